From an optimization exercise on the open Yosys and OpenROAD flow, aimed at small area; shortcuts taken in it are not production practice.
Where RTL was checked, it was by simulation tests only, not by an equivalence proof against the original.
Order is by start time. A run may have started before the one above it ended, and the first run may already hold edits.
Not every run is shown, and edits may drop behaviour that the tests do not exercise.
No functional check of the RTL was part of runs 2 to 4, 7 and 12.
Power and IR drop assume default switching activity.

==> flow/design.v <==
module addrmap_cfg (
    input  wire         clk,
    input  wire         rst,
    input  wire         cfg_we,
    input  wire [16:0]  cfg_geom,
    output reg          cfg_err,
    output reg          ag_valid,
    output reg  [16:0]  ag_geom,
    output reg          mstr_half,
    output reg  [1:0]   mstr_ranks,
    output reg  [11:0]  map_bg,     
    output reg  [53:0]  map_col,    
    output reg  [17:0]  map_bank,   
    output reg  [107:0] map_row,    
    output reg  [5:0]   map_rank    
);
    localparam [5:0] DISABLED = 6'h3F;
    wire [3:0] g_cols  = cfg_geom[3:0];
    wire [3:0] g_banks = cfg_geom[7:4];
    wire [1:0] g_bg    = cfg_geom[9:8];
    wire [4:0] g_rows  = cfg_geom[14:10];
    wire       g_rankw = cfg_geom[15];
    wire       g_half  = cfg_geom[16];
    wire g_valid = (g_cols >= 4'd8) && (g_cols <= 4'd12) &&
                   (g_banks == 4'd2 || g_banks == 4'd3) &&
                   (g_bg <= 2'd2) &&
                   (g_rows >= 5'd14) && (g_rows <= 5'd18);
    reg [11:0]  n_bg;
    reg [53:0]  n_col;
    reg [17:0]  n_bank;
    reg [107:0] n_row;
    reg [5:0]   n_rank;
    reg [5:0]   off;
    integer i;
    always @(*) begin
        off = 6'd3;
        for (i = 0; i < 2; i = i + 1)
            n_bg[i*6 +: 6] = (i < g_bg) ? off + i[5:0] : DISABLED;
        off = off + {4'd0, g_bg};
        for (i = 3; i < 12; i = i + 1)
            n_col[(i-3)*6 +: 6] = (i < g_cols) ? off + (i[5:0] - 6'd3) : DISABLED;
        off = off + {2'd0, g_cols} - 6'd3;
        for (i = 0; i < 3; i = i + 1)
            n_bank[i*6 +: 6] = (i < g_banks) ? off + i[5:0] : DISABLED;
        off = off + {2'd0, g_banks};
        for (i = 0; i < 18; i = i + 1)
            n_row[i*6 +: 6] = (i < g_rows) ? off + i[5:0] : DISABLED;
        off = off + {1'b0, g_rows};
        n_rank = g_rankw ? off : DISABLED;
    end
    always @(posedge clk) begin
        if (rst) begin
            cfg_err    <= 1'b0;
            ag_valid   <= 1'b0;
            ag_geom    <= 17'd0;
            mstr_half  <= 1'b0;
            mstr_ranks <= 2'b00;
            map_bg     <= {2{DISABLED}};
            map_col    <= {9{DISABLED}};
            map_bank   <= {3{DISABLED}};
            map_row    <= {18{DISABLED}};
            map_rank   <= DISABLED;
        end else begin
            cfg_err <= cfg_we && !g_valid;
            if (cfg_we && g_valid) begin
                ag_valid   <= 1'b1;
                ag_geom    <= cfg_geom;
                mstr_half  <= g_half;
                mstr_ranks <= g_rankw ? 2'b11 : 2'b01;
                map_bg     <= n_bg;
                map_col    <= n_col;
                map_bank   <= n_bank;
                map_row    <= n_row;
                map_rank   <= n_rank;
            end
        end
    end
endmodule
module addrmap_decode (
    input  wire         clk,
    input  wire         rst,
    input  wire         ag_valid,
    input  wire [16:0]  ag_geom,
    input  wire [11:0]  map_bg,
    input  wire [53:0]  map_col,
    input  wire [17:0]  map_bank,
    input  wire [107:0] map_row,
    input  wire [5:0]   map_rank,
    input  wire         req_valid,
    input  wire [37:0]  req_addr,
    input  wire [1:0]   req_size,
    output reg          rsp_valid,
    output reg  [1:0]   rsp_fault,
    output reg          rsp_rank,
    output reg  [1:0]   rsp_bg,
    output reg  [2:0]   rsp_bank,
    output reg  [17:0]  rsp_row,
    output reg  [11:0]  rsp_col,
    output reg  [1:0]   rsp_lane
);
    localparam [1:0] F_OK = 2'd0, F_MISALIGNED = 2'd1, F_NOT_READY = 2'd2, F_RANGE = 2'd3;
    wire       half = ag_geom[16];
    wire [5:0] nbits = {2'd0, ag_geom[3:0]} + {2'd0, ag_geom[7:4]} + {4'd0, ag_geom[9:8]} +
                       {1'b0, ag_geom[14:10]} + {5'd0, ag_geom[15]};
    wire [5:0] cap_log = nbits + (half ? 6'd1 : 6'd2);
    wire [37:0] w    = half ? {1'b0, req_addr[37:1]} : {2'b00, req_addr[37:2]};
    wire [1:0]  lane = half ? {1'b0, req_addr[0]} : req_addr[1:0];
    function sel;
        input [37:0] word;
        input [5:0]  pos;
        begin
            sel = (pos < 6'd38) ? word[pos] : 1'b0;
        end
    endfunction
    reg [1:0]  d_bg;
    reg [11:0] d_col;
    reg [2:0]  d_bank;
    reg [17:0] d_row;
    reg        d_rank;
    integer i;
    always @(*) begin
        for (i = 0; i < 2; i = i + 1)
            d_bg[i] = sel(w, map_bg[i*6 +: 6]);
        d_col[2:0] = w[2:0];
        for (i = 0; i < 9; i = i + 1)
            d_col[i+3] = sel(w, map_col[i*6 +: 6]);
        for (i = 0; i < 3; i = i + 1)
            d_bank[i] = sel(w, map_bank[i*6 +: 6]);
        for (i = 0; i < 18; i = i + 1)
            d_row[i] = sel(w, map_row[i*6 +: 6]);
        d_rank = sel(w, map_rank);
    end
    wire [3:0]  size_mask  = (4'd1 << req_size) - 4'd1;
    wire        misaligned = |(req_addr[2:0] & size_mask[2:0]);
    wire        out_range  = |(req_addr >> cap_log);
    wire [1:0] fault = misaligned ? F_MISALIGNED :
                       !ag_valid  ? F_NOT_READY  :
                       out_range  ? F_RANGE      : F_OK;
    always @(posedge clk) begin
        if (rst) begin
            rsp_valid <= 1'b0;
        end else begin
            rsp_valid <= req_valid;
        end
        rsp_fault <= fault;
        rsp_rank  <= d_rank;
        rsp_bg    <= d_bg;
        rsp_bank  <= d_bank;
        rsp_row   <= d_row;
        rsp_col   <= d_col;
        rsp_lane  <= lane;
    end
endmodule
module dram_addrmap (
    input  wire         clk,
    input  wire         rst,
    input  wire         cfg_we,
    input  wire [16:0]  cfg_geom,
    output wire         cfg_err,
    output wire         ag_valid,
    output wire [16:0]  ag_geom,
    output wire         mstr_half,
    output wire [1:0]   mstr_ranks,
    output wire [11:0]  map_bg,
    output wire [53:0]  map_col,
    output wire [17:0]  map_bank,
    output wire [107:0] map_row,
    output wire [5:0]   map_rank,
    input  wire         req_valid,
    input  wire [37:0]  req_addr,
    input  wire [1:0]   req_size,
    output wire         rsp_valid,
    output wire [1:0]   rsp_fault,
    output wire         rsp_rank,
    output wire [1:0]   rsp_bg,
    output wire [2:0]   rsp_bank,
    output wire [17:0]  rsp_row,
    output wire [11:0]  rsp_col,
    output wire [1:0]   rsp_lane
);
    addrmap_cfg u_cfg (
        .clk(clk), .rst(rst),
        .cfg_we(cfg_we), .cfg_geom(cfg_geom),
        .cfg_err(cfg_err), .ag_valid(ag_valid), .ag_geom(ag_geom),
        .mstr_half(mstr_half), .mstr_ranks(mstr_ranks),
        .map_bg(map_bg), .map_col(map_col), .map_bank(map_bank),
        .map_row(map_row), .map_rank(map_rank)
    );
    addrmap_decode u_dec (
        .clk(clk), .rst(rst),
        .ag_valid(ag_valid), .ag_geom(ag_geom),
        .map_bg(map_bg), .map_col(map_col), .map_bank(map_bank),
        .map_row(map_row), .map_rank(map_rank),
        .req_valid(req_valid), .req_addr(req_addr), .req_size(req_size),
        .rsp_valid(rsp_valid), .rsp_fault(rsp_fault), .rsp_rank(rsp_rank),
        .rsp_bg(rsp_bg), .rsp_bank(rsp_bank), .rsp_row(rsp_row),
        .rsp_col(rsp_col), .rsp_lane(rsp_lane)
    );
endmodule
==> flow/run.sh <==
#!/bin/bash
# synth_recipe.tcl (not shown) runs the flow's synth.tcl, then flattens the netlist and writes it again
# the make line also repeats each setting of config.mk as NAME=value (left out here)
make -C /OpenROAD-flow-scripts/flow DESIGN_CONFIG=/design/flow/config.mk WORK_HOME=/design/flow/orfs CLKGATE_MAP_FILE= SYNTH_SCRIPT=/design/flow/synth_recipe.tcl finish
==> flow/config.mk <==
export PLATFORM = sky130hd
export DESIGN_NAME = dram_addrmap
export DESIGN_NICKNAME = dram_addrmap
export VERILOG_FILES = /design/flow/design.v
export SDC_FILE = /design/flow/constraint.sdc
export NUM_CORES = 4
export LEC_CHECK = 0
export CAP_MARGIN = 20
export CORE_MARGIN = 2
export CORE_UTILIZATION = 40
export SLEW_MARGIN = 20
==> flow/constraint.sdc <==
create_clock -name core_clock -period 7.0 [get_ports {clk}]
set_input_delay 1.4000 -clock core_clock [delete_from_list [all_inputs] [get_ports {clk}]]
set_output_delay 1.4000 -clock core_clock [all_outputs]
set_load 0.01 [all_outputs]
==> results of run 1 <==
worst reg2reg max path, cell delays in order, from the launching register on:
cell and delay, ns:
dfxtp_1 0.45, ha_1 0.22, inv_1 0.06, fa_1 0.50, inv_1 0.06, fa_1 0.48
inv_1 0.05, fa_1 0.45, inv_1 0.07, ha_1 0.16, inv_1 0.05, fa_1 1.00
inv_1 0.42, o32ai_1 0.39, nand3_1 0.17, o311ai_1 0.30, o31ai_1 0.12, a211oi_1 0.34
a31oi_1 0.14
layer usage:
metal  vias to the layer above  part of all wire  track usage
li1                       7479                 -            -
met1                      8730              0.39        0.380
met2                      1198              0.47        0.468
met3                       229              0.10       0.0685
met4                         0             0.040        0.115
met5                         -                 0            0
report_power, final:
part           switching, mW  internal [mW]  leakage, nW
clock                  0.648          0.948        0.481
sequential           0.00761           1.34         1.90
combinational          0.678          0.502         6.65
total                   1.33           2.79         9.03
worst paths after layout:
check	start	endpoint
hold / removal	u_cfg.map_col[23]	u_dec.rsp_col[6]
setup reg to reg	u_cfg.ag_geom[4]	u_dec.rsp_fault[1]
setup / recovery	cfg_geom[9]	u_cfg.map_row[17]
hold reg to reg	u_cfg.map_col[23]	u_dec.rsp_col[6]
layout by cell type, fill, tap and decap left out, drive strengths merged, types with 8 or more instances in the layout:
cell / netlist / layout
ha: 54 / 54
nor2: 198 / 198
a21oi: 97 / 97
dfxtp: 235 / 235
o21ai: 78 / 78
nand2b: 53 / 53
nand4: 8 / 8
fa: 10 / 10
mux2i: 53 / 53
xnor2: 39 / 39
clkdlybuf4s50: 0 / 315
a21o: 37 / 37
a211o: 36 / 36
inv: 58 / 59
buf: 62 / 58
o31ai: 9 / 9
o22ai: 15 / 15
nor3b: 10 / 10
clkbuf: 197 / 38
a211oi: 17 / 17
xor2: 25 / 25
mux4: 273 / 273
nand2: 122 / 122
a31oi: 8 / 8
nor2b: 17 / 17
mux2: 8 / 8
nand3: 29 / 29
o21bai: 50 / 50
nor3: 65 / 65
per-stage QoR:
stage / std cells / instance area, um^2 / worst slack [ns]
floorplan: 1944 / 19300 / 0.896
global placement: 2673 / 22600 / 0.709
detailed placement: 2673 / 22600 / 0.551
CTS: 2725 / 23600 / 1.12
global route: 2725 / 23600 / 0.768
finish: 2725 / 23600 / 1.12
logic make-up (layout without fill, tap and decap cells):
family / Yosys count / count (layout) / share of synthesized area
compound gates: 383 / 383 / 0.130
xor+xnor: 64 / 64 / 0.0290
fa+ha+maj: 65 / 65 / 0.0458
buf+inv: 317 / 483 / 0.0708
flops: 235 / 235 / 0.243
mux: 334 / 334 / 0.351
other cells: 1 / 5 / 0.000194
simple gates: 541 / 541 / 0.130
synthesized netlist by cell type, drive strengths merged (9+ instances only):
master	number
a211o	36
a211oi	17
a21o	37
a21oi	97
buf	62
clkbuf	197
dfxtp	235
fa	10
ha	54
inv	58
mux2i	53
mux4	273
nand2	122
nand2b	53
nand3	29
nor2	198
nor2b	17
nor3	65
nor3b	10
o21ai	78
o21bai	50
o22ai	15
o31ai	9
xnor2	39
xor2	25
layout make-up:
type | instances | area share
multi-input combinational | 1392 | 0.566
sequential | 235 | 0.199
timing repair buffer | 373 | 0.152
clock buffer | 38 | 0.0338
tap | 615 | 0.0326
inverter | 58 | 0.00922
clock inverter | 14 | 0.00773
state kept, by name (all words and copies together) (netlist names), 2 cells and up:
signal	count
u_dec.rsp_fault	2
u_dec.rsp_lane	2
u_cfg.map_row	108
u_cfg.map_rank	6
u_dec.rsp_bank	3
u_cfg.map_bg	2
u_cfg.ag_geom	16
u_dec.rsp_col	12
u_dec.rsp_bg	2
u_cfg.map_bank	18
u_cfg.map_col	41
u_dec.rsp_row	18
==> flow_metrics.tcl, run 1 <==
set metrics [dict create \
    multiInputGateArea_um2 13400 \
    fill_cells 4386 \
    cts_tree "done" \
    maxSlewViolCount 0 \
    synth-main-ff-cell "dfxtp_1" \
    period_share 0.841 \
    cts_buffers 29 \
    setup_viol 0 \
    synth_seq_area_share 0.243 \
    hold_ws_ns 0.456 \
    grt_remaining_overflow 0 \
    ys_types 69 \
    clkSinkCount 235 \
    fp.coreArea_um2 47700 \
    yosysWarnings 2 \
    yosysTopAreaCellShare 0.317 \
    grt_max_degree 72 \
    synth_area_um2 19300 \
    setup_tns_ns 0 \
    final_util 0.495 \
    r2r_cells 18 \
    die_area_um2 50100 \
    maxSlewHeadroom 0.362 \
    timing.fmax_mhz 170 \
    dr_total_vias 17636 \
    antenna_found_initial 2 \
    crit_fanout 16 \
    die_h_um 224 \
    critPathBufInv 4 \
    synth_area_leaders "mux4_2, dfxtp_1, nor2_1" \
    hold_buffers 0 \
    power_density_nw_per_um2 175 \
    cts_max_path_buffers 3 \
    fin_skew_ns 0.0143 \
    leakage_nw 9.03 \
    dp_hpwl_um 49400 \
    path_depth 16 \
    critical_path.cell_chain "clkdlybuf4s50_1, inv_1, ha_1, inv_1, ha_1, ha_1, inv_1, fa_1, xnor2_1, ha_1, xnor2_2, ha_1, nand2_1, xor2_1, nor2_1, a211o_1" \
    ir_drop_v 0.000175 \
    dr.pass1.iters 6 \
    viasPerCell 6.47 \
    cts.repair.resized 0 \
    ios 322 \
    portBuffers 316 \
    fp.dieW_um 224 \
    grt_pass1_vias 17058 \
    post_cts_buffers 0 \
    rsz0062_at_grt "false" \
    min_path_cells 1 \
    n_antenna_cell 0 \
    wl_um 74900 \
    drive_above_1_share 0.199 \
    cap_viol_max_count 0 \
    gp_congestion 0.900 \
    crit_top_cell "ha_1" \
    clk_pin_slew_ns 0.06 \
    root_buffer "clkbuf_16" \
    drt_iter0_drc 2012 \
    cp-end-kind "flip-flop" \
    tightest_slew_ns 0.952 \
    avgSynthCellArea_um2 9.96 \
    criticalPathCategory "in -> reg" \
    total_power_mw 4.13 \
    status "complete, no violations" \
    synth.ff_latch_count 235 \
    worstPathArrival_ns 6.34 \
    cts_htree_levels 1 \
    crit_slowest_cell "ha_1" \
    grt_usage 0.291 \
    crit_family "adder cells" \
    fp-row-count 80 \
    synth_top_cell_by_area "mux4_2" \
    hold_class "reg -> reg" \
    initial_core_util 0.405 \
    hold_viol 0 \
    crit_path_start_kind "primary input" \
    syn2layout_area_growth_pct 22.2 \
    ff_latch_area_um2 4710 \
    drc_errors 0 \
    synthArstFlopShare 0 \
    grt_pass1_wl_um 111000 \
    critical_path.max_stage_delay_ns 0.66 \
    clk_latency_ns 0.58 \
    fin_nets 2214 \
    wl_per_cell_um 27.5 \
    reg2reg_setup_slack_ns 1.43 \
    cp.required_ns 7.46 \
    fin_crit_ns 5.88 \
    ant_nets 0 \
    synth_edf_count 0 \
    synthCells 1940 \
]
==> run 2, diff against run 1 <==
==> flow/design.v (replaced) <==
module addrmap_cfg (
    input  wire         clk,
    input  wire         rst,
    input  wire         cfg_we,
    input  wire [16:0]  cfg_geom,
    output reg          cfg_err,
    output wire         g_v,       
    output reg  [2:0]   g_c,       
    output reg          g_b,       
    output reg  [1:0]   g_g,       
    output wire [2:0]   g_r,       
    output reg          g_k,       
    output reg          g_h,       
    output wire         ag_valid,
    output wire [16:0]  ag_geom,
    output wire         mstr_half,
    output wire [1:0]   mstr_ranks,
    output wire [11:0]  map_bg,     
    output wire [53:0]  map_col,    
    output wire [17:0]  map_bank,   
    output wire [107:0] map_row,    
    output wire [5:0]   map_rank    
);
    localparam [5:0] DISABLED = 6'h3F;
    wire [3:0] n_cols  = cfg_geom[3:0];
    wire [3:0] n_banks = cfg_geom[7:4];
    wire [1:0] n_bg    = cfg_geom[9:8];
    wire [4:0] n_rows  = cfg_geom[14:10];
    wire n_valid = (n_cols >= 4'd8) && (n_cols <= 4'd12) &&
                   (n_banks == 4'd2 || n_banks == 4'd3) &&
                   (n_bg <= 2'd2) &&
                   (n_rows >= 5'd14) && (n_rows <= 5'd18);
    reg r4, r1, r0;
    always @(posedge clk) begin
        if (rst) begin
            cfg_err <= 1'b0;
            g_c <= 3'd0; g_b <= 1'b0; g_g <= 2'd0;
            r4 <= 1'b0; r1 <= 1'b0; r0 <= 1'b0;
            g_k <= 1'b0; g_h <= 1'b0;
        end else begin
            cfg_err <= cfg_we && !n_valid;
            if (cfg_we && n_valid) begin
                g_c <= cfg_geom[2:0];
                g_b <= cfg_geom[4];
                g_g <= cfg_geom[9:8];
                r4  <= cfg_geom[14];
                r1  <= cfg_geom[11];
                r0  <= cfg_geom[10];
                g_k <= cfg_geom[15];
                g_h <= cfg_geom[16];
            end
        end
    end
    wire r32 = r1 & ~r4;                  
    assign g_v = r4 | r1;
    assign g_r = {r4 & r1, r4 & ~r1, r0};
    assign ag_valid   = g_v;
    assign ag_geom    = {g_h, g_k, r4, r32, r32, r1, r0, g_g, 2'b00, g_v, g_b, g_v, g_c};
    assign mstr_half  = g_h;
    assign mstr_ranks = {g_k, g_v};
    wire [5:0] cols  = {2'd0, g_c} + 6'd8;
    wire [5:0] banks = {5'd0, g_b} + 6'd2;
    wire [5:0] rows  = {1'b0, r4, r32, r32, r1, r0};
    wire [5:0] o_col  = {4'd0, g_g} + 6'd3;
    wire [5:0] o_bank = {4'd0, g_g} + cols;
    wire [5:0] o_row  = o_bank + banks;
    wire [5:0] o_rank = o_row + rows;
    genvar i;
    generate
        for (i = 0; i < 2; i = i + 1) begin : gbg
            assign map_bg[i*6 +: 6] = (g_v && i < g_g) ? 6'd3 + i : DISABLED;
        end
        for (i = 3; i < 12; i = i + 1) begin : gcol
            assign map_col[(i-3)*6 +: 6] = (g_v && i < cols) ? o_col + (i - 3) : DISABLED;
        end
        for (i = 0; i < 3; i = i + 1) begin : gbank
            assign map_bank[i*6 +: 6] = (g_v && i < banks) ? o_bank + i : DISABLED;
        end
        for (i = 0; i < 18; i = i + 1) begin : grow
            assign map_row[i*6 +: 6] = (g_v && i < rows) ? o_row + i : DISABLED;
        end
    endgenerate
    assign map_rank = (g_v && g_k) ? o_rank : DISABLED;
endmodule
module addrmap_decode (
    input  wire         clk,
    input  wire         rst,
    input  wire         g_v,       
    input  wire [2:0]   g_c,       
    input  wire         g_b,       
    input  wire [1:0]   g_g,       
    input  wire [2:0]   g_r,       
    input  wire         g_k,       
    input  wire         g_h,       
    input  wire         req_valid,
    input  wire [37:0]  req_addr,
    input  wire [1:0]   req_size,
    output reg          rsp_valid,
    output wire [1:0]   rsp_fault,
    output wire         rsp_rank,
    output wire [1:0]   rsp_bg,
    output wire [2:0]   rsp_bank,
    output wire [17:0]  rsp_row,
    output wire [11:0]  rsp_col,
    output wire [1:0]   rsp_lane
);
    localparam [1:0] F_OK = 2'd0, F_MISALIGNED = 2'd1, F_NOT_READY = 2'd2, F_RANGE = 2'd3;
    wire [3:0] size_mask = (4'd1 << req_size) - 4'd1;
    reg [37:0] a;       
    reg        mis;     
    always @(posedge clk) begin
        if (rst) rsp_valid <= 1'b0;
        else     rsp_valid <= req_valid;
        a   <= req_addr;
        mis <= |(req_addr[2:0] & size_mask[2:0]);
    end
    wire [5:0] cap_log = 6'd24 + g_c + g_b + g_g + g_r + g_k + (g_h ? 6'd1 : 6'd2);
    wire out_range = |(a >> cap_log);
    assign rsp_fault = mis       ? F_MISALIGNED :
                       !g_v      ? F_NOT_READY  :
                       out_range ? F_RANGE      : F_OK;
    wire [37:0] w  = g_h ? {1'b0, a[37:1]} : {2'b00, a[37:2]};
    wire [37:0] wc = w >> g_g;                                   
    wire [37:0] wb = wc >> (g_c + 4'd8);                         
    wire [37:0] wr = wb >> (g_b + 2'd2);                         
    wire [37:0] wk = wr >> (g_r + 5'd14);                        
    assign rsp_lane   = g_h ? {1'b0, a[0]} : a[1:0];
    assign rsp_col[2:0] = w[2:0];
    assign rsp_bg     = {g_g[1], g_g != 2'd0} & w[4:3];
    genvar i;
    generate
        for (i = 3; i < 12; i = i + 1) begin : gcol
            assign rsp_col[i] = (i < 8 || (i - 8) < g_c) ? wc[i] : 1'b0;
        end
        for (i = 0; i < 18; i = i + 1) begin : grow
            assign rsp_row[i] = (i < 14 || (i - 14) < g_r) ? wr[i] : 1'b0;
        end
    endgenerate
    assign rsp_bank = {g_b & wb[2], wb[1:0]};
    assign rsp_rank = g_k & wk[0];
endmodule
module dram_addrmap (
    input  wire         clk,
    input  wire         rst,
    input  wire         cfg_we,
    input  wire [16:0]  cfg_geom,
    output wire         cfg_err,
    output wire         ag_valid,
    output wire [16:0]  ag_geom,
    output wire         mstr_half,
    output wire [1:0]   mstr_ranks,
    output wire [11:0]  map_bg,
    output wire [53:0]  map_col,
    output wire [17:0]  map_bank,
    output wire [107:0] map_row,
    output wire [5:0]   map_rank,
    input  wire         req_valid,
    input  wire [37:0]  req_addr,
    input  wire [1:0]   req_size,
    output wire         rsp_valid,
    output wire [1:0]   rsp_fault,
    output wire         rsp_rank,
    output wire [1:0]   rsp_bg,
    output wire [2:0]   rsp_bank,
    output wire [17:0]  rsp_row,
    output wire [11:0]  rsp_col,
    output wire [1:0]   rsp_lane
);
    wire       g_v, g_b, g_k, g_h;
    wire [2:0] g_c, g_r;
    wire [1:0] g_g;
    addrmap_cfg u_cfg (
        .clk(clk), .rst(rst),
        .cfg_we(cfg_we), .cfg_geom(cfg_geom), .cfg_err(cfg_err),
        .g_v(g_v), .g_c(g_c), .g_b(g_b), .g_g(g_g), .g_r(g_r), .g_k(g_k), .g_h(g_h),
        .ag_valid(ag_valid), .ag_geom(ag_geom),
        .mstr_half(mstr_half), .mstr_ranks(mstr_ranks),
        .map_bg(map_bg), .map_col(map_col), .map_bank(map_bank),
        .map_row(map_row), .map_rank(map_rank)
    );
    addrmap_decode u_dec (
        .clk(clk), .rst(rst),
        .g_v(g_v), .g_c(g_c), .g_b(g_b), .g_g(g_g), .g_r(g_r), .g_k(g_k), .g_h(g_h),
        .req_valid(req_valid), .req_addr(req_addr), .req_size(req_size),
        .rsp_valid(rsp_valid), .rsp_fault(rsp_fault), .rsp_rank(rsp_rank),
        .rsp_bg(rsp_bg), .rsp_bank(rsp_bank), .rsp_row(rsp_row),
        .rsp_col(rsp_col), .rsp_lane(rsp_lane)
    );
endmodule
==> flow_metrics.tcl, run 2 <==
set metrics [dict create \
    cp-end-kind "output pin" \
    final_cell_area_um2 10500 \
    viasPerCell 5.50 \
    cts_buffers 5 \
    grt_usage 0.279 \
    cts_htree_levels 2 \
    fin_nets 1352 \
    yosysTopAreaCellShare 0.139 \
    synth_area_um2 7490 \
    maxSlewViolCount 0 \
    fin_crit_ns 6.63 \
    ys_types 71 \
    synthCells 1030 \
    synthArstFlopShare 0 \
    period_share 0.948 \
    wl_um 28700 \
    root_buffer "clkbuf_16" \
    synth_area_leaders "dfxtp_1, nand2_1, ha_1" \
    n_antenna_cell 0 \
    syn2layout_area_growth_pct 40.3 \
    fp-row-count 50 \
    crit_slowest_cell "fa_1" \
    hold_buffers 0 \
    critical_path.cell_chain "fa_1, inv_1, fa_1, inv_1, ha_1, fa_1, mux4_2, or3_1, or4_1, a32oi_1, a21oi_1, clkdlybuf4s50_1" \
    dr_total_vias 8124 \
    timing.fmax_mhz 151 \
    fp.dieW_um 141 \
    grt_max_degree 67 \
    fin_skew_ns 0 \
    criticalPathCategory "reg -> out" \
    drc_errors 0 \
    dpl-instance-area_um2 10300 \
    drt_iter0_drc 590 \
    synth.ff_latch_count 52 \
    yosysWarnings 2 \
    wl_per_cell_um 19.5 \
    grt_pass1_vias 7512 \
    final_cell_mix "clkdlybuf4s50_1, nand2_1, nor2_1" \
    status "complete, no violations" \
    fp.coreArea_um2 18500 \
    clk_latency_ns 0.29 \
    final_common_cell "clkdlybuf4s50_1" \
    gp_congestion 0.905 \
    avgSynthCellArea_um2 7.27 \
    top_register "u_dec.a" \
    ios 322 \
    hold_ws_ns 0.678 \
    portBuffers 314 \
    setup_slack_ns 0.367 \
    hold_viol 0 \
    synth_top_cell_by_area "dfxtp_1" \
    fill_cells 1779 \
    crit_path_start_kind "flip-flop" \
    cts_max_path_buffers 2 \
    final_util 0.567 \
    clk_pin_slew_ns 0.07 \
    setup_tns_ns 0 \
    drive_above_1_share 0.0870 \
    hold_class "reg -> reg" \
    grt_pass1_wl_um 44300 \
    dp_hpwl_um 22400 \
    ant_nets 0 \
    grt_remaining_overflow 0 \
    critical_path.max_stage_delay_ns 0.86 \
    largest_reg_flops 38 \
    die_h_um 141 \
    dr.pass1.iters 5 \
    cts_tree "done" \
    cap_viol_max_count 0 \
    post_cts_buffers 0 \
    synth.most_common_cell "nand2_1" \
    rsz0062_at_grt "false" \
    initial_core_util 0.404 \
    maxSlewHeadroom 0.449 \
    synth_common_cells "nand2_1, nor2_1, a21oi_1" \
    cts.repair.resized 0 \
    place_ws_ns 0.623 \
    worstPathArrival_ns 5.23 \
    antenna_found_initial 0 \
    synth-main-ff-cell "dfxtp_1" \
    tightest_slew_ns 0.826 \
    synth_edf_count 0 \
    ir_drop_v 0.000123 \
    leakage_nw 4.05 \
    reg_top3 "u_dec.a x38, u_cfg.g_c x3, u_cfg.g_g x2" \
    setup_viol 0 \
    crit_fanout 14 \
    cp.required_ns 5.60 \
    die_area_um2 19800 \
    crit_top_cell "fa_1" \
    synth_seq_area_share 0.139 \
    clkSinkCount 52 \
    power_density_nw_per_um2 73.5 \
]
run 2: power breakdown:
| group | total, mW | internal [mW] | switching (mW) |
|---|---|---|---|
| logic | 0.168 | 0.0931 | 0.0749 |
| registers | 0.325 | 0.309 | 0.0161 |
| clock network | 0.280 | 0.168 | 0.112 |
| total | 0.773 | 0.570 | 0.203 |
run 2: critical path: cells and delay by family (launching register included):
kind / cells / cell delay [ns]
AOI/OAI and AO/OA: 2 / 0.49
and+or+nand+nor: 2 / 0.90
buffers and inverters: 3 / 0.60
DFF: 1 / 0.33
adders and majority gates: 4 / 2.05
muxes: 1 / 0.56
run 2: worst paths after layout:
path,start,to,slack (ns),cells past startpoint
max reg2reg,u_cfg.g_g[0],u_cfg.g_g[0],5.36,5
max,u_cfg.g_g[0],rsp_fault[1],0.37,12
min reg2reg,u_cfg.r1,u_cfg.r1,0.68,3
min,u_cfg.r1,u_cfg.r1,0.68,3
run 2: cell type report:
cell class,instances,area (um^2),share of cell area
tap,234,293,0.0279
inverter,41,155,0.0148
multi-input combinational,805,5530,0.527
timing repair buffer,336,3310,0.315
clock buffer,5,125,0.0119
sequential,52,1040,0.0994
clock inverter,3,42.5,0.00405
run 2: logic make-up (layout without fill, tap and decap cells):
kind of cell	count (synthesis)	in the layout	share of synthesized area
buffers and inverters	178	385	0.126
other	2	7	0.00100
flip-flops	52	52	0.139
multiplexers	103	103	0.172
AO/OA/AOI/OAI	189	189	0.163
adder cells (fa/ha/maj)	50	50	0.0916
AND/OR/NAND/NOR	400	400	0.242
XOR/XNOR	56	56	0.0655
run 2: through the flow:
stage               total power [mW]  cells
floorplan                      0.416   1035
CTS                            0.778   1475
global route                   0.809   1476
finish                         0.773   1476
detailed placement             0.496   1467
global placement               0.497   1467
run 2: per-layer routing:
| layer | part of all wire | wire [um] | GRT usage |
|---|---|---|---|
| met1 | 0.42 | 12100 | 0.369 |
| met2 | 0.49 | 14100 | 0.483 |
| met3 | 0.069 | 1980 | 0.0391 |
| met4 | 0.020 | 563 | 0.0642 |
| met5 | 0 | 0 | 0 |
==> run 3, diff against run 2 <==
--- a/flow/design.v
+++ b/flow/design.v
@@ -12,4 +12,7 @@
     output reg          g_k,       
     output reg          g_h,       
+    output wire [2:0]   g_y,       
+    output wire [2:0]   g_x,       
+    output wire [3:0]   g_z,       
     output wire         ag_valid,
     output wire [16:0]  ag_geom,
@@ -55,31 +58,27 @@
     assign g_v = r4 | r1;
     assign g_r = {r4 & r1, r4 & ~r1, r0};
+    assign g_y = {1'b0, g_g} + g_c;
+    assign g_x = g_y + {2'b00, g_b};
+    assign g_z = {1'b0, g_x} + {1'b0, g_r};
     assign ag_valid   = g_v;
     assign ag_geom    = {g_h, g_k, r4, r32, r32, r1, r0, g_g, 2'b00, g_v, g_b, g_v, g_c};
     assign mstr_half  = g_h;
     assign mstr_ranks = {g_k, g_v};
-    wire [5:0] cols  = {2'd0, g_c} + 6'd8;
-    wire [5:0] banks = {5'd0, g_b} + 6'd2;
-    wire [5:0] rows  = {1'b0, r4, r32, r32, r1, r0};
-    wire [5:0] o_col  = {4'd0, g_g} + 6'd3;
-    wire [5:0] o_bank = {4'd0, g_g} + cols;
-    wire [5:0] o_row  = o_bank + banks;
-    wire [5:0] o_rank = o_row + rows;
     genvar i;
     generate
         for (i = 0; i < 2; i = i + 1) begin : gbg
-            assign map_bg[i*6 +: 6] = (g_v && i < g_g) ? 6'd3 + i : DISABLED;
+            assign map_bg[i*6 +: 6] = (i < g_g) ? 6'd3 + i : DISABLED;
         end
         for (i = 3; i < 12; i = i + 1) begin : gcol
-            assign map_col[(i-3)*6 +: 6] = (g_v && i < cols) ? o_col + (i - 3) : DISABLED;
+            assign map_col[(i-3)*6 +: 6] = (g_v && (i < 8 || (i - 8) < g_c)) ? g_g + i : DISABLED;
         end
         for (i = 0; i < 3; i = i + 1) begin : gbank
-            assign map_bank[i*6 +: 6] = (g_v && i < banks) ? o_bank + i : DISABLED;
+            assign map_bank[i*6 +: 6] = (g_v && (i < 2 || g_b)) ? 6'd8 + i + g_y : DISABLED;
         end
         for (i = 0; i < 18; i = i + 1) begin : grow
-            assign map_row[i*6 +: 6] = (g_v && i < rows) ? o_row + i : DISABLED;
+            assign map_row[i*6 +: 6] = (g_v && (i < 14 || (i - 14) < g_r)) ? 6'd10 + i + g_x : DISABLED;
         end
     endgenerate
-    assign map_rank = (g_v && g_k) ? o_rank : DISABLED;
+    assign map_rank = g_k ? 6'd24 + g_z : DISABLED;
 endmodule
 module addrmap_decode (
@@ -93,4 +92,7 @@
     input  wire         g_k,       
     input  wire         g_h,       
+    input  wire [2:0]   g_y,       
+    input  wire [2:0]   g_x,       
+    input  wire [3:0]   g_z,       
     input  wire         req_valid,
     input  wire [37:0]  req_addr,
@@ -115,28 +117,32 @@
         mis <= |(req_addr[2:0] & size_mask[2:0]);
     end
-    wire [5:0] cap_log = 6'd24 + g_c + g_b + g_g + g_r + g_k + (g_h ? 6'd1 : 6'd2);
-    wire out_range = |(a >> cap_log);
+    wire       hb = ~g_h;
+    wire [1:0] s1 = {1'b0, hb} + g_g;           
+    wire [2:0] s2 = {2'b0, hb} + g_y;           
+    wire [3:0] s3 = {3'b0, hb} + g_x;           
+    wire [3:0] s4 = {3'b0, hb} + g_z;           
+    wire [3:0] s5 = s4 + {3'b0, g_k};           
+    wire out_range = |(a[37:25] >> s5);
     assign rsp_fault = mis       ? F_MISALIGNED :
                        !g_v      ? F_NOT_READY  :
                        out_range ? F_RANGE      : F_OK;
-    wire [37:0] w  = g_h ? {1'b0, a[37:1]} : {2'b00, a[37:2]};
-    wire [37:0] wc = w >> g_g;                                   
-    wire [37:0] wb = wc >> (g_c + 4'd8);                         
-    wire [37:0] wr = wb >> (g_b + 2'd2);                         
-    wire [37:0] wk = wr >> (g_r + 5'd14);                        
-    assign rsp_lane   = g_h ? {1'b0, a[0]} : a[1:0];
-    assign rsp_col[2:0] = w[2:0];
-    assign rsp_bg     = {g_g[1], g_g != 2'd0} & w[4:3];
+    wire [33:0] ac = a[37:4]  >> s1;
+    wire [28:0] ab = a[37:9]  >> s2;
+    wire [26:0] ar = a[37:11] >> s3;
+    wire [12:0] ak = a[37:25] >> s4;
+    assign rsp_lane     = {hb & a[1], a[0]};
+    assign rsp_col[2:0] = g_h ? a[3:1] : a[4:2];
+    assign rsp_bg       = {g_g[1], g_g != 2'd0} & (g_h ? a[5:4] : a[6:5]);
     genvar i;
     generate
         for (i = 3; i < 12; i = i + 1) begin : gcol
-            assign rsp_col[i] = (i < 8 || (i - 8) < g_c) ? wc[i] : 1'b0;
+            assign rsp_col[i] = (i < 8 || (i - 8) < g_c) ? ac[i-3] : 1'b0;
         end
         for (i = 0; i < 18; i = i + 1) begin : grow
-            assign rsp_row[i] = (i < 14 || (i - 14) < g_r) ? wr[i] : 1'b0;
+            assign rsp_row[i] = (i < 14 || (i - 14) < g_r) ? ar[i] : 1'b0;
         end
     endgenerate
-    assign rsp_bank = {g_b & wb[2], wb[1:0]};
-    assign rsp_rank = g_k & wk[0];
+    assign rsp_bank = {g_b & ab[2], ab[1:0]};
+    assign rsp_rank = g_k & ak[0];
 endmodule
 module dram_addrmap (
@@ -168,10 +174,11 @@
 );
     wire       g_v, g_b, g_k, g_h;
-    wire [2:0] g_c, g_r;
+    wire [2:0] g_c, g_r, g_y, g_x;
+    wire [3:0] g_z;
     wire [1:0] g_g;
     addrmap_cfg u_cfg (
         .clk(clk), .rst(rst),
         .cfg_we(cfg_we), .cfg_geom(cfg_geom), .cfg_err(cfg_err),
-        .g_v(g_v), .g_c(g_c), .g_b(g_b), .g_g(g_g), .g_r(g_r), .g_k(g_k), .g_h(g_h),
+        .g_v(g_v), .g_c(g_c), .g_b(g_b), .g_g(g_g), .g_r(g_r), .g_k(g_k), .g_h(g_h), .g_y(g_y), .g_x(g_x), .g_z(g_z),
         .ag_valid(ag_valid), .ag_geom(ag_geom),
         .mstr_half(mstr_half), .mstr_ranks(mstr_ranks),
@@ -181,5 +188,5 @@
     addrmap_decode u_dec (
         .clk(clk), .rst(rst),
-        .g_v(g_v), .g_c(g_c), .g_b(g_b), .g_g(g_g), .g_r(g_r), .g_k(g_k), .g_h(g_h),
+        .g_v(g_v), .g_c(g_c), .g_b(g_b), .g_g(g_g), .g_r(g_r), .g_k(g_k), .g_h(g_h), .g_y(g_y), .g_x(g_x), .g_z(g_z),
         .req_valid(req_valid), .req_addr(req_addr), .req_size(req_size),
         .rsp_valid(rsp_valid), .rsp_fault(rsp_fault), .rsp_rank(rsp_rank),
==> flow/flow/run.sh (new file) <==
#!/bin/bash
# Standard ORFS layout, with the port buffers made from the smallest buffer.
cp standard.sh standard_sh.log
export BUFFER_PORTS_ARGS="-buffer_cell sky130_fd_sc_hd__buf_1"
bash standard.sh > standard.log 2>&1
==> flow/standard.sh (new file) <==
#!/bin/bash
# synth_recipe.tcl (not shown) runs the flow's synth.tcl, then flattens the netlist and writes it again
# the make line also repeats each setting of config.mk as NAME=value (left out here)
make -C /OpenROAD-flow-scripts/flow DESIGN_CONFIG=/design/flow/config.mk WORK_HOME=/design/flow/orfs CLKGATE_MAP_FILE= SYNTH_SCRIPT=/design/flow/synth_recipe.tcl "${@:-finish}"
removed: flow/run.sh
==> flow_metrics.tcl, run 3 <==
set metrics [dict create \
    setup_viol 0 \
    r2r-start "u_cfg.g_c[2]" \
    post_cts_buffers 0 \
    switching_share 0.269 \
    synth_common_cells "buf_4, nand2_1, dfxtp_1" \
    ant_nets 0 \
    synthAdderAreaFrac 0.0850 \
    min_path_cells 2 \
    portBuffers 300 \
    die_h_um 119 \
    fin_nets 926 \
    leakage_nw 2.35 \
    dr.pass1.iters 5 \
    r2r_cells 2 \
    fin_crit_ns 6.11 \
    worstPathArrival_ns 4.71 \
    wl_per_cell_um 16.7 \
    fin_skew_ns 0 \
    syn2layout_area_growth_pct 11.2 \
    setup_tns_ns 0 \
    dr_total_vias 5106 \
    reg2reg_setup_slack_ns 5.99 \
    criticalPathCategory "reg -> out" \
    rsz0062_at_grt "false" \
    synth_top_cell_by_area "dfxtp_1" \
    cts_buffers 5 \
    synthCells 648 \
    synth.ff_latch_count 52 \
    ys_types 52 \
    gp_congestion 0.854 \
    viasPerCell 5.07 \
    period_share 0.873 \
    drive_above_1_share 0.0770 \
    root_buffer "clkbuf_16" \
    power_density_nw_per_um2 112 \
    fp.coreArea_um2 13100 \
    tightest_slew_ns 1.02 \
    fp-row-count 42 \
    clkSinkCount 52 \
    rr_endpoint "u_cfg.g_c[2]" \
    crit_path_start_kind "flip-flop" \
    switchingPower_mw 0.178 \
    synth_area_leaders "dfxtp_1, buf_4, mux4_2" \
    yosysWarnings 2 \
    synth.most_common_cell "buf_4" \
    grt_pass1_vias 4370 \
    maxSlewViolCount 0 \
    grt_pass1_wl_um 24700 \
    drc_errors 0 \
    final_cell_mix "buf_1, nand2_1, dfxtp_1" \
    synth_area_um2 5330 \
    synth_edf_count 0 \
    synthMuxAreaShare 0.199 \
    ir_drop_v 0.0000866 \
    synth_compound_area_frac 0.106 \
    avgSynthCellArea_um2 8.23 \
    synth_seq_area_share 0.195 \
    clk_latency_ns 0.30 \
    crit_fanout 9 \
    dp_hpwl_um 13400 \
    reg_top3 "u_dec.a x38, u_cfg.g_c x3, u_cfg.g_g x2" \
    pwr-share-clk 0.374 \
    hold_viol 0 \
    drt_iter0_drc 213 \
    hold_class "reg -> reg" \
    cts_htree_levels 2 \
    min_to "u_cfg.g_c[0]" \
    yosysTopAreaCellShare 0.195 \
    cp-end-kind "output pin" \
    status "complete, no violations" \
    cts_max_path_buffers 2 \
    initial_core_util 0.406 \
    final_util 0.451 \
    ios 322 \
    die_area_um2 14300 \
    hold_buffers 0 \
    cp.required_ns 5.60 \
    p_comb_frac 0.135 \
    p_seq_frac 0.490 \
    synth_xor_area_frac 0.0223 \
    synthArstFlopShare 0 \
    grt_max_degree 60 \
    largest_reg_flops 38 \
    synth_comb_area_leader "buffers and inverters" \
    grt_remaining_overflow 0 \
    cts.repair.resized 0 \
    maxSlewHeadroom 0.320 \
    grt_usage 0.222 \
    synthSimpleGateAreaFrac 0.187 \
    clk_pin_slew_ns 0.08 \
    final_common_cell "buf_1" \
    cts_tree "done" \
    n_antenna_cell 0 \
    wl_um 16800 \
    antenna_found_initial 0 \
    synth-main-ff-cell "dfxtp_1" \
    fp.dieW_um 119 \
    intPower_mw 0.483 \
    timing.fmax_mhz 164 \
    min-delay-start "u_cfg.g_c[0]" \
    cap_viol_max_count 0 \
    top_register "u_dec.a" \
]
==> run 3: cell count changes in the layout (fill, tap and decap cells not counted), moves of 18 or more <==
cell / change
mux2_2: -18
inv_1: -21
clkdlybuf4s50_1: -314
nand2_1: -77
buf_1: +300
a21oi_1: -47
xnor2_1: -42
nor2_1: -67
==> run 3: power by group through the flow <==
| stage | Sequential, mW | Clock (mW) | Combinational, mW |
|---|---|---|---|
| after floorplan | 0.325 | 0 | 0.0681 |
| after global placement | 0.331 | 0 | 0.0886 |
| after detailed placement | 0.331 | 0 | 0.0885 |
| after CTS | 0.324 | 0.255 | 0.0890 |
| after global routing | 0.326 | 0.265 | 0.0983 |
| final | 0.324 | 0.247 | 0.0895 |
==> run 3: worst max path at each step <==
stage | cells after the start | start | slack (ns) | to
2_1_floorplan | 15 | u_cfg.g_g[0] | 1.53 | rsp_fault[1]
6_report | 15 | u_cfg.g_g[0] | 0.89 | rsp_fault[1]
4_1_cts | 15 | u_cfg.g_g[0] | 0.83 | rsp_fault[1]
5_1_grt | 15 | u_cfg.g_g[0] | 0.62 | rsp_fault[1]
3_3_place_gp | 15 | u_cfg.g_g[0] | 1.23 | rsp_fault[1]
3_5_place_dp | 15 | u_cfg.g_g[0] | 1.18 | rsp_fault[1]
==> run 3: cell type report <==
class	instances	area, um^2
inverter	17	63.8
clock inverter	2	13.8
clock buffer	6	129
tap	176	220
fill	1420	7210
multi-input combinational	446	3270
timing repair buffer	308	1190
sequential	52	1040
==> run 3: through the flow <==
| stage | std cells | total power [mW] | instance area [um^2] | hold slack [ns] | setup slack (ns) |
|---|---|---|---|---|---|
| after detailed placement | 999 | 0.419 | 5780 | 0.574 | 1.18 |
| final | 1007 | 0.661 | 5930 | 0.589 | 0.892 |
| after CTS | 1007 | 0.668 | 5930 | 0.587 | 0.835 |
| after global routing | 1007 | 0.689 | 5930 | 0.663 | 0.617 |
| after global placement | 999 | 0.419 | 5780 | 0.561 | 1.23 |
| after floorplan | 667 | 0.393 | 5400 | 0.550 | 1.53 |
==> run 3: worst max-delay path: stages, from the launching register on <==
cell and delay, ns:
dfxtp_1 0.30, buf_4 0.15, ha_1 0.19, fa_1 0.56, ha_1 0.35, inv_1 0.12, fa_1 0.59, inv_1 0.06
ha_1 0.39, ha_1 0.44, nor4_1 0.31, a211o_1 0.14, nand4_1 0.08, a31oi_1 0.43, a21oi_1 0.13, buf_1 0.16
==> run 3: cells by family after synthesis <==
family	count (synthesis)
buffers and inverters	169
and+or+nand+nor	208
xor gates and xnor gates	10
adders and majority gates	35
other	2
AOI/OAI and AO/OA	93
DFF	52
muxes	79
==> run 3: layer usage <==
metal	wire [um]	GRT usage	share of wire	up-vias
met5	0	0	0	-
met4	207	0.0493	0.012	0
met3	918	0.0316	0.055	15
met2	8150	0.370	0.49	207
met1	7530	0.305	0.45	2429
li1	-	-	-	2455
==> run 4, diff against run 3 <==
--- a/flow/design.v
+++ b/flow/design.v
@@ -108,5 +108,4 @@
 );
     localparam [1:0] F_OK = 2'd0, F_MISALIGNED = 2'd1, F_NOT_READY = 2'd2, F_RANGE = 2'd3;
-    wire [3:0] size_mask = (4'd1 << req_size) - 4'd1;
     reg [37:0] a;       
     reg        mis;     
@@ -115,20 +114,26 @@
         else     rsp_valid <= req_valid;
         a   <= req_addr;
-        mis <= |(req_addr[2:0] & size_mask[2:0]);
+        mis <= (req_addr[0] & (req_size != 2'd0)) | (req_addr[1] & req_size[1]) |
+               (req_addr[2] & (req_size == 2'd3));
     end
     wire       hb = ~g_h;
-    wire [1:0] s1 = {1'b0, hb} + g_g;           
-    wire [2:0] s2 = {2'b0, hb} + g_y;           
-    wire [3:0] s3 = {3'b0, hb} + g_x;           
-    wire [3:0] s4 = {3'b0, hb} + g_z;           
-    wire [3:0] s5 = s4 + {3'b0, g_k};           
-    wire out_range = |(a[37:25] >> s5);
-    assign rsp_fault = mis       ? F_MISALIGNED :
-                       !g_v      ? F_NOT_READY  :
-                       out_range ? F_RANGE      : F_OK;
-    wire [33:0] ac = a[37:4]  >> s1;
-    wire [28:0] ab = a[37:9]  >> s2;
-    wire [26:0] ar = a[37:11] >> s3;
-    wire [12:0] ak = a[37:25] >> s4;
+    wire [1:0] s1 = {1'b0, hb} + g_g;
+    wire [2:0] s2 = {2'b0, hb} + g_y;
+    wire [3:0] s3 = {3'b0, hb} + {1'b0, g_x};
+    wire [3:0] s4 = {3'b0, hb} + g_z;
+    wire [3:0]  sc = 4'd1 << s1;                        
+    wire [7:0]  sb = 8'd1 << s2;                        
+    wire [2:0]  sp = (s3 >= 4'd6) ? 3'b100 : (s3 >= 4'd3) ? 3'b010 : 3'b001;    
+    wire [2:0]  sq = (s3 == 4'd0 || s3 == 4'd3 || s3 == 4'd6) ? 3'b001 :
+                     (s3 == 4'd1 || s3 == 4'd4 || s3 == 4'd7) ? 3'b010 : 3'b100;  
+    wire [4:0]  sr = 5'd1 << g_r;                       
+    reg  [11:0] th;                                     
+    integer k;
+    always @(*)
+        for (k = 0; k < 12; k = k + 1)
+            th[k] = (s4 <= k);
+    wire [3:0] ncm = ~{g_c == 3'd4, g_c >= 3'd3, g_c >= 3'd2, g_c != 3'd0};    
+    wire       nbm = ~g_b;                                                       
+    wire [3:0] rm  = {g_r == 3'd4, g_r >= 3'd3, g_r >= 3'd2, g_r != 3'd0};      
     assign rsp_lane     = {hb & a[1], a[0]};
     assign rsp_col[2:0] = g_h ? a[3:1] : a[4:2];
@@ -136,13 +141,102 @@
     genvar i;
     generate
-        for (i = 3; i < 12; i = i + 1) begin : gcol
-            assign rsp_col[i] = (i < 8 || (i - 8) < g_c) ? ac[i-3] : 1'b0;
-        end
-        for (i = 0; i < 18; i = i + 1) begin : grow
-            assign rsp_row[i] = (i < 14 || (i - 14) < g_r) ? ar[i] : 1'b0;
+        for (i = 0; i < 9; i = i + 1) begin : gcol
+            if (i < 5) begin : u
+                dm_pick4 p (.s(sc), .d(a[4+i +: 4]), .y(rsp_col[3+i]));
+            end else begin : m
+                dm_pick4m p (.nm(ncm[i-5]), .s(sc), .d(a[4+i +: 4]), .y(rsp_col[3+i]));
+            end
+        end
+        for (i = 0; i < 3; i = i + 1) begin : gbank
+            if (i < 2) begin : u
+                dm_pick8 p (.s(sb), .d(a[9+i +: 8]), .y(rsp_bank[i]));
+            end else begin : m
+                dm_pick8m p (.nm(nbm), .s(sb), .d(a[9+i +: 8]), .y(rsp_bank[i]));
+            end
         end
     endgenerate
-    assign rsp_bank = {g_b & ab[2], ab[1:0]};
-    assign rsp_rank = g_k & ak[0];
+    wire [24:0] nt;
+    wire [18:0] rx;
+    generate
+        for (i = 0; i < 25; i = i + 1) begin : grA
+            dm_aoi222 g (.a1(sq[0]), .a2(a[11+i]), .b1(sq[1]), .b2(a[12+i]),
+                         .c1(sq[2]), .c2(a[13+i]), .y(nt[i]));
+        end
+        for (i = 0; i < 19; i = i + 1) begin : grB
+            dm_aoi222 g (.a1(sp[0]), .a2(nt[i]), .b1(sp[1]), .b2(nt[i+3]),
+                         .c1(sp[2]), .c2(nt[i+6]), .y(rx[i]));
+        end
+    endgenerate
+    assign rsp_row = {rm & rx[17:14], rx[13:0]};
+    wire rank_bit;
+    dm_pick5 u_rank (.s(sr), .d(rx[18:14]), .y(rank_bit));
+    assign rsp_rank = rank_bit;
+    wire above;
+    dm_pick12 u_above (.s(th), .d(a[37:26]), .y(above));
+    wire out_range = above | (~g_k & rank_bit);
+    assign rsp_fault = mis       ? F_MISALIGNED :
+                       !g_v      ? F_NOT_READY  :
+                       out_range ? F_RANGE      : F_OK;
+endmodule
+module dm_aoi222 (input wire a1, a2, b1, b2, c1, c2, output wire y);
+    assign y = ~((a1 & a2) | (b1 & b2) | (c1 & c2));
+endmodule
+module dm_aoi22 (input wire a1, a2, b1, b2, output wire y);
+    assign y = ~((a1 & a2) | (b1 & b2));
+endmodule
+module dm_nand2 (input wire a, b, output wire y);
+    assign y = ~(a & b);
+endmodule
+module dm_nand3 (input wire a, b, c, output wire y);
+    assign y = ~(a & b & c);
+endmodule
+module dm_nand4 (input wire a, b, c, d, output wire y);
+    assign y = ~(a & b & c & d);
+endmodule
+module dm_aoi21 (input wire a1, a2, b, output wire y);
+    assign y = ~((a1 & a2) | b);
+endmodule
+module dm_aoi31 (input wire a1, a2, a3, b, output wire y);
+    assign y = ~((a1 & a2 & a3) | b);
+endmodule
+module dm_pick4 (input wire [3:0] s, input wire [3:0] d, output wire y);
+    wire n0, n1;
+    dm_aoi222 g0 (.a1(s[0]), .a2(d[0]), .b1(s[1]), .b2(d[1]), .c1(s[2]), .c2(d[2]), .y(n0));
+    dm_nand2  g1 (.a(s[3]), .b(d[3]), .y(n1));
+    dm_nand2  g2 (.a(n0), .b(n1), .y(y));
+endmodule
+module dm_pick4m (input wire nm, input wire [3:0] s, input wire [3:0] d, output wire y);
+    wire n0, n1;
+    dm_aoi222 g0 (.a1(s[0]), .a2(d[0]), .b1(s[1]), .b2(d[1]), .c1(s[2]), .c2(d[2]), .y(n0));
+    dm_nand2  g1 (.a(s[3]), .b(d[3]), .y(n1));
+    dm_aoi21  g2 (.a1(n0), .a2(n1), .b(nm), .y(y));
+endmodule
+module dm_pick8 (input wire [7:0] s, input wire [7:0] d, output wire y);
+    wire n0, n1, n2;
+    dm_aoi222 g0 (.a1(s[0]), .a2(d[0]), .b1(s[1]), .b2(d[1]), .c1(s[2]), .c2(d[2]), .y(n0));
+    dm_aoi222 g1 (.a1(s[3]), .a2(d[3]), .b1(s[4]), .b2(d[4]), .c1(s[5]), .c2(d[5]), .y(n1));
+    dm_aoi22  g2 (.a1(s[6]), .a2(d[6]), .b1(s[7]), .b2(d[7]), .y(n2));
+    dm_nand3  g3 (.a(n0), .b(n1), .c(n2), .y(y));
+endmodule
+module dm_pick8m (input wire nm, input wire [7:0] s, input wire [7:0] d, output wire y);
+    wire n0, n1, n2;
+    dm_aoi222 g0 (.a1(s[0]), .a2(d[0]), .b1(s[1]), .b2(d[1]), .c1(s[2]), .c2(d[2]), .y(n0));
+    dm_aoi222 g1 (.a1(s[3]), .a2(d[3]), .b1(s[4]), .b2(d[4]), .c1(s[5]), .c2(d[5]), .y(n1));
+    dm_aoi22  g2 (.a1(s[6]), .a2(d[6]), .b1(s[7]), .b2(d[7]), .y(n2));
+    dm_aoi31  g3 (.a1(n0), .a2(n1), .a3(n2), .b(nm), .y(y));
+endmodule
+module dm_pick5 (input wire [4:0] s, input wire [4:0] d, output wire y);
+    wire n0, n1;
+    dm_aoi222 g0 (.a1(s[0]), .a2(d[0]), .b1(s[1]), .b2(d[1]), .c1(s[2]), .c2(d[2]), .y(n0));
+    dm_aoi22  g1 (.a1(s[3]), .a2(d[3]), .b1(s[4]), .b2(d[4]), .y(n1));
+    dm_nand2  g2 (.a(n0), .b(n1), .y(y));
+endmodule
+module dm_pick12 (input wire [11:0] s, input wire [11:0] d, output wire y);
+    wire n0, n1, n2, n3;
+    dm_aoi222 g0 (.a1(s[0]), .a2(d[0]), .b1(s[1]), .b2(d[1]), .c1(s[2]), .c2(d[2]), .y(n0));
+    dm_aoi222 g1 (.a1(s[3]), .a2(d[3]), .b1(s[4]), .b2(d[4]), .c1(s[5]), .c2(d[5]), .y(n1));
+    dm_aoi222 g2 (.a1(s[6]), .a2(d[6]), .b1(s[7]), .b2(d[7]), .c1(s[8]), .c2(d[8]), .y(n2));
+    dm_aoi222 g3 (.a1(s[9]), .a2(d[9]), .b1(s[10]), .b2(d[10]), .c1(s[11]), .c2(d[11]), .y(n3));
+    dm_nand4  g4 (.a(n0), .b(n1), .c(n2), .d(n3), .y(y));
 endmodule
 module dram_addrmap (
==> flow/flow/run.sh (replaced) <==
#!/bin/bash
# Layout flow: the standard ORFS flow (standard.sh) with these changes:
#  - synthesis maps the logic with an area-oriented ABC script (abc.script)
#    in place of ORFS's; everything else in synthesis, including the
#    flip-flop mapping and the standard flow's flatten and rename steps, is unchanged,
#    but adders are not pulled out into full- and half-adder cells first;
#  - the port buffers are the smallest buffer, sky130_fd_sc_hd__buf_1;
#  - clock tree synthesis adds no dummy loads.
# Each tool's output goes to a log file in the work folder.
set -euo pipefail
W=$PWD
F=$W/flow

# synthesis script: the standard flow's, with yosys's abc command given our ABC script
{
  head -n 1 synth_recipe.tcl
  cat <<EOF
proc abc {args} {
  set a {}
  set skip 0
  foreach x \$args {
    if {\$skip} { set skip 0; lappend a $F/abc.script; continue }
    if {\$x eq "-script"} { set skip 1 }
    lappend a \$x
  }
  yosys abc {*}\$a
}
proc extract_fa {args} {}
EOF
  tail -n +2 synth_recipe.tcl
} > my_synth.tcl

sed "s|SYNTH_SCRIPT=[^ ]*|SYNTH_SCRIPT=$W/my_synth.tcl|" standard.sh > my_standard.sh
grep -q "SYNTH_SCRIPT=$W/my_synth.tcl" my_standard.sh

export BUFFER_PORTS_ARGS="-buffer_cell sky130_fd_sc_hd__buf_1"
export CTS_ARGS="-sink_clustering_enable -repair_clock_nets -dont_use_dummy_load -buf_list {sky130_fd_sc_hd__clkbuf_8 sky130_fd_sc_hd__clkbuf_16}"
bash my_standard.sh > flow.log 2>&1
==> flow/flow/abc.script (new file) <==
strash
dc2
dch -f
amap
--- a/flow/config.mk
+++ b/flow/config.mk
@@ -6,6 +6,11 @@
 export NUM_CORES = 4
 export LEC_CHECK = 0
+export ABC_AREA = 1
 export CAP_MARGIN = 20
-export CORE_MARGIN = 2
-export CORE_UTILIZATION = 40
+export CELL_PAD_IN_SITES_DETAIL_PLACEMENT = 1
+export CELL_PAD_IN_SITES_GLOBAL_PLACEMENT = 1
+export CORE_AREA = 5 5 155 155
+export DIE_AREA = 0 0 160 160
+export PLACE_DENSITY = 0.4
 export SLEW_MARGIN = 20
+export SYNTH_HIERARCHICAL = 1
==> flow_metrics.tcl, run 4 <==
set metrics [dict create \
    grt_pass1_vias 5106 \
    ios 322 \
    final_util 0.237 \
    dr.pass1.iters 10 \
    cap_viol_max_count 0 \
    switching_share 0.289 \
    fin_crit_ns 6.53 \
    synth_top_cell_by_area "buf_4" \
    final_common_cell "buf_1" \
    hold_class "reg -> reg" \
    n_antenna_cell 0 \
    setup_viol 0 \
    portBuffers 300 \
    fp-row-count 54 \
    leakage_nw 1.60 \
    final_cell_mix "buf_1, nand2_1, a222oi_1" \
    grt_usage 0.148 \
    cts_tree "done" \
    clkSinkCount 52 \
    ys_types 28 \
    initial_core_util 0.197 \
    p_seq_frac 0.480 \
    clk_latency_ns 0.29 \
    timing.fmax_mhz 153 \
    setup_tns_ns 0 \
    fp.dieW_um 160 \
    dp.cells 1077 \
    ant_nets 0 \
    avgSynthCellArea_um2 7.18 \
    tightest_slew_ns 0.778 \
    antenna_found_initial 1 \
    r2r-start "u_cfg.g_g[1]" \
    synth_seq_area_share 0.240 \
    synth_edf_count 0 \
    dp_hpwl_um 16700 \
    stdcell_count 1087 \
    maxSlewHeadroom 0.479 \
    switchingPower_mw 0.195 \
    drive_above_1_share 0.0558 \
    hold_viol 0 \
    cp.required_ns 5.60 \
    grt_remaining_overflow 0 \
    synth.most_common_cell "buf_4" \
    wl_um 20200 \
    synth_area_um2 4330 \
    drc_errors 0 \
    fp.coreArea_um2 22000 \
    fin_nets 870 \
    gp_congestion 0.801 \
    min-delay-start "u_cfg.g_g[0]" \
    cp-end-kind "output pin" \
    crit_path_start_kind "flip-flop" \
    die_h_um 160 \
    syn2layout_area_growth_pct 19.9 \
    criticalPathCategory "reg -> out" \
    root_buffer "clkbuf_16" \
    synthArstFlopShare 0 \
    dpl-instance-area_um2 4990 \
    rr_endpoint "u_cfg.g_g[1]" \
    cts_max_path_buffers 2 \
    synthCells 604 \
    r2r_cells 4 \
    final_cell_area_um2 5200 \
    viasPerCell 4.71 \
    ir_drop_v 0.0000771 \
    reg2reg_setup_slack_ns 5.86 \
    intPower_mw 0.481 \
    grt_pass1_wl_um 30600 \
    synth-main-ff-cell "dfxtp_1" \
    wl_per_cell_um 18.6 \
    power_density_nw_per_um2 130 \
    p_comb_frac 0.171 \
    drt_iter0_drc 553 \
    setup_slack_ns 0.470 \
    grt_max_degree 35 \
    status "complete, no violations" \
    crit_fanout 26 \
    maxSlewViolCount 0 \
    top_register "u_dec.a" \
    yosysTopAreaCellShare 0.241 \
    cts_htree_levels 2 \
    crit_start "u_cfg.g_g[1]" \
    synth.ff_latch_count 52 \
    worstPathArrival_ns 5.13 \
    min_path_cells 2 \
    dr_total_vias 5120 \
    total_power_mw 0.677 \
    period_share 0.933 \
    clk_pin_slew_ns 0.06 \
    fin_skew_ns 0 \
    hold_ws_ns 0.517 \
    synth_common_cells "buf_4, nand2_1, nor2_1" \
    min_to "u_cfg.g_g[0]" \
    synth_area_leaders "buf_4, dfxtp_1, a222oi_1" \
    place_ws_ns -0.126 \
    largest_reg_flops 38 \
    yosysWarnings 8 \
    reg_top3 "u_dec.a x38, u_cfg.g_c x3, u_cfg.g_g x2" \
    pwr-share-clk 0.349 \
    die_area_um2 25600 \
    cts_buffers 5 \
]
==> run 4: cells by family (layout without fill, tap and decap cells) <==
group / Yosys count / count (layout) / synth area share
AO/OA/AOI/OAI: 163 / 163 / 0.280
buffers and inverters: 202 / 386 / 0.295
flip-flops: 52 / 52 / 0.240
other: 2 / 21 / 0.00173
AND/OR/NAND/NOR: 185 / 185 / 0.183
==> run 4: worst max-delay path by stage <==
| stage | to | cells past startpoint |
|---|---|---|
| 2_1_floorplan | rsp_fault[1] | 18 |
| 3_3_place_gp | rsp_fault[1] | 17 |
| 3_5_place_dp | rsp_fault[1] | 17 |
| 4_1_cts | rsp_fault[1] | 22 |
| 5_1_grt | rsp_fault[1] | 24 |
| 6_report | rsp_fault[1] | 21 |
==> run 4: layout make-up <==
cell class / instances / area [um^2]
fill: 2807 / 16800
multi-input combinational: 369 / 2140
timing repair buffer: 323 / 1310
sequential: 52 / 1040
tap: 280 / 350
inverter: 58 / 226
clock buffer: 5 / 125
==> run 4: critical path, stage by stage, from the launching register on <==
cell        delay (ns)
dfxtp_1           0.31
buf_4             0.18
clkinv_1          0.12
o22ai_2           0.16
clkinv_1          0.12
o21ai_1           0.24
clkinv_2          0.17
o21ai_0           0.21
buf_4             0.19
clkinvlp_4        0.18
clkinv_1          0.12
nor2_1            0.06
a211oi_1          0.51
o32ai_2           0.17
buf_4             0.25
a222oi_1          0.55
a222oi_1          0.17
a222oi_1          0.46
nand2_1           0.15
a21oi_1           0.24
a21oi_1           0.10
buf_1             0.15
==> run 4: power groups by stage <==
stage	Clock (mW)	Sequential (mW)	Combinational [mW]
after floorplan	0	0.326	0.0891
after global placement	0	0.332	0.111
after detailed placement	0	0.332	0.112
after CTS	0.253	0.325	0.113
after global routing	0.259	0.327	0.128
final	0.236	0.325	0.115
==> run 4: modules after synthesis, one instance, submodules excluded, excerpt <==
module	flops+latches	cells inside	cell area [um^2]	copies in the design
dm_aoi22	0	1	7.51	4
addrmap_cfg	12	339	2100	1
dm_nand2	0	1	3.75	15
addrmap_decode	40	174	1460	1
dm_aoi222	0	1	10.0	64
dm_aoi31	0	1	6.26	1
dm_nand4	0	1	6.26	1
dm_nand3	0	1	5.00	2
dm_aoi21	0	1	5.00	4
==> run 4: what timing repair did <==
action / CTS / global route
pin swaps: 2 / 8
setup endpoints to repair: 3 / 4
gates resized for setup: 3 / 17
setup buffers: 1 / 4
hold buffers: 0 / 0
==> run 4: metal layers <==
| layer | part of all wire | vias to the layer above | global-route usage |
|---|---|---|---|
| met1 | 0.40 | 2446 | 0.179 |
| met5 | 0.00035 | - | 0 |
| met3 | 0.075 | 13 | 0.0381 |
| met2 | 0.51 | 245 | 0.270 |
| li1 | - | 2414 | - |
| met4 | 0.0095 | 2 | 0.0235 |
==> run 5, diff against run 4 <==
==> flow/design.v (replaced) <==
module addrmap_cfg (
    input  wire [16:0] cfg_geom,
    output wire        legal
);
    wire [3:0] cols  = cfg_geom[3:0];
    wire [3:0] banks = cfg_geom[7:4];
    wire [1:0] bg    = cfg_geom[9:8];
    wire [4:0] rows  = cfg_geom[14:10];
    assign legal = (cols >= 4'd8) && (cols <= 4'd12) &&
                   (banks == 4'd2 || banks == 4'd3) &&
                   (bg <= 2'd2) &&
                   (rows >= 5'd14) && (rows <= 5'd18);
endmodule
module dm_aoi222 (input wire a1, a2, b1, b2, c1, c2, output wire y);
    assign y = ~((a1 & a2) | (b1 & b2) | (c1 & c2));
endmodule
module dm_aoi22 (input wire a1, a2, b1, b2, output wire y);
    assign y = ~((a1 & a2) | (b1 & b2));
endmodule
module dm_nand2 (input wire a, b, output wire y);
    assign y = ~(a & b);
endmodule
module dm_nand3 (input wire a, b, c, output wire y);
    assign y = ~(a & b & c);
endmodule
module dm_nand4 (input wire a, b, c, d, output wire y);
    assign y = ~(a & b & c & d);
endmodule
module dm_aoi221 (input wire a1, a2, b1, b2, c, output wire y);
    assign y = ~((a1 & a2) | (b1 & b2) | c);
endmodule
module dm_aoi211 (input wire a1, a2, b, c, output wire y);
    assign y = ~((a1 & a2) | b | c);
endmodule
module dm_aoi21 (input wire a1, a2, b, output wire y);
    assign y = ~((a1 & a2) | b);
endmodule
module dm_aoi31 (input wire a1, a2, a3, b, output wire y);
    assign y = ~((a1 & a2 & a3) | b);
endmodule
module dm_pick4 (input wire [3:0] s, input wire [3:0] d, output wire y);
    wire n0, n1;
    dm_aoi222 g0 (.a1(s[0]), .a2(d[0]), .b1(s[1]), .b2(d[1]), .c1(s[2]), .c2(d[2]), .y(n0));
    dm_nand2  g1 (.a(s[3]), .b(d[3]), .y(n1));
    dm_nand2  g2 (.a(n0), .b(n1), .y(y));
endmodule
module dm_pick4m (input wire nm, input wire [3:0] s, input wire [3:0] d, output wire y);
    wire n0, n1;
    dm_aoi222 g0 (.a1(s[0]), .a2(d[0]), .b1(s[1]), .b2(d[1]), .c1(s[2]), .c2(d[2]), .y(n0));
    dm_nand2  g1 (.a(s[3]), .b(d[3]), .y(n1));
    dm_aoi21  g2 (.a1(n0), .a2(n1), .b(nm), .y(y));
endmodule
module dm_pick8 (input wire [7:0] s, input wire [7:0] d, output wire y);
    wire n0, n1, n2;
    dm_aoi222 g0 (.a1(s[0]), .a2(d[0]), .b1(s[1]), .b2(d[1]), .c1(s[2]), .c2(d[2]), .y(n0));
    dm_aoi222 g1 (.a1(s[3]), .a2(d[3]), .b1(s[4]), .b2(d[4]), .c1(s[5]), .c2(d[5]), .y(n1));
    dm_aoi22  g2 (.a1(s[6]), .a2(d[6]), .b1(s[7]), .b2(d[7]), .y(n2));
    dm_nand3  g3 (.a(n0), .b(n1), .c(n2), .y(y));
endmodule
module dm_pick8m (input wire nm, input wire [7:0] s, input wire [7:0] d, output wire y);
    wire n0, n1, n2;
    dm_aoi222 g0 (.a1(s[0]), .a2(d[0]), .b1(s[1]), .b2(d[1]), .c1(s[2]), .c2(d[2]), .y(n0));
    dm_aoi222 g1 (.a1(s[3]), .a2(d[3]), .b1(s[4]), .b2(d[4]), .c1(s[5]), .c2(d[5]), .y(n1));
    dm_aoi22  g2 (.a1(s[6]), .a2(d[6]), .b1(s[7]), .b2(d[7]), .y(n2));
    dm_aoi31  g3 (.a1(n0), .a2(n1), .a3(n2), .b(nm), .y(y));
endmodule
module dm_pick5 (input wire [4:0] s, input wire [4:0] d, output wire y);
    wire n0, n1;
    dm_aoi222 g0 (.a1(s[0]), .a2(d[0]), .b1(s[1]), .b2(d[1]), .c1(s[2]), .c2(d[2]), .y(n0));
    dm_aoi22  g1 (.a1(s[3]), .a2(d[3]), .b1(s[4]), .b2(d[4]), .y(n1));
    dm_nand2  g2 (.a(n0), .b(n1), .y(y));
endmodule
module dm_pick12 (input wire [11:0] s, input wire [11:0] d, output wire y);
    wire n0, n1, n2, n3;
    dm_aoi222 g0 (.a1(s[0]), .a2(d[0]), .b1(s[1]), .b2(d[1]), .c1(s[2]), .c2(d[2]), .y(n0));
    dm_aoi222 g1 (.a1(s[3]), .a2(d[3]), .b1(s[4]), .b2(d[4]), .c1(s[5]), .c2(d[5]), .y(n1));
    dm_aoi222 g2 (.a1(s[6]), .a2(d[6]), .b1(s[7]), .b2(d[7]), .c1(s[8]), .c2(d[8]), .y(n2));
    dm_aoi222 g3 (.a1(s[9]), .a2(d[9]), .b1(s[10]), .b2(d[10]), .c1(s[11]), .c2(d[11]), .y(n3));
    dm_nand4  g4 (.a(n0), .b(n1), .c(n2), .d(n3), .y(y));
endmodule
module dram_addrmap (
    input  wire         clk,
    input  wire         rst,
    input  wire         cfg_we,
    input  wire [16:0]  cfg_geom,
    output reg          cfg_err,
    output wire         ag_valid,
    output wire [16:0]  ag_geom,
    output wire         mstr_half,
    output wire [1:0]   mstr_ranks,
    output wire [11:0]  map_bg,
    output wire [53:0]  map_col,
    output wire [17:0]  map_bank,
    output wire [107:0] map_row,
    output wire [5:0]   map_rank,
    input  wire         req_valid,
    input  wire [37:0]  req_addr,
    input  wire [1:0]   req_size,
    output wire         rsp_valid,
    output wire [1:0]   rsp_fault,
    output wire         rsp_rank,
    output wire [1:0]   rsp_bg,
    output wire [2:0]   rsp_bank,
    output wire [17:0]  rsp_row,
    output wire [11:0]  rsp_col,
    output wire [1:0]   rsp_lane
);
    localparam [5:0] DISABLED = 6'h3F;
    localparam [1:0] F_OK = 2'd0, F_MISALIGNED = 2'd1, F_NOT_READY = 2'd2, F_RANGE = 2'd3;
    wire legal;
    addrmap_cfg u_chk (.cfg_geom(cfg_geom), .legal(legal));
    reg [2:0] g_c;
    reg       g_b;
    reg [1:0] g_g;
    reg       r4, r1, r0;
    reg       g_k;
    reg       g_h;
    always @(posedge clk) begin
        if (rst) begin
            cfg_err <= 1'b0;
            g_c <= 3'd0; g_b <= 1'b0; g_g <= 2'd0;
            r4 <= 1'b0; r1 <= 1'b0; r0 <= 1'b0;
            g_k <= 1'b0; g_h <= 1'b0;
        end else begin
            cfg_err <= cfg_we && !legal;
            if (cfg_we && legal) begin
                g_c <= cfg_geom[2:0];
                g_b <= cfg_geom[4];
                g_g <= cfg_geom[9:8];
                r4  <= cfg_geom[14];
                r1  <= cfg_geom[11];
                r0  <= cfg_geom[10];
                g_k <= cfg_geom[15];
                g_h <= cfg_geom[16];
            end
        end
    end
    wire       g_v = r4 | r1;                        
    wire       r32 = r1 & ~r4;                       
    wire [2:0] g_r = {r4 & r1, r4 & ~r1, r0};        
    assign ag_valid   = g_v;
    assign ag_geom    = {g_h, g_k, r4, r32, r32, r1, r0, g_g, 2'b00, g_v, g_b, g_v, g_c};
    assign mstr_half  = g_h;
    assign mstr_ranks = {g_k, g_v};
    wire [2:0] g_y = {1'b0, g_g} + g_c;
    wire [2:0] g_x = g_y + {2'b00, g_b};
    wire [3:0] g_z = {1'b0, g_x} + {1'b0, g_r};
    genvar i;
    generate
        for (i = 0; i < 2; i = i + 1) begin : gmbg
            assign map_bg[i*6 +: 6] = (i < g_g) ? 6'd3 + i : DISABLED;
        end
        for (i = 3; i < 12; i = i + 1) begin : gmcol
            assign map_col[(i-3)*6 +: 6] = (g_v && (i < 8 || (i - 8) < g_c)) ? g_g + i : DISABLED;
        end
        for (i = 0; i < 3; i = i + 1) begin : gmbank
            assign map_bank[i*6 +: 6] = (g_v && (i < 2 || g_b)) ? 6'd8 + i + g_y : DISABLED;
        end
        for (i = 0; i < 18; i = i + 1) begin : gmrow
            assign map_row[i*6 +: 6] = (g_v && (i < 14 || (i - 14) < g_r)) ? 6'd10 + i + g_x : DISABLED;
        end
    endgenerate
    assign map_rank = g_k ? 6'd24 + g_z : DISABLED;
    reg [37:0] a;
    reg        rv;
    wire mis = (req_addr[0] & (req_size != 2'd0)) | (req_addr[1] & req_size[1]) |
               (req_addr[2] & (req_size == 2'd3));
    always @(posedge clk) begin
        rv        <= !rst && req_valid && !mis;
        a[0]      <= !rst && req_valid && (req_addr[0] || mis);
        a[37:1]   <= req_addr[37:1];
    end
    assign rsp_valid = rv | a[0];
    wire       hb = ~g_h;
    wire [1:0] s1 = {1'b0, hb} + g_g;
    wire [3:0] s3 = {3'b0, hb} + {1'b0, g_x};
    wire [3:0] sc = 4'd1 << s1;                         
    wire [2:0] sp = (s3 >= 4'd6) ? 3'b100 : (s3 >= 4'd3) ? 3'b010 : 3'b001;    
    wire [2:0] sq = (s3 == 4'd0 || s3 == 4'd3 || s3 == 4'd6) ? 3'b001 :
                    (s3 == 4'd1 || s3 == 4'd4 || s3 == 4'd7) ? 3'b010 : 3'b100;  
    wire [4:0] sr = 5'd1 << g_r;                        
    wire [3:0] ncm = ~{g_c == 3'd4, g_c >= 3'd3, g_c >= 3'd2, g_c != 3'd0};    
    wire [3:0] rm  = {g_r == 3'd4, g_r >= 3'd3, g_r >= 3'd2, g_r != 3'd0};      
    assign rsp_lane     = {hb & a[1], a[0]};
    assign rsp_col[2:0] = g_h ? a[3:1] : a[4:2];
    assign rsp_bg       = {g_g[1], g_g != 2'd0} & (g_h ? a[5:4] : a[6:5]);
    generate
        for (i = 0; i < 9; i = i + 1) begin : gcol
            if (i < 5) begin : u
                dm_pick4 p (.s(sc), .d(a[4+i +: 4]), .y(rsp_col[3+i]));
            end else begin : m
                dm_pick4m p (.nm(ncm[i-5]), .s(sc), .d(a[4+i +: 4]), .y(rsp_col[3+i]));
            end
        end
    endgenerate
    wire [29:0] nt;      
    wire [29:0] rx;      
    generate
        for (i = 0; i < 28; i = i + 1) begin : grA
            dm_aoi222 g (.a1(sq[0]), .a2(a[8+i]), .b1(sq[1]), .b2(a[9+i]),
                         .c1(sq[2]), .c2(a[10+i]), .y(nt[i]));
        end
        dm_aoi22 grA28 (.a1(sq[0]), .a2(a[36]), .b1(sq[1]), .b2(a[37]), .y(nt[28]));
        dm_nand2 grA29 (.a(sq[0]), .b(a[37]), .y(nt[29]));
        for (i = 0; i < 24; i = i + 1) begin : grB
            dm_aoi222 g (.a1(sp[0]), .a2(nt[i]), .b1(sp[1]), .b2(nt[i+3]),
                         .c1(sp[2]), .c2(nt[i+6]), .y(rx[i]));
        end
        for (i = 24; i < 27; i = i + 1) begin : grB2
            dm_aoi221 g (.a1(sp[0]), .a2(nt[i]), .b1(sp[1]), .b2(nt[i+3]), .c(sp[2]), .y(rx[i]));
        end
        for (i = 27; i < 30; i = i + 1) begin : grB3
            dm_aoi211 g (.a1(sp[0]), .a2(nt[i]), .b(sp[1]), .c(sp[2]), .y(rx[i]));
        end
    endgenerate
    assign rsp_bank = g_b ? rx[2:0] : {1'b0, rx[2:1]};
    assign rsp_row  = {rm & rx[20:17], rx[16:3]};
    wire rank_bit;
    dm_pick5 u_rank (.s(sr), .d(rx[21:17]), .y(rank_bit));
    assign rsp_rank = rank_bit;
    wire [3:0] gle = {~g_r[2], ~(g_r[2] | (g_r[1] & g_r[0])), ~(g_r[2] | g_r[1]), g_r == 3'd0};
    wire above = |rx[29:22] | |(gle & rx[21:18]);
    wire out_range = above | (~g_k & rank_bit);
    assign rsp_fault = !rv       ? F_MISALIGNED :
                       !g_v      ? F_NOT_READY  :
                       out_range ? F_RANGE      : F_OK;
endmodule
--- a/flow/flow/run.sh
+++ b/flow/flow/run.sh
@@ -6,5 +6,6 @@
 #    but adders are not pulled out into full- and half-adder cells first;
 #  - the port buffers are the smallest buffer, sky130_fd_sc_hd__buf_1;
-#  - clock tree synthesis adds no dummy loads.
+#  - clock tree synthesis adds no dummy loads, and uses clkbuf_8 buffers;
+#  - timing-driven global placement keeps none of its trial buffers.
 # Each tool's output goes to a log file in the work folder.
 set -euo pipefail
@@ -35,4 +36,5 @@
 
 export BUFFER_PORTS_ARGS="-buffer_cell sky130_fd_sc_hd__buf_1"
-export CTS_ARGS="-sink_clustering_enable -repair_clock_nets -dont_use_dummy_load -buf_list {sky130_fd_sc_hd__clkbuf_8 sky130_fd_sc_hd__clkbuf_16}"
+export CTS_ARGS="-sink_clustering_enable -sink_clustering_size 30 -repair_clock_nets -dont_use_dummy_load -buf_list {sky130_fd_sc_hd__clkbuf_8}"
+export GPL_KEEP_OVERFLOW=0
 bash my_standard.sh > flow.log 2>&1
==> flow_metrics.tcl, run 5 <==
set metrics [dict create \
    switching_share 0.322 \
    power_density_nw_per_um2 119 \
    hold_class "reg -> reg" \
    maxSlewHeadroom 0.454 \
    final_util 0.238 \
    yosysWarnings 7 \
    fin_nets 834 \
    syn2layout_area_growth_pct 29.3 \
    crit_family "compound AO/OA/AOI/OAI gates" \
    dr.pass1.iters 8 \
    synth.most_common_cell "buf_4" \
    synth_seq_area_share 0.252 \
    dr_total_vias 5043 \
    leakage_nw 1.63 \
    clkSinkCount 51 \
    crit_path_start_kind "flip-flop" \
    critPathBufInv 7 \
    status "complete, no violations" \
    n_antenna_cell 0 \
    crit_slowest_cell "a222oi_1" \
    maxSlewViolCount 0 \
    drc_errors 0 \
    synth_common_cells "buf_4, nand2_1, a222oi_1" \
    critical_path.max_stage_delay_ns 0.45 \
    die_h_um 160 \
    cts_tree "done" \
    largest_reg_flops 38 \
    viasPerCell 4.80 \
    gp_congestion 0.780 \
    top_register "a" \
    cp.required_ns 5.60 \
    fp.dieW_um 160 \
    cts_htree_levels 2 \
    synth_edf_count 0 \
    synth_area_um2 4050 \
    drt_iter0_drc 876 \
    fp.coreArea_um2 22000 \
    grt_max_degree 33 \
    p_comb_frac 0.224 \
    wl_per_cell_um 20.5 \
    worstPathArrival_ns 5.22 \
    cts_buffers 5 \
    timing.fmax_mhz 151 \
    synthArstFlopShare 0 \
    reg_top3 "a x38, g_c x3, g_g x2" \
    crit_top_cell "a222oi_1" \
    ios 322 \
    rsz0062_at_grt "false" \
    root_buffer "clkbuf_8" \
    synth_area_leaders "dfxtp_1, buf_4, a222oi_1" \
    yosysTopAreaCellShare 0.252 \
    fill_cells 2807 \
    p_seq_frac 0.509 \
    grt_pass1_wl_um 31900 \
    fin_skew_ns 0 \
    cts_max_path_buffers 2 \
    criticalPathCategory "reg -> out" \
    synth_top_cell_by_area "dfxtp_1" \
    setup_slack_ns 0.382 \
    synthCells 550 \
    final_common_cell "buf_1" \
    grt_pass1_vias 5119 \
    portBuffers 300 \
    critical_path.cell_chain "clkinv_1, nor2_2, a21oi_4, clkinv_2, nor2_1, a21oi_4, clkinv_2, nor2_2, inv_4, o21ai_4, o221ai_4, o21ai_4, o22ai_4, buf_4, buf_4, a222oi_1, a222oi_1, a222oi_1, nand2_1, a22o_1, nor4_4, o21ai_0, buf_1" \
    fp-row-count 54 \
    setup_tns_ns 0 \
    ys_types 31 \
    drive_above_1_share 0.101 \
    clk_latency_ns 0.31 \
    crit_fanout 8 \
    ir_drop_v 0.0000742 \
    fin_crit_ns 6.62 \
    final_cell_mix "buf_1, nand2_1, a222oi_1" \
    period_share 0.945 \
    synth.ff_latch_count 51 \
    clk_pin_slew_ns 0.08 \
    cp-end-kind "output pin" \
    place_ws_ns -2.19 \
    wl_um 21600 \
    antenna_found_initial 0 \
    grt_usage 0.156 \
    synth-main-ff-cell "dfxtp_1" \
    ant_nets 0 \
    dp_hpwl_um 16400 \
    pwr-share-clk 0.267 \
    die_area_um2 25600 \
    hold_viol 0 \
    switchingPower_mw 0.200 \
    cap_viol_max_count 0 \
    setup_viol 0 \
    intPower_mw 0.422 \
    hold_buffers 0 \
    grt_remaining_overflow 0 \
    total_power_mw 0.622 \
    avgSynthCellArea_um2 7.35 \
    initial_core_util 0.184 \
    tightest_slew_ns 0.817 \
]
==> run 5: path summary, 6_finish.rpt <==
kind	from	endpoint	slack (ns)	cells after the start
min	g_c[1]	g_c[1]	0.59	2
min reg2reg	g_c[1]	g_c[1]	0.59	2
max	g_c[0]	rsp_fault[0]	0.38	23
max reg2reg	g_h	g_h	5.44	2
==> run 5: metrics by stage <==
step / hold WS (ns) / instances / cell area [um^2]
2_1_floorplan: 0.474 / 569 / 4160
3_3_place_gp: 0.516 / 1013 / 4640
3_5_place_dp: 0.527 / 1016 / 4760
4_1_cts: 0.555 / 1044 / 5140
5_1_grt: 0.616 / 1051 / 5230
6_report: 0.593 / 1051 / 5230
==> run 5: metal layers <==
metal	up-vias	track usage	share of wire
li1	2336	-	-
met1	2398	0.187	0.39
met2	298	0.281	0.51
met3	11	0.0492	0.093
met4	0	0.0215	0.0081
met5	-	0	0
==> run 5: modules after synthesis (local to each module, per instance), excerpt <==
module,area (um^2),cells,flip-flops and latches
addrmap_cfg,45.0,7,0
dm_aoi21,5.00,1,0
dm_aoi211,7.51,1,0
dm_aoi22,7.51,1,0
dm_aoi221,8.76,1,0
dm_aoi222,10.0,1,0
dm_nand2,3.75,1,0
dram_addrmap,3240,453,51
==> run 5: cell families after synthesis <==
family | after synthesis | share of synthesized area
AO/OA/AOI/OAI | 163 | 0.296
flip-flops | 51 | 0.252
other | 2 | 0.00186
buffers and inverters | 180 | 0.288
AND/OR/NAND/NOR | 154 | 0.162
==> run 5: what timing repair did <==
action	CTS	global route
setup buffers	21	6
gates cloned	2	1
gates resized for setup	36	12
setup endpoints to repair	24	2
pin swaps	15	7
==> run 5: power by group through the flow <==
stage | logic (mW) | clock network (mW) | registers, mW
4_1_cts | 0.137 | 0.178 | 0.317
5_1_grt | 0.152 | 0.189 | 0.319
3_3_place_gp | 0.123 | 0 | 0.324
2_1_floorplan | 0.0984 | 0 | 0.318
3_5_place_dp | 0.124 | 0 | 0.324
6_report | 0.139 | 0.166 | 0.317
==> run 5: cell type report <==
type | instances | area, um^2 | share of cell area
clock buffer | 5 | 68.8 | 0.0132
inverter | 44 | 184 | 0.0352
multi-input combinational | 341 | 2190 | 0.418
sequential | 51 | 1030 | 0.196
tap | 280 | 350 | 0.0670
timing repair buffer | 330 | 1410 | 0.270
==> run 5: tightest hold or removal path, stage by stage, from the launching register on <==
cell and delay [ns]:
dfxtp_2 0.37, clkinv_1 0.11, a21oi_1 0.07
==> run 6, diff against run 5 <==
--- a/flow/flow/run.sh
+++ b/flow/flow/run.sh
@@ -6,6 +6,5 @@
 #    but adders are not pulled out into full- and half-adder cells first;
 #  - the port buffers are the smallest buffer, sky130_fd_sc_hd__buf_1;
-#  - clock tree synthesis adds no dummy loads, and uses clkbuf_8 buffers;
-#  - timing-driven global placement keeps none of its trial buffers.
+#  - clock tree synthesis adds no dummy loads.
 # Each tool's output goes to a log file in the work folder.
 set -euo pipefail
@@ -36,5 +35,4 @@
 
 export BUFFER_PORTS_ARGS="-buffer_cell sky130_fd_sc_hd__buf_1"
-export CTS_ARGS="-sink_clustering_enable -sink_clustering_size 30 -repair_clock_nets -dont_use_dummy_load -buf_list {sky130_fd_sc_hd__clkbuf_8}"
-export GPL_KEEP_OVERFLOW=0
+export CTS_ARGS="-sink_clustering_enable -repair_clock_nets -dont_use_dummy_load -buf_list {sky130_fd_sc_hd__clkbuf_8 sky130_fd_sc_hd__clkbuf_16}"
 bash my_standard.sh > flow.log 2>&1
==> flow_metrics.tcl, run 6 <==
set metrics [dict create \
    status "complete, no violations" \
    wl_per_cell_um 19.4 \
    grt_usage 0.149 \
    synth_top_cell_by_area "dfxtp_1" \
    fin_skew_ns 0 \
    leakage_nw 1.61 \
    cap_viol_max_count 0 \
    dr_total_vias 4967 \
    fin_crit_ns 6.59 \
    cts_tree "done" \
    yosysTopAreaCellShare 0.252 \
    maxSlewViolCount 0 \
    cts_buffers 5 \
    root_buffer "clkbuf_16" \
    cp.required_ns 5.60 \
    largest_reg_flops 38 \
    drc_errors 0 \
    maxSlewHeadroom 0.327 \
    hold_buffers 0 \
    ys_types 31 \
    antenna_found_initial 1 \
    worstPathArrival_ns 5.19 \
    yosysWarnings 7 \
    synth_area_um2 4050 \
    reg2reg_setup_slack_ns 5.60 \
    initial_core_util 0.184 \
    grt_pass1_vias 5100 \
    cp-end-kind "output pin" \
    drt_iter0_drc 514 \
    hold_viol 0 \
    endpoint "rsp_fault[0]" \
    synth.most_common_cell "buf_4" \
    synth_area_leaders "dfxtp_1, buf_4, a222oi_1" \
    cts_htree_levels 2 \
    fp-row-count 54 \
    crit_start "g_c[1]" \
    gp_congestion 0.769 \
    fp.dieW_um 160 \
    setup_viol 0 \
    final_cell_mix "buf_1, nand2_1, a222oi_1" \
    crit_path_start_kind "flip-flop" \
    synth-main-ff-cell "dfxtp_1" \
    portBuffers 300 \
    synth_edf_count 0 \
    fp.coreArea_um2 22000 \
    dp.cells 1034 \
    synthArstFlopShare 0 \
    setup_slack_ns 0.415 \
    fin_nets 833 \
    stdcell_count 1050 \
    criticalPathCategory "reg -> out" \
    wl_um 20400 \
    final_common_cell "buf_1" \
    dr.pass1.iters 8 \
    clk_latency_ns 0.28 \
    crit_fanout 11 \
    crit_slowest_cell "a222oi_1" \
    top_register "a" \
    period_share 0.941 \
    reg_top3 "a x38, g_c x3, g_g x2" \
    synth_seq_area_share 0.252 \
    timing.fmax_mhz 152 \
    viasPerCell 4.73 \
    synthCells 550 \
    total_power_mw 0.688 \
    place_ws_ns -0.230 \
    synth_common_cells "buf_4, nand2_1, a222oi_1" \
    grt_remaining_overflow 0 \
    critical_path.max_stage_delay_ns 0.51 \
    clkSinkCount 51 \
    n_antenna_cell 0 \
    clk_pin_slew_ns 0.08 \
    drive_above_1_share 0.0727 \
    grt_pass1_wl_um 30600 \
    syn2layout_area_growth_pct 25.2 \
    power_density_nw_per_um2 136 \
    hold_class "reg -> reg" \
    tightest_slew_ns 1.01 \
    rr_endpoint "g_h" \
    grt_max_degree 53 \
    ant_nets 0 \
    avgSynthCellArea_um2 7.35 \
    ios 322 \
    synth.ff_latch_count 51 \
    critical_path.cell_chain "clkinv_1, o22ai_1, clkinv_1, nand2_1, o21ai_0, a21oi_1, buf_4, o22ai_2, buf_4, nor2_1, clkinv_1, o22ai_4, nor2_2, a222oi_1, a222oi_1, a222oi_1, nand2_1, a22o_1, nor4_4, o21ai_0, buf_1" \
    r2r_cells 2 \
    die_area_um2 25600 \
    ir_drop_v 0.0000834 \
    r2r-start "g_h" \
    cts_max_path_buffers 2 \
    dp_hpwl_um 16300 \
    die_h_um 160 \
]
==> run 6: cell counts after synthesis <==
Identical to the previous run, type by type.
==> run 6: modules after synthesis, one instance, submodules excluded, excerpt <==
module,cell area (um^2),times used
dm_aoi222,10.0,62
dm_aoi221,8.76,3
dm_nand2,3.75,16
dm_aoi211,7.51,3
dm_aoi22,7.51,2
dm_aoi21,5.00,4
dram_addrmap,3240,1
addrmap_cfg,45.0,1
==> run 6: what timing repair did <==
action,CTS,global route
setup buffers,2,9
endpoints found under the setup margin,2,2
resized for setup,6,10
pin swaps,5,8
==> run 6: worst min-delay path by stage <==
stage	from	to	slack (ns)	cells past startpoint
floorplan	r1	r1	0.47	2
global placement	g_c[1]	g_c[1]	0.48	2
detailed placement	g_c[1]	g_c[1]	0.51	2
CTS	g_c[1]	g_c[1]	0.52	2
global route	g_c[1]	g_c[1]	0.54	2
finish	g_c[1]	g_c[1]	0.52	2
==> run 6: per-stage QoR <==
step | util | TNS [ns] | instance area (um^2) | hold slack [ns]
2_1_floorplan | - | 0 | 4160 | 0.474
3_3_place_gp | 0.219 | 0 | 4810 | 0.480
3_5_place_dp | 0.219 | -0.428 | 4810 | 0.506
4_1_cts | 0.226 | 0 | 4960 | 0.519
5_1_grt | 0.231 | -0.0108 | 5060 | 0.541
6_report | 0.231 | 0 | 5060 | 0.517
==> run 6: final cells by class <==
cell class,count,area [um^2]
clock buffer,5,125
fill,2802,16900
sequential,51,1020
inverter,44,173
tap,280,350
timing repair buffer,332,1370
multi-input combinational,338,2030
==> run 6: logic make-up after synthesis <==
| family | after synthesis | synth area share |
|---|---|---|
| compound gates | 163 | 0.296 |
| buf+inv | 180 | 0.288 |
| flops | 51 | 0.252 |
| other cells | 2 | 0.00186 |
| simple gates | 154 | 0.162 |
==> run 6: critical path, delay by kind of cell (launching register included) <==
family / cells / cell delay (ns)
AO/OA/AOI/OAI: 10 / 2.57
flip-flops: 1 / 0.34
AND/OR/NAND/NOR: 5 / 0.90
buffers and inverters: 6 / 1.07
==> run 6: report_power, final <==
| group | switching (mW) | leakage (nW) | internal (mW) |
|---|---|---|---|
| sequential | 0.0133 | 0.426 | 0.303 |
| combinational | 0.0815 | 1.12 | 0.0496 |
| clock | 0.113 | 0.0616 | 0.127 |
| total | 0.208 | 1.61 | 0.480 |
==> run 6: per-layer routing <==
layer,vias to the layer above,part of all wire,track usage
met5,-,0.00054,0
met4,2,0.011,0.0250
met3,16,0.084,0.0443
met2,263,0.52,0.277
met1,2364,0.39,0.170
li1,2322,-,-
==> run 7, diff against run 6 <==
--- a/flow/design.v
+++ b/flow/design.v
@@ -110,5 +110,5 @@
     wire legal;
     addrmap_cfg u_chk (.cfg_geom(cfg_geom), .legal(legal));
-    reg [2:0] g_c;
+    reg [2:0] g_x;           
     reg       g_b;
     reg [1:0] g_g;
@@ -119,5 +119,5 @@
         if (rst) begin
             cfg_err <= 1'b0;
-            g_c <= 3'd0; g_b <= 1'b0; g_g <= 2'd0;
+            g_x <= 3'd0; g_b <= 1'b0; g_g <= 2'd0;
             r4 <= 1'b0; r1 <= 1'b0; r0 <= 1'b0;
             g_k <= 1'b0; g_h <= 1'b0;
@@ -125,5 +125,5 @@
             cfg_err <= cfg_we && !legal;
             if (cfg_we && legal) begin
-                g_c <= cfg_geom[2:0];
+                g_x <= {1'b0, cfg_geom[9:8]} + cfg_geom[2:0] + {2'b00, cfg_geom[4]};
                 g_b <= cfg_geom[4];
                 g_g <= cfg_geom[9:8];
@@ -143,6 +143,6 @@
     assign mstr_half  = g_h;
     assign mstr_ranks = {g_k, g_v};
-    wire [2:0] g_y = {1'b0, g_g} + g_c;
-    wire [2:0] g_x = g_y + {2'b00, g_b};
+    wire [2:0] g_y = g_x - {2'b00, g_b};
+    wire [2:0] g_c = g_y - {1'b0, g_g};
     wire [3:0] g_z = {1'b0, g_x} + {1'b0, g_r};
     genvar i;
==> flow_metrics.tcl, run 7 <==
set metrics [dict create \
    rr_endpoint "g_b" \
    cts_buffers 5 \
    worstPathArrival_ns 5.00 \
    n_antenna_cell 0 \
    cts_tree "done" \
    intPower_mw 0.472 \
    reg_top3 "a x38, g_x x3, g_g x2" \
    synth_area_um2 4100 \
    fp.coreArea_um2 22000 \
    wl_um 20300 \
    largest_reg_flops 38 \
    portBuffers 300 \
    critical_path.cell_chain "clkinv_1, nor2_1, nor2_1, clkinv_1, nor2_1, o21ai_2, buf_4, nor2_1, buf_4, a222oi_1, a222oi_1, a222oi_1, nand2_1, nand2_1, nand4_1, nor4_2, a21boi_0, buf_1" \
    avgSynthCellArea_um2 7.33 \
    fin_crit_ns 6.40 \
    synth-main-ff-cell "dfxtp_1" \
    drc_errors 0 \
    synth_edf_count 0 \
    status "complete, no violations" \
    synth.ff_latch_count 51 \
    ant_nets 0 \
    rsz0062_at_grt "false" \
    drive_above_1_share 0.0290 \
    ff_latch_area_um2 1020 \
    cap_viol_max_count 0 \
    p_seq_frac 0.480 \
    fp-row-count 54 \
    r2r_cells 2 \
    grt_pass1_vias 5003 \
    maxSlewViolCount 0 \
    critical_path.max_stage_delay_ns 0.59 \
    die_area_um2 25600 \
    grt_max_degree 50 \
    synthArstFlopShare 0 \
    cts_htree_levels 2 \
    fp.dieW_um 160 \
    r2r-start "g_b" \
    cp-end-kind "output pin" \
    clkSinkCount 51 \
    pwr-share-clk 0.341 \
    crit_family "compound AO/OA/AOI/OAI gates" \
    cts.repair.resized 0 \
    grt_remaining_overflow 0 \
    reg2reg_setup_slack_ns 5.45 \
    final_common_cell "buf_1" \
    antenna_found_initial 1 \
    viasPerCell 4.77 \
    endpoint "rsp_fault[1]" \
    syn2layout_area_growth_pct 19.1 \
    drt_iter0_drc 581 \
    dp_hpwl_um 16400 \
    cp.required_ns 5.60 \
    synth_seq_area_share 0.249 \
    fin_skew_ns 0 \
    final_cell_mix "buf_1, nand2_1, a222oi_1" \
    hold_buffers 0 \
    synthCells 559 \
    crit_path_start_kind "flip-flop" \
    post_cts_buffers 0 \
    power_density_nw_per_um2 135 \
    synth_area_leaders "dfxtp_1, buf_4, a222oi_1" \
    cts_max_path_buffers 2 \
    multiInputGateArea_um2 2030 \
    synth_top_cell_by_area "dfxtp_1" \
    gp_congestion 0.767 \
    crit_slowest_cell "dfxtp_1" \
    tightest_slew_ns 1.00 \
    initial_core_util 0.187 \
    clk_pin_slew_ns 0.06 \
    crit_top_cell "nor2_1" \
    setup_viol 0 \
    yosysTopAreaCellShare 0.249 \
    fill_cells 2841 \
    crit_fanout 31 \
    synth_common_cells "buf_4, nand2_1, a222oi_1" \
    p_comb_frac 0.179 \
    criticalPathCategory "reg -> out" \
    grt_pass1_wl_um 30400 \
    fin_nets 821 \
    die_h_um 160 \
    hold_ws_ns 0.558 \
    dr_total_vias 4955 \
    top_register "a" \
    synth.most_common_cell "buf_4" \
    dr.pass1.iters 6 \
    critPathBufInv 5 \
    leakage_nw 1.53 \
    ir_drop_v 0.0000753 \
    clk_latency_ns 0.28 \
    ios 322 \
    period_share 0.915 \
    path_depth 18 \
    hold_viol 0 \
    wl_per_cell_um 19.5 \
    hold_class "reg -> reg" \
    ys_types 29 \
    switchingPower_mw 0.188 \
    timing.fmax_mhz 156 \
    yosysWarnings 7 \
    maxSlewHeadroom 0.324 \
    total_power_mw 0.661 \
    switching_share 0.285 \
    crit_start "g_x[1]" \
    root_buffer "clkbuf_16" \
    setup_tns_ns 0 \
    grt_usage 0.146 \
]
-- run 7: power by group through the flow --
| stage | clock (mW) | sequential (mW) | combinational [mW] |
|---|---|---|---|
| 2_1_floorplan | 0 | 0.318 | 0.0914 |
| 5_1_grt | 0.247 | 0.319 | 0.130 |
| 6_report | 0.225 | 0.317 | 0.118 |
| 3_3_place_gp | 0 | 0.324 | 0.117 |
| 4_1_cts | 0.236 | 0.317 | 0.119 |
| 3_5_place_dp | 0 | 0.323 | 0.118 |
-- run 7: through the flow --
stage / worst slack, ns / instance area (um^2) / cells / utilization
finish: 0.596 / 4880 / 1038 / 0.222
CTS: 0.254 / 4880 / 1038 / 0.222
global placement: 0.995 / 4750 / 1033 / 0.216
detailed placement: 0.597 / 4750 / 1033 / 0.216
floorplan: 0.109 / 4170 / 578 / -
global route: 0.223 / 4880 / 1038 / 0.222
-- run 7: cells by family after synthesis --
kind of cell | share of synthesized area
buffers and inverters | 0.280
AND/OR/NAND/NOR | 0.174
other | 0.00183
AO/OA/AOI/OAI | 0.295
flip-flops | 0.249
-- run 7: per-module statistics from Yosys (local to each module, per instance), excerpt --
module | copies in the design | flops+latches
dm_aoi222 | 62 | 0
dram_addrmap | 1 | 51
dm_aoi221 | 3 | 0
dm_aoi22 | 2 | 0
addrmap_cfg | 1 | 0
dm_aoi21 | 4 | 0
-- run 7: worst min path at each step --
stage               from  endpoint  slack, ns  cells after the start
floorplan             r1        r1       0.47                      2
global placement      r1        r1       0.56                      2
detailed placement    r1        r1       0.56                      2
CTS                   r1        r1       0.57                      2
global route          r1        r1       0.59                      2
finish                r1        r1       0.56                      2
-- run 7: worst min-delay path: cells and delay by family (launching register included) --
kind	cells	cell delay [ns]
AO/OA/AOI/OAI	1	0.06
buffers and inverters	1	0.09
flip-flops	1	0.36
-- run 7: layout make-up --
class | count | share of cell area
Clock buffer | 5 | 0.0256
Inverter | 40 | 0.0308
Multi-Input combinational cell | 351 | 0.415
Sequential cell | 51 | 0.209
Tap cell | 280 | 0.0718
Timing Repair Buffer | 311 | 0.248
-- run 7: per-layer routing --
metal  routed length (um)  share of wire  global-route usage
met1                 8380           0.41               0.180
met2                10200           0.50               0.264
met3                 1510          0.075              0.0353
met4                  115         0.0057              0.0199
met5                   13        0.00064                   0
==> run 8, diff against run 7 <==
--- a/flow/design.v
+++ b/flow/design.v
@@ -152,11 +152,23 @@
         end
         for (i = 3; i < 12; i = i + 1) begin : gmcol
-            assign map_col[(i-3)*6 +: 6] = (g_v && (i < 8 || (i - 8) < g_c)) ? g_g + i : DISABLED;
+            if (i < 8) begin : u
+                assign map_col[(i-3)*6 +: 6] = (g_g + i) | ({6{~g_v}} & ~(6'd0 + i));
+            end else begin : m
+                assign map_col[(i-3)*6 +: 6] = ((i - 8) < g_c) ? g_g + i : DISABLED;
+            end
         end
         for (i = 0; i < 3; i = i + 1) begin : gmbank
-            assign map_bank[i*6 +: 6] = (g_v && (i < 2 || g_b)) ? 6'd8 + i + g_y : DISABLED;
+            if (i < 2) begin : u
+                assign map_bank[i*6 +: 6] = (6'd8 + i + g_y) | ({6{~g_v}} & ~(6'd8 + i));
+            end else begin : m
+                assign map_bank[i*6 +: 6] = g_b ? 6'd8 + i + g_y : DISABLED;
+            end
         end
         for (i = 0; i < 18; i = i + 1) begin : gmrow
-            assign map_row[i*6 +: 6] = (g_v && (i < 14 || (i - 14) < g_r)) ? 6'd10 + i + g_x : DISABLED;
+            if (i < 14) begin : u
+                assign map_row[i*6 +: 6] = (6'd10 + i + g_x) | ({6{~g_v}} & ~(6'd10 + i));
+            end else begin : m
+                assign map_row[i*6 +: 6] = ((i - 14) < g_r) ? 6'd10 + i + g_x : DISABLED;
+            end
         end
     endgenerate
--- a/flow/flow/run.sh
+++ b/flow/flow/run.sh
@@ -6,5 +6,7 @@
 #    but adders are not pulled out into full- and half-adder cells first;
 #  - the port buffers are the smallest buffer, sky130_fd_sc_hd__buf_1;
-#  - clock tree synthesis adds no dummy loads.
+#  - clock tree synthesis adds no dummy loads, and clusters all flip-flops
+#    under one buffer if it can;
+#  - one tie cell drives all constant-1 outputs, one all constant-0 outputs.
 # Each tool's output goes to a log file in the work folder.
 set -euo pipefail
@@ -35,4 +37,5 @@
 
 export BUFFER_PORTS_ARGS="-buffer_cell sky130_fd_sc_hd__buf_1"
-export CTS_ARGS="-sink_clustering_enable -repair_clock_nets -dont_use_dummy_load -buf_list {sky130_fd_sc_hd__clkbuf_8 sky130_fd_sc_hd__clkbuf_16}"
+export CTS_ARGS="-sink_clustering_enable -sink_clustering_size 64 -sink_clustering_max_diameter 400 -repair_clock_nets -dont_use_dummy_load -buf_list {sky130_fd_sc_hd__clkbuf_16}"
+export SKIP_REPAIR_TIE_FANOUT=1
 bash my_standard.sh > flow.log 2>&1
--- a/flow/config.mk
+++ b/flow/config.mk
@@ -12,5 +12,5 @@
 export CORE_AREA = 5 5 155 155
 export DIE_AREA = 0 0 160 160
-export PLACE_DENSITY = 0.4
+export PLACE_DENSITY = 0.3
 export SLEW_MARGIN = 20
 export SYNTH_HIERARCHICAL = 1
==> flow_metrics.tcl, run 8 <==
set metrics [dict create \
    status "complete, no violations" \
    power_density_nw_per_um2 144 \
    synth_common_cells "buf_4, nand2_1, a222oi_1" \
    cp.required_ns 5.60 \
    synth_xor_area_frac 0 \
    fp.dieW_um 160 \
    ant_nets 0 \
    ios 322 \
    dr.pass1.iters 8 \
    maxSlewViolCount 0 \
    crit_fanout 30 \
    synth_edf_count 0 \
    yosysWarnings 7 \
    initial_core_util 0.182 \
    root_buffer "clkbuf_16" \
    syn2layout_area_growth_pct 18.1 \
    cp-end-kind "output pin" \
    portBuffers 300 \
    wl_um 20100 \
    ys_types 30 \
    period_share 0.930 \
    cts_tree "done" \
    timing.fmax_mhz 154 \
    fin_skew_ns 0 \
    synth-main-ff-cell "dfxtp_1" \
    top_register "a" \
    synth.most_common_cell "buf_4" \
    synth_comb_area_leader "buffers and inverters" \
    fin_nets 778 \
    synthCells 540 \
    synth_area_leaders "dfxtp_1, buf_4, a222oi_1" \
    die_h_um 160 \
    tightest_slew_ns 0.814 \
    cts_htree_levels 2 \
    die_area_um2 25600 \
    grt_usage 0.147 \
    hold_class "reg -> reg" \
    viasPerCell 4.74 \
    hold_viol 0 \
    crit_path_start_kind "flip-flop" \
    drc_errors 0 \
    wl_per_cell_um 20.2 \
    rsz0062_at_grt "false" \
    clk_pin_slew_ns 0.07 \
    final_cell_mix "buf_1, nand2_1, a222oi_1" \
    synth_top_cell_by_area "dfxtp_1" \
    synthAdderAreaFrac 0 \
    largest_reg_flops 38 \
    clkSinkCount 51 \
    grt_max_degree 33 \
    dr_total_vias 4723 \
    final_common_cell "buf_1" \
    setup_viol 0 \
    synthArstFlopShare 0 \
    reg_top3 "a x38, g_x x3, g_g x2" \
    cap_viol_max_count 0 \
    fin_crit_ns 6.51 \
    synth_compound_area_frac 0.298 \
    cts_max_path_buffers 2 \
    synthMuxAreaShare 0 \
    drt_iter0_drc 468 \
    worstPathArrival_ns 5.11 \
    antenna_found_initial 2 \
    leakage_nw 1.46 \
    criticalPathCategory "reg -> out" \
    fill_cells 2808 \
    synth.ff_latch_count 51 \
    avgSynthCellArea_um2 7.41 \
    gp_congestion 0.734 \
    yosysTopAreaCellShare 0.255 \
    clk_latency_ns 0.29 \
    fp-row-count 54 \
    dp_hpwl_um 16500 \
    synth_seq_area_share 0.255 \
    grt_pass1_vias 4832 \
    synthSimpleGateAreaFrac 0.146 \
    fp.coreArea_um2 22000 \
    drive_above_1_share 0.0364 \
    setup_tns_ns 0 \
    ir_drop_v 0.0000763 \
    hold_buffers 0 \
    synth_area_um2 4000 \
    final_util 0.215 \
    grt_pass1_wl_um 30100 \
    maxSlewHeadroom 0.454 \
    cts_buffers 5 \
    grt_remaining_overflow 0 \
]
-- run 8: kinds of logic after synthesis --
kind of cell,after synthesis
AO/OA/AOI/OAI,158
buffers and inverters,187
flip-flops,51
other,2
AND/OR/NAND/NOR,142
-- run 8: worst paths after layout --
kind / cells past startpoint / slack, ns / end / from
worst max-delay path: 18 / 0.49 / rsp_fault[1] / g_x[1]
worst min register to register: 2 / 0.54 / g_x[0] / g_x[0]
worst min-delay path: 2 / 0.54 / g_x[0] / g_x[0]
worst max register to register: 2 / 5.51 / g_b / g_b
-- run 8: stage by stage --
step                hold WS (ns)  cells  instance area [um^2]  setup WS [ns]  total power, mW
finish                     0.538    996                  4730          0.491            0.680
global route               0.581    995                  4730         0.0544            0.718
CTS                        0.533    995                  4710          0.103            0.694
detailed placement         0.523    990                  4590          0.230            0.450
global placement           0.501    990                  4590          0.483            0.452
floorplan                  0.474    540                  4020          0.430            0.416
-- run 8: area by class of cell --
type | instances | area [um^2] | area share
antenna | 1 | 2.50 | 0.000529
clock buffer | 5 | 125 | 0.0265
inverter | 45 | 170 | 0.0360
multi-input combinational | 302 | 1840 | 0.390
sequential | 51 | 1020 | 0.216
tap | 280 | 350 | 0.0741
timing repair buffer | 312 | 1220 | 0.257
-- run 8: critical path, cell delays in order (launching register included) --
cell	delay, ns
dfxtp_1	0.48
clkinv_2	0.27
nor2_2	0.25
nor2_1	0.09
clkinv_1	0.17
a21oi_1	0.19
o32ai_4	0.24
buf_4	0.34
nor2_2	0.16
buf_4	0.24
a222oi_1	0.57
a222oi_1	0.30
a222oi_1	0.35
nand2_1	0.12
a221oi_1	0.31
nand3_1	0.14
a221oi_2	0.27
a21boi_0	0.15
buf_1	0.18
-- run 8: layer usage --
metal | GRT usage | vias up | wire, um
li1 | - | 2208 | -
met1 | 0.180 | 2245 | 8340
met2 | 0.261 | 246 | 9830
met3 | 0.0397 | 20 | 1630
met4 | 0.0297 | 4 | 294
met5 | 0 | - | 19
-- run 8: repair_timing --
action / CTS / global route
resized for setup: 1 / 3
setup buffers: 0 / 0
endpoints found under the hold margin: 0 / 0
pin swaps: 0 / 1
setup endpoints to repair: 2 / 2
-- run 8: power by group --
| part | total, mW | leakage, nW | internal, mW | switching, mW |
|---|---|---|---|---|
| combinational | 0.125 | 0.971 | 0.0452 | 0.0799 |
| clock | 0.238 | 0.0616 | 0.127 | 0.111 |
| sequential | 0.317 | 0.426 | 0.303 | 0.0144 |
| total | 0.680 | 1.46 | 0.475 | 0.205 |
-- run 8: per-module statistics from Yosys (local to each module, per instance), a selection --
module	cell area (um^2)	cells inside
dm_nand2	3.75	1
dm_aoi222	10.0	1
dm_aoi221	8.76	1
dm_aoi21	5.00	1
dm_aoi22	7.51	1
dm_aoi211	7.51	1
dram_addrmap	3190	443
addrmap_cfg	45.0	7
==> run 9, diff against run 8 <==
--- a/flow/config.mk
+++ b/flow/config.mk
@@ -8,9 +8,9 @@
 export ABC_AREA = 1
 export CAP_MARGIN = 20
-export CELL_PAD_IN_SITES_DETAIL_PLACEMENT = 1
-export CELL_PAD_IN_SITES_GLOBAL_PLACEMENT = 1
+export CELL_PAD_IN_SITES_DETAIL_PLACEMENT = 2
+export CELL_PAD_IN_SITES_GLOBAL_PLACEMENT = 2
 export CORE_AREA = 5 5 155 155
 export DIE_AREA = 0 0 160 160
-export PLACE_DENSITY = 0.3
+export PLACE_DENSITY = 0.35
 export SLEW_MARGIN = 20
 export SYNTH_HIERARCHICAL = 1
==> flow_metrics.tcl, run 9 <==
set metrics [dict create \
    leakage_nw 1.46 \
    maxSlewViolCount 0 \
    setup_tns_ns 0 \
    die_area_um2 25600 \
    synth.most_common_cell "buf_4" \
    cap_viol_max_count 0 \
    setup_viol 0 \
    synth-main-ff-cell "dfxtp_1" \
    ys_types 30 \
    grt_remaining_overflow 0 \
    grt_usage 0.152 \
    reg_top3 "a x38, g_x x3, g_g x2" \
    synthArstFlopShare 0 \
    syn2layout_area_growth_pct 18.1 \
    place_ws_ns 0.126 \
    ir_drop_v 0.0000844 \
    top_register "a" \
    wl_um 20700 \
    ios 322 \
    synth_top_cell_by_area "dfxtp_1" \
    clkSinkCount 51 \
    initial_core_util 0.182 \
    n_antenna_cell 0 \
    crit_path_start_kind "flip-flop" \
    setup_slack_ns 0.509 \
    drive_above_1_share 0.0350 \
    rsz0062_at_grt "false" \
    synth_seq_area_share 0.255 \
    crit_fanout 30 \
    synth_edf_count 0 \
    timing.fmax_mhz 154 \
    drt_iter0_drc 407 \
    fp-row-count 54 \
    fin_skew_ns 0 \
    tightest_slew_ns 0.881 \
    fp.dieW_um 160 \
    status "complete, no violations" \
    cts_htree_levels 2 \
    synthCells 540 \
    hold_viol 0 \
    dp_hpwl_um 16900 \
    cts_max_path_buffers 2 \
    drc_errors 0 \
    dr.pass1.iters 10 \
    clk_latency_ns 0.28 \
    cp.required_ns 5.60 \
    dr_total_vias 4722 \
    synth_area_um2 4000 \
    hold_class "reg -> reg" \
    portBuffers 300 \
    reg2reg_setup_slack_ns 5.46 \
    power_density_nw_per_um2 143 \
    cts_buffers 5 \
    viasPerCell 4.75 \
    synth.ff_latch_count 51 \
    avgSynthCellArea_um2 7.41 \
    root_buffer "clkbuf_16" \
    wl_per_cell_um 20.8 \
    cp-end-kind "output pin" \
    final_cell_mix "buf_1, nand2_1, a222oi_1" \
    fp.coreArea_um2 22000 \
    gp_congestion 0.745 \
    fill_cells 2694 \
    criticalPathCategory "reg -> out" \
    maxSlewHeadroom 0.409 \
    final_common_cell "buf_1" \
    period_share 0.927 \
    die_h_um 160 \
    grt_pass1_vias 5100 \
    grt_max_degree 33 \
    largest_reg_flops 38 \
    antenna_found_initial 1 \
    yosysTopAreaCellShare 0.255 \
    clk_pin_slew_ns 0.06 \
    fin_nets 778 \
    grt_pass1_wl_um 31500 \
    worstPathArrival_ns 5.09 \
    synth_area_leaders "dfxtp_1, buf_4, a222oi_1" \
    multiInputGateArea_um2 1850 \
    ant_nets 0 \
    fin_crit_ns 6.49 \
    ff_latch_area_um2 1020 \
    yosysWarnings 7 \
    synth_common_cells "buf_4, nand2_1, a222oi_1" \
    cts_tree "done" \
]
-- run 9: power breakdown --
| part | switching [mW] | total (mW) | internal (mW) |
|---|---|---|---|
| Sequential | 0.0143 | 0.317 | 0.303 |
| Clock | 0.106 | 0.233 | 0.127 |
| Combinational | 0.0806 | 0.126 | 0.0456 |
| Total | 0.201 | 0.677 | 0.475 |
-- run 9: final timing paths --
check	startpoint	to	cells past startpoint
min reg2reg	g_h	g_h	2
max	g_x[1]	rsp_fault[1]	18
max reg2reg	g_b	g_b	2
min	g_h	g_h	2
-- run 9: what timing repair did --
action                                  CTS  global route
hold buffers                              0             0
resized for setup                         1             2
endpoints found under the setup margin    2             2
setup buffers                             0             1
endpoints found under the hold margin     0             0
pin swaps                                 0             2
-- run 9: Yosys stat by module (local to each module, per instance), a selection --
module        cells inside  cell area [um^2]
addrmap_cfg              7              45.0
dm_aoi22                 1              7.51
dram_addrmap           443              3190
dm_aoi222                1              10.0
dm_aoi21                 1              5.00
dm_aoi211                1              7.51
dm_aoi221                1              8.76
dm_nand2                 1              3.75
-- run 9: cells by family after synthesis --
| group | after synthesis | synth area share |
|---|---|---|
| AOI/OAI and AO/OA | 158 | 0.298 |
| buffers and inverters | 187 | 0.299 |
| DFF | 51 | 0.255 |
| other | 2 | 0.00188 |
| and+or+nand+nor | 142 | 0.146 |
-- run 9: stage by stage --
stage	total power, mW	cells	hold WS [ns]	utilization	area, um^2
after floorplan	0.416	540	0.474	-	4020
after global placement	0.451	989	0.575	0.209	4580
after detailed placement	0.452	989	0.614	0.209	4580
after CTS	0.692	994	0.623	0.214	4710
after global routing	0.718	995	0.664	0.215	4730
final	0.677	995	0.606	0.215	4730
-- run 9: routing by layer --
metal,global-route usage,wire length [um]
met3,0.0412,1580
met4,0.0176,85
met1,0.189,8800
met2,0.271,10200
met5,0,7
-- run 9: critical path: stages, from the launching register on --
cell and delay [ns]:
dfxtp_1 0.49, clkinv_2 0.28, nor2_1 0.33, nor2_1 0.10
clkinv_1 0.18, a21oi_1 0.20, o32ai_4 0.23, buf_4 0.34
nor2_2 0.17, buf_4 0.23, a222oi_1 0.51, a222oi_1 0.29
a222oi_1 0.32, nand2_1 0.13, a221oi_1 0.27, nand3_1 0.12
a221oi_2 0.29, a21boi_0 0.15, buf_1 0.17
-- run 9: cell type report --
cell class	instances	area share
multi-input combinational	302	0.390
clock buffer	5	0.0265
tap	280	0.0741
timing repair buffer	312	0.257
sequential	51	0.216
inverter	45	0.0360
==> run 10, diff against run 9 <==
--- a/flow/design.v
+++ b/flow/design.v
@@ -206,23 +206,24 @@
         end
     endgenerate
-    wire [29:0] nt;      
+    wire [31:0] nt;      
     wire [29:0] rx;      
     generate
-        for (i = 0; i < 28; i = i + 1) begin : grA
-            dm_aoi222 g (.a1(sq[0]), .a2(a[8+i]), .b1(sq[1]), .b2(a[9+i]),
-                         .c1(sq[2]), .c2(a[10+i]), .y(nt[i]));
-        end
-        dm_aoi22 grA28 (.a1(sq[0]), .a2(a[36]), .b1(sq[1]), .b2(a[37]), .y(nt[28]));
-        dm_nand2 grA29 (.a(sq[0]), .b(a[37]), .y(nt[29]));
-        for (i = 0; i < 24; i = i + 1) begin : grB
-            dm_aoi222 g (.a1(sp[0]), .a2(nt[i]), .b1(sp[1]), .b2(nt[i+3]),
-                         .c1(sp[2]), .c2(nt[i+6]), .y(rx[i]));
-        end
-        for (i = 24; i < 27; i = i + 1) begin : grB2
-            dm_aoi221 g (.a1(sp[0]), .a2(nt[i]), .b1(sp[1]), .b2(nt[i+3]), .c(sp[2]), .y(rx[i]));
-        end
-        for (i = 27; i < 30; i = i + 1) begin : grB3
-            dm_aoi211 g (.a1(sp[0]), .a2(nt[i]), .b(sp[1]), .c(sp[2]), .y(rx[i]));
-        end
+        for (i = 0; i < 24; i = i + 1) begin : grA
+            dm_aoi222 g (.a1(sp[0]), .a2(a[8+i]), .b1(sp[1]), .b2(a[11+i]),
+                         .c1(sp[2]), .c2(a[14+i]), .y(nt[i]));
+        end
+        for (i = 24; i < 27; i = i + 1) begin : grA2
+            dm_aoi22 g (.a1(sp[0]), .a2(a[8+i]), .b1(sp[1]), .b2(a[11+i]), .y(nt[i]));
+        end
+        for (i = 27; i < 30; i = i + 1) begin : grA3
+            dm_nand2 g (.a(sp[0]), .b(a[8+i]), .y(nt[i]));
+        end
+        assign nt[31:30] = 2'b11;
+        for (i = 0; i < 28; i = i + 1) begin : grB
+            dm_aoi222 g (.a1(sq[0]), .a2(nt[i]), .b1(sq[1]), .b2(nt[i+1]),
+                         .c1(sq[2]), .c2(nt[i+2]), .y(rx[i]));
+        end
+        dm_aoi221 grB28 (.a1(sq[0]), .a2(nt[28]), .b1(sq[1]), .b2(nt[29]), .c(sq[2]), .y(rx[28]));
+        dm_aoi211 grB29 (.a1(sq[0]), .a2(nt[29]), .b(sq[1]), .c(sq[2]), .y(rx[29]));
     endgenerate
     assign rsp_bank = g_b ? rx[2:0] : {1'b0, rx[2:1]};
--- a/flow/flow/run.sh
+++ b/flow/flow/run.sh
@@ -6,6 +6,7 @@
 #    but adders are not pulled out into full- and half-adder cells first;
 #  - the port buffers are the smallest buffer, sky130_fd_sc_hd__buf_1;
-#  - clock tree synthesis adds no dummy loads, and clusters all flip-flops
-#    under one buffer if it can;
+#  - clock tree synthesis adds no dummy loads, uses clkbuf_8 buffers, and
+#    clusters the flip-flops in groups of up to 64
+
 #  - one tie cell drives all constant-1 outputs, one all constant-0 outputs.
 # Each tool's output goes to a log file in the work folder.
@@ -37,5 +38,5 @@
 
 export BUFFER_PORTS_ARGS="-buffer_cell sky130_fd_sc_hd__buf_1"
-export CTS_ARGS="-sink_clustering_enable -sink_clustering_size 64 -sink_clustering_max_diameter 400 -repair_clock_nets -dont_use_dummy_load -buf_list {sky130_fd_sc_hd__clkbuf_16}"
+export CTS_ARGS="-sink_clustering_enable -sink_clustering_size 64 -sink_clustering_max_diameter 400 -repair_clock_nets -dont_use_dummy_load -buf_list {sky130_fd_sc_hd__clkbuf_8}"
 export SKIP_REPAIR_TIE_FANOUT=1
 bash my_standard.sh > flow.log 2>&1
==> flow_metrics.tcl, run 10 <==
set metrics [dict create \
    clkSinkCount 51 \
    period_share 0.905 \
    cts_htree_levels 2 \
    fin_skew_ns 0 \
    dr.pass1.iters 9 \
    synthArstFlopShare 0 \
    fin_crit_ns 6.34 \
    grt_pass1_wl_um 31200 \
    n_antenna_cell 0 \
    ir_drop_v 0.0000643 \
    dp_hpwl_um 17100 \
    viasPerCell 4.75 \
    ios 322 \
    synth_area_leaders "dfxtp_1, buf_4, a222oi_1" \
    synth-main-ff-cell "dfxtp_1" \
    cp.required_ns 5.60 \
    synth.most_common_cell "buf_4" \
    final_cell_area_um2 4630 \
    drt_iter0_drc 522 \
    synthCells 540 \
    synth_seq_area_share 0.256 \
    yosysWarnings 7 \
    maxSlewHeadroom 0.420 \
    dpl-instance-area_um2 4560 \
    hold_class "reg -> reg" \
    synthSimpleGateAreaFrac 0.148 \
    maxSlewViolCount 0 \
    fin_nets 776 \
    root_buffer "clkbuf_8" \
    synth_area_um2 3990 \
    fp.coreArea_um2 22000 \
    reg_top3 "a x38, g_x x3, g_g x2" \
    cts.repair.resized 0 \
    top_register "a" \
    clk_latency_ns 0.29 \
    setup_viol 0 \
    drc_errors 0 \
    avgSynthCellArea_um2 7.39 \
    fill_cells 2710 \
    timing.fmax_mhz 158 \
    grt_remaining_overflow 0 \
    power_density_nw_per_um2 130 \
    ant_nets 0 \
    cap_viol_max_count 0 \
    synth_top_cell_by_area "dfxtp_1" \
    yosysTopAreaCellShare 0.256 \
    leakage_nw 1.43 \
    fp-row-count 54 \
    fp.dieW_um 160 \
    syn2layout_area_growth_pct 16.0 \
    cts_buffers 5 \
    final_util 0.211 \
    largest_reg_flops 38 \
    synth.ff_latch_count 51 \
    total_power_mw 0.602 \
    synthMuxAreaShare 0 \
    grt_usage 0.152 \
    post_cts_buffers 0 \
    cts_tree "done" \
    hold_viol 0 \
    synthAdderAreaFrac 0 \
    rsz0062_at_grt "false" \
    wl_um 20900 \
    synth_edf_count 0 \
    setup_slack_ns 0.663 \
    worstPathArrival_ns 4.94 \
    drive_above_1_share 0.0281 \
    setup_tns_ns 0 \
    grt_pass1_vias 4985 \
    die_area_um2 25600 \
    ys_types 30 \
    synth_compound_area_frac 0.295 \
    die_h_um 160 \
    hold_buffers 0 \
    wl_per_cell_um 21.0 \
    portBuffers 300 \
    crit_path_start_kind "flip-flop" \
    initial_core_util 0.182 \
    synth_comb_area_leader "buffers and inverters" \
    gp_congestion 0.772 \
    antenna_found_initial 1 \
    cts_max_path_buffers 2 \
    grt_max_degree 33 \
    place_ws_ns 0.830 \
    tightest_slew_ns 0.864 \
    synth_common_cells "buf_4, nand2_1, a222oi_1" \
    crit_fanout 31 \
    clk_pin_slew_ns 0.09 \
    synth_xor_area_frac 0 \
    criticalPathCategory "reg -> out" \
    status "complete, no violations" \
    final_common_cell "buf_1" \
    dr_total_vias 4716 \
    cp-end-kind "output pin" \
    final_cell_mix "buf_1, nand2_1, a222oi_1" \
]
==> run 10: routing by layer <==
layer  wire [um]  track usage
met1        8950        0.187
met3        1470       0.0464
met4         144       0.0180
met2       10300        0.271
met5          11            0
==> run 10: area by class of cell <==
type / instances / area (um^2) / share of cell area
clock buffers: 5 / 68.8 / 0.0149
inverters: 45 / 169 / 0.0365
multi-input cells: 302 / 1820 / 0.393
flip-flops and latches: 51 / 1020 / 0.220
well taps: 280 / 350 / 0.0756
repair buffers: 310 / 1200 / 0.259
==> run 10: critical path, stage by stage (launching register included) <==
cell and delay, ns:
dfxtp_1 0.46, clkinv_1 0.14, buf_4 0.22, nor2_1 0.12
nor2_1 0.16, clkinv_1 0.27, a21oi_1 0.47, o32ai_4 0.14
buf_4 0.26, nor2_2 0.26, buf_4 0.32, a222oi_1 0.18
a222oi_1 0.37, nand2_1 0.13, a221oi_1 0.28, nand3_1 0.12
a221oi_1 0.39, a21boi_0 0.16, buf_1 0.18
==> run 10: per-module statistics from Yosys, one instance, submodules excluded, excerpt <==
module        flip-flops and latches  cell area [um^2]  cells
dm_aoi222                          0              10.0      1
dram_addrmap                      51              3190    443
dm_aoi211                          0              7.51      1
dm_aoi221                          0              8.76      1
addrmap_cfg                        0              45.0      7
dm_aoi21                           0              5.00      1
dm_nand2                           0              3.75      1
dm_aoi22                           0              7.51      1
==> run 10: path summary, 6_finish.rpt <==
| check | start | end | slack, ns | depth (start not counted) |
|---|---|---|---|---|
| max | g_x[0] | rsp_fault[1] | 0.66 | 18 |
| min | r1 | r1 | 0.55 | 2 |
| min reg2reg | r1 | r1 | 0.55 | 2 |
| max reg2reg | g_b | g_b | 5.55 | 2 |
==> run 10: cells by family after synthesis <==
family,after synthesis
and+or+nand+nor,144
other,2
DFF,51
buffers and inverters,187
AOI/OAI and AO/OA,156
==> run 10: where the power goes <==
part           switching [mW]  internal [mW]
logic                  0.0793         0.0446
clock network          0.0955         0.0648
registers              0.0148          0.303
total                   0.190          0.412
==> run 10: per-stage QoR <==
stage / std cells / hold WS (ns)
2_1_floorplan: 540 / 0.474
3_3_place_gp: 988 / 0.542
3_5_place_dp: 988 / 0.546
4_1_cts: 993 / 0.561
5_1_grt: 993 / 0.587
6_report: 993 / 0.547
==> run 11, diff against run 10 <==
--- a/flow/flow/run.sh
+++ b/flow/flow/run.sh
@@ -7,6 +7,5 @@
 #  - the port buffers are the smallest buffer, sky130_fd_sc_hd__buf_1;
 #  - clock tree synthesis adds no dummy loads, uses clkbuf_8 buffers, and
-#    clusters the flip-flops in groups of up to 64
-
+#    clusters the flip-flops in groups of up to 64;
 #  - one tie cell drives all constant-1 outputs, one all constant-0 outputs.
 # Each tool's output goes to a log file in the work folder.
==> flow_metrics.tcl, run 11 <==
set metrics [dict create \
    synth_top_cell_by_area "dfxtp_1" \
    die_area_um2 25600 \
    dr_total_vias 4716 \
    drt_iter0_drc 522 \
    n_antenna_cell 0 \
    portBuffers 300 \
    setup_viol 0 \
    final_cell_mix "buf_1, nand2_1, a222oi_1" \
    root_buffer "clkbuf_8" \
    status "complete, no violations" \
    synth_edf_count 0 \
    tightest_slew_ns 0.864 \
    leakage_nw 1.43 \
    ys_types 30 \
    rsz0062_at_grt "false" \
    crit_fanout 31 \
    criticalPathCategory "reg -> out" \
    synth_seq_area_share 0.256 \
    cts_htree_levels 2 \
    timing.fmax_mhz 158 \
    fp.coreArea_um2 22000 \
    critical_path.max_stage_delay_ns 0.47 \
    critPathBufInv 6 \
    grt_pass1_wl_um 31200 \
    cts_tree "done" \
    fin_nets 776 \
    power_density_nw_per_um2 130 \
    reg_top3 "a x38, g_x x3, g_g x2" \
    cp.required_ns 5.60 \
    maxSlewHeadroom 0.420 \
    hold_viol 0 \
    synth_area_leaders "dfxtp_1, buf_4, a222oi_1" \
    dr.pass1.iters 9 \
    post_cts_buffers 0 \
    fin_skew_ns 0 \
    wl_um 20900 \
    total_power_mw 0.602 \
    crit_family "compound AO/OA/AOI/OAI gates" \
    die_h_um 160 \
    initial_core_util 0.182 \
    ant_nets 0 \
    grt_usage 0.152 \
    crit_slowest_cell "a21oi_1" \
    fp.dieW_um 160 \
    final_common_cell "buf_1" \
    wl_per_cell_um 21.0 \
    gp_congestion 0.772 \
    crit_top_cell "buf_4" \
    worstPathArrival_ns 4.94 \
    synthArstFlopShare 0 \
    drc_errors 0 \
    hold_class "reg -> reg" \
    clk_latency_ns 0.29 \
    synth-main-ff-cell "dfxtp_1" \
    cts.repair.resized 0 \
    ios 322 \
    final_cell_area_um2 4630 \
    crit_path_start_kind "flip-flop" \
    top_register "a" \
    grt_pass1_vias 4985 \
    drive_above_1_share 0.0281 \
    fp-row-count 54 \
    grt_max_degree 33 \
    yosysWarnings 7 \
    cts_buffers 5 \
    clk_pin_slew_ns 0.09 \
    ir_drop_v 0.0000643 \
    maxSlewViolCount 0 \
    viasPerCell 4.75 \
    synth_area_um2 3990 \
    setup_tns_ns 0 \
    critical_path.cell_chain "clkinv_1, buf_4, nor2_1, nor2_1, clkinv_1, a21oi_1, o32ai_4, buf_4, nor2_2, buf_4, a222oi_1, a222oi_1, nand2_1, a221oi_1, nand3_1, a221oi_1, a21boi_0, buf_1" \
    avgSynthCellArea_um2 7.39 \
    largest_reg_flops 38 \
    clkSinkCount 51 \
    cap_viol_max_count 0 \
    antenna_found_initial 1 \
    grt_remaining_overflow 0 \
    cp-end-kind "output pin" \
    dpl-instance-area_um2 4560 \
    syn2layout_area_growth_pct 16.0 \
    synth.most_common_cell "buf_4" \
    synthCells 540 \
    fin_crit_ns 6.34 \
    period_share 0.905 \
    hold_buffers 0 \
    synth.ff_latch_count 51 \
    dp_hpwl_um 17100 \
    cts_max_path_buffers 2 \
    yosysTopAreaCellShare 0.256 \
    synth_common_cells "buf_4, nand2_1, a222oi_1" \
]
==> run 11: cell counts in the layout (fill, tap and decap cells not counted) <==
No cell type changed its count.
==> run 11: layout make-up <==
class	instances	area, um^2
clock buffers	5	68.8
fillers	2710	17300
inverters	45	169
multi-input cells	302	1820
flip-flops and latches	51	1020
well taps	280	350
repair buffers	310	1200
==> run 11: report_power, final <==
| part | internal [mW] | switching [mW] |
|---|---|---|
| Combinational | 0.0446 | 0.0793 |
| Sequential | 0.303 | 0.0148 |
| Clock | 0.0648 | 0.0955 |
==> run 11: Yosys stat by module (local to each module, per instance), excerpt <==
module	cells	cell area [um^2]
addrmap_cfg	7	45.0
dm_aoi221	1	8.76
dm_aoi22	1	7.51
dm_aoi21	1	5.00
dm_aoi222	1	10.0
dm_nand2	1	3.75
dm_aoi211	1	7.51
dram_addrmap	443	3190
==> run 11: metal layers <==
metal  vias up  GRT usage  part of all wire
met3        11     0.0464             0.071
met4         2     0.0180            0.0069
met5         -          0           0.00053
met1      2306      0.187              0.43
met2       212      0.271              0.49
li1       2185          -                 -
==> run 11: stage by stage <==
step           std cells  setup slack, ns   util  hold slack [ns]
3_5_place_dp         988            0.830  0.208            0.546
4_1_cts              993            0.486  0.211            0.561
2_1_floorplan        540           0.0194      -            0.474
5_1_grt              993           0.0952  0.211            0.587
3_3_place_gp         988             1.11  0.208            0.542
6_report             993            0.663  0.211            0.547
==> run 11: final timing paths <==
check,endpoint,slack (ns),startpoint,cells after the start
setup / recovery,rsp_fault[1],0.66,g_x[0],18
hold / removal,r1,0.55,r1,2
setup reg to reg,g_b,5.55,g_b,2
hold reg to reg,r1,0.55,r1,2
==> run 11: kinds of logic (layout without fill, tap and decap cells) <==
family / count (synthesis) / count (layout) / synth area share
buffers and inverters: 187 / 360 / 0.300
AOI/OAI and AO/OA: 156 / 156 / 0.295
and+or+nand+nor: 144 / 144 / 0.148
DFF: 51 / 51 / 0.256
other: 2 / 2 / 0.00188
==> run 11: tightest hold or removal path, delay by kind of cell (launching register included) <==
family          cells  cell delay, ns
flops               1            0.36
buf+inv             1            0.09
compound gates      1            0.06
==> run 12, diff against run 11 <==
--- a/flow/design.v
+++ b/flow/design.v
@@ -116,23 +116,17 @@
     reg       g_k;
     reg       g_h;
+    wire ld   = !rst && cfg_we && legal;
+    wire hold = !rst && !(cfg_we && legal);
+    wire [2:0] n_x = {1'b0, cfg_geom[9:8]} + cfg_geom[2:0] + {2'b00, cfg_geom[4]};
     always @(posedge clk) begin
-        if (rst) begin
-            cfg_err <= 1'b0;
-            g_x <= 3'd0; g_b <= 1'b0; g_g <= 2'd0;
-            r4 <= 1'b0; r1 <= 1'b0; r0 <= 1'b0;
-            g_k <= 1'b0; g_h <= 1'b0;
-        end else begin
-            cfg_err <= cfg_we && !legal;
-            if (cfg_we && legal) begin
-                g_x <= {1'b0, cfg_geom[9:8]} + cfg_geom[2:0] + {2'b00, cfg_geom[4]};
-                g_b <= cfg_geom[4];
-                g_g <= cfg_geom[9:8];
-                r4  <= cfg_geom[14];
-                r1  <= cfg_geom[11];
-                r0  <= cfg_geom[10];
-                g_k <= cfg_geom[15];
-                g_h <= cfg_geom[16];
-            end
-        end
+        cfg_err <= !rst && cfg_we && !legal;
+        g_x <= ({3{ld}} & n_x)           | ({3{hold}} & g_x);
+        g_b <= (ld & cfg_geom[4])        | (hold & g_b);
+        g_g <= ({2{ld}} & cfg_geom[9:8]) | ({2{hold}} & g_g);
+        r4  <= (ld & cfg_geom[14])       | (hold & r4);
+        r1  <= (ld & cfg_geom[11])       | (hold & r1);
+        r0  <= (ld & cfg_geom[10])       | (hold & r0);
+        g_k <= (ld & cfg_geom[15])       | (hold & g_k);
+        g_h <= (ld & cfg_geom[16])       | (hold & g_h);
     end
     wire       g_v = r4 | r1;                        
==> flow_metrics.tcl, run 12 <==
set metrics [dict create \
    status "complete, no violations" \
    wl_um 20700 \
    wl_per_cell_um 21.0 \
    final_common_cell "buf_1" \
    crit_top_cell "buf_4" \
    fin_nets 772 \
    ant_nets 0 \
    rsz0062_at_grt "false" \
    r2r_cells 2 \
    synth_edf_count 0 \
    grt.met3_usage 0.0441 \
    ios 322 \
    setup_viol 0 \
    synth_seq_area_share 0.257 \
    initial_core_util 0.181 \
    root_buffer "clkbuf_8" \
    fp.dieW_um 160 \
    setup_tns_ns 0 \
    synth-main-ff-cell "dfxtp_1" \
    synth_common_cells "buf_4, nand2_1, a222oi_1" \
    cts_htree_levels 2 \
    die_area_um2 25600 \
    hold_ws_ns 0.584 \
    synth.most_common_cell "buf_4" \
    tightest_slew_ns 0.931 \
    hold_buffers 0 \
    critical_path.max_stage_delay_ns 0.51 \
    leakage_nw 1.44 \
    final_cell_mix "buf_1, nand2_1, a222oi_1" \
    dr_total_vias 4671 \
    cts_max_path_buffers 2 \
    critical_path.cell_chain "clkinv_1, nor2_1, buf_4, nor2_1, clkinv_1, a22oi_1, o32ai_4, buf_4, nor2_2, buf_4, a222oi_1, a222oi_1, nand2_1, a221oi_1, o211ai_1, a221oi_1, a21boi_0, buf_1" \
    power_density_nw_per_um2 127 \
    clk_latency_ns 0.30 \
    drive_above_1_share 0.0310 \
    min_path_cells 2 \
    synthArstFlopShare 0 \
    fp-row-count 54 \
    grt_remaining_overflow 0 \
    yosysWarnings 7 \
    grtUsageMet2 0.272 \
    reg_top3 "a x38, g_x x3, g_g x2" \
    synth_area_um2 3980 \
    largest_reg_flops 38 \
    cts_tree "done" \
    synth.ff_latch_count 51 \
    maxSlewHeadroom 0.375 \
    busiest_layer "met2" \
    grt_use_met1 0.187 \
    cts.repair.resized 0 \
    antenna_found_initial 0 \
    n_antenna_cell 0 \
    dr.pass1.iters 6 \
    cap_viol_max_count 0 \
    fin_crit_ns 6.24 \
    gp_congestion 0.755 \
    ys_types 32 \
    criticalPathCategory "reg -> out" \
    grt_max_degree 34 \
    cp-end-kind "output pin" \
    timing.fmax_mhz 160 \
    synthCells 535 \
    portBuffers 300 \
    grt_pass1_vias 4916 \
    ir_drop_v 0.0000784 \
    post_cts_buffers 0 \
    synth_top_cell_by_area "dfxtp_1" \
    fp.coreArea_um2 22000 \
    top_register "a" \
    maxSlewViolCount 0 \
    hold_class "reg -> reg" \
    cts_buffers 5 \
    syn2layout_area_growth_pct 16.5 \
    die_h_um 160 \
    viasPerCell 4.72 \
    worstPathArrival_ns 4.84 \
    yosysTopAreaCellShare 0.257 \
    period_share 0.891 \
    drc_errors 0 \
    synth_area_leaders "dfxtp_1, buf_4, a222oi_1" \
    fin_skew_ns 0 \
    avgSynthCellArea_um2 7.44 \
    crit_fanout 31 \
    crit_slowest_cell "a22oi_1" \
    drt_iter0_drc 452 \
    dp_hpwl_um 17100 \
    total_power_mw 0.587 \
    grt_pass1_wl_um 31100 \
    cp.required_ns 5.60 \
    clkSinkCount 51 \
    clk_pin_slew_ns 0.09 \
    hold_viol 0 \
    crit_path_start_kind "flip-flop" \
    grt_usage 0.152 \
]
-- run 12: worst paths after layout --
kind	to	slack [ns]	from
max	rsp_fault[1]	0.76	g_x[0]
min	r1	0.58	r1
max reg2reg	g_x[2]	5.49	g_x[2]
min reg2reg	r1	0.58	r1
-- run 12: power by group --
| group | leakage, nW | total [mW] | switching (mW) | internal [mW] |
|---|---|---|---|---|
| registers | 0.426 | 0.318 | 0.0150 | 0.303 |
| clock network | 0.0359 | 0.167 | 0.102 | 0.0650 |
| logic | 0.980 | 0.103 | 0.0645 | 0.0382 |
| total | 1.44 | 0.587 | 0.182 | 0.406 |
-- run 12: logic make-up (layout without fill, tap and decap cells) --
| kind of cell | Yosys count | count (layout) | synth area share |
|---|---|---|---|
| buf+inv | 185 | 359 | 0.299 |
| compound gates | 146 | 146 | 0.285 |
| simple gates | 151 | 151 | 0.157 |
| flops | 51 | 51 | 0.257 |
| other cells | 2 | 2 | 0.00189 |
-- run 12: final cells by class --
cell class	count	area, um^2
fill	2706	17300
multi-input combinational	299	1830
timing repair buffer	311	1210
sequential	51	1020
tap	280	350
inverter	43	161
clock buffer	5	68.8
-- run 12: layer usage --
layer,routed length (um),vias up,part of all wire
li1,-,2166,-
met1,8620,2254,0.42
met2,10300,244,0.50
met3,1710,7,0.083
met4,106,0,0.0051
met5,0,-,0
-- run 12: per-module statistics from Yosys, one instance, submodules excluded, excerpt --
module | flip-flops and latches | cells | area (um^2)
addrmap_cfg | 0 | 7 | 45.0
dm_aoi22 | 0 | 1 | 7.51
dm_aoi21 | 0 | 1 | 5.00
dm_nand2 | 0 | 1 | 3.75
dram_addrmap | 51 | 438 | 3180
dm_aoi211 | 0 | 1 | 7.51
dm_aoi222 | 0 | 1 | 10.0
dm_aoi221 | 0 | 1 | 8.76
-- run 12: worst max-delay path, delay by kind of cell (launching register included) --
kind / cells / cell delay (ns)
flip-flops: 1 / 0.40
AND/OR/NAND/NOR: 4 / 0.52
AO/OA/AOI/OAI: 8 / 2.11
buffers and inverters: 6 / 1.50
-- run 12: through the flow --
step           utilization  instances  instance area [um^2]  setup slack, ns
3_3_place_gp         0.208        984                  4560             1.23
3_5_place_dp         0.208        984                  4560             1.02
4_1_cts              0.211        989                  4630            0.656
6_report             0.211        989                  4640            0.761
5_1_grt              0.211        989                  4640            0.187
2_1_floorplan            -        535                  3990            0.315
==> run 13, diff against run 12 <==
--- a/flow/design.v
+++ b/flow/design.v
@@ -17,4 +17,7 @@
 module dm_aoi22 (input wire a1, a2, b1, b2, output wire y);
     assign y = ~((a1 & a2) | (b1 & b2));
+endmodule
+module dm_inv (input wire a, output wire y);
+    assign y = ~a;
 endmodule
 module dm_nand2 (input wire a, b, output wire y);
@@ -181,8 +184,19 @@
     wire [1:0] s1 = {1'b0, hb} + g_g;
     wire [3:0] s3 = {3'b0, hb} + {1'b0, g_x};
-    wire [3:0] sc = 4'd1 << s1;                         
-    wire [2:0] sp = (s3 >= 4'd6) ? 3'b100 : (s3 >= 4'd3) ? 3'b010 : 3'b001;    
-    wire [2:0] sq = (s3 == 4'd0 || s3 == 4'd3 || s3 == 4'd6) ? 3'b001 :
-                    (s3 == 4'd1 || s3 == 4'd4 || s3 == 4'd7) ? 3'b010 : 3'b100;  
+    wire [3:0] sc_n = ~(4'd1 << s1);                    
+    wire [2:0] sp_n = ~((s3 >= 4'd6) ? 3'b100 : (s3 >= 4'd3) ? 3'b010 : 3'b001);   
+    wire [2:0] sq_n = ~((s3 == 4'd0 || s3 == 4'd3 || s3 == 4'd6) ? 3'b001 :
+                        (s3 == 4'd1 || s3 == 4'd4 || s3 == 4'd7) ? 3'b010 : 3'b100);  
+    wire [3:0] sc;
+    wire [2:0] sp, sq;
+    generate
+        for (i = 0; i < 4; i = i + 1) begin : gsc
+            dm_inv u (.a(sc_n[i]), .y(sc[i]));
+        end
+        for (i = 0; i < 3; i = i + 1) begin : gspq
+            dm_inv up (.a(sp_n[i]), .y(sp[i]));
+            dm_inv uq (.a(sq_n[i]), .y(sq[i]));
+        end
+    endgenerate
     wire [4:0] sr = 5'd1 << g_r;                        
     wire [3:0] ncm = ~{g_c == 3'd4, g_c >= 3'd3, g_c >= 3'd2, g_c != 3'd0};    
==> flow_metrics.tcl, run 13 <==
set metrics [dict create \
    die_area_um2 25600 \
    crit_slowest_cell "dfxtp_1" \
    reg2reg_setup_slack_ns 5.52 \
    fp.dieW_um 160 \
    clk_latency_ns 0.31 \
    switchingPower_mw 0.183 \
    rsz0062_at_grt "false" \
    drc_errors 0 \
    antenna_found_initial 1 \
    fp.coreArea_um2 22000 \
    switching_share 0.311 \
    hold_ws_ns 0.622 \
    power_density_nw_per_um2 128 \
    final_cell_mix "buf_1, nand2_1, a222oi_1" \
    setup_tns_ns 0 \
    grt_max_degree 34 \
    status "complete, no violations" \
    largest_reg_flops 38 \
    synth_seq_area_share 0.254 \
    r2r_cells 2 \
    cap_viol_max_count 0 \
    cts_max_path_buffers 2 \
    period_share 0.910 \
    criticalPathCategory "reg -> out" \
    grt_remaining_overflow 0 \
    cp.required_ns 5.60 \
    synth-main-ff-cell "dfxtp_1" \
    critical_path.cell_chain "clkinvlp_4, nor2_1, clkinv_1, nor2_1, a211oi_1, a21oi_1, nand2_1, clkinvlp_4, a222oi_1, a222oi_1, nand2_1, a221oi_1, o211ai_1, a221oi_1, a21boi_0, buf_1" \
    worstPathArrival_ns 4.97 \
    pwr-share-clk 0.285 \
    critical_path.max_stage_delay_ns 0.62 \
    fill_cells 2751 \
    ant_nets 0 \
    syn2layout_area_growth_pct 14.3 \
    fp-row-count 54 \
    viasPerCell 4.72 \
    maxSlewViolCount 0 \
    drive_above_1_share 0.0239 \
    synthSimpleGateAreaFrac 0.154 \
    dr.pass1.iters 9 \
    tightest_slew_ns 0.983 \
    n_antenna_cell 0 \
    synth.ff_latch_count 51 \
    yosysWarnings 7 \
    synthAdderAreaFrac 0 \
    final_common_cell "buf_1" \
    setup_viol 0 \
    clk_pin_slew_ns 0.08 \
    r2r-start "g_h" \
    wl_per_cell_um 20.9 \
    wl_um 20700 \
    synth_edf_count 0 \
    min_to "r1" \
    reg_top3 "a x38, g_x x3, g_g x2" \
    p_seq_frac 0.540 \
    cts_buffers 5 \
    synth.most_common_cell "buf_4" \
    synth_top_cell_by_area "dfxtp_1" \
    avgSynthCellArea_um2 7.37 \
    ir_drop_v 0.0000698 \
    gp_congestion 0.748 \
    synth_area_um2 4020 \
    maxSlewHeadroom 0.338 \
    top_register "a" \
    ys_types 34 \
    fin_crit_ns 6.37 \
    p_comb_frac 0.175 \
    die_h_um 160 \
    synthMuxAreaShare 0 \
    ios 322 \
    hold_class "reg -> reg" \
    multiInputGateArea_um2 1760 \
    dp_hpwl_um 17000 \
    cp-end-kind "output pin" \
    min-delay-start "r1" \
    intPower_mw 0.406 \
    cts_htree_levels 2 \
    drt_iter0_drc 557 \
    crit_family "compound AO/OA/AOI/OAI gates" \
    synth_compound_area_frac 0.281 \
    rr_endpoint "g_h" \
    grt_pass1_vias 5025 \
    initial_core_util 0.183 \
    leakage_nw 1.41 \
    timing.fmax_mhz 157 \
    clkSinkCount 51 \
    yosysTopAreaCellShare 0.254 \
    synth_comb_area_leader "buffers and inverters" \
    synth_xor_area_frac 0 \
    synthCells 545 \
    synth_area_leaders "dfxtp_1, buf_4, a222oi_1" \
    grt_usage 0.154 \
    hold_viol 0 \
    fin_skew_ns 0 \
    min_path_cells 2 \
    post_cts_buffers 0 \
    cts_tree "done" \
    dr_total_vias 4678 \
    synthArstFlopShare 0 \
    fin_nets 775 \
    critPathBufInv 4 \
    root_buffer "clkbuf_8" \
    crit_path_start_kind "flip-flop" \
    portBuffers 300 \
    crit_fanout 30 \
    grt_pass1_wl_um 31700 \
    synth_common_cells "buf_4, nand2_1, a222oi_1" \
    ff_latch_area_um2 1020 \
]
## run 13: cell types whose count changed in the layout (fill, tap and decap cells not counted), moves of 5 or more
cell,change
buf_4,-7
clkinv_1,+8
clkinvlp_4,+5
nand2_1,-5
o21ai_0,-5
o22ai_1,+8
## run 13: area by class of cell
cell class | instances | area share
Multi-Input combinational cell | 295 | 0.384
Timing Repair Buffer | 304 | 0.252
Sequential cell | 51 | 0.223
Tap cell | 280 | 0.0763
Inverter | 57 | 0.0507
Clock buffer | 5 | 0.0150
## run 13: cells by family (layout without fill, tap and decap cells)
family                 count (synthesis)  in the layout
and+or+nand+nor                      148            148
AOI/OAI and AO/OA                    145            145
buffers and inverters                199            366
DFF                                   51             51
other                                  2              2
## run 13: worst max-delay path by stage
stage	startpoint	end	cells after the start
6_report	g_x[1]	rsp_fault[1]	16
5_1_grt	g_x[1]	rsp_fault[1]	16
4_1_cts	g_x[2]	rsp_fault[1]	15
3_5_place_dp	g_x[2]	rsp_fault[1]	15
3_3_place_gp	g_x[2]	rsp_fault[1]	15
2_1_floorplan	g_x[0]	rsp_fault[1]	13
## run 13: per-module statistics from Yosys (local to each module, per instance), excerpt
module	cells	cell area [um^2]	flops+latches
addrmap_cfg	7	45.0	0
dm_aoi21	1	5.00	0
dm_aoi211	1	7.51	0
dm_aoi22	1	7.51	0
dm_aoi221	1	8.76	0
dm_aoi222	1	10.0	0
dm_inv	1	3.75	0
dm_nand2	1	3.75	0
dram_addrmap	438	3180	51
## run 13: per-layer routing
layer,wire (um),share of wire,global-route usage
met5,11,0.00053,0
met4,116,0.0056,0.0231
met3,1530,0.074,0.0459
met2,9850,0.47,0.262
met1,9230,0.45,0.198
## run 13: power by group through the flow
stage / combinational (mW) / sequential, mW / clock (mW)
after CTS: 0.105 / 0.318 / 0.181
final: 0.103 / 0.318 / 0.168
after detailed placement: 0.104 / 0.325 / 0
after floorplan: 0.0802 / 0.317 / 0
after global routing: 0.116 / 0.320 / 0.191
after global placement: 0.103 / 0.325 / 0
## run 13: worst reg2reg max path, cell delays in order, from the launching register on
cell	delay, ns
dfxtp_1	0.68
clkinv_1	0.47
o22ai_1	0.26
## run 13: what timing repair did
action | CTS | global route
hold buffers | 0 | 0
endpoints found under the setup margin | 0 | 2
gates resized for setup | 0 | 6
## run 13: per-stage QoR
step | std cells | cell area [um^2] | total power [mW] | setup WS (ns) | util
finish | 992 | 4590 | 0.589 | 0.628 | 0.209
detailed placement | 987 | 4500 | 0.429 | 0.739 | 0.205
floorplan | 545 | 4020 | 0.397 | 1.94 | -
global route | 992 | 4590 | 0.627 | 0.00122 | 0.209
global placement | 987 | 4500 | 0.428 | 0.905 | 0.205
CTS | 992 | 4570 | 0.604 | 0.361 | 0.208
==> run 14, diff against run 13 <==
==> flow/flow/abc.script (replaced) <==
strash
dch -f
amap
strash
dch -f
amap
--- a/flow/config.mk
+++ b/flow/config.mk
@@ -7,5 +7,5 @@
 export LEC_CHECK = 0
 export ABC_AREA = 1
-export CAP_MARGIN = 20
+export CAP_MARGIN = 10
 export CELL_PAD_IN_SITES_DETAIL_PLACEMENT = 2
 export CELL_PAD_IN_SITES_GLOBAL_PLACEMENT = 2
@@ -13,4 +13,4 @@
 export DIE_AREA = 0 0 160 160
 export PLACE_DENSITY = 0.35
-export SLEW_MARGIN = 20
+export SLEW_MARGIN = 10
 export SYNTH_HIERARCHICAL = 1
==> flow_metrics.tcl, run 14 <==
set metrics [dict create \
    fin_skew_ns 0 \
    fp.coreArea_um2 22000 \
    tightest_slew_ns 1.06 \
    synth_area_leaders "dfxtp_1, buf_4, a222oi_1" \
    portBuffers 300 \
    reg_top3 "a x38, g_x x3, g_g x2" \
    hold_class "reg -> reg" \
    largest_reg_flops 38 \
    clk_latency_ns 0.31 \
    r2r_cells 2 \
    fp.dieW_um 160 \
    cp-end-kind "output pin" \
    cp.required_ns 5.60 \
    leakage_nw 1.35 \
    final_common_cell "buf_1" \
    grt_remaining_overflow 0 \
    grt_max_degree 33 \
    cts_tree "done" \
    wl_um 20300 \
    hold_buffers 0 \
    die_area_um2 25600 \
    maxSlewHeadroom 0.290 \
    rr_endpoint "r4" \
    yosysTopAreaCellShare 0.254 \
    crit_path_start_kind "flip-flop" \
    fp-row-count 54 \
    min-delay-start "r1" \
    cts_max_path_buffers 2 \
    ant_nets 0 \
    final_cell_mix "buf_1, nand2_1, a222oi_1" \
    cts_buffers 5 \
    setup_viol 0 \
    period_share 0.901 \
    synth-main-ff-cell "dfxtp_1" \
    multiInputGateArea_um2 1750 \
    grt_usage 0.149 \
    stdcell_count 1003 \
    ff_latch_area_um2 1020 \
    dr_total_vias 4699 \
    synth_common_cells "buf_4, nand2_1, a222oi_1" \
    ir_drop_v 0.0000742 \
    root_buffer "clkbuf_8" \
    clk_pin_slew_ns 0.09 \
    crit_fanout 13 \
    antenna_found_initial 0 \
    maxSlewViolCount 0 \
    drive_above_1_share 0.0249 \
    grt_pass1_vias 4942 \
    grt_pass1_wl_um 30500 \
    final_cell_area_um2 4620 \
    drt_iter0_drc 449 \
    dp.cells 993 \
    dr.pass1.iters 9 \
    ys_types 32 \
    wl_per_cell_um 20.3 \
    min_path_cells 2 \
    die_h_um 160 \
    dpl-instance-area_um2 4510 \
    synth_edf_count 0 \
    synth_top_cell_by_area "dfxtp_1" \
    synthArstFlopShare 0 \
    min_to "r1" \
    cap_viol_max_count 0 \
    synth_area_um2 4020 \
    status "complete, no violations" \
    synth.ff_latch_count 51 \
    reg2reg_setup_slack_ns 5.61 \
    criticalPathCategory "reg -> out" \
    setup_tns_ns 0 \
    fin_nets 786 \
    dp_hpwl_um 16500 \
    viasPerCell 4.68 \
    hold_viol 0 \
    drc_errors 0 \
    top_register "a" \
    fill_cells 2744 \
    syn2layout_area_growth_pct 14.9 \
    initial_core_util 0.183 \
    synthCells 550 \
    clkSinkCount 51 \
    gp_congestion 0.766 \
    fin_crit_ns 6.31 \
    cts_htree_levels 2 \
    r2r-start "r4" \
    n_antenna_cell 0 \
    synth_seq_area_share 0.254 \
    worstPathArrival_ns 4.91 \
    timing.fmax_mhz 159 \
    avgSynthCellArea_um2 7.31 \
    synth.most_common_cell "buf_4" \
    yosysWarnings 7 \
    rsz0062_at_grt "false" \
    power_density_nw_per_um2 127 \
    ios 322 \
]
## run 14: worst max-delay path: stages, from the launching register on
cell	delay (ns)
dfxtp_1	0.54
clkinv_1	0.47
o21ai_0	0.48
clkinvlp_4	0.18
buf_4	0.21
a222oi_1	0.52
a222oi_1	0.27
a222oi_1	0.40
nand2_1	0.14
a221o_1	0.36
a211o_1	0.27
a221oi_1	0.41
a21boi_0	0.17
buf_1	0.17
## run 14: cells by family after synthesis
logic type	share of synthesized area
and+or+nand+nor	0.160
AOI/OAI and AO/OA	0.273
DFF	0.254
buffers and inverters	0.312
other	0.00187
## run 14: report_power, final
group | leakage (nW) | switching (mW) | total [mW] | internal (mW)
clock | 0.0359 | 0.102 | 0.167 | 0.0649
sequential | 0.426 | 0.0158 | 0.318 | 0.303
combinational | 0.889 | 0.0645 | 0.104 | 0.0397
total | 1.35 | 0.182 | 0.589 | 0.407
## run 14: layer usage
| metal | GRT usage | part of all wire |
|---|---|---|
| met5 | 0 | 0 |
| met4 | 0.0289 | 0.0080 |
| met3 | 0.0389 | 0.067 |
| met2 | 0.276 | 0.52 |
| met1 | 0.172 | 0.40 |
## run 14: how the worst max path moves through the flow
| stage | from | to | slack, ns |
|---|---|---|---|
| floorplan | g_x[0] | rsp_fault[1] | 1.72 |
| global placement | g_x[2] | rsp_fault[1] | 1.03 |
| detailed placement | g_x[2] | rsp_fault[1] | 0.69 |
| CTS | g_x[2] | rsp_fault[1] | 0.32 |
| global route | g_x[2] | rsp_fault[1] | 0.11 |
| finish | g_x[2] | rsp_fault[1] | 0.69 |
## run 14: per-module statistics from Yosys, one instance, submodules excluded, excerpt
module | times used | cells | area [um^2]
dm_aoi22 | 4 | 1 | 7.51
dm_aoi211 | 1 | 1 | 7.51
dm_aoi21 | 4 | 1 | 5.00
dm_nand2 | 18 | 1 | 3.75
dm_inv | 10 | 1 | 3.75
dm_aoi222 | 62 | 1 | 10.0
dram_addrmap | 1 | 443 | 3190
dm_aoi221 | 1 | 1 | 8.76
addrmap_cfg | 1 | 7 | 45.0
## run 14: repair_timing
| item | 4_1_cts | 5_1_grt |
|---|---|---|
| setup buffers | 0 | 3 |
| resized for setup | 0 | 2 |
| setup endpoints to repair | 0 | 2 |
## run 14: stage by stage
step           setup WS, ns   util  hold WS (ns)  power [mW]
2_1_floorplan          1.72      -         0.501       0.399
3_3_place_gp           1.03  0.205         0.588       0.430
3_5_place_dp          0.686  0.205         0.606       0.431
4_1_cts               0.320  0.209         0.619       0.607
5_1_grt               0.114  0.210         0.651       0.629
6_report              0.691  0.210         0.603       0.589
## run 14: layout make-up
cell class	instances	share of cell area
clock buffer	5	0.0149
inverter	60	0.0504
multi-input combinational	297	0.379
sequential	51	0.221
tap	280	0.0758
timing repair buffer	309	0.258
timing repair inverter	1	0.00108
==> run 15, diff against run 14 <==
--- a/flow/design.v
+++ b/flow/design.v
@@ -214,6 +214,6 @@
         end
     endgenerate
-    wire [31:0] nt;      
-    wire [29:0] rx;      
+    wire [23:0] nt;      
+    wire [21:0] rx;      
     generate
         for (i = 0; i < 24; i = i + 1) begin : grA
@@ -221,17 +221,8 @@
                          .c1(sp[2]), .c2(a[14+i]), .y(nt[i]));
         end
-        for (i = 24; i < 27; i = i + 1) begin : grA2
-            dm_aoi22 g (.a1(sp[0]), .a2(a[8+i]), .b1(sp[1]), .b2(a[11+i]), .y(nt[i]));
-        end
-        for (i = 27; i < 30; i = i + 1) begin : grA3
-            dm_nand2 g (.a(sp[0]), .b(a[8+i]), .y(nt[i]));
-        end
-        assign nt[31:30] = 2'b11;
-        for (i = 0; i < 28; i = i + 1) begin : grB
+        for (i = 0; i < 22; i = i + 1) begin : grB
             dm_aoi222 g (.a1(sq[0]), .a2(nt[i]), .b1(sq[1]), .b2(nt[i+1]),
                          .c1(sq[2]), .c2(nt[i+2]), .y(rx[i]));
         end
-        dm_aoi221 grB28 (.a1(sq[0]), .a2(nt[28]), .b1(sq[1]), .b2(nt[29]), .c(sq[2]), .y(rx[28]));
-        dm_aoi211 grB29 (.a1(sq[0]), .a2(nt[29]), .b(sq[1]), .c(sq[2]), .y(rx[29]));
     endgenerate
     assign rsp_bank = g_b ? rx[2:0] : {1'b0, rx[2:1]};
@@ -241,5 +232,12 @@
     assign rsp_rank = rank_bit;
     wire [3:0] gle = {~g_r[2], ~(g_r[2] | (g_r[1] & g_r[0])), ~(g_r[2] | g_r[1]), g_r == 3'd0};
-    wire above = |rx[29:22] | |(gle & rx[21:18]);
+    reg  [7:0] th;                                      
+    integer k;
+    always @(*)
+        for (k = 0; k < 8; k = k + 1)
+            th[k] = (s3 <= k);
+    wire above_hi;
+    dm_pick8 u_above (.s(th), .d(a[37:30]), .y(above_hi));
+    wire above = above_hi | |(gle & rx[21:18]);
     wire out_range = above | (~g_k & rank_bit);
     assign rsp_fault = !rv       ? F_MISALIGNED :
==> flow/flow/abc.script (replaced) <==
strash
dc2
dch -f
amap
--- a/flow/config.mk
+++ b/flow/config.mk
@@ -7,5 +7,5 @@
 export LEC_CHECK = 0
 export ABC_AREA = 1
-export CAP_MARGIN = 10
+export CAP_MARGIN = 20
 export CELL_PAD_IN_SITES_DETAIL_PLACEMENT = 2
 export CELL_PAD_IN_SITES_GLOBAL_PLACEMENT = 2
@@ -13,4 +13,4 @@
 export DIE_AREA = 0 0 160 160
 export PLACE_DENSITY = 0.35
-export SLEW_MARGIN = 10
+export SLEW_MARGIN = 20
 export SYNTH_HIERARCHICAL = 1
==> flow_metrics.tcl, run 15 <==
set metrics [dict create \
    grt_use_met1 0.180 \
    grt_pass1_vias 4893 \
    yosysTopAreaCellShare 0.258 \
    maxSlewHeadroom 0.453 \
    reg_top3 "a x38, g_x x3, g_g x2" \
    clkSinkCount 51 \
    viasPerCell 4.59 \
    synthSimpleGateAreaFrac 0.161 \
    pwr-share-clk 0.283 \
    cts_htree_levels 2 \
    hold_buffers 0 \
    p_seq_frac 0.552 \
    setup_tns_ns 0 \
    cap_viol_max_count 0 \
    busiest_layer "met2" \
    setup_viol 0 \
    yosysWarnings 7 \
    drc_errors 0 \
    dp_hpwl_um 16800 \
    avgSynthCellArea_um2 7.29 \
    gp_congestion 0.758 \
    fin_nets 770 \
    ios 322 \
    synth_top_cell_by_area "dfxtp_1" \
    dr_total_vias 4533 \
    final_cell_mix "buf_1, nand2_1, a222oi_1" \
    drive_above_1_share 0.0156 \
    rsz0062_at_grt "false" \
    hold_ws_ns 0.656 \
    synth_xor_area_frac 0 \
    synthCells 542 \
    cts_buffers 5 \
    root_buffer "clkbuf_8" \
    crit_path_start_kind "flip-flop" \
    power_density_nw_per_um2 128 \
    synth_edf_count 0 \
    clk_pin_slew_ns 0.09 \
    ir_drop_v 0.0000557 \
    grt_remaining_overflow 0 \
    syn2layout_area_growth_pct 13.9 \
    crit_family "compound AO/OA/AOI/OAI gates" \
    worstPathArrival_ns 4.89 \
    grt_pass1_wl_um 30500 \
    hold_class "reg -> reg" \
    fin_crit_ns 6.29 \
    critical_path.max_stage_delay_ns 0.62 \
    p_comb_frac 0.165 \
    intPower_mw 0.403 \
    crit_fanout 24 \
    synthArstFlopShare 0 \
    leakage_nw 1.38 \
    switchingPower_mw 0.172 \
    synthAdderAreaFrac 0 \
    synth-main-ff-cell "dfxtp_1" \
    top_register "a" \
    synth_compound_area_frac 0.267 \
    antenna_found_initial 0 \
    cts_max_path_buffers 2 \
    synth_common_cells "buf_4, nand2_1, a222oi_1" \
    n_antenna_cell 0 \
    maxSlewViolCount 0 \
    criticalPathCategory "reg -> out" \
    grtUsageMet2 0.264 \
    cp-end-kind "output pin" \
    clk_latency_ns 0.30 \
    dr.pass1.iters 7 \
    cts.repair.resized 0 \
    die_area_um2 25600 \
    ys_types 31 \
    synth_area_um2 3950 \
    fp-row-count 54 \
    fin_skew_ns 0 \
    grt.met3_usage 0.0441 \
    critical_path.cell_chain "clkinv_1, o21ai_0, clkinv_1, a222oi_1, a222oi_1, a222oi_1, nand2_1, a21oi_1, o21ai_0, a221o_1, a21oi_1, a21boi_0, buf_1" \
    status "complete, no violations" \
    timing.fmax_mhz 159 \
    portBuffers 300 \
    wl_um 20200 \
    cts_tree "done" \
    synth_seq_area_share 0.258 \
    cp.required_ns 5.60 \
    tightest_slew_ns 0.819 \
    fill_cells 2758 \
    largest_reg_flops 38 \
    synth.ff_latch_count 51 \
    crit_top_cell "a222oi_1" \
    initial_core_util 0.180 \
    synth_comb_area_leader "buffers and inverters" \
    switching_share 0.299 \
    final_common_cell "buf_1" \
    hold_viol 0 \
    synthMuxAreaShare 0 \
    critPathBufInv 3 \
    fp.dieW_um 160 \
    grt_usage 0.149 \
    wl_per_cell_um 20.4 \
    grt_max_degree 34 \
    drt_iter0_drc 419 \
    synth.most_common_cell "buf_4" \
    crit_slowest_cell "clkinv_1" \
    fp.coreArea_um2 22000 \
    post_cts_buffers 0 \
    ant_nets 0 \
    die_h_um 160 \
    synth_area_leaders "dfxtp_1, buf_4, a222oi_1" \
    period_share 0.898 \
]
-- run 15: logic make-up (layout without fill, tap and decap cells) --
logic type,count (synthesis),after routing
compound gates,139,139
simple gates,153,153
other cells,2,2
flops,51,51
buf+inv,197,362
-- run 15: metrics by stage --
stage | cells | util | total power [mW] | instance area (um^2) | setup slack, ns
2_1_floorplan | 542 | - | 0.394 | 3950 | 1.74
3_3_place_gp | 982 | 0.201 | 0.421 | 4420 | 1.34
3_5_place_dp | 982 | 0.201 | 0.421 | 4420 | 0.990
4_1_cts | 987 | 0.205 | 0.593 | 4490 | 0.660
5_1_grt | 987 | 0.205 | 0.612 | 4500 | 0.0895
6_report | 987 | 0.205 | 0.576 | 4500 | 0.712
-- run 15: path summary, 6_finish.rpt --
path,cells past startpoint,start,to,slack (ns)
worst min register to register,2,r1,r1,0.66
worst min-delay path,2,r1,r1,0.66
worst max register to register,2,r4,r4,5.58
worst max-delay path,13,g_x[1],rsp_fault[1],0.71
-- run 15: modules after synthesis (local to each module, per instance), a selection --
module | cell area, um^2 | copies in the design | flip-flops and latches | cells inside
dm_inv | 3.75 | 10 | 0 | 1
dm_nand3 | 5.00 | 1 | 0 | 1
dm_nand2 | 3.75 | 15 | 0 | 1
dm_aoi22 | 7.51 | 2 | 0 | 1
dm_aoi21 | 5.00 | 4 | 0 | 1
addrmap_cfg | 45.0 | 1 | 0 | 7
dram_addrmap | 3190 | 1 | 51 | 445
-- run 15: worst reg2reg max path: cells and delay by family, from the launching register on --
family          cells  cell delay, ns
flops               1            0.74
compound gates      1            0.23
buf+inv             1            0.39
-- run 15: area by class of cell --
type                       instances  area (um^2)  share of cell area
multi-input combinational        294         1710               0.380
timing repair buffer             303         1150               0.255
sequential                        51         1020               0.227
tap                              280          350              0.0778
inverter                          54          203              0.0450
clock buffer                       5         68.8              0.0153
-- run 15: power groups by stage --
stage / clock, mW / combinational (mW) / sequential, mW
2_1_floorplan: 0 / 0.0766 / 0.317
3_3_place_gp: 0 / 0.0957 / 0.325
3_5_place_dp: 0 / 0.0965 / 0.325
4_1_cts: 0.179 / 0.0970 / 0.318
5_1_grt: 0.186 / 0.106 / 0.320
6_report: 0.163 / 0.0949 / 0.318
-- run 15: per-layer routing --
metal | up-vias | routed length [um]
met5 | - | 0
met4 | 0 | 266
met3 | 11 | 1620
met2 | 228 | 9750
met1 | 2163 | 8520
li1 | 2131 | -
==> run 16, diff against run 15 <==
--- a/flow/config.mk
+++ b/flow/config.mk
@@ -12,5 +12,5 @@
 export CORE_AREA = 5 5 155 155
 export DIE_AREA = 0 0 160 160
-export PLACE_DENSITY = 0.35
+export PLACE_DENSITY = 0.25
 export SLEW_MARGIN = 20
 export SYNTH_HIERARCHICAL = 1
==> flow_metrics.tcl, run 16 <==
set metrics [dict create \
    drt_iter0_drc 419 \
    grt_max_degree 34 \
    largest_reg_flops 38 \
    ys_types 31 \
    grt_remaining_overflow 0 \
    min_to "r1" \
    synth_seq_area_share 0.258 \
    total_power_mw 0.576 \
    fp.coreArea_um2 22000 \
    cts_tree "done" \
    leakage_nw 1.38 \
    critPathBufInv 3 \
    cts_max_path_buffers 2 \
    yosysTopAreaCellShare 0.258 \
    crit_slowest_cell "clkinv_1" \
    dp.cells 982 \
    antenna_found_initial 0 \
    synth_area_leaders "dfxtp_1, buf_4, a222oi_1" \
    maxSlewViolCount 0 \
    synth_xor_area_frac 0 \
    worstPathArrival_ns 4.89 \
    synthMuxAreaShare 0 \
    setup_tns_ns 0 \
    synth_edf_count 0 \
    critical_path.max_stage_delay_ns 0.62 \
    crit_top_cell "a222oi_1" \
    n_antenna_cell 0 \
    cts.repair.resized 0 \
    criticalPathCategory "reg -> out" \
    synth_compound_area_frac 0.267 \
    wl_um 20200 \
    die_area_um2 25600 \
    maxSlewHeadroom 0.453 \
    multiInputGateArea_um2 1710 \
    place_ws_ns 0.990 \
    syn2layout_area_growth_pct 13.9 \
    top_register "a" \
    ir_drop_v 0.0000557 \
    clkSinkCount 51 \
    hold_viol 0 \
    final_cell_mix "buf_1, nand2_1, a222oi_1" \
    synth-main-ff-cell "dfxtp_1" \
    yosysWarnings 7 \
    final_util 0.205 \
    cp.required_ns 5.60 \
    dr_total_vias 4533 \
    setup_slack_ns 0.712 \
    initial_core_util 0.180 \
    reg_top3 "a x38, g_x x3, g_g x2" \
    period_share 0.898 \
    crit_path_start_kind "flip-flop" \
    synth_area_um2 3950 \
    ff_latch_area_um2 1020 \
    final_common_cell "buf_1" \
    wl_per_cell_um 20.4 \
    synthArstFlopShare 0 \
    synth.most_common_cell "buf_4" \
    fin_crit_ns 6.29 \
    synth.ff_latch_count 51 \
    crit_family "compound AO/OA/AOI/OAI gates" \
    synthAdderAreaFrac 0 \
    cap_viol_max_count 0 \
    fp-row-count 54 \
    tightest_slew_ns 0.819 \
    grt_usage 0.149 \
    post_cts_buffers 0 \
    ios 322 \
    viasPerCell 4.59 \
    gp_congestion 0.758 \
    reg2reg_setup_slack_ns 5.58 \
    status "complete, no violations" \
    r2r-start "r4" \
    cp-end-kind "output pin" \
    power_density_nw_per_um2 128 \
    synthCells 542 \
    rr_endpoint "r4" \
    setup_viol 0 \
    crit_fanout 24 \
    synth_top_cell_by_area "dfxtp_1" \
    ant_nets 0 \
    synth_comb_area_leader "buffers and inverters" \
    fin_nets 770 \
    cts_htree_levels 2 \
    cts_buffers 5 \
    synth_common_cells "buf_4, nand2_1, a222oi_1" \
    synthSimpleGateAreaFrac 0.161 \
    dr.pass1.iters 7 \
    min-delay-start "r1" \
    fin_skew_ns 0 \
    rsz0062_at_grt "false" \
    grt_pass1_vias 4893 \
    min_path_cells 2 \
    stdcell_count 987 \
    critical_path.cell_chain "clkinv_1, o21ai_0, clkinv_1, a222oi_1, a222oi_1, a222oi_1, nand2_1, a21oi_1, o21ai_0, a221o_1, a21oi_1, a21boi_0, buf_1" \
    drive_above_1_share 0.0156 \
    clk_latency_ns 0.30 \
    hold_buffers 0 \
    die_h_um 160 \
    avgSynthCellArea_um2 7.29 \
    grt_pass1_wl_um 30500 \
    drc_errors 0 \
    timing.fmax_mhz 159 \
    portBuffers 300 \
    root_buffer "clkbuf_8" \
    fill_cells 2758 \
    clk_pin_slew_ns 0.09 \
    fp.dieW_um 160 \
    dp_hpwl_um 16800 \
    hold_class "reg -> reg" \
    r2r_cells 2 \
]
## run 16: logic make-up after synthesis
group,Yosys count
buffers and inverters,197
and+or+nand+nor,153
AOI/OAI and AO/OA,139
DFF,51
other,2
## run 16: tightest hold or removal path, delay by kind of cell, from the launching register on
family | cells | cell delay (ns)
flops | 1 | 0.41
compound gates | 1 | 0.08
buf+inv | 1 | 0.12
## run 16: worst max-delay path by stage
stage,to,cells past startpoint,start,slack [ns]
after floorplan,rsp_col[11],13,g_x[0],1.74
after global placement,rsp_fault[1],13,g_x[1],1.34
after detailed placement,rsp_fault[1],13,g_x[1],0.99
after CTS,rsp_fault[1],13,g_x[1],0.66
after global routing,rsp_fault[1],13,g_x[1],0.09
final,rsp_fault[1],13,g_x[1],0.71
## run 16: power breakdown
group | leakage, nW | total (mW) | switching (mW) | internal, mW
clock network | 0.0359 | 0.163 | 0.0981 | 0.0649
registers | 0.426 | 0.318 | 0.0151 | 0.303
logic | 0.918 | 0.0949 | 0.0592 | 0.0357
total | 1.38 | 0.576 | 0.172 | 0.403
## run 16: per-stage QoR
stage,hold slack [ns],instance area [um^2]
after floorplan,0.496,3950
after global placement,0.644,4420
after detailed placement,0.651,4420
after CTS,0.668,4490
after global routing,0.710,4500
final,0.656,4500
## run 16: metal layers
layer	vias up	GRT usage	share of wire
met4	0	0.0309	0.013
met5	-	0	0
li1	2131	-	-
met2	228	0.264	0.48
met1	2163	0.180	0.42
met3	11	0.0441	0.080
## run 16: Yosys stat by module (local to each module, per instance), a selection
module / cell area, um^2 / flip-flops and latches / times used
dram_addrmap: 3190 / 51 / 1
addrmap_cfg: 45.0 / 0 / 1
dm_aoi222: 10.0 / 0 / 58
dm_aoi22: 7.51 / 0 / 2
dm_aoi21: 5.00 / 0 / 4
dm_nand3: 5.00 / 0 / 1
dm_inv: 3.75 / 0 / 10
dm_nand2: 3.75 / 0 / 15
## run 16: cell type report
type / instances / share of cell area
well taps: 280 / 0.0778
flip-flops and latches: 51 / 0.227
repair buffers: 303 / 0.255
inverters: 54 / 0.0450
clock buffers: 5 / 0.0153
multi-input cells: 294 / 0.380
==> run 17, diff against run 16 <==
--- a/flow/config.mk
+++ b/flow/config.mk
@@ -12,5 +12,5 @@
 export CORE_AREA = 5 5 155 155
 export DIE_AREA = 0 0 160 160
-export PLACE_DENSITY = 0.25
+export PLACE_DENSITY = 0.5
 export SLEW_MARGIN = 20
 export SYNTH_HIERARCHICAL = 1
==> flow_metrics.tcl, run 17 <==
set metrics [dict create \
    status "complete, no violations" \
    dr.pass1.iters 7 \
    hold_class "reg -> reg" \
    cts_buffers 5 \
    fp.coreArea_um2 22000 \
    criticalPathCategory "reg -> out" \
    grt_usage 0.150 \
    syn2layout_area_growth_pct 14.5 \
    top_register "a" \
    clk_latency_ns 0.32 \
    cap_viol_max_count 0 \
    synth_seq_area_share 0.258 \
    final_cell_mix "buf_1, nand2_1, a222oi_1" \
    setup_tns_ns 0 \
    synth_area_leaders "dfxtp_1, buf_4, a222oi_1" \
    synth_top_cell_by_area "dfxtp_1" \
    wl_per_cell_um 20.5 \
    hold_viol 0 \
    power_density_nw_per_um2 128 \
    synth_edf_count 0 \
    synthArstFlopShare 0 \
    grt_pass1_wl_um 30900 \
    cts_htree_levels 2 \
    grt_pass1_vias 5091 \
    gp_congestion 0.774 \
    fp-row-count 54 \
    timing.fmax_mhz 158 \
    drc_errors 0 \
    multiInputGateArea_um2 1700 \
    cts_max_path_buffers 2 \
    drt_iter0_drc 414 \
    hold_buffers 0 \
    leakage_nw 1.40 \
    fin_nets 774 \
    synth-main-ff-cell "dfxtp_1" \
    synthCells 542 \
    grt_max_degree 34 \
    rsz0062_at_grt "false" \
    fin_crit_ns 6.33 \
    ys_types 31 \
    antenna_found_initial 0 \
    largest_reg_flops 38 \
    die_area_um2 25600 \
    critical_path.cell_chain "clkinv_1, nor2_1, o21ai_0, nand2_1, clkinv_1, a222oi_1, a222oi_1, a222oi_1, nand2_1, a21oi_1, o21ai_0, a221o_1, a21oi_1, a21boi_0, buf_1" \
    fill_cells 2722 \
    wl_um 20300 \
    reg_top3 "a x38, g_x x3, g_g x2" \
    synth_area_um2 3950 \
    total_power_mw 0.580 \
    drive_above_1_share 0.0183 \
    cp.required_ns 5.60 \
    synth_common_cells "buf_4, nand2_1, a222oi_1" \
    period_share 0.904 \
    fin_skew_ns 0 \
    yosysWarnings 7 \
    worstPathArrival_ns 4.93 \
    synth.most_common_cell "buf_4" \
    initial_core_util 0.180 \
    critical_path.max_stage_delay_ns 0.70 \
    ios 322 \
    yosysTopAreaCellShare 0.258 \
    crit_top_cell "a222oi_1" \
    fp.dieW_um 160 \
    clk_pin_slew_ns 0.10 \
    die_h_um 160 \
    grt_remaining_overflow 0 \
    ant_nets 0 \
    synth.ff_latch_count 51 \
    final_common_cell "buf_1" \
    root_buffer "clkbuf_8" \
    maxSlewHeadroom 0.324 \
    crit_path_start_kind "flip-flop" \
    clkSinkCount 51 \
    portBuffers 300 \
    viasPerCell 4.62 \
    n_antenna_cell 0 \
    maxSlewViolCount 0 \
    cts_tree "done" \
    dr_total_vias 4577 \
    ff_latch_area_um2 1020 \
    avgSynthCellArea_um2 7.29 \
    ir_drop_v 0.0000617 \
    setup_viol 0 \
    tightest_slew_ns 1.01 \
    cp-end-kind "output pin" \
    dp_hpwl_um 16600 \
    crit_fanout 24 \
    crit_slowest_cell "a222oi_1" \
]
-- run 17: cell type report --
type                            count  area share
Clock buffer                        5      0.0152
Inverter                           54      0.0448
Multi-Input combinational cell    294       0.377
Sequential cell                    51       0.226
Tap cell                          280      0.0774
Timing Repair Buffer              307       0.260
-- run 17: what timing repair did --
action                                  CTS  global route
endpoints found under the setup margin    0             2
hold endpoints to repair                  0             0
resized for setup                         0             0
setup buffers                             0             1
-- run 17: cells by family after synthesis --
group,share of synthesized area
compound gates,0.267
simple gates,0.161
buf+inv,0.312
other cells,0.00190
flops,0.258
-- run 17: worst max-delay path, delay by kind of cell, from the launching register on --
kind / cells / cell delay (ns)
flip-flops: 1 / 0.64
AO/OA/AOI/OAI: 9 / 2.40
buffers and inverters: 3 / 1.04
AND/OR/NAND/NOR: 3 / 0.50
-- run 17: Yosys stat by module (local to each module, per instance), excerpt --
module	flip-flops and latches	cells	copies in the design	cell area [um^2]
dram_addrmap	51	445	1	3190
addrmap_cfg	0	7	1	45.0
dm_aoi222	0	1	58	10.0
dm_aoi21	0	1	4	5.00
dm_nand3	0	1	1	5.00
dm_nand2	0	1	15	3.75
-- run 17: stage by stage --
stage / hold slack (ns) / instance area (um^2) / setup WS [ns] / utilization / instances
6_report: 0.589 / 4530 / 0.674 / 0.206 / 991
5_1_grt: 0.656 / 4530 / 0.0386 / 0.206 / 991
4_1_cts: 0.585 / 4510 / 0.468 / 0.206 / 990
3_5_place_dp: 0.571 / 4440 / 0.871 / 0.202 / 985
3_3_place_gp: 0.549 / 4440 / 1.10 / 0.202 / 985
2_1_floorplan: 0.496 / 3950 / 1.74 / - / 542
-- run 17: where the power goes --
part / total (mW) / switching, mW / internal (mW)
logic: 0.0970 / 0.0607 / 0.0363
registers: 0.317 / 0.0147 / 0.303
clock network: 0.165 / 0.100 / 0.0649
-- run 17: path summary, 6_finish.rpt --
path | from | to | cells past startpoint | slack (ns)
min reg2reg | r1 | r1 | 2 | 0.59
min | r1 | r1 | 2 | 0.59
max | g_h | rsp_fault[1] | 15 | 0.67
max reg2reg | g_g[1] | g_g[1] | 2 | 5.46
-- run 17: layer usage --
metal | global-route usage | vias to the layer above | share of wire
li1 | - | 2132 | -
met1 | 0.174 | 2217 | 0.40
met2 | 0.275 | 223 | 0.51
met3 | 0.0495 | 5 | 0.080
met4 | 0.0219 | 0 | 0.0056
met5 | 0 | - | 0

separate check: timing with driven ports:
In the flow no input, the clock included, has a driving cell. The finished layouts below were timed again as built, in two steps. Step 1 (the two cells are an assumption about what drives the block):
set clk [get_ports {clk}]
set_driving_cell -lib_cell sky130_fd_sc_hd__clkbuf_16 $clk
set_driving_cell -lib_cell sky130_fd_sc_hd__buf_2 [delete_from_list [all_inputs] $clk]
Step 2 also shifts input and output timing later by t, the mid clock arrival at the registers, as if the neighbouring blocks saw the same clock. a / b / c = no drivers / after step 1 / after step 2; a / b = the first two.
| run | t (ns) | setup WS [ns] | hold WS [ns] | cell pins on the clock port's net |
|---|---|---|---|---|
| run 1 | 0.629 | 1.116 / 1.146 / 0.517 | 0.456 / 0.456 / 0.456 | 1 |
| run 2 | 0.322 | 0.367 / 0.338 / 0.660 | 0.678 / 0.678 / 0.678 | 1 |
| run 3 | 0.334 | 0.892 / 0.853 / 1.187 | 0.589 / 0.589 / 0.589 | 1 |
| run 4 | 0.333 | 0.470 / 0.432 / 0.765 | 0.517 / 0.517 / 0.517 | 1 |
| run 5 | 0.347 | 0.382 / 0.349 / 0.696 | 0.593 / 0.593 / 0.593 | 1 |
| run 6 | 0.328 | 0.415 / 0.378 / 0.706 | 0.517 / 0.517 / 0.517 | 1 |
| run 7 | 0.321 | 0.596 / 0.559 / 0.879 | 0.558 / 0.558 / 0.558 | 1 |
| run 8 | 0.339 | 0.491 / 0.449 / 0.788 | 0.538 / 0.538 / 0.538 | 1 |
| run 9 | 0.335 | 0.509 / 0.464 / 0.799 | 0.606 / 0.606 / 0.606 | 1 |
| run 10 | 0.346 | 0.663 / 0.626 / 0.971 | 0.547 / 0.547 / 0.547 | 1 |
| run 11 | 0.346 | 0.663 / 0.626 / 0.971 | 0.547 / 0.547 / 0.547 | 1 |
| run 12 | 0.349 | 0.761 / 0.727 / 1.075 | 0.584 / 0.584 / 0.584 | 1 |
| run 13 | 0.356 | 0.628 / 0.591 / 0.947 | 0.622 / 0.622 / 0.622 | 1 |
| run 14 | 0.354 | 0.691 / 0.656 / 1.011 | 0.603 / 0.603 / 0.603 | 1 |
| run 15 | 0.351 | 0.712 / 0.676 / 1.027 | 0.656 / 0.656 / 0.656 | 1 |
| run 16 | 0.351 | 0.712 / 0.676 / 1.027 | 0.656 / 0.656 / 0.656 | 1 |
| run 17 | 0.347 | 0.674 / 0.640 / 0.987 | 0.589 / 0.589 / 0.589 | 1 |
After both steps every run listed still meets setup and hold. The setup slack of run 1, which loses most, moves by +0.030 ns with the drivers and by -0.599 ns with both steps.
